Source: an optimization exercise on an open RTL-to-GDS flow (aim: small area, a short achievable clock period and few clock cycles per item). Production flows keep margins and buffers that such runs may drop.
Where RTL was checked, it was by simulation tests only, not by an equivalence proof against the original.
Order is by start time. A run may have started before the one above it ended, and the first run may already hold edits.
Some runs may be left out. An edit can pass the tests and still lose a function that they never use.
No functional check of the RTL was part of runs 3, 4, 8 to 12, 15 and 16.
Power figures rest on the tool's default switching activity, not on a simulated workload.

===== flow/design.v =====
module qspi_lmx_xpose (
    input  wire        clk,
    input  wire        rst,
    input  wire        cfg_we,
    input  wire [4:0]  cfg_addr,
    input  wire [31:0] cfg_wdata,
    input  wire        start,
    output wire        busy,
    output reg         done,
    output reg  [14:0] xfer_len,
    output reg         warn_clamped,
    output reg         warn_mismatch,
    output reg         warn_all_empty,
    output reg         mem_req_valid,
    input  wire        mem_req_ready,
    output reg  [29:0] mem_req_addr,
    input  wire        mem_rsp_valid,
    input  wire [31:0] mem_rsp_data,
    output reg         out_valid,
    input  wire        out_ready,
    output wire [31:0] out_data
);
    localparam [14:0] MAX_LANE_CLAMP = 15'd16384;
    localparam [2:0] S_IDLE = 3'd0,
                     S_CALC = 3'd1,
                     S_LANE = 3'd2,
                     S_REQ  = 3'd3,
                     S_WAIT = 3'd4,
                     S_OUT  = 3'd5;
    reg [31:0] lane_ptr    [0:3];
    reg [31:0] lane_len    [0:3];
    reg [31:0] lane_pad    [0:3];
    reg [1:0]  lane_padlen [0:3];    
    reg [2:0]  lane_count;
    reg [2:0]  state;
    integer k;
    always @(posedge clk) begin
        if (rst) begin
            for (k = 0; k < 4; k = k + 1) begin
                lane_ptr[k]    <= 32'd0;
                lane_len[k]    <= 32'd0;
                lane_pad[k]    <= 32'd0;
                lane_padlen[k] <= 2'd0;
            end
            lane_count <= 3'd0;
        end else if (cfg_we && state == S_IDLE && !start) begin
            if (cfg_addr[4]) begin
                if (cfg_addr[3:0] == 4'd0)
                    lane_count <= cfg_wdata[2:0];
            end else begin
                case (cfg_addr[1:0])
                    2'd0: lane_ptr[cfg_addr[3:2]]    <= cfg_wdata;
                    2'd1: lane_len[cfg_addr[3:2]]    <= cfg_wdata;
                    2'd2: lane_pad[cfg_addr[3:2]]    <= cfg_wdata;
                    2'd3: lane_padlen[cfg_addr[3:2]] <= cfg_wdata[1:0] - 2'd1;
                endcase
            end
        end
    end
    reg [31:0] len_max;
    reg [31:0] len_min;
    reg [14:0] calc_len;
    reg [35:0] min_x10;
    reg [35:0] max_x9;
    always @(*) begin
        len_max = 32'd0;
        len_min = 32'hFFFFFFFF;
        for (k = 0; k < 4; k = k + 1) begin
            if (k < lane_count) begin
                if (lane_len[k] > len_max) len_max = lane_len[k];
                if (lane_len[k] < len_min) len_min = lane_len[k];
            end
        end
        if (lane_count == 3'd0)
            calc_len = 15'd0;
        else if (len_max > {17'd0, MAX_LANE_CLAMP})
            calc_len = MAX_LANE_CLAMP;
        else
            calc_len = len_max[14:0];
        min_x10 = {4'd0, len_min} * 36'd10;
        max_x9  = {4'd0, len_max} * 36'd9;
    end
    reg [14:0] gap     [0:3];    
    reg [1:0]  phase   [0:3];    
    reg [7:0]  lane_byte [0:3];
    reg [14:0] pos;              
    reg [1:0]  lane;             
    reg [1:0]  byte_sel;         
    wire [14:0] cur_gap   = gap[lane];
    wire [31:0] data_addr = lane_ptr[lane] + {17'd0, pos} - {17'd0, cur_gap};
    wire        lane_used = ({1'b0, lane} < lane_count);
    function [7:0] pad_sel;
        input [31:0] frame;
        input [1:0]  idx;
        begin
            case (idx)
                2'd0: pad_sel = frame[7:0];
                2'd1: pad_sel = frame[15:8];
                2'd2: pad_sel = frame[23:16];
                default: pad_sel = frame[31:24];
            endcase
        end
    endfunction
    always @(posedge clk) begin
        if (rst) begin
            state          <= S_IDLE;
            done           <= 1'b0;
            mem_req_valid  <= 1'b0;
            mem_req_addr   <= 30'd0;
            out_valid      <= 1'b0;
            xfer_len       <= 15'd0;
            warn_clamped   <= 1'b0;
            warn_mismatch  <= 1'b0;
            warn_all_empty <= 1'b0;
            pos            <= 15'd0;
            lane           <= 2'd0;
            byte_sel       <= 2'd0;
            for (k = 0; k < 4; k = k + 1) begin
                gap[k]       <= 15'd0;
                phase[k]     <= 2'd0;
                lane_byte[k] <= 8'd0;
            end
        end else begin
            done <= 1'b0;
            case (state)
                S_IDLE: begin
                    if (start)
                        state <= S_CALC;
                end
                S_CALC: begin
                    xfer_len       <= calc_len;
                    warn_all_empty <= (lane_count != 3'd0) && (len_max == 32'd0);
                    warn_clamped   <= (lane_count != 3'd0) && (len_max > {17'd0, MAX_LANE_CLAMP});
                    warn_mismatch  <= (lane_count != 3'd0) && (len_max != 32'd0) && (min_x10 < max_x9);
                    for (k = 0; k < 4; k = k + 1) begin
                        phase[k] <= 2'd0;
                        if (lane_len[k] < {17'd0, calc_len})
                            gap[k] <= calc_len - lane_len[k][14:0];
                        else
                            gap[k] <= 15'd0;
                    end
                    pos  <= 15'd0;
                    lane <= 2'd0;
                    if (calc_len == 15'd0) begin
                        done  <= 1'b1;
                        state <= S_IDLE;
                    end else begin
                        state <= S_LANE;
                    end
                end
                S_LANE: begin
                    if (!lane_used) begin
                        lane_byte[lane] <= pad_sel(lane_pad[0], phase[0]);
                        lane  <= lane + 2'd1;
                        state <= (lane == 2'd3) ? S_OUT : S_LANE;
                    end else if (pos < cur_gap) begin
                        lane_byte[lane] <= pad_sel(lane_pad[lane], phase[lane]);
                        lane  <= lane + 2'd1;
                        state <= (lane == 2'd3) ? S_OUT : S_LANE;
                    end else begin
                        mem_req_valid <= 1'b1;
                        mem_req_addr  <= data_addr[31:2];
                        byte_sel      <= data_addr[1:0];
                        state         <= S_REQ;
                    end
                end
                S_REQ: begin
                    if (mem_req_ready) begin
                        mem_req_valid <= 1'b0;
                        state         <= S_WAIT;
                    end
                end
                S_WAIT: begin
                    if (mem_rsp_valid) begin
                        lane_byte[lane] <= pad_sel(mem_rsp_data, byte_sel);
                        lane  <= lane + 2'd1;
                        state <= (lane == 2'd3) ? S_OUT : S_LANE;
                    end
                end
                S_OUT: begin
                    if (!out_valid) begin
                        out_valid <= 1'b1;
                    end else if (out_ready) begin
                        out_valid <= 1'b0;
                        for (k = 0; k < 4; k = k + 1)
                            phase[k] <= (phase[k] == lane_padlen[k]) ? 2'd0 : phase[k] + 2'd1;
                        if (pos == xfer_len - 15'd1) begin
                            done  <= 1'b1;
                            state <= S_IDLE;
                        end else begin
                            pos   <= pos + 15'd1;
                            state <= S_LANE;
                        end
                    end
                end
                default: state <= S_IDLE;
            endcase
        end
    end
    assign busy = (state != S_IDLE);
    reg [31:0] word;
    integer b, j;
    always @(*) begin
        for (b = 0; b < 8; b = b + 1)
            for (j = 0; j < 4; j = j + 1)
                word[4*b + j] = lane_byte[j][b];
    end
    assign out_data = {word[7:0], word[15:8], word[23:16], word[31:24]};
endmodule

===== flow/run.sh =====
#!/bin/bash
# synth_recipe.tcl (not shown) runs the flow's synth.tcl, then flattens the netlist and writes it again
# the make line also repeats each setting of config.mk as NAME=value (left out here)
make -C /OpenROAD-flow-scripts/flow DESIGN_CONFIG=/design/flow/config.mk WORK_HOME=/design/flow/orfs CLKGATE_MAP_FILE= SYNTH_SCRIPT=/design/flow/synth_recipe.tcl finish

===== flow/constraint.sdc =====
create_clock -name core_clock -period 13.5 [get_ports {clk}]
set_input_delay 2.7000 -clock core_clock [delete_from_list [all_inputs] [get_ports {clk}]]
set_output_delay 2.7000 -clock core_clock [all_outputs]
set_load 0.01 [all_outputs]

===== flow/config.mk =====
export PLATFORM = sky130hd
export DESIGN_NAME = qspi_lmx_xpose
export DESIGN_NICKNAME = qspi_lmx_xpose
export VERILOG_FILES = /design/flow/design.v
export SDC_FILE = /design/flow/constraint.sdc
export NUM_CORES = 4
export LEC_CHECK = 0
export CAP_MARGIN = 20
export CORE_MARGIN = 2
export CORE_UTILIZATION = 40
export SLEW_MARGIN = 20

==> results of run 1 <==
worst paths after layout:
| check | from | to | cells after the start |
|---|---|---|---|
| max | lane_count[1] | gap[3][14] | 55 |
| min | mem_req_addr[18] | mem_req_addr[18] | 2 |
| min reg2reg | mem_req_addr[18] | mem_req_addr[18] | 2 |
| max reg2reg | lane_count[1] | gap[3][14] | 55 |
what timing repair did:
| action | CTS | global route |
|---|---|---|
| gates resized for setup | 12 | 77 |
| gates cloned | 2 | 2 |
| pin swaps | 1 | 18 |
| setup buffers | 3 | 16 |
| endpoints found under the setup margin | 1 | 32 |
state kept, by name, indices dropped and copies added, names as in the netlist, 2 cells and up, named ones only:
signal,flops
lane_byte,32
phase,8
gap,60
pos,15
lane_len,128
lane_count,3
xfer_len,15
byte_sel,2
lane,2
mem_req_addr,30
lane_pad,128
lane_ptr,128
lane_padlen,8
state,3
routing by layer:
| metal | vias up | wire length, um |
|---|---|---|
| met2 | 1294 | 62000 |
| met3 | 235 | 9580 |
| met4 | 0 | 5650 |
| met1 | 16200 | 60000 |
| met5 | - | 0 |
| li1 | 15700 | - |
through the flow:
stage,cell area (sq um),setup TNS (ns)
2_1_floorplan,40700,0
3_3_place_gp,44300,-0.289
3_5_place_dp,44300,-0.315
4_1_cts,46600,0
5_1_grt,47000,-0.232
6_report,47000,0
area by class of cell:
type                       count  share of cell area
clock inverter                35              0.0101
multi-input combinational   3145               0.495
sequential                   570               0.333
clock buffer                  81              0.0361
inverter                     430              0.0343
tap                         1357              0.0361
antenna                        3            0.000160
timing repair buffer         281              0.0553
cell families (layout without fill, tap and decap cells):
kind of cell,Yosys count,count (layout),share of synthesized area
flip-flops,570,570,0.385
multiplexers,172,172,0.0658
adder cells (fa/ha/maj),524,524,0.165
AND/OR/NAND/NOR,1379,1381,0.152
XOR/XNOR,163,163,0.0351
buffers and inverters,599,827,0.0558
AO/OA/AOI/OAI,905,905,0.141
other,0,3,0
power groups by stage:
stage	clock (mW)	combinational [mW]	sequential, mW
finish	1.83	0.703	1.98
global route	1.92	0.781	1.98
CTS	1.86	0.684	1.98
detailed placement	0	0.678	2.02
global placement	0	0.674	2.02
floorplan	0	0.458	1.99
critical path, delay by kind of cell, from the launching register on:
kind	cells	cell delay [ns]
DFF	1	0.38
xor gates and xnor gates	1	0.12
and+or+nand+nor	16	3.62
buffers and inverters	10	2.12
AOI/OAI and AO/OA	22	4.46
muxes	2	0.70
adders and majority gates	4	1.30
synth_stat cells, types with 60 or more instances:
cell type | count | area share
mux4_2 | 72 | 0.040
ha_1 | 501 | 0.15
a21oi_1 | 311 | 0.038
a21o_1 | 83 | 0.015
edfxtp_1 | 424 | 0.31
inv_1 | 426 | 0.039
xor2_1 | 65 | 0.014
nand2_1 | 364 | 0.034
o21ai_0 | 203 | 0.025
clkbuf_1 | 142 | 0.013
nor2_1 | 581 | 0.054
dfxtp_1 | 146 | 0.072
mux2i_1 | 60 | 0.015
nor3_1 | 83 | 0.010
xnor2_1 | 98 | 0.021
a22o_1 | 60 | 0.013
cells in the final DEF (no fill, tap or decap), drive strengths merged, types with 17 or more instances in the layout:
cell type / instances
clkdlybuf4s50: 158
nor4: 37
ha: 501
fa: 21
nor2b: 44
and3: 28
clkinv: 23
nand3: 52
mux2i: 60
inv: 430
nor3: 83
dfxtp: 146
a31oi: 18
a21o: 83
o31ai: 19
o21a: 21
o21bai: 18
clkbuf: 82
or2: 19
a211oi: 17
o211ai: 40
a21oi: 311
mux4: 72
nand2: 364
mux2: 40
a21boi: 25
or3: 35
edfxtp: 424
nand2b: 48
nor2: 581
xor2: 65
nand4: 51
xnor2: 98
buf: 121
o21ai: 204
a222oi: 25
a22o: 60
==> reports/metrics.csv, run 1 <==
metric,value,unit
status,"complete, no violations",
Slew HR,0.279,
DP Cell Count,5760,
"Min Clock Period, post-route",12.84,ns
cts bufs inserted,61,
Syn Nets,4910,
vias in the first global route,31700,
"Top cell by count, worst path",a21oi_1,
critical path's largest stage delay,0.54,ns
CTS root buffer,clkbuf_16,
die height,323,um
Storage cell area,15700,sq um
fin. max-slew vios,0,
Worst Clk Skew,0.0549,ns
Post-synth EDFFs,424,
TritonCTS clock tree,built,
Crit-path slowest cell,fa_1,
Worst setup EP type,flop,
Core Rows,116,
GRT met3 Usage,0.0351,
met2 Usage GRT,0.413,
fraction of layout cells with a size suffix above 1,0.0971,
Most Crowded Layer GR,met2,
gp weighted congestion,0.983,
pre-CTS worst setup slack,-0.315,ns
fill count,9689,
Gate power share,0.156,
# IOs,160,
Min-Delay Path Class,reg -> reg,
Final Routed Wirelength,137000,um
worst skew pair latency,0.68,ns
Tot GR Track Use,0.260,
area of the multi-input gates,23300,sq um
Synth cell types,82,
area of the die,104000,sq um
final total power,4.52,mW
sw frac,0.274,
final hold violation count,0,
die span in x,323,um
Int Pwr,3.28,mW
PwrDens,96.1,nW/um^2
reg-to-reg setup timing slack,0.66,ns
wire per inst,23.3,um
Mapped Avg Cell Area,9.43,sq um
maximum vdd drop,0.101,mV
Synth Register Bits,570,
Slew @ Worst Pin,1.08,ns
Startpoint Class,flop,
Tcrit/Tclk final,0.951,
sequential share of the synthesized area,0.385,
power share of the clock group,0.406,
Post-CTS Hold Buffers,0,
"Arr. time, crit path",13.37,ns
maximum fanout along the worst path,32,
Max Buffers Root-to-Sink,3,
synthesized instance count,4312,
sequential share of power,0.439,
total congestion overflow,0,
CP Class,reg -> reg,
P_sw,1.24,mW
Post-DRT Antenna Nets,0,
first-pass GRT wire length,204000,um
htree depth,2,
initial antenna violation count,1,
Synth Warn #,3,
critical path data required time,14.03,ns
core area,100000,sq um
port bufs,159,
Post-DP HPWL,102000,um
fmax,77.9,MHz
Final #Nets,5087,
Lkg Pwr,20.3,nW
Sink Count,570,
routed vias,33400,
"Top FF cell, synth",edfxtp_1,
WHS,0.454,ns
Global Route met1 Usage,0.359,
clock-pin slew of the registers on the worst-case setup and hold paths,0.06,ns
Max-Cap Viols,0,
first-pass iteration count of the detailed router,6,
DR iter-0 viols,3371,
Final WS setup,0.656,ns
"FFs w/ async S/R, synth",0,
RSZ-0062 raised after global routing,yes,
Synth-to-Final Area Change,15.7,%
DRC viols,0,
largest net degree at the start of global routing,79,
# setup viols final,0,
routed vias/inst,5.66,
Layout Cells excl Fill,5902,
post-synthesis cell area,40600,sq um
final core occ,0.468,
Starting Density,0.405,
Testbench counts, summed over its fixed seeds: cycles 111,714, items 7,883.
==> inputs of run 2 (changes only) <==
==> flow/design.v (replaced) <==
module qspi_lmx_xpose (
    input  wire        clk,
    input  wire        rst,
    input  wire        cfg_we,
    input  wire [4:0]  cfg_addr,
    input  wire [31:0] cfg_wdata,
    input  wire        start,
    output wire        busy,
    output reg         done,
    output reg  [14:0] xfer_len,
    output reg         warn_clamped,
    output reg         warn_mismatch,
    output reg         warn_all_empty,
    output reg         mem_req_valid,
    input  wire        mem_req_ready,
    output reg  [29:0] mem_req_addr,
    input  wire        mem_rsp_valid,
    input  wire [31:0] mem_rsp_data,
    output reg         out_valid,
    input  wire        out_ready,
    output reg  [31:0] out_data
);
    integer j, k;
    reg [31:0] lane_ptr    [0:3];
    reg [31:0] lane_len    [0:3];
    reg [31:0] lane_pad    [0:3];
    reg [1:0]  lane_padlen [0:3];    
    reg [2:0]  lane_count;
    reg        busy_q;
    assign busy = busy_q;
    wire        wr_ok = cfg_we & ~busy_q & ~start;
    wire [31:0] wdat  = rst ? 32'd0 : cfg_wdata;
    wire [1:0]  wpl   = rst ? 2'd0  : cfg_wdata[1:0] - 2'd1;
    always @(posedge clk) begin
        for (j = 0; j < 4; j = j + 1) begin
            if (rst | (wr_ok & (cfg_addr == {1'b0, j[1:0], 2'd0}))) lane_ptr[j]    <= wdat;
            if (rst | (wr_ok & (cfg_addr == {1'b0, j[1:0], 2'd1}))) lane_len[j]    <= wdat;
            if (rst | (wr_ok & (cfg_addr == {1'b0, j[1:0], 2'd2}))) lane_pad[j]    <= wdat;
            if (rst | (wr_ok & (cfg_addr == {1'b0, j[1:0], 2'd3}))) lane_padlen[j] <= wpl;
        end
        if (rst | (wr_ok & (cfg_addr == 5'd16))) lane_count <= wdat[2:0];
    end
    reg [3:0]  used;
    reg [3:0]  over;
    reg [3:0]  nzl;
    reg [14:0] cl  [0:3];     
    reg [14:0] cu  [0:3];     
    reg [1:0]  eo  [0:3];     
    always @(*) begin
        used[0] = |lane_count;
        used[1] = lane_count[2] | lane_count[1];
        used[2] = lane_count[2] | (lane_count[1] & lane_count[0]);
        used[3] = lane_count[2];
        for (j = 0; j < 4; j = j + 1) begin
            over[j] = (|lane_len[j][31:15]) | (lane_len[j][14] & (|lane_len[j][13:0]));
            nzl[j]  = |lane_len[j];
            cl[j]   = over[j] ? 15'd16384 : lane_len[j][14:0];
            cu[j]   = used[j] ? cl[j] : 15'd0;
            eo[j]   = lane_ptr[j][1:0] + cl[j][1:0];
        end
    end
    wire [14:0] mx01 = (cu[0] > cu[1]) ? cu[0] : cu[1];
    wire [14:0] mx23 = (cu[2] > cu[3]) ? cu[2] : cu[3];
    wire [14:0] l_calc = (mx01 > mx23) ? mx01 : mx23;
    wire start_acc = start & ~busy_q;
    reg [14:0] ro;             
    reg [1:0]  ph [0:3];       
    reg [31:0] slot0 [0:3];
    reg [31:0] slot1 [0:3];
    reg [3:0]  sv0, sv1, swp, srp;
    reg [1:0]  alloc [0:3];
    reg        scan_act;
    reg [12:0] sm;
    reg [1:0]  sl;
    reg [1:0]  slane;
    reg [3:0] el;
    reg [1:0] key  [0:3];
    reg [1:0] rank [0:3];
    reg [1:0] nlast;
    reg [1:0] lane_r0, lane_nx;
    wire [1:0] sl_nx = (sl == nlast) ? 2'd0 : sl + 2'd1;
    always @(*) begin
        el = used & nzl;
        for (j = 0; j < 4; j = j + 1)
            key[j] = eo[j] - 2'd1;
        nlast = 2'd3;
        for (j = 0; j < 4; j = j + 1)
            if (~el[j]) nlast = nlast - 2'd1;
        for (j = 0; j < 4; j = j + 1) begin
            rank[j] = 2'd0;
            for (k = 0; k < 4; k = k + 1)
                if (k != j && el[k] && ((key[k] > key[j]) || ((key[k] == key[j]) && k < j)))
                    rank[j] = rank[j] + 2'd1;
        end
        lane_r0 = 2'd0;
        lane_nx = 2'd0;
        for (j = 0; j < 4; j = j + 1) begin
            if (el[j] && rank[j] == 2'd0) lane_r0 = j[1:0];
            if (el[j] && rank[j] == sl_nx) lane_nx = j[1:0];
        end
    end
    wire [14:0] s_t   = cl[slane] + {13'd0, lane_ptr[slane][1:0]} - 15'd1;
    wire [13:0] s_d   = {1'b0, s_t[14:2]} - {1'b0, sm};
    wire        s_ok  = ~s_d[13];
    wire [29:0] s_addr = lane_ptr[slane][31:2] + {17'd0, s_d[12:0]};
    reg [1:0]  c_lane;
    reg [1:0]  tq [0:3];
    reg [1:0]  tw, tr;
    reg [2:0]  tcnt;
    wire c_acc   = mem_req_valid & mem_req_ready;
    wire c_free  = (~mem_req_valid | mem_req_ready) & ((tcnt + {2'd0, mem_req_valid}) <= 3'd3);
    wire s_alloc_ok = ~alloc[slane][1];
    wire s_issue = scan_act & s_ok & s_alloc_ok & c_free;
    wire s_step  = scan_act & (~s_ok | (s_alloc_ok & c_free));
    wire [1:0] rsp_lane = tq[tr];
    reg [3:0]  idata;
    reg [3:0]  hv;
    reg [3:0]  pop;
    reg [1:0]  bsel [0:3];
    reg [7:0]  lbyte [0:3];
    reg [7:0]  pbyte [0:3];
    reg [31:0] hw;
    reg        all_rdy;
    reg [31:0] wnext;
    wire can_load = (~out_valid | out_ready);
    wire load;
    always @(*) begin
        all_rdy = 1'b1;
        for (j = 0; j < 4; j = j + 1) begin
            idata[j] = used[j] & (ro <= cl[j]);
            hv[j]    = srp[j] ? sv1[j] : sv0[j];
            hw       = srp[j] ? slot1[j] : slot0[j];
            bsel[j]  = eo[j] - ro[1:0];
            pbyte[j] = lane_pad[j][8*ph[j] +: 8];
            if (idata[j] & ~hv[j]) all_rdy = 1'b0;
            lbyte[j] = hw[8*bsel[j] +: 8];
        end
        for (j = 0; j < 4; j = j + 1) begin
            if (~used[j])      lbyte[j] = pbyte[0];
            else if (~idata[j]) lbyte[j] = pbyte[j];
        end
        for (k = 0; k < 8; k = k + 1)
            for (j = 0; j < 4; j = j + 1)
                wnext[(3 - k/2) * 8 + (k%2)*4 + j] = lbyte[j][k];
    end
    assign load = busy_q & (ro != 15'd0) & all_rdy & can_load;
    always @(*) begin
        for (j = 0; j < 4; j = j + 1)
            pop[j] = load & idata[j] & ((bsel[j] == 2'd3) | (ro == 15'd1));
    end
    reg        mm_done;
    reg        mm_pass;
    reg [5:0]  mm_cnt;
    reg [3:0]  cmax, cmin;
    reg [2:0]  xh, yh;
    reg [1:0]  mcar;
    reg        mnz;
    wire [4:0] mm_idx = mm_pass ? mm_cnt[4:0] : ~mm_cnt[4:0];
    reg  [3:0] mb;
    always @(*) begin
        for (j = 0; j < 4; j = j + 1)
            mb[j] = lane_len[j][mm_idx];
    end
    wire       xk = ~mm_cnt[5] & (|(cmin & mb));
    wire       yk = ~mm_cnt[5] & (|(cmax & mb));
    wire [3:0] msum = {3'd0, yk} + {3'd0, yh[2]} - {3'd0, xh[0]} - {3'd0, xh[2]}
                    + {{2{mcar[1]}}, mcar};
    wire [1:0] mcar_n = msum[2:1];
    wire       mnz_n  = mnz | msum[0];
    wire fin = busy_q & mm_done & (ro == 15'd0) & (~out_valid | out_ready);
    always @(posedge clk) begin
        if (rst) begin
            busy_q         <= 1'b0;
            done           <= 1'b0;
            xfer_len       <= 15'd0;
            warn_clamped   <= 1'b0;
            warn_mismatch  <= 1'b0;
            warn_all_empty <= 1'b0;
            ro             <= 15'd0;
            out_valid      <= 1'b0;
            mem_req_valid  <= 1'b0;
            scan_act       <= 1'b0;
            tw             <= 2'd0;
            tr             <= 2'd0;
            tcnt           <= 3'd0;
            sv0            <= 4'd0;
            sv1            <= 4'd0;
            swp            <= 4'd0;
            srp            <= 4'd0;
            mm_done        <= 1'b1;
            for (j = 0; j < 4; j = j + 1)
                alloc[j] <= 2'd0;
        end else begin
            done <= fin;
            if (start_acc) begin
                busy_q         <= 1'b1;
                xfer_len       <= l_calc;
                warn_clamped   <= |(used & over);
                warn_all_empty <= (|lane_count) & (l_calc == 15'd0);
                ro             <= l_calc;
                scan_act       <= (l_calc != 15'd0);
                mm_done        <= 1'b0;
            end else if (fin) begin
                busy_q         <= 1'b0;
            end
            if (start_acc) begin
                sm    <= l_calc[14:2] + {12'd0, l_calc[1]};
                sl    <= 2'd0;
                slane <= lane_r0;
            end else if (s_step) begin
                sl    <= sl_nx;
                slane <= lane_nx;
                if (sl == nlast) begin
                    if (sm == 13'd0) scan_act <= 1'b0;
                    sm <= sm - 13'd1;
                end
            end
            if (s_issue) begin
                mem_req_valid <= 1'b1;
                mem_req_addr  <= s_addr;
                c_lane        <= slane;
            end else if (c_acc) begin
                mem_req_valid <= 1'b0;
            end
            if (c_acc) begin
                tq[tw] <= c_lane;
                tw     <= tw + 2'd1;
            end
            if (mem_rsp_valid)
                tr <= tr + 2'd1;
            tcnt <= tcnt + {2'd0, c_acc} - {2'd0, mem_rsp_valid};
            for (j = 0; j < 4; j = j + 1) begin
                alloc[j] <= alloc[j] + {1'b0, s_issue & (slane == j[1:0])} - {1'b0, pop[j]};
                if (mem_rsp_valid & (rsp_lane == j[1:0])) begin
                    swp[j] <= ~swp[j];
                    if (swp[j]) sv1[j] <= 1'b1; else sv0[j] <= 1'b1;
                end
                if (pop[j]) begin
                    srp[j] <= ~srp[j];
                    if (srp[j]) sv1[j] <= 1'b0; else sv0[j] <= 1'b0;
                end
            end
            if (load) begin
                out_valid <= 1'b1;
                ro        <= ro - 15'd1;
            end else if (out_ready) begin
                out_valid <= 1'b0;
            end
            if (start_acc) begin
                mm_pass <= 1'b0;
                mm_cnt  <= 6'd0;
                cmax    <= used;
                cmin    <= used;
                xh      <= 3'd0;
                yh      <= 3'd0;
                mcar    <= 2'd0;
                mnz     <= 1'b0;
            end else if (~mm_done) begin
                mm_cnt <= mm_cnt + 6'd1;
                if (~mm_pass) begin
                    if (|(cmax & mb))  cmax <= cmax & mb;
                    if (|(cmin & ~mb)) cmin <= cmin & ~mb;
                    if (mm_cnt == 6'd31) begin
                        mm_pass <= 1'b1;
                        mm_cnt  <= 6'd0;
                    end
                end else begin
                    xh   <= {xh[1:0], xk};
                    yh   <= {yh[1:0], yk};
                    mcar <= mcar_n;
                    mnz  <= mnz_n;
                    if (mm_cnt == 6'd35) begin
                        mm_done       <= 1'b1;
                        warn_mismatch <= ~mcar_n[1] & ((mcar_n != 2'd0) | mnz_n);
                    end
                end
            end
        end
    end
    always @(posedge clk) begin
        if (start_acc) begin
            for (j = 0; j < 4; j = j + 1)
                ph[j] <= 2'd0;
        end else if (load) begin
            for (j = 0; j < 4; j = j + 1)
                ph[j] <= (ph[j] == lane_padlen[j]) ? 2'd0 : ph[j] + 2'd1;
        end
        if (load)
            out_data <= wnext;
        for (j = 0; j < 4; j = j + 1) begin
            if (mem_rsp_valid & (rsp_lane == j[1:0]) & ~swp[j]) slot0[j] <= mem_rsp_data;
            if (mem_rsp_valid & (rsp_lane == j[1:0]) &  swp[j]) slot1[j] <= mem_rsp_data;
        end
    end
endmodule
==> reports/metrics.csv, run 2 <==
metric,value,unit
end of the worst hold path,xfer_len[9],
power share of the clock group,0.333,
TritonCTS clock tree,built,
Final #Nets,3400,
first-pass GRT wire length,175000,um
Most Crowded Layer GR,met2,
Synth Register Bits,844,
R2R Path End,sm[5],
fraction of layout cells with a size suffix above 1,0.143,
met2 Usage GRT,0.378,
# IOs,160,
Worst Clk Skew,0.0200,ns
clock-pin slew of the registers on the worst-case setup and hold paths,0.06,ns
GRT met3 Usage,0.0309,
sw frac,0.288,
core area,100000,sq um
DR iter-0 viols,2544,
gp weighted congestion,0.991,
critical path's largest stage delay,0.92,ns
Layout Cells excl Fill,4494,
# resized after CTS,0,
vias in the first global route,26100,
routed vias,25900,
sequential share of the synthesized area,0.608,
Synth-to-Final Area Change,15.6,%
"Top FF cell, synth",edfxtp_1,
Synth Warn #,17,
die span in x,322,um
Post-DP HPWL,84600,um
leading area contributor after synthesis,edfxtp_1,
PwrDens,151,nW/um^2
most common cell in the netlist,edfxtp_1,
Gate power share,0.214,
CTS root buffer,clkbuf_16,
fill count,8773,
"commonest non-fill, non-tap cells in the layout","edfxtp_1, nand2_1, nor2_1",
Slew HR,0.232,
Sink Count,844,
cts bufs inserted,87,
Yosys top cell area share,0.568,
dominant cells by area after synthesis,"edfxtp_1, mux4_2, ha_1",
routed vias/inst,5.76,
area of the multi-input gates,15100,sq um
CP Class,reg -> reg,
Crit-path slowest cell,a32o_1,
DP Cell Count,4334,
Max-Cap Viols,0,
critical path data required time,13.87,ns
status,"complete, no violations",
Mapped Avg Cell Area,13.8,sq um
"most common cell after layout, fill and taps aside",edfxtp_1,
P_sw,2.02,mW
Post-synth EDFFs,764,
"FFs w/ async S/R, synth",0,
Worst setup EP type,flop,
Slew @ Worst Pin,1.15,ns
initial antenna violation count,5,
largest net degree at the start of global routing,61,
"Arr. time, crit path",9.25,ns
port bufs,159,
Commonest cells post-synth,"edfxtp_1, nand2_1, nor2_1",
Storage cell area,24500,sq um
htree depth,3,
# setup viols final,0,
Startpoint Class,flop,
Core Rows,116,
maximum vdd drop,0.129,mV
Int Pwr,5.01,mW
"Top cell by count, worst path",a21o_1,
Syn Nets,3200,
Min-Delay Path Class,reg -> reg,
Global Route met1 Usage,0.314,
Lkg Pwr,16.5,nW
fmax,113,MHz
post-synthesis cell area,40400,sq um
worst skew pair latency,0.65,ns
Post-DRT Antenna Nets,0,
Hold Crit Depth,2,
Worst Hold Launch,xfer_len[9],
Final Routed Wirelength,120000,um
Post-CTS Hold Buffers,0,
worst reg2reg path startpoint,lane_count[2],
Setup Buffers After CTS,0,
"Min Clock Period, post-route",8.88,ns
fin. max-slew vios,0,
Tcrit/Tclk final,0.658,
synthesized instance count,2925,
reg-to-reg setup timing slack,4.62,ns
Tot GR Track Use,0.232,
RSZ-0062 raised after global routing,no,
final core occ,0.466,
first-pass iteration count of the detailed router,7,
die height,322,um
Max Buffers Root-to-Sink,3,
Starting Density,0.403,
final total power,7.03,mW
DRC viols,0,
maximum fanout along the worst path,29,
setup TNS,0,ns
Synth cell types,72,
area of the die,104000,sq um
Worst Reg-to-Reg Cells,30,
final hold violation count,0,
sequential share of power,0.453,
wire per inst,26.8,um
total congestion overflow,0,
==> run 2: cell types whose count changed after synthesis, sizes merged, moves of 61 or more <==
cell and change:
edfxtp +340, mux4 +101, dfxtp -66, ha -309, nor2 -376, inv -297
nand2 -111, o21ai -61, a21oi -184
==> run 2: kinds of logic after synthesis <==
group                    synth area share
flip-flops                          0.608
AND/OR/NAND/NOR                    0.0957
AO/OA/AOI/OAI                      0.0683
buffers and inverters              0.0237
multiplexers                        0.113
adder cells (fa/ha/maj)            0.0630
XOR/XNOR                           0.0282
==> run 2: critical path: cells and delay by family (launching register included) <==
family	cells	cell delay [ns]
compound gates	15	3.84
buf+inv	2	0.45
fa+ha+maj	3	1.02
simple gates	8	2.26
mux	1	0.16
xor+xnor	1	0.14
flops	1	0.72
==> run 2: area by class of cell <==
cell class | instances | share of cell area
diodes | 3 | 0.000161
clock buffers | 110 | 0.0503
clock inverters | 47 | 0.00855
inverters | 131 | 0.0105
multi-input cells | 1830 | 0.324
flip-flops and latches | 844 | 0.526
well taps | 1298 | 0.0348
repair buffers | 231 | 0.0461
==> run 2: how the worst max path moves through the flow <==
stage	to	slack [ns]	cells after the start	start
after floorplan	c_lane[0]	5.07	26	slane[1]
after global placement	sm[5]	4.64	30	lane_count[2]
after detailed placement	sm[5]	4.49	30	lane_count[2]
after CTS	sm[5]	4.46	30	lane_count[2]
after global routing	sm[5]	3.89	30	lane_len[0][10]
final	sm[5]	4.62	30	lane_count[2]
==> run 2: layer usage <==
layer	routed length (um)	up-vias	share of wire
met5	0	-	0
met4	4970	0	0.041
met3	7210	207	0.060
met2	57200	961	0.48
met1	50900	13200	0.42
li1	-	11500	-
==> run 2: power by group through the flow <==
stage / logic [mW] / registers (mW) / clock network (mW)
global route: 1.66 / 3.20 / 2.48
floorplan: 1.03 / 3.19 / 0
finish: 1.51 / 3.19 / 2.34
global placement: 1.47 / 3.23 / 0
CTS: 1.51 / 3.18 / 2.39
detailed placement: 1.50 / 3.24 / 0
==> run 2: per-stage QoR <==
step / cell area (sq um) / setup WS [ns] / hold WS, ns
after global routing: 46700 / 3.89 / 0.476
after CTS: 46600 / 4.46 / 0.457
final: 46700 / 4.62 / 0.455
after floorplan: 40400 / 5.07 / 0.449
after detailed placement: 43900 / 4.49 / 0.449
after global placement: 43900 / 4.64 / 0.444
Testbench counts for the RTL of run 2, summed over its fixed seeds: cycles 9,996, items 7,883.
==> inputs of run 3 (changes only) <==
--- a/flow/design.v
+++ b/flow/design.v
@@ -44,3 +44,3 @@
     reg [3:0]  over;
-    reg [3:0]  nzl;
+    reg [3:0]  el;            
     reg [14:0] cl  [0:3];     
@@ -48,2 +48,6 @@
     reg [1:0]  eo  [0:3];     
+    reg [1:0]  key [0:3];
+    reg [1:0]  rank [0:3];
+    reg [1:0]  nlast_c;
+    reg [7:0]  perm_c;
     always @(*) begin
@@ -55,3 +59,3 @@
             over[j] = (|lane_len[j][31:15]) | (lane_len[j][14] & (|lane_len[j][13:0]));
-            nzl[j]  = |lane_len[j];
+            el[j]   = used[j] & (|lane_len[j]);
             cl[j]   = over[j] ? 15'd16384 : lane_len[j][14:0];
@@ -59,9 +63,45 @@
             eo[j]   = lane_ptr[j][1:0] + cl[j][1:0];
+            key[j]  = eo[j] - 2'd1;
+        end
+        nlast_c = 2'd3;
+        for (j = 0; j < 4; j = j + 1)
+            if (~el[j]) nlast_c = nlast_c - 2'd1;
+        for (j = 0; j < 4; j = j + 1) begin
+            rank[j] = 2'd0;
+            for (k = 0; k < 4; k = k + 1)
+                if (k != j && el[k] && ((key[k] > key[j]) || ((key[k] == key[j]) && k < j)))
+                    rank[j] = rank[j] + 2'd1;
+        end
+        perm_c = 8'd0;
+        for (k = 0; k < 4; k = k + 1)
+            for (j = 0; j < 4; j = j + 1)
+                if (el[j] && rank[j] == k[1:0]) perm_c[2*k +: 2] = j[1:0];
+    end
+    wire ge01 = cu[0] >= cu[1];
+    wire ge02 = cu[0] >= cu[2];
+    wire ge03 = cu[0] >= cu[3];
+    wire ge12 = cu[1] >= cu[2];
+    wire ge13 = cu[1] >= cu[3];
+    wire ge23 = cu[2] >= cu[3];
+    wire [3:0] win = {~ge03 & ~ge13 & ~ge23,
+                      ~ge02 & ~ge12 &  ge23,
+                      ~ge01 &  ge12 &  ge13,
+                       ge01 &  ge02 &  ge03};
+    wire [14:0] l_calc = ({15{win[0]}} & cu[0]) | ({15{win[1]}} & cu[1])
+                       | ({15{win[2]}} & cu[2]) | ({15{win[3]}} & cu[3]);
+    reg [12:0] nreg [0:3];
+    reg [14:0] nsum;
+    always @(posedge clk) begin
+        for (j = 0; j < 4; j = j + 1) begin
+            nsum    = cl[j] + {13'd0, lane_ptr[j][1:0]} - 15'd1;
+            nreg[j] <= nsum[14:2];
         end
     end
-    wire [14:0] mx01 = (cu[0] > cu[1]) ? cu[0] : cu[1];
-    wire [14:0] mx23 = (cu[2] > cu[3]) ? cu[2] : cu[3];
-    wire [14:0] l_calc = (mx01 > mx23) ? mx01 : mx23;
     wire start_acc = start & ~busy_q;
+    reg [7:0]  perm;
+    reg [1:0]  nlast;
+    reg [1:0]  eor [0:3];
+    reg        init_p;
     reg [14:0] ro;             
+    reg [3:0]  idata;          
     reg [1:0]  ph [0:3];       
@@ -75,32 +115,10 @@
     reg [1:0]  slane;
-    reg [3:0] el;
-    reg [1:0] key  [0:3];
-    reg [1:0] rank [0:3];
-    reg [1:0] nlast;
-    reg [1:0] lane_r0, lane_nx;
-    wire [1:0] sl_nx = (sl == nlast) ? 2'd0 : sl + 2'd1;
-    always @(*) begin
-        el = used & nzl;
-        for (j = 0; j < 4; j = j + 1)
-            key[j] = eo[j] - 2'd1;
-        nlast = 2'd3;
-        for (j = 0; j < 4; j = j + 1)
-            if (~el[j]) nlast = nlast - 2'd1;
-        for (j = 0; j < 4; j = j + 1) begin
-            rank[j] = 2'd0;
-            for (k = 0; k < 4; k = k + 1)
-                if (k != j && el[k] && ((key[k] > key[j]) || ((key[k] == key[j]) && k < j)))
-                    rank[j] = rank[j] + 2'd1;
-        end
-        lane_r0 = 2'd0;
-        lane_nx = 2'd0;
-        for (j = 0; j < 4; j = j + 1) begin
-            if (el[j] && rank[j] == 2'd0) lane_r0 = j[1:0];
-            if (el[j] && rank[j] == sl_nx) lane_nx = j[1:0];
-        end
-    end
-    wire [14:0] s_t   = cl[slane] + {13'd0, lane_ptr[slane][1:0]} - 15'd1;
-    wire [13:0] s_d   = {1'b0, s_t[14:2]} - {1'b0, sm};
-    wire        s_ok  = ~s_d[13];
-    wire [29:0] s_addr = lane_ptr[slane][31:2] + {17'd0, s_d[12:0]};
+    wire [1:0]  sl_nx   = (sl == nlast) ? 2'd0 : sl + 2'd1;
+    wire [1:0]  lane_nx = perm[2*sl_nx +: 2];
+    wire [13:0] a_d   = {1'b0, nreg[slane]} - {1'b0, sm};
+    wire        a_ok  = ~a_d[13];
+    reg        b_v;
+    reg [1:0]  b_lane;
+    reg [12:0] b_d;
+    wire [29:0] b_addr = lane_ptr[b_lane][31:2] + {17'd0, b_d};
     reg [1:0]  c_lane;
@@ -109,9 +127,7 @@
     reg [2:0]  tcnt;
-    wire c_acc   = mem_req_valid & mem_req_ready;
-    wire c_free  = (~mem_req_valid | mem_req_ready) & ((tcnt + {2'd0, mem_req_valid}) <= 3'd3);
-    wire s_alloc_ok = ~alloc[slane][1];
-    wire s_issue = scan_act & s_ok & s_alloc_ok & c_free;
-    wire s_step  = scan_act & (~s_ok | (s_alloc_ok & c_free));
+    wire c_acc  = mem_req_valid & mem_req_ready;
+    wire b_go   = b_v & ~alloc[b_lane][1] & (~mem_req_valid | mem_req_ready)
+                  & ((tcnt + {2'd0, mem_req_valid}) <= 3'd3);
+    wire a_step = scan_act & (~b_v | b_go);
     wire [1:0] rsp_lane = tq[tr];
-    reg [3:0]  idata;
     reg [3:0]  hv;
@@ -124,4 +140,2 @@
     reg [31:0] wnext;
-    wire can_load = (~out_valid | out_ready);
-    wire load;
     always @(*) begin
@@ -129,6 +143,5 @@
         for (j = 0; j < 4; j = j + 1) begin
-            idata[j] = used[j] & (ro <= cl[j]);
             hv[j]    = srp[j] ? sv1[j] : sv0[j];
             hw       = srp[j] ? slot1[j] : slot0[j];
-            bsel[j]  = eo[j] - ro[1:0];
+            bsel[j]  = eor[j] - ro[1:0];
             pbyte[j] = lane_pad[j][8*ph[j] +: 8];
@@ -138,3 +151,3 @@
         for (j = 0; j < 4; j = j + 1) begin
-            if (~used[j])      lbyte[j] = pbyte[0];
+            if (~used[j])       lbyte[j] = pbyte[0];
             else if (~idata[j]) lbyte[j] = pbyte[j];
@@ -145,3 +158,4 @@
     end
-    assign load = busy_q & (ro != 15'd0) & all_rdy & can_load;
+    wire ro_nz = |ro;
+    wire load  = busy_q & ~init_p & ro_nz & all_rdy & (~out_valid | out_ready);
     always @(*) begin
@@ -150,2 +164,5 @@
     end
+    wire [14:0] ro_dec = ro - 15'd1;
+    wire [14:0] rx     = init_p ? ro : ro_dec;
+    wire        rx_upd = init_p | load;
     reg        mm_done;
@@ -169,3 +186,3 @@
     wire       mnz_n  = mnz | msum[0];
-    wire fin = busy_q & mm_done & (ro == 15'd0) & (~out_valid | out_ready);
+    wire fin = busy_q & ~init_p & mm_done & ~ro_nz & (~out_valid | out_ready);
     always @(posedge clk) begin
@@ -179,2 +196,3 @@
             ro             <= 15'd0;
+            init_p         <= 1'b0;
             out_valid      <= 1'b0;
@@ -182,2 +200,3 @@
             scan_act       <= 1'b0;
+            b_v            <= 1'b0;
             tw             <= 2'd0;
@@ -193,3 +212,4 @@
         end else begin
-            done <= fin;
+            done   <= fin;
+            init_p <= start_acc;
             if (start_acc) begin
@@ -198,5 +218,4 @@
                 warn_clamped   <= |(used & over);
-                warn_all_empty <= (|lane_count) & (l_calc == 15'd0);
+                warn_all_empty <= (|lane_count) & ~(|el);
                 ro             <= l_calc;
-                scan_act       <= (l_calc != 15'd0);
                 mm_done        <= 1'b0;
@@ -205,9 +224,10 @@
             end
-            if (start_acc) begin
-                sm    <= l_calc[14:2] + {12'd0, l_calc[1]};
-                sl    <= 2'd0;
-                slane <= lane_r0;
-            end else if (s_step) begin
-                sl    <= sl_nx;
-                slane <= lane_nx;
+            if (init_p) begin
+                scan_act <= |xfer_len;
+                sm       <= xfer_len[14:2] + {12'd0, xfer_len[1]};
+                sl       <= 2'd0;
+                slane    <= perm[1:0];
+            end else if (a_step) begin
+                sl       <= sl_nx;
+                slane    <= lane_nx;
                 if (sl == nlast) begin
@@ -217,6 +237,13 @@
             end
-            if (s_issue) begin
+            if (a_step) begin
+                b_v    <= a_ok;
+                b_lane <= slane;
+                b_d    <= a_d[12:0];
+            end else if (b_go) begin
+                b_v    <= 1'b0;
+            end
+            if (b_go) begin
                 mem_req_valid <= 1'b1;
-                mem_req_addr  <= s_addr;
-                c_lane        <= slane;
+                mem_req_addr  <= b_addr;
+                c_lane        <= b_lane;
             end else if (c_acc) begin
@@ -232,3 +259,3 @@
             for (j = 0; j < 4; j = j + 1) begin
-                alloc[j] <= alloc[j] + {1'b0, s_issue & (slane == j[1:0])} - {1'b0, pop[j]};
+                alloc[j] <= alloc[j] + {1'b0, b_go & (b_lane == j[1:0])} - {1'b0, pop[j]};
                 if (mem_rsp_valid & (rsp_lane == j[1:0])) begin
@@ -244,3 +271,3 @@
                 out_valid <= 1'b1;
-                ro        <= ro - 15'd1;
+                ro        <= ro_dec;
             end else if (out_ready) begin
@@ -281,7 +308,15 @@
         if (start_acc) begin
+            perm  <= perm_c;
+            nlast <= nlast_c;
+            for (j = 0; j < 4; j = j + 1) begin
+                eor[j]   <= eo[j];
+                ph[j]    <= 2'd0;
+                idata[j] <= 1'b0;
+            end
+        end else begin
+            if (load)
+                for (j = 0; j < 4; j = j + 1)
+                    ph[j] <= (ph[j] == lane_padlen[j]) ? 2'd0 : ph[j] + 2'd1;
             for (j = 0; j < 4; j = j + 1)
-                ph[j] <= 2'd0;
-        end else if (load) begin
-            for (j = 0; j < 4; j = j + 1)
-                ph[j] <= (ph[j] == lane_padlen[j]) ? 2'd0 : ph[j] + 2'd1;
+                if (rx_upd & used[j] & (rx == cl[j])) idata[j] <= 1'b1;
         end
==> flow/flow/run.sh (new file) <==
#!/bin/bash
# Standard ORFS layout, with timing repair aimed well below the clock period.
set -euo pipefail
bash standard.sh SETUP_SLACK_MARGIN=9 finish > flow_make.log 2>&1
==> flow/standard.sh (new file) <==
#!/bin/bash
# synth_recipe.tcl (not shown) runs the flow's synth.tcl, then flattens the netlist and writes it again
# the make line also repeats each setting of config.mk as NAME=value (left out here)
make -C /OpenROAD-flow-scripts/flow DESIGN_CONFIG=/design/flow/config.mk WORK_HOME=/design/flow/orfs CLKGATE_MAP_FILE= SYNTH_SCRIPT=/design/flow/synth_recipe.tcl "${@:-finish}"
removed: flow/run.sh
==> reports/metrics.csv, run 3 <==
metric,value,unit
status,"complete, no violations",
most common cell in the netlist,edfxtp_1,
final hold violation count,0,
total congestion overflow,0,
Final WS setup,8.88,ns
routed vias/inst,5.84,
first-pass iteration count of the detailed router,8,
maximum vdd drop,0.172,mV
Mapped Avg Cell Area,12.9,sq um
sequential share of power,0.391,
CTS root buffer,clkbuf_16,
sequential share of the synthesized area,0.585,
TritonCTS clock tree,built,
area of the die,117000,sq um
Post-DRT Antenna Nets,0,
Starting Density,0.405,
cts bufs inserted,97,
crit path buf inv count,4,
critical path data required time,14.11,ns
max layer used,met5,
Tcrit/Tclk final,0.342,
Lkg Pwr,20.4,nW
htree depth,3,
Syn Nets,3796,
Slew HR,0.167,
Commonest cells post-synth,"edfxtp_1, nand2_1, nor2_1",
clock-pin slew of the registers on the worst-case setup and hold paths,0.06,ns
Synth cell types,88,
critical path's largest stage delay,0.67,ns
"Min Clock Period, post-route",4.62,ns
Synth-to-Final Area Change,24.8,%
Crit path max-delay family,simple AND/OR/NAND/NOR gates,
Crit-path slowest cell,edfxtp_1,
maximum fanout along the worst path,16,
gp weighted congestion,1.03,
"FFs w/ async S/R, synth",0,
vias in the first global route,30900,
CP Class,reg -> reg,
Worst setup EP type,flop,
dominant cells by area after synthesis,"edfxtp_1, mux4_2, dfxtp_1",
RSZ-0062 raised after global routing,yes,
P_sw,3.08,mW
fin. max-slew vios,0,
Post-CTS Hold Buffers,0,
met2 routed wirelength,70600,um
core area,113000,sq um
routed vias,32200,
WL met1,62000,um
setup TNS,0,ns
Post-synth EDFFs,797,
"most common cell after layout, fill and taps aside",edfxtp_1,
PwrDens,163,nW/um^2
Gate power share,0.309,
Max Buffers Root-to-Sink,3,
Min-Delay Path Class,reg -> reg,
leading area contributor after synthesis,edfxtp_1,
Startpoint Class,flop,
Sink Count,935,
post-synthesis cell area,45700,sq um
# IOs,160,
Slew @ Worst Pin,1.24,ns
Final Routed Wirelength,154000,um
first-pass GRT wire length,217000,um
DR iter-0 viols,3815,
worst reg2reg path startpoint,lane_len[1][2],
"Top FF cell, synth",edfxtp_1,
sw frac,0.332,
Post-DP HPWL,105000,um
Max-Cap Viols,0,
initial antenna violation count,5,
die span in x,342,um
"Top cell by count, worst path",nor2_4,
Synth Register Bits,935,
fmax,217,MHz
Int Pwr,6.18,mW
routed wl met3,13100,um
largest net degree at the start of global routing,64,
DRC viols,0,
Final #Nets,4204,
wire per inst,27.9,um
Yosys top cell area share,0.524,
port bufs,159,
Worst Clk Skew,0.0589,ns
pre-CTS worst setup slack,7.59,ns
"commonest non-fill, non-tap cells in the layout","edfxtp_1, nand2_1, buf_4",
Worst Hold Launch,tw[1],
fraction of layout cells with a size suffix above 1,0.250,
crit path launch,lane_len[1][2],
worst path cell trace,nor4_1 > nand2_1 > o21a_4 > nor2_4 > buf_12 > nand2_8 > nor2_4 > inv_2 > ha_4 > nand2_4 > or3_1 > o211ai_1 > nor4_2 > buf_4 > o21bai_4 > buf_6 > or4b_1 > and3_4 > a311oi_2,
synthesized instance count,3528,
Tot GR Track Use,0.256,
# setup viols final,0,
"Arr. time, crit path",5.23,ns
power share of the clock group,0.299,
Core Rows,123,
worst skew pair latency,0.71,ns
die height,342,um
Synth Warn #,19,
## run 3: kinds of logic (layout without fill, tap and decap cells)
group                    Yosys count  count (layout)  synth area share
AND/OR/NAND/NOR                 1052            1052             0.115
flip-flops                       935             935             0.585
AO/OA/AOI/OAI                    560             564            0.0775
buffers and inverters            345             834            0.0286
XOR/XNOR                         234             234            0.0449
multiplexers                     205             205            0.0945
adder cells (fa/ha/maj)          197             197            0.0552
other                              0               2                 0
## run 3: layer usage
| layer | global-route usage | vias to the layer above |
|---|---|---|
| met1 | 0.344 | 16200 |
| met4 | 0.116 | 4 |
| li1 | - | 14200 |
| met3 | 0.0443 | 360 |
| met5 | 0 | - |
| met2 | 0.408 | 1556 |
## run 3: per-stage QoR
step | total power, mW | utilization | hold slack (ns) | cell area (sq um) | std cells
final | 9.26 | 0.505 | 0.495 | 57000 | 5523
after global routing | 9.59 | 0.505 | 0.530 | 57000 | 5521
after CTS | 9.07 | 0.483 | 0.494 | 54500 | 5408
after detailed placement | 6.21 | 0.438 | 0.474 | 49500 | 5116
after global placement | 6.20 | 0.438 | 0.472 | 49400 | 5116
after floorplan | 5.18 | - | 0.424 | 45800 | 3528
## run 3: worst min-delay path: stages (launching register included)
cell,delay [ns]
dfxtp_1,0.33
nand2_1,0.06
a21oi_1,0.05
## run 3: cell type report
type                       instances  area (sq um)
antenna                            2          5.00
clock buffer                     130          2740
clock inverter                    54           602
fill                            9632         55800
inverter                         190           737
multi-input combinational       2252         19900
sequential                       935         26700
tap                             1500          1880
timing repair buffer             460          4360
## run 3: worst paths after layout
| kind | to | slack, ns | depth (start not counted) |
|---|---|---|---|
| min | tw[1] | 0.50 | 2 |
| min reg2reg | tw[1] | 0.50 | 2 |
| max | xfer_len[1] | 8.88 | 19 |
| max reg2reg | xfer_len[1] | 8.88 | 19 |
## run 3: what timing repair did
action,4_1_cts,5_1_grt
gates resized for setup,184,287
pin swaps,42,125
cloned,8,7
endpoints found under the setup margin,505,283
setup buffers,100,102
## run 3: power groups by stage
stage	clock network [mW]	registers [mW]	logic, mW
after floorplan	0	3.59	1.59
after global placement	0	3.69	2.51
after detailed placement	0	3.69	2.52
after CTS	2.81	3.62	2.64
after global routing	2.93	3.65	3.02
final	2.77	3.62	2.86
==> inputs of run 4 (changes only) <==
==> flow/run.sh (new file) <==
#!/bin/bash
# synth_recipe.tcl (not shown) runs the flow's synth.tcl, then flattens the netlist and writes it again
# the make line also repeats each setting of config.mk as NAME=value (left out here)
make -C /OpenROAD-flow-scripts/flow DESIGN_CONFIG=/design/flow/config.mk WORK_HOME=/design/flow/orfs CLKGATE_MAP_FILE= SYNTH_SCRIPT=/design/flow/synth_recipe.tcl finish
--- a/flow/config.mk
+++ b/flow/config.mk
@@ -10,2 +10,3 @@
 export CORE_UTILIZATION = 40
+export SETUP_SLACK_MARGIN = 5
 export SLEW_MARGIN = 20
removed: flow/flow/run.sh
removed: flow/standard.sh
==> reports/metrics.csv, run 4 <==
metric,value,unit
post-synthesis cell area,45700,sq um
Tot GR Track Use,0.252,
Final Routed Wirelength,148000,um
area of the multi-input gates,17900,sq um
PwrDens,170,nW/um^2
Worst Reg-to-Reg Cells,15,
"FFs w/ async S/R, synth",0,
gp weighted congestion,1.03,
"Min Clock Period, post-route",6.26,ns
DRC viols,0,
Starting Density,0.405,
Max-Cap Viols,0,
maximum fanout along the worst path,30,
routed vias,30800,
final core occ,0.469,
first-pass GRT wire length,213000,um
RSZ-0062 raised after global routing,no,
Slew HR,0.172,
sequential share of the synthesized area,0.585,
initial antenna violation count,6,
"commonest non-fill, non-tap cells in the layout","edfxtp_1, nand2_1, nor2_1",
Mapped Avg Cell Area,12.9,sq um
Final #Nets,3997,
total congestion overflow,0,
htree depth,3,
CTS root buffer,clkbuf_16,
wire per inst,27.9,um
Setup Buffers After CTS,0,
Worst Clk Skew,0.0776,ns
Hold Crit Depth,2,
# IOs,160,
fill count,9949,
dominant cells by area after synthesis,"edfxtp_1, mux4_2, dfxtp_1",
CP Class,reg -> reg,
"most common cell after layout, fill and taps aside",edfxtp_1,
Lkg Pwr,18.8,nW
# resized after CTS,0,
Slew @ Worst Pin,1.24,ns
Post-synth EDFFs,797,
WHS,0.499,ns
first-pass iteration count of the detailed router,8,
largest net degree at the start of global routing,58,
"Top FF cell, synth",edfxtp_1,
fin. max-slew vios,0,
TritonCTS clock tree,built,
Max Buffers Root-to-Sink,3,
final hold violation count,0,
leading area contributor after synthesis,edfxtp_1,
n_diodes,0,
worst skew pair latency,0.74,ns
Core Rows,123,
Yosys top cell area share,0.524,
vias in the first global route,29900,
routed vias/inst,5.79,
die height,342,um
fraction of layout cells with a size suffix above 1,0.135,
port bufs,159,
most common cell in the netlist,edfxtp_1,
setup TNS,0,ns
die span in x,342,um
maximum vdd drop,0.191,mV
Min-Delay Path Class,reg -> reg,
critical path data required time,14.15,ns
Synth cell types,88,
synthesized instance count,3528,
Startpoint Class,flop,
Sink Count,935,
Worst setup EP type,flop,
DR iter-0 viols,3272,
"Arr. time, crit path",6.91,ns
status,"complete, no violations",
Tcrit/Tclk final,0.463,
Synth Warn #,19,
Synth-to-Final Area Change,15.9,%
fmax,160,MHz
cts bufs inserted,100,
core area,113000,sq um
Storage cell area,26700,sq um
Post-DP HPWL,107000,um
Syn Nets,3796,
Commonest cells post-synth,"edfxtp_1, nand2_1, nor2_1",
area of the die,117000,sq um
Post-CTS Hold Buffers,0,
Synth Register Bits,935,
Post-DRT Antenna Nets,0,
clock-pin slew of the registers on the worst-case setup and hold paths,0.08,ns
# setup viols final,0,
-- run 4: changes by cell type in the layout (fill, tap and decap cells not counted), moves of 15 or more --
cell | previous run | this run
a21oi_1 | 107 | 127
a21oi_2 | 18 | 1
buf_12 | 22 | 1
buf_4 | 240 | 93
buf_6 | 28 | 0
ha_1 | 155 | 183
ha_4 | 24 | 0
nand2_1 | 290 | 328
nand2_2 | 24 | 1
nor2_1 | 188 | 207
nor2_4 | 23 | 8
nor4_1 | 32 | 55
nor4_2 | 21 | 6
o21ai_0 | 154 | 181
-- run 4: where the power goes --
group / switching, mW / internal (mW) / total, mW / leakage, nW
Sequential: 0.194 / 3.44 / 3.63 / 8.62
Combinational: 1.58 / 0.999 / 2.58 / 8.58
Clock: 1.20 / 1.56 / 2.76 / 1.62
Total: 2.98 / 6.00 / 8.98 / 18.8
-- run 4: area by class of cell --
class	instances	share of cell area
Sequential cell	935	0.504
Tap cell	1500	0.0355
Inverter	190	0.0135
Multi-Input combinational cell	2248	0.339
Timing Repair Buffer	254	0.0445
Clock buffer	132	0.0517
Clock inverter	57	0.0119
-- run 4: logic make-up (layout without fill, tap and decap cells) --
kind of cell | after synthesis | in the layout | synth area share
and+or+nand+nor | 1052 | 1052 | 0.115
xor gates and xnor gates | 234 | 234 | 0.0449
DFF | 935 | 935 | 0.585
adders and majority gates | 197 | 197 | 0.0552
buffers and inverters | 345 | 633 | 0.0286
AOI/OAI and AO/OA | 560 | 560 | 0.0775
muxes | 205 | 205 | 0.0945
-- run 4: stage by stage --
| stage | area [sq um] | cells | setup WS (ns) | total power, mW |
|---|---|---|---|---|
| after detailed placement | 49500 | 5124 | 7.42 | 6.22 |
| final | 52900 | 5316 | 7.24 | 8.98 |
| after CTS | 52900 | 5313 | 7.45 | 8.98 |
| after floorplan | 45700 | 3528 | 8.18 | 5.18 |
| after global placement | 49500 | 5124 | 7.48 | 6.20 |
| after global routing | 52900 | 5316 | 6.81 | 9.31 |
-- run 4: path summary, 6_finish.rpt --
path,from,end,slack [ns]
hold reg to reg,sv0[0],sv0[0],0.50
hold / removal,sv0[0],sv0[0],0.50
setup / recovery,lane_len[1][8],ro[1],7.24
setup reg to reg,lane_len[1][8],ro[1],7.24
-- run 4: critical path: stages, from the launching register on --
cell and delay, ns:
edfxtp_1 0.74, or3_1 0.53, or4_1 0.47, o21a_1 0.43, nor2_2 0.20, buf_4 0.38
nand2_1 0.27, nor2_1 0.39, ha_1 0.37, a221oi_1 0.29, nand3_1 0.19, a221oi_2 0.47
nand3_1 0.34, nor2_1 0.64, nand3_1 0.19, a311oi_1 0.29
-- run 4: layer usage --
layer / share of wire / vias to the layer above / global-route usage
met3: 0.073 / 310 / 0.0432
li1: - / 13700 / -
met1: 0.41 / 15400 / 0.337
met4: 0.051 / 4 / 0.117
met5: 0.00047 / - / 0
met2: 0.46 / 1314 / 0.401
==> inputs of run 5 (changes only) <==
--- a/flow/design.v
+++ b/flow/design.v
@@ -23,2 +23,15 @@
     integer j, k;
+    function ge15;
+        input [14:0] a, b;
+        reg g, l;
+        integer i;
+        begin
+            g = 1'b0; l = 1'b0;
+            for (i = 0; i < 15; i = i + 1) begin
+                g = (a[i] & ~b[i]) | (~(~a[i] & b[i]) & g);
+                l = (~a[i] & b[i]) | (~(a[i] & ~b[i]) & l);
+            end
+            ge15 = ~l;
+        end
+    endfunction
     reg [31:0] lane_ptr    [0:3];
@@ -42,2 +55,10 @@
     end
+    reg [5:0]  ge_r;          
+    reg [14:0] cu  [0:3];     
+    wire [3:0] win = {~ge_r[2] & ~ge_r[4] & ~ge_r[5],
+                      ~ge_r[1] & ~ge_r[3] &  ge_r[5],
+                      ~ge_r[0] &  ge_r[3] &  ge_r[4],
+                       ge_r[0] &  ge_r[1] &  ge_r[2]};
+    wire [14:0] l_calc = ({15{win[0]}} & cu[0]) | ({15{win[1]}} & cu[1])
+                       | ({15{win[2]}} & cu[2]) | ({15{win[3]}} & cu[3]);
     reg [3:0]  used;
@@ -46,3 +67,2 @@
     reg [14:0] cl  [0:3];     
-    reg [14:0] cu  [0:3];     
     reg [1:0]  eo  [0:3];     
@@ -52,2 +72,3 @@
     reg [7:0]  perm_c;
+    reg [14:0] pc  [0:3];     
     always @(*) begin
@@ -63,3 +84,4 @@
             eo[j]   = lane_ptr[j][1:0] + cl[j][1:0];
-            key[j]  = eo[j] - 2'd1;
+            key[j]  = eo[j] - l_calc[1:0];
+            pc[j]   = cl[j] + {13'd0, lane_ptr[j][1:0]};
         end
@@ -79,20 +101,13 @@
     end
-    wire ge01 = cu[0] >= cu[1];
-    wire ge02 = cu[0] >= cu[2];
-    wire ge03 = cu[0] >= cu[3];
-    wire ge12 = cu[1] >= cu[2];
-    wire ge13 = cu[1] >= cu[3];
-    wire ge23 = cu[2] >= cu[3];
-    wire [3:0] win = {~ge03 & ~ge13 & ~ge23,
-                      ~ge02 & ~ge12 &  ge23,
-                      ~ge01 &  ge12 &  ge13,
-                       ge01 &  ge02 &  ge03};
-    wire [14:0] l_calc = ({15{win[0]}} & cu[0]) | ({15{win[1]}} & cu[1])
-                       | ({15{win[2]}} & cu[2]) | ({15{win[3]}} & cu[3]);
-    reg [12:0] nreg [0:3];
-    reg [14:0] nsum;
+    reg [7:0]  perm;          
+    reg [1:0]  nlast;
+    reg [1:0]  eor [0:3];
+    reg [14:0] preg [0:3];
     always @(posedge clk) begin
+        ge_r  <= {ge15(cu[2], cu[3]), ge15(cu[1], cu[3]), ge15(cu[1], cu[2]),
+                  ge15(cu[0], cu[3]), ge15(cu[0], cu[2]), ge15(cu[0], cu[1])};
+        nlast <= nlast_c;
         for (j = 0; j < 4; j = j + 1) begin
-            nsum    = cl[j] + {13'd0, lane_ptr[j][1:0]} - 15'd1;
-            nreg[j] <= nsum[14:2];
+            eor[j]  <= eo[j];
+            preg[j] <= pc[j];
         end
@@ -100,7 +115,5 @@
     wire start_acc = start & ~busy_q;
-    reg [7:0]  perm;
-    reg [1:0]  nlast;
-    reg [1:0]  eor [0:3];
-    reg        init_p;
+    reg  init1, init2;        
     reg [14:0] ro;             
+    reg [14:0] rm1;            
     reg [3:0]  idata;          
@@ -112,3 +125,4 @@
     reg        scan_act;
-    reg [12:0] sm;
+    reg [15:0] sr;             
+    reg        slast;          
     reg [1:0]  sl;
@@ -117,4 +131,6 @@
     wire [1:0]  lane_nx = perm[2*sl_nx +: 2];
-    wire [13:0] a_d   = {1'b0, nreg[slane]} - {1'b0, sm};
-    wire        a_ok  = ~a_d[13];
+    wire [15:0] sr_nx   = sr - 16'd4;
+    wire [15:0] a_diff = {1'b0, preg[slane]} - sr;
+    wire [3:0]  a_top  = {sr[2], sr[2:0]} + {2'b00, a_diff[1:0]};
+    wire        a_ok   = ~a_diff[15] & (~slast | (~a_top[3] & (a_top != 4'd0)));
     reg        b_v;
@@ -159,10 +175,9 @@
     wire ro_nz = |ro;
-    wire load  = busy_q & ~init_p & ro_nz & all_rdy & (~out_valid | out_ready);
+    wire load  = busy_q & ~init1 & ~init2 & ro_nz & all_rdy & (~out_valid | out_ready);
     always @(*) begin
         for (j = 0; j < 4; j = j + 1)
-            pop[j] = load & idata[j] & ((bsel[j] == 2'd3) | (ro == 15'd1));
+            pop[j] = load & idata[j] & ((bsel[j] == 2'd3) | ~(|rm1));
     end
-    wire [14:0] ro_dec = ro - 15'd1;
-    wire [14:0] rx     = init_p ? ro : ro_dec;
-    wire        rx_upd = init_p | load;
+    wire [14:0] rx     = init2 ? ro : rm1;
+    wire        rx_upd = init2 | load;
     reg        mm_done;
@@ -186,3 +201,3 @@
     wire       mnz_n  = mnz | msum[0];
-    wire fin = busy_q & ~init_p & mm_done & ~ro_nz & (~out_valid | out_ready);
+    wire fin = busy_q & ~init1 & ~init2 & mm_done & ~ro_nz & (~out_valid | out_ready);
     always @(posedge clk) begin
@@ -196,3 +211,4 @@
             ro             <= 15'd0;
-            init_p         <= 1'b0;
+            init1          <= 1'b0;
+            init2          <= 1'b0;
             out_valid      <= 1'b0;
@@ -212,19 +228,26 @@
         end else begin
-            done   <= fin;
-            init_p <= start_acc;
+            done  <= fin;
+            init1 <= start_acc;
+            init2 <= init1;
             if (start_acc) begin
-                busy_q         <= 1'b1;
+                busy_q  <= 1'b1;
+                mm_done <= 1'b0;
+            end else if (fin) begin
+                busy_q  <= 1'b0;
+            end
+            if (init1) begin
                 xfer_len       <= l_calc;
+                ro             <= l_calc;
                 warn_clamped   <= |(used & over);
                 warn_all_empty <= (|lane_count) & ~(|el);
-                ro             <= l_calc;
-                mm_done        <= 1'b0;
-            end else if (fin) begin
-                busy_q         <= 1'b0;
+            end else if (load) begin
+                ro             <= rm1;
             end
-            if (init_p) begin
-                scan_act <= |xfer_len;
-                sm       <= xfer_len[14:2] + {12'd0, xfer_len[1]};
+            if (init1) begin
+                scan_act <= |l_calc;
+                sr       <= {1'b0, l_calc};
+                slast    <= ~(|l_calc[14:1]);
                 sl       <= 2'd0;
-                slane    <= perm[1:0];
+                slane    <= perm_c[1:0];
+                perm     <= perm_c;
             end else if (a_step) begin
@@ -233,4 +256,5 @@
                 if (sl == nlast) begin
-                    if (sm == 13'd0) scan_act <= 1'b0;
-                    sm <= sm - 13'd1;
+                    if (slast) scan_act <= 1'b0;
+                    sr    <= sr_nx;
+                    slast <= sr_nx[15] | ~(|sr_nx[14:1]);
                 end
@@ -240,3 +264,3 @@
                 b_lane <= slane;
-                b_d    <= a_d[12:0];
+                b_d    <= a_diff[14:2];
             end else if (b_go) begin
@@ -271,3 +295,2 @@
                 out_valid <= 1'b1;
-                ro        <= ro_dec;
             end else if (out_ready) begin
@@ -308,6 +331,3 @@
         if (start_acc) begin
-            perm  <= perm_c;
-            nlast <= nlast_c;
             for (j = 0; j < 4; j = j + 1) begin
-                eor[j]   <= eo[j];
                 ph[j]    <= 2'd0;
@@ -322,2 +342,6 @@
         end
+        if (init2)
+            rm1 <= ro - 15'd1;
+        else if (load)
+            rm1 <= rm1 - 15'd1;
         if (load)
==> flow/flow/run.sh (new file) <==
#!/bin/bash
# Standard ORFS layout, with timing repair aimed well below the clock period.
set -euo pipefail
bash standard.sh SETUP_SLACK_MARGIN=9 finish > flow_make.log 2>&1
==> flow/standard.sh (new file) <==
#!/bin/bash
# synth_recipe.tcl (not shown) runs the flow's synth.tcl, then flattens the netlist and writes it again
# the make line also repeats each setting of config.mk as NAME=value (left out here)
make -C /OpenROAD-flow-scripts/flow DESIGN_CONFIG=/design/flow/config.mk WORK_HOME=/design/flow/orfs CLKGATE_MAP_FILE= SYNTH_SCRIPT=/design/flow/synth_recipe.tcl "${@:-finish}"
--- a/flow/config.mk
+++ b/flow/config.mk
@@ -10,3 +10,2 @@
 export CORE_UTILIZATION = 40
-export SETUP_SLACK_MARGIN = 5
 export SLEW_MARGIN = 20
removed: flow/run.sh
==> reports/metrics.csv, run 5 <==
metric,value,unit
gp weighted congestion,0.983,
largest net degree at the start of global routing,67,
Final #Nets,3833,
Int Pwr,5.86,mW
Lkg Pwr,18.6,nW
Starting Density,0.402,
fmax,204,MHz
most common cell in the netlist,edfxtp_1,
die height,337,um
TritonCTS clock tree,built,
Core Rows,122,
first-pass iteration count of the detailed router,6,
Post-DP HPWL,97200,um
Min-Delay Path Class,reg -> reg,
"Top FF cell, synth",edfxtp_1,
Final Routed Wirelength,148000,um
Synth cell types,87,
CTS root buffer,clkbuf_16,
"Cell Area, Placed",48300,sq um
Max-Cap Viols,0,
Startpoint Class,flop,
maximum vdd drop,0.116,mV
Tot GR Track Use,0.260,
maximum fanout along the worst path,4,
core area,110000,sq um
DR iter-0 viols,3706,
Worst Clk Skew,0.0824,ns
port bufs,159,
Synth-to-Final Area Change,22.6,%
Yosys top cell area share,0.546,
Storage cell area,27300,sq um
"commonest non-fill, non-tap cells in the layout","edfxtp_1, nand2_1, nor2_1",
status,"complete, no violations",
power share of the clock group,0.355,
Synth Warn #,20,
fin. max-slew vios,0,
final hold violation count,0,
# setup viols final,0,
fraction of layout cells with a size suffix above 1,0.223,
Mapped Avg Cell Area,13.4,sq um
critical path data required time,13.88,ns
Slew HR,0.179,
Synth Register Bits,961,
post-synthesis cell area,44400,sq um
"Arr. time, crit path",5.29,ns
worst skew pair latency,0.75,ns
routed vias,30400,
sw frac,0.287,
Gate power share,0.203,
htree depth,3,
cts bufs inserted,103,
leading area contributor after synthesis,edfxtp_1,
wire per inst,28.3,um
CP Class,reg -> reg,
dominant cells by area after synthesis,"edfxtp_1, mux4_2, dfxtp_1",
P_sw,2.36,mW
Slew @ Worst Pin,1.23,ns
Commonest cells post-synth,"edfxtp_1, nand2_1, nor2_1",
synthesized instance count,3318,
"most common cell after layout, fill and taps aside",edfxtp_1,
vias in the first global route,29700,
Post-CTS Hold Buffers,0,
first-pass GRT wire length,212000,um
die span in x,337,um
WHS,0.475,ns
# IOs,160,
Worst setup EP type,flop,
Post-DRT Antenna Nets,0,
"FFs w/ async S/R, synth",0,
fill count,9450,
Sink Count,961,
Syn Nets,3485,
sequential share of power,0.442,
area of the die,114000,sq um
"Min Clock Period, post-route",4.91,ns
Tcrit/Tclk final,0.364,
finished layout cell area,54400,sq um
Post-synth EDFFs,806,
routed vias/inst,5.80,
sequential share of the synthesized area,0.616,
setup TNS,0,ns
Max Buffers Root-to-Sink,3,
initial antenna violation count,7,
area of the multi-input gates,17000,sq um
PwrDens,151,nW/um^2
total congestion overflow,0,
DRC viols,0,
RSZ-0062 raised after global routing,yes,
clock-pin slew of the registers on the worst-case setup and hold paths,0.06,ns
==> run 5: cell types whose count changed after synthesis, moves of 27 or more <==
cell / previous run / this run
xnor2_1: 168 / 131
clkbuf_1: 122 / 153
nor3_1: 74 / 47
a22oi_1: 5 / 40
nor2_1: 216 / 259
ha_1: 183 / 80
inv_1: 185 / 133
nand2_1: 328 / 288
==> run 5: final timing paths <==
| path | cells after the start | to | startpoint | slack, ns |
|---|---|---|---|---|
| hold reg to reg | 2 | warn_clamped | warn_clamped | 0.48 |
| hold / removal | 2 | warn_clamped | warn_clamped | 0.48 |
| setup reg to reg | 23 | slane[0] | lane_len[2][1] | 8.59 |
| setup / recovery | 23 | slane[0] | lane_len[2][1] | 8.59 |
==> run 5: power groups by stage <==
| stage | registers [mW] | logic (mW) | clock network [mW] |
|---|---|---|---|
| floorplan | 3.63 | 0.936 | 0 |
| global placement | 3.72 | 1.42 | 0 |
| detailed placement | 3.73 | 1.43 | 0 |
| CTS | 3.63 | 1.60 | 2.96 |
| global route | 3.65 | 1.77 | 3.08 |
| finish | 3.63 | 1.67 | 2.92 |
==> run 5: cells by family after synthesis <==
family,share of synthesized area
compound gates,0.0857
xor+xnor,0.0389
fa+ha+maj,0.0287
buf+inv,0.0310
flops,0.616
mux,0.102
simple gates,0.0981
==> run 5: routing by layer <==
metal  wire [um]  share of wire  vias to the layer above  global-route usage
met4        7020          0.047                        8               0.109
met5          50        0.00034                        -                   0
met3       13100          0.088                      381              0.0610
met1       60100           0.40                    15300               0.346
li1            -              -                    13200                   -
met2       68200           0.46                     1452               0.408
==> run 5: timing repair <==
| action | CTS | global route |
|---|---|---|
| resized for setup | 164 | 54 |
| cloned | 10 | 0 |
| endpoints found under the setup margin | 377 | 299 |
| pin swaps | 60 | 37 |
| setup buffers | 118 | 40 |
==> run 5: area by class of cell <==
class	instances	area share
timing repair buffer	431	0.0748
inverter	140	0.0100
clock buffer	125	0.0499
multi-input combinational	2029	0.313
tap	1488	0.0343
antenna	2	0.0000921
clock inverter	69	0.0151
sequential	961	0.502
==> run 5: per-stage QoR <==
step	power [mW]	cells	utilization	setup WS, ns
2_1_floorplan	4.57	3318	-	8.67
3_3_place_gp	5.15	4878	0.438	7.38
3_5_place_dp	5.15	4879	0.438	7.30
4_1_cts	8.19	5201	0.487	8.57
5_1_grt	8.50	5243	0.492	8.42
6_report	8.22	5245	0.492	8.59
==> run 5: critical path: stages, from the launching register on <==
cell       delay, ns
edfxtp_1        0.46
nor4_4          0.40
nand4_1         0.15
buf_6           0.17
a2111oi_4       0.42
clkbuf_16       0.24
nand2_8         0.06
inv_4           0.05
ha_4            0.12
inv_2           0.03
fa_2            0.56
xor2_2          0.19
xnor2_2         0.15
inv_2           0.09
ha_4            0.22
o21a_1          0.11
o21ai_2         0.22
ha_4            0.25
nor3_2          0.18
a31oi_1         0.07
nor2_1          0.17
o21ai_2         0.11
nand2_1         0.09
o211ai_1        0.09
Testbench counts for the RTL of run 5, summed over its fixed seeds: cycles 10,019, items 7,883.
==> inputs of run 6 (changes only) <==
--- a/flow/config.mk
+++ b/flow/config.mk
@@ -9,3 +9,5 @@
 export CORE_MARGIN = 2
-export CORE_UTILIZATION = 40
+export CORE_UTILIZATION = 60
+export CTS_BUF_LIST = sky130_fd_sc_hd__clkbuf_4 sky130_fd_sc_hd__clkbuf_8
+export CTS_CLUSTER_SIZE = 30
 export SLEW_MARGIN = 20
==> reports/metrics.csv, run 6 <==
metric,value,unit
Worst setup EP type,flop,
"Arr. time, crit path",5.44,ns
setup TNS,0,ns
initial antenna violation count,11,
Synth-to-Final Area Change,19.7,%
status,"complete, no violations",
Min-Delay Path Class,reg -> reg,
die span in x,276,um
PwrDens,148,nW/um^2
final hold violation count,0,
Starting Density,0.607,
cts bufs inserted,153,
Slew HR,0.176,
fmax,207,MHz
Final #Nets,3860,
"Min Clock Period, post-route",4.82,ns
crit path buf inv count,7,
final total power,7.84,mW
worst skew pair latency,0.85,ns
Max-Cap Viols,0,
DRC viols,0,
critical path's largest stage delay,0.48,ns
# setup viols final,0,
die height,276,um
Tot GR Track Use,0.378,
finished layout cell area,53100,sq um
Yosys top cell area share,0.546,
"FFs w/ async S/R, synth",0,
pre-CTS worst setup slack,7.41,ns
Synth Register Bits,961,
Commonest cells post-synth,"edfxtp_1, nand2_1, nor2_1",
Synth cell types,87,
Synth Warn #,20,
most common cell in the netlist,edfxtp_1,
vias in the first global route,31300,
RSZ-0062 raised after global routing,yes,
total congestion overflow,0,
TritonCTS clock tree,built,
Worst Clk Skew,0.0602,ns
Int Pwr,5.51,mW
Syn Nets,3485,
leading area contributor after synthesis,edfxtp_1,
wire per inst,30.3,um
synthesized instance count,3318,
first-pass GRT wire length,205000,um
"Top FF cell, synth",edfxtp_1,
Crit path max-delay family,simple AND/OR/NAND/NOR gates,
area of the multi-input gates,17000,sq um
Tcrit/Tclk final,0.357,
clock-pin slew of the registers on the worst-case setup and hold paths,0.06,ns
critical path data required time,14.11,ns
Final Routed Wirelength,145000,um
Final WS setup,8.68,ns
Mapped Avg Cell Area,13.4,sq um
worst reg2reg path startpoint,lane_len[2][1],
dominant cells by area after synthesis,"edfxtp_1, mux4_2, dfxtp_1",
Core Rows,99,
core area,73100,sq um
sequential share of the synthesized area,0.616,
sw frac,0.298,
fin. max-slew vios,0,
Sink Count,961,
Layout Cells excl Fill,4782,
fraction of layout cells with a size suffix above 1,0.232,
CTS root buffer,clkbuf_8,
Startpoint Class,flop,
Gate power share,0.210,
sequential share of power,0.465,
routed vias/inst,6.66,
"most common cell after layout, fill and taps aside",edfxtp_1,
first-pass iteration count of the detailed router,19,
area of the die,76100,sq um
Post-synth EDFFs,806,
crit path launch,lane_len[2][1],
fill count,4753,
final core occ,0.726,
routed vias,31900,
"Top cell by count, worst path",buf_6,
power share of the clock group,0.325,
Post-DRT Antenna Nets,0,
CP Class,reg -> reg,
Post-CTS Hold Buffers,0,
"Cell Area, Placed",47600,sq um
maximum fanout along the worst path,8,
Slew @ Worst Pin,1.23,ns
Crit-path slowest cell,edfxtp_1,
gp weighted congestion,1.01,
DP Cell Count,4346,
DR iter-0 viols,4179,
Worst Hold Launch,xfer_len[0],
Storage cell area,27300,sq um
Lkg Pwr,18.5,nW
port bufs,159,
# IOs,160,
P_sw,2.34,mW
Post-DP HPWL,93800,um
Max Buffers Root-to-Sink,3,
largest net degree at the start of global routing,68,
htree depth,4,
"commonest non-fill, non-tap cells in the layout","edfxtp_1, nand2_1, nor2_1",
post-synthesis cell area,44400,sq um
maximum vdd drop,0.116,mV
WHS,0.474,ns
-- run 6: cell counts after synthesis --
No cell type changed its count.
-- run 6: power by group through the flow --
stage | clock (mW) | sequential (mW) | combinational [mW]
after floorplan | 0 | 3.63 | 0.936
after global placement | 0 | 3.73 | 1.36
after detailed placement | 0 | 3.74 | 1.39
after CTS | 2.57 | 3.64 | 1.52
after global routing | 2.70 | 3.66 | 1.73
final | 2.55 | 3.65 | 1.65
-- run 6: layout make-up --
type,count,share of cell area
flip-flops and latches,961,0.515
multi-input cells,2026,0.321
repair buffers,411,0.0719
clock buffers,212,0.0494
well taps,959,0.0226
clock inverters,67,0.0100
inverters,140,0.00995
diodes,6,0.000283
-- run 6: cell families after synthesis --
| group | after synthesis | synth area share |
|---|---|---|
| XOR/XNOR | 197 | 0.0389 |
| buffers and inverters | 333 | 0.0310 |
| multiplexers | 222 | 0.102 |
| flip-flops | 961 | 0.616 |
| AND/OR/NAND/NOR | 920 | 0.0981 |
| adder cells (fa/ha/maj) | 96 | 0.0287 |
| AO/OA/AOI/OAI | 589 | 0.0857 |
-- run 6: tightest hold or removal path, stage by stage (launching register included) --
cell and delay (ns):
dfxtp_1 0.31, nand2_1 0.06, a21oi_1 0.05
-- run 6: worst paths after layout --
check | slack (ns) | endpoint | cells past startpoint
min | 0.47 | xfer_len[0] | 2
max reg2reg | 8.68 | perm[0] | 25
max | 8.68 | perm[0] | 25
min reg2reg | 0.47 | xfer_len[0] | 2
-- run 6: per-layer routing --
metal,routed length (um),vias to the layer above,global-route usage
li1,-,13300,-
met1,52500,15900,0.491
met2,67100,2158,0.584
met3,15500,488,0.0894
met4,9740,4,0.225
met5,22,-,0
-- run 6: repair_timing --
| item | CTS | global route |
|---|---|---|
| hold endpoints to repair | 0 | 0 |
| setup endpoints to repair | 255 | 190 |
| pin swaps | 56 | 52 |
| resized for setup | 146 | 84 |
| setup buffers | 99 | 38 |
| cloned | 3 | 4 |
==> inputs of run 7 (changes only) <==
--- a/flow/design.v
+++ b/flow/design.v
@@ -61,4 +61,6 @@
                        ge_r[0] &  ge_r[1] &  ge_r[2]};
-    wire [14:0] l_calc = ({15{win[0]}} & cu[0]) | ({15{win[1]}} & cu[1])
-                       | ({15{win[2]}} & cu[2]) | ({15{win[3]}} & cu[3]);
+    wire [14:0] l_calc = ({15{win[0]}} & cuf[0]) | ({15{win[1]}} & cuf[1])
+                       | ({15{win[2]}} & cuf[2]) | ({15{win[3]}} & cuf[3]);
+    wire [1:0]  l_lo   = ({2{win[0]}} & culo_r[0]) | ({2{win[1]}} & culo_r[1])
+                       | ({2{win[2]}} & culo_r[2]) | ({2{win[3]}} & culo_r[3]);
     reg [3:0]  used;
@@ -67,2 +69,7 @@
     reg [14:0] cl  [0:3];     
+    reg [14:0] clf [0:3];     
+    reg [14:0] cuf [0:3];
+    reg [3:0]  over_r;        
+    reg [1:0]  eor [0:3];
+    reg [1:0]  culo_r [0:3];
     reg [1:0]  eo  [0:3];     
@@ -83,5 +90,7 @@
             cu[j]   = used[j] ? cl[j] : 15'd0;
+            clf[j]  = over_r[j] ? 15'd16384 : lane_len[j][14:0];
+            cuf[j]  = used[j] ? clf[j] : 15'd0;
             eo[j]   = lane_ptr[j][1:0] + cl[j][1:0];
-            key[j]  = eo[j] - l_calc[1:0];
-            pc[j]   = cl[j] + {13'd0, lane_ptr[j][1:0]};
+            key[j]  = eor[j] - l_lo;
+            pc[j]   = clf[j] + {13'd0, lane_ptr[j][1:0]};
         end
@@ -103,3 +112,2 @@
     reg [1:0]  nlast;
-    reg [1:0]  eor [0:3];
     reg [14:0] preg [0:3];
@@ -109,2 +117,5 @@
         nlast <= nlast_c;
+        over_r <= over;
+        for (j = 0; j < 4; j = j + 1)
+            culo_r[j] <= cu[j][1:0];
         for (j = 0; j < 4; j = j + 1) begin
@@ -123,3 +134,6 @@
     reg [3:0]  sv0, sv1, swp, srp;
-    reg [1:0]  alloc [0:3];
+    reg [1:0]  bsel [0:3];
+    reg [1:0]  alloc [0:3];    
+    reg [7:0]  stash [0:3];    
+    reg [3:0]  stv;            
     reg        scan_act;
@@ -144,3 +158,8 @@
     wire c_acc  = mem_req_valid & mem_req_ready;
-    wire b_go   = b_v & ~alloc[b_lane][1] & (~mem_req_valid | mem_req_ready)
+    reg  [3:0] room;
+    always @(*) begin
+        for (j = 0; j < 4; j = j + 1)
+            room[j] = ~alloc[j][1] | (~alloc[j][0] & ~stv[j] & idata[j] & (bsel[j] == 2'd3));
+    end
+    wire b_go   = b_v & room[b_lane] & (~mem_req_valid | mem_req_ready)
                   & ((tcnt + {2'd0, mem_req_valid}) <= 3'd3);
@@ -148,5 +167,9 @@
     wire [1:0] rsp_lane = tq[tr];
+    reg  [3:0] early;
+    always @(*) begin
+        for (j = 0; j < 4; j = j + 1)
+            early[j] = (swp[j] ? sv1[j] : sv0[j]) & ~pop[j];
+    end
     reg [3:0]  hv;
     reg [3:0]  pop;
-    reg [1:0]  bsel [0:3];
     reg [7:0]  lbyte [0:3];
@@ -221,2 +244,3 @@
             sv0            <= 4'd0;
+            stv            <= 4'd0;
             sv1            <= 4'd0;
@@ -287,2 +311,3 @@
                     if (swp[j]) sv1[j] <= 1'b1; else sv0[j] <= 1'b1;
+                    if (early[j]) stv[j] <= 1'b1;
                 end
@@ -290,3 +315,6 @@
                     srp[j] <= ~srp[j];
-                    if (srp[j]) sv1[j] <= 1'b0; else sv0[j] <= 1'b0;
+                    stv[j] <= 1'b0;
+                    if (~stv[j] & ~(mem_rsp_valid & (rsp_lane == j[1:0]) & (swp[j] == srp[j]))) begin
+                        if (srp[j]) sv1[j] <= 1'b0; else sv0[j] <= 1'b0;
+                    end
                 end
@@ -340,3 +368,3 @@
             for (j = 0; j < 4; j = j + 1)
-                if (rx_upd & used[j] & (rx == cl[j])) idata[j] <= 1'b1;
+                if (rx_upd & used[j] & (rx == clf[j])) idata[j] <= 1'b1;
         end
@@ -349,4 +377,9 @@
         for (j = 0; j < 4; j = j + 1) begin
-            if (mem_rsp_valid & (rsp_lane == j[1:0]) & ~swp[j]) slot0[j] <= mem_rsp_data;
-            if (mem_rsp_valid & (rsp_lane == j[1:0]) &  swp[j]) slot1[j] <= mem_rsp_data;
+            if (mem_rsp_valid & (rsp_lane == j[1:0]) & ~swp[j]) slot0[j][23:0] <= mem_rsp_data[23:0];
+            if (mem_rsp_valid & (rsp_lane == j[1:0]) &  swp[j]) slot1[j][23:0] <= mem_rsp_data[23:0];
+            if (mem_rsp_valid & (rsp_lane == j[1:0]) & ~swp[j] & ~early[j]) slot0[j][31:24] <= mem_rsp_data[31:24];
+            if (mem_rsp_valid & (rsp_lane == j[1:0]) &  swp[j] & ~early[j]) slot1[j][31:24] <= mem_rsp_data[31:24];
+            if (mem_rsp_valid & (rsp_lane == j[1:0]) & early[j]) stash[j] <= mem_rsp_data[31:24];
+            if (pop[j] & stv[j] & ~srp[j]) slot0[j][31:24] <= stash[j];
+            if (pop[j] & stv[j] &  srp[j]) slot1[j][31:24] <= stash[j];
         end
==> flow/flow/run.sh (replaced) <==
#!/bin/bash
# Standard ORFS layout, with faster port buffers and timing repair aimed
# well below the clock period.
set -euo pipefail
bash standard.sh SETUP_SLACK_MARGIN=9 "BUFFER_PORTS_ARGS=-buffer_cell sky130_fd_sc_hd__buf_4" finish > flow_make.log 2>&1
==> reports/metrics.csv, run 7 <==
metric,value,unit
status,"complete, no violations",
Tcrit/Tclk final,0.329,
Final Routed Wirelength,154000,um
Synth-to-Final Area Change,14.5,%
post-synthesis compound-gate area fraction,0.0834,
maximum fanout along the worst path,14,
CTS root buffer,clkbuf_8,
DR iter-0 viols,4693,
Min-Delay Path Class,reg -> reg,
critical path's largest stage delay,1.02,ns
RSZ-0062 raised after global routing,yes,
gp weighted congestion,1.05,
# setup viols final,0,
Synth cell types,77,
post-synthesis simple-gate area fraction,0.0984,
leading area contributor after synthesis,edfxtp_1,
area of the die,81000,sq um
core area,77700,sq um
Tot GR Track Use,0.377,
post-synthesis mux area share,0.118,
crit path buf inv count,0,
critical path data required time,14.24,ns
die height,285,um
Slew @ Worst Pin,1.24,ns
Global Route met1 Usage,0.492,
total congestion overflow,0,
Max Buffers Root-to-Sink,3,
Sink Count,1017,
Commonest cells post-synth,"edfxtp_1, nand2_1, nor2_1",
post-synthesis cell area,47200,sq um
final total power,7.84,mW
first-pass iteration count of the detailed router,7,
Yosys top cell area share,0.533,
Worst setup EP type,flop,
Mapped Avg Cell Area,13.4,sq um
Post-DP HPWL,106000,um
worst reg2reg path startpoint,lane_len[0][11],
pre-CTS worst setup slack,8.26,ns
"most common cell after layout, fill and taps aside",edfxtp_1,
DP Cell Count,4642,
Syn Nets,3700,
routed vias/inst,6.74,
Crit path max-delay family,simple AND/OR/NAND/NOR gates,
setup TNS,0,ns
port bufs,159,
"Min Clock Period, post-route",4.44,ns
"FFs w/ async S/R, synth",0,
Synth Warn #,24,
initial antenna violation count,10,
xor and xnor area share after synthesis,0.0371,
worst skew pair latency,0.86,ns
Lkg Pwr,18.9,nW
largest family of logic cells by synthesized area,multiplexers,
dominant cells by area after synthesis,"edfxtp_1, mux4_2, dfxtp_1",
Worst Hold Launch,xfer_len[14],
most common cell in the netlist,edfxtp_1,
htree depth,4,
Starting Density,0.608,
PwrDens,145,nW/um^2
Post-DRT Antenna Nets,0,
area of the multi-input gates,17700,sq um
"Top cell by count, worst path",nor2_1,
cts bufs inserted,162,
Critical Path Stages,10,
DRC viols,0,
Core Rows,102,
sequential share of the synthesized area,0.609,
synthesized instance count,3530,
CP Class,reg -> reg,
Worst Reg-to-Reg Cells,10,
routed vias,33400,
Final #Nets,3954,
vias in the first global route,32700,
fin. max-slew vios,0,
"Top FF cell, synth",edfxtp_1,
Crit-path slowest cell,nor3_1,
Slew HR,0.174,
fmax,225,MHz
R2R Path End,ge_r[0],
GRT met3 Usage,0.0921,
Max-Cap Viols,0,
clock-pin slew of the registers on the worst-case setup and hold paths,0.06,ns
largest net degree at the start of global routing,63,
reg-to-reg setup timing slack,9.06,ns
TritonCTS clock tree,built,
Final WS setup,9.06,ns
"Arr. time, crit path",5.18,ns
fraction of layout cells with a size suffix above 1,0.227,
Post-synth EDFFs,838,
met2 Usage GRT,0.586,
end of the worst hold path,xfer_len[14],
Synth Register Bits,1017,
wire per inst,31.0,um
first-pass GRT wire length,219000,um
final core occ,0.696,
Startpoint Class,flop,
fill count,5221,
"commonest non-fill, non-tap cells in the layout","edfxtp_1, buf_4, nand2_1",
Worst Clk Skew,0.0662,ns
# IOs,160,
final hold violation count,0,
Storage cell area,28700,sq um
die span in x,285,um
worst path cell trace,nor4_2 > a41oi_2 > nor3_1 > nand2_1 > o22ai_1 > nor2_1 > a221oi_1 > nor2_1 > o21a_1 > o21bai_1,
Hold Crit Depth,1,
Layout Cells excl Fill,4955,
Most Crowded Layer GR,met2,
maximum vdd drop,0.115,mV
adder-cell share of the synthesized area,0.0273,
==> run 7: cell types whose count changed after synthesis, moves of 18 or more <==
cell	delta
mux2_2	+70
edfxtp_1	+32
mux2i_1	+25
dfxtp_1	+24
nor2_1	-23
nand2_1	-19
nand4_1	+19
a22oi_1	-18
==> run 7: what timing repair did <==
action,CTS,global route
endpoints found under the setup margin,20,28
pin swaps,0,3
setup buffers,4,9
resized for setup,16,25
hold buffers,0,0
cloned,1,3
==> run 7: layer usage <==
layer	vias up	share of wire
met5	-	0.00048
met4	10	0.062
met3	498	0.11
met2	2190	0.46
met1	16700	0.37
li1	14000	-
==> run 7: power breakdown <==
group | internal, mW | switching, mW | leakage, nW
Combinational | 0.482 | 0.730 | 7.76
Sequential | 3.63 | 0.179 | 9.31
Clock | 1.54 | 1.28 | 1.82
Total | 5.65 | 2.19 | 18.9
==> run 7: stage by stage <==
stage	hold slack, ns	cell area [sq um]
after global placement	0.435	50100
after detailed placement	0.447	50100
final	0.460	54100
after global routing	0.494	54100
after floorplan	0.424	47500
after CTS	0.463	53800
==> run 7: how the worst max path moves through the flow <==
| stage | from | endpoint | slack, ns |
|---|---|---|---|
| floorplan | cfg_addr[3] | lane_ptr[1][0] | 8.73 |
| global placement | rst | xh[1] | 8.34 |
| detailed placement | out_ready | slot1[0][26] | 8.26 |
| CTS | mm_pass | warn_mismatch | 8.90 |
| global route | mm_pass | warn_mismatch | 8.90 |
| finish | lane_len[0][11] | ge_r[0] | 9.06 |
==> run 7: final cells by class <==
cell class                      count  share of cell area
Timing Repair Buffer              280              0.0410
Sequential cell                  1017               0.531
Antenna cell                        2           0.0000925
Inverter                          152              0.0105
Tap cell                         1040              0.0241
Clock inverter                     82              0.0162
Multi-Input combinational cell   2171               0.328
Clock buffer                      211              0.0487
==> run 7: cells by family (layout without fill, tap and decap cells) <==
family,Yosys count,in the layout
flops,1017,1017
simple gates,950,950
compound gates,608,608
buf+inv,342,725
mux,317,317
xor+xnor,199,199
fa+ha+maj,97,97
other cells,0,2
==> run 7: worst register-to-register path, stage by stage (launching register included) <==
cell and delay (ns):
edfxtp_1 0.76, nor4_2 0.49, a41oi_2 0.37, nor3_1 1.02
nand2_1 0.54, o22ai_1 0.34, nor2_1 0.08, a221oi_1 0.25
nor2_1 0.11, o21a_1 0.25, o21bai_1 0.16
Testbench counts for the RTL of run 7, summed over its fixed seeds: cycles 9,529, items 7,883.
==> inputs of run 8 (changes only) <==
--- a/flow/design.v
+++ b/flow/design.v
@@ -79,3 +79,2 @@
     reg [7:0]  perm_c;
-    reg [14:0] pc  [0:3];     
     always @(*) begin
@@ -94,3 +93,2 @@
             key[j]  = eor[j] - l_lo;
-            pc[j]   = clf[j] + {13'd0, lane_ptr[j][1:0]};
         end
@@ -112,3 +110,2 @@
     reg [1:0]  nlast;
-    reg [14:0] preg [0:3];
     always @(posedge clk) begin
@@ -122,3 +119,2 @@
             eor[j]  <= eo[j];
-            preg[j] <= pc[j];
         end
@@ -127,2 +123,3 @@
     reg  init1, init2;        
+    reg  init3;
     reg [14:0] ro;             
@@ -146,5 +143,8 @@
     wire [15:0] sr_nx   = sr - 16'd4;
-    wire [15:0] a_diff = {1'b0, preg[slane]} - sr;
+    reg  [14:0] pcur;
+    wire [14:0] p_nx   = clf[lane_nx] + {13'd0, lane_ptr[lane_nx][1:0]};
+    wire [14:0] p_sl   = clf[slane] + {13'd0, lane_ptr[slane][1:0]};
+    wire [15:0] a_diff = {1'b0, pcur} - sr;
     wire [3:0]  a_top  = {sr[2], sr[2:0]} + {2'b00, a_diff[1:0]};
-    wire        a_ok   = ~a_diff[15] & (~slast | (~a_top[3] & (a_top != 4'd0)));
+    wire        a_ok   = ~a_diff[15] & (|a_diff[14:2]) & (~slast | (~a_top[3] & (a_top != 4'd0)));
     reg        b_v;
@@ -152,3 +152,7 @@
     reg [12:0] b_d;
-    wire [29:0] b_addr = lane_ptr[b_lane][31:2] + {17'd0, b_d};
+    reg  [3:0]  pfm;
+    wire        pf_v    = |pfm;
+    wire [1:0]  pf_lane = pfm[0] ? 2'd0 : pfm[1] ? 2'd1 : pfm[2] ? 2'd2 : 2'd3;
+    wire [1:0]  c_nlane = pf_v ? pf_lane : b_lane;
+    wire [29:0] b_addr  = lane_ptr[c_nlane][31:2] + {17'd0, b_d & {13{~pf_v}}};
     reg [1:0]  c_lane;
@@ -163,5 +167,7 @@
     end
-    wire b_go   = b_v & room[b_lane] & (~mem_req_valid | mem_req_ready)
-                  & ((tcnt + {2'd0, mem_req_valid}) <= 3'd3);
-    wire a_step = scan_act & (~b_v | b_go);
+    wire c_can  = (~mem_req_valid | mem_req_ready) & ((tcnt + {2'd0, mem_req_valid}) <= 3'd3);
+    wire pf_go  = pf_v & c_can;
+    wire b_go   = b_v & room[b_lane] & c_can & ~pf_v;
+    wire c_load = pf_go | b_go;
+    wire a_step = scan_act & ~init2 & (~b_v | b_go);
     wire [1:0] rsp_lane = tq[tr];
@@ -236,2 +242,3 @@
             init2          <= 1'b0;
+            init3          <= 1'b0;
             out_valid      <= 1'b0;
@@ -240,2 +247,3 @@
             b_v            <= 1'b0;
+            pfm            <= 4'd0;
             tw             <= 2'd0;
@@ -255,2 +263,3 @@
             init2 <= init1;
+            init3 <= init2;
             if (start_acc) begin
@@ -269,6 +278,9 @@
             end
+            if (init2) begin
+                pcur     <= p_sl;
+                sr       <= {1'b0, xfer_len} - 16'd4;
+                slast    <= (xfer_len <= 15'd5);
+            end
             if (init1) begin
                 scan_act <= |l_calc;
-                sr       <= {1'b0, l_calc};
-                slast    <= ~(|l_calc[14:1]);
                 sl       <= 2'd0;
@@ -279,2 +291,3 @@
                 slane    <= lane_nx;
+                pcur     <= p_nx;
                 if (sl == nlast) begin
@@ -292,6 +305,10 @@
             end
-            if (b_go) begin
+            if (start_acc)
+                pfm <= el;
+            else if (pf_go)
+                pfm[pf_lane] <= 1'b0;
+            if (c_load) begin
                 mem_req_valid <= 1'b1;
                 mem_req_addr  <= b_addr;
-                c_lane        <= b_lane;
+                c_lane        <= c_nlane;
             end else if (c_acc) begin
@@ -307,3 +324,3 @@
             for (j = 0; j < 4; j = j + 1) begin
-                alloc[j] <= alloc[j] + {1'b0, b_go & (b_lane == j[1:0])} - {1'b0, pop[j]};
+                alloc[j] <= alloc[j] + {1'b0, c_load & (c_nlane == j[1:0])} - {1'b0, pop[j]};
                 if (mem_rsp_valid & (rsp_lane == j[1:0])) begin
--- a/flow/config.mk
+++ b/flow/config.mk
@@ -9,3 +9,3 @@
 export CORE_MARGIN = 2
-export CORE_UTILIZATION = 60
+export CORE_UTILIZATION = 70
 export CTS_BUF_LIST = sky130_fd_sc_hd__clkbuf_4 sky130_fd_sc_hd__clkbuf_8
==> reports/metrics.csv, run 8 <==
metric,value,unit
fin. max-slew vios,0,
TritonCTS clock tree,built,
Post-DRT Antenna Nets,0,
synthesized instance count,3711,
dominant cells by area after synthesis,"edfxtp_1, mux4_2, dfxtp_1",
Max-Cap Viols,0,
largest net degree at the start of global routing,72,
vias in the first global route,34700,
# setup viols final,0,
die height,264,um
Max Buffers Root-to-Sink,3,
leading area contributor after synthesis,edfxtp_1,
core area,67200,sq um
final hold violation count,0,
Sink Count,976,
Synth Register Bits,976,
Post-DP HPWL,103000,um
Tot GR Track Use,0.441,
Post-synth EDFFs,853,
htree depth,4,
Lkg Pwr,18.8,nW
Final Routed Wirelength,156000,um
critical path data required time,14.24,ns
cts bufs inserted,150,
Min-Delay Path Class,reg -> reg,
post-synthesis cell area,47500,sq um
fmax,221,MHz
"most common cell after layout, fill and taps aside",edfxtp_1,
crit path launch,mm_pass,
post-synthesis compound-gate area fraction,0.0993,
adder-cell share of the synthesized area,0.0253,
clock-pin slew of the registers on the worst-case setup and hold paths,0.06,ns
fraction of layout cells with a size suffix above 1,0.214,
xor and xnor area share after synthesis,0.0375,
Mapped Avg Cell Area,12.8,sq um
"Cell Area, Placed",49800,sq um
port bufs,159,
Synth Warn #,22,
Synth-to-Final Area Change,13.1,%
Syn Nets,3876,
gp weighted congestion,1.08,
DR iter-0 viols,6063,
Post-CTS Hold Buffers,0,
R2R Path End,warn_mismatch,
Slew @ Worst Pin,1.36,ns
"FFs w/ async S/R, synth",0,
Startpoint Class,flop,
Worst Reg-to-Reg Cells,17,
DRC viols,0,
Yosys top cell area share,0.539,
critical path's largest stage delay,0.51,ns
worst path cell trace,buf_6 > xor2_4 > buf_4 > clkbuf_16 > buf_4 > mux4_2 > mux4_2 > mux2i_4 > nor2b_1 > nor4_4 > buf_6 > nor2_4 > fa_2 > inv_2 > fa_1 > a2111o_1 > a21oi_2,
Starting Density,0.707,
post-synthesis mux area share,0.106,
Worst Clk Skew,0.0599,ns
Core Rows,95,
RSZ-0062 raised after global routing,yes,
Worst setup EP type,flop,
most common cell in the netlist,edfxtp_1,
CTS root buffer,clkbuf_8,
Crit-path slowest cell,mux4_2,
Worst Hold Launch,warn_clamped,
Slew HR,0.0852,
routed vias/inst,7.22,
Synth cell types,96,
worst skew pair latency,0.85,ns
maximum fanout along the worst path,10,
Commonest cells post-synth,"edfxtp_1, nand2_1, nor2_1",
largest family of logic cells by synthesized area,simple AND/OR/NAND/NOR gates,
Final #Nets,4101,
wire per inst,31.5,um
first-pass iteration count of the detailed router,7,
area of the die,69900,sq um
end of the worst hold path,warn_clamped,
die span in x,264,um
reg-to-reg setup timing slack,8.98,ns
"Arr. time, crit path",5.26,ns
maximum vdd drop,0.139,mV
finished layout cell area,53700,sq um
Hold Crit Depth,2,
total congestion overflow,0,
sequential share of the synthesized area,0.591,
"Top FF cell, synth",edfxtp_1,
final core occ,0.799,
CP Class,reg -> reg,
setup TNS,0,ns
status,"complete, no violations",
# IOs,160,
initial antenna violation count,5,
"Min Clock Period, post-route",4.52,ns
"commonest non-fill, non-tap cells in the layout","edfxtp_1, nand2_1, nor2_1",
post-synthesis simple-gate area fraction,0.113,
PwrDens,147,nW/um^2
Tcrit/Tclk final,0.335,
worst reg2reg path startpoint,mm_pass,
routed vias,35600,
first-pass GRT wire length,225000,um
==> run 8: per-stage QoR <==
stage               std cells  hold WS, ns  total power, mW  setup WS (ns)
floorplan                3711        0.454             4.65           7.52
global placement         4623        0.470             5.12           7.98
detailed placement       4623        0.479             5.19           7.73
CTS                      4913        0.486             7.81           9.00
global route             4937        0.520             8.11           8.83
finish                   4937        0.483             7.91           8.98
==> run 8: logic make-up after synthesis <==
| logic type | Yosys count |
|---|---|
| simple gates | 1092 |
| flops | 976 |
| compound gates | 726 |
| buf+inv | 320 |
| mux | 305 |
| xor+xnor | 201 |
| fa+ha+maj | 91 |
==> run 8: worst max path at each step <==
stage                          end  slack, ns  cells past startpoint
global route               ge_r[5]       8.83                     11
floorplan           lane_pad[2][0]       7.52                      3
finish               warn_mismatch       8.98                     17
global placement      slot1[2][25]       7.98                      6
CTS                  warn_mismatch       9.00                     15
detailed placement    slot1[2][28]       7.73                      6
==> run 8: area by class of cell <==
type                    count  area (sq um)
repair buffers            266          2180
clock buffers             212          2550
flip-flops and latches    976         28100
clock inverters            65           589
well taps                 873          1090
inverters                 126           479
fillers                  3592         13500
multi-input cells        2416         18700
diodes                      3          7.51
==> run 8: layer usage <==
layer / up-vias / global-route usage / part of all wire
met5: - / 0 / 0
met4: 0 / 0.264 / 0.074
met3: 702 / 0.119 / 0.14
met2: 3175 / 0.680 / 0.45
met1: 17200 / 0.569 / 0.33
li1: 14500 / - / -
==> run 8: power breakdown <==
group	switching, mW	internal, mW	total [mW]	leakage [nW]
sequential	0.208	3.56	3.77	9.03
clock	1.25	1.35	2.60	1.66
combinational	0.935	0.611	1.55	8.15
==> run 8: repair_timing <==
action	CTS	global route
pin swaps	3	8
gates resized for setup	44	40
cloned	3	2
setup buffers	10	18
setup endpoints to repair	179	115
==> run 8: worst max-delay path, delay by kind of cell (launching register included) <==
family	cells	cell delay, ns
mux	3	1.09
xor+xnor	1	0.21
simple gates	3	0.44
buf+inv	6	0.91
flops	1	0.40
compound gates	2	0.62
fa+ha+maj	2	0.77
==> inputs of run 9 (changes only) <==
--- a/flow/config.mk
+++ b/flow/config.mk
@@ -9,3 +9,3 @@
 export CORE_MARGIN = 2
-export CORE_UTILIZATION = 70
+export CORE_UTILIZATION = 60
 export CTS_BUF_LIST = sky130_fd_sc_hd__clkbuf_4 sky130_fd_sc_hd__clkbuf_8
==> reports/metrics.csv, run 9 <==
metric,value,unit
initial antenna violation count,5,
Synth-to-Final Area Change,13.2,%
core area,78600,sq um
Final WS setup,9.08,ns
DRC viols,0,
Max Buffers Root-to-Sink,3,
Mapped Avg Cell Area,12.8,sq um
Final #Nets,4103,
first-pass GRT wire length,220000,um
worst skew pair latency,0.83,ns
Post-DP HPWL,108000,um
clock-pin slew of the registers on the worst-case setup and hold paths,0.06,ns
Lkg Pwr,18.8,nW
Slew @ Worst Pin,1.20,ns
"FFs w/ async S/R, synth",0,
critical path data required time,14.26,ns
cts bufs inserted,157,
Post-CTS Hold Buffers,0,
DR iter-0 viols,4298,
area of the die,81400,sq um
xor and xnor area share after synthesis,0.0375,
met2 Usage GRT,0.572,
Final Routed Wirelength,153000,um
Tot GR Track Use,0.372,
"Arr. time, crit path",5.18,ns
largest net degree at the start of global routing,59,
maximum vdd drop,0.123,mV
post-synthesis cell area,47500,sq um
"Top FF cell, synth",edfxtp_1,
"most common cell after layout, fill and taps aside",edfxtp_1,
synthesized instance count,3711,
routed vias,34200,
PwrDens,146,nW/um^2
fin. max-slew vios,0,
Slew HR,0.197,
Post-DRT Antenna Nets,0,
Core Rows,103,
fmax,226,MHz
final hold violation count,0,
post-synthesis simple-gate area fraction,0.113,
htree depth,4,
Global Route met1 Usage,0.506,
DP Cell Count,4816,
Layout Cells excl Fill,5115,
port bufs,159,
sequential share of the synthesized area,0.591,
maximum fanout along the worst path,50,
vias in the first global route,32900,
Synth cell types,96,
# setup viols final,0,
Min-Delay Path Class,reg -> reg,
RSZ-0062 raised after global routing,yes,
adder-cell share of the synthesized area,0.0253,
leading area contributor after synthesis,edfxtp_1,
Max-Cap Viols,0,
Yosys top cell area share,0.539,
first-pass iteration count of the detailed router,8,
gp weighted congestion,1.02,
Worst Clk Skew,0.0526,ns
Post-synth EDFFs,853,
Worst setup EP type,flop,
Startpoint Class,input pin,
Tcrit/Tclk final,0.328,
post-synthesis compound-gate area fraction,0.0993,
TritonCTS clock tree,built,
CP Class,in -> reg,
Syn Nets,3876,
Sink Count,976,
"Min Clock Period, post-route",4.42,ns
total congestion overflow,0,
fraction of layout cells with a size suffix above 1,0.209,
pre-CTS worst setup slack,8.11,ns
"commonest non-fill, non-tap cells in the layout","edfxtp_1, nand2_1, nor2_1",
wire per inst,29.9,um
Starting Density,0.604,
setup TNS,0,ns
Synth Register Bits,976,
fill count,5562,
dominant cells by area after synthesis,"edfxtp_1, mux4_2, dfxtp_1",
Commonest cells post-synth,"edfxtp_1, nand2_1, nor2_1",
status,"complete, no violations",
CTS root buffer,clkbuf_8,
most common cell in the netlist,edfxtp_1,
# IOs,160,
final total power,7.84,mW
post-synthesis mux area share,0.106,
die span in x,285,um
largest family of logic cells by synthesized area,simple AND/OR/NAND/NOR gates,
GRT met3 Usage,0.0737,
routed vias/inst,6.68,
Most Crowded Layer GR,met2,
Synth Warn #,22,
die height,285,um
run 9: cell counts after synthesis:
No cell type changed its count.
run 9: report_power, final:
part,switching [mW],total [mW],internal [mW]
clock network,1.22,2.59,1.37
logic,0.890,1.48,0.595
registers,0.212,3.77,3.56
run 9: path summary, 6_finish.rpt:
| kind | from | end | slack [ns] | cells past startpoint |
|---|---|---|---|---|
| setup / recovery | rst | b_v | 9.08 | 7 |
| hold / removal | swp[2] | swp[2] | 0.50 | 2 |
| setup reg to reg | mm_pass | warn_mismatch | 9.08 | 15 |
| hold reg to reg | swp[2] | swp[2] | 0.50 | 2 |
run 9: cell families after synthesis:
group,after synthesis
DFF,976
adders and majority gates,91
xor gates and xnor gates,201
muxes,305
and+or+nand+nor,1092
buffers and inverters,320
AOI/OAI and AO/OA,726
run 9: worst max-delay path, cell delays in order:
cell and delay (ns):
buf_4 0.12, inv_2 0.03, buf_4 0.68, and3_1 0.96
o2111ai_1 0.23, a211o_1 0.28, a21oi_1 0.13
run 9: what timing repair did:
action	CTS	global route
setup endpoints to repair	28	37
setup buffers	3	5
cloned	0	4
hold endpoints to repair	0	0
pin swaps	0	5
gates resized for setup	20	28
run 9: routing by layer:
metal | vias to the layer above | routed length (um)
met2 | 2193 | 69500
met1 | 17000 | 58600
met3 | 486 | 15200
met5 | - | 48
li1 | 14500 | -
met4 | 4 | 9420
run 9: metrics by stage:
step                hold slack, ns  instance area [sq um]   util
floorplan                    0.454                  47700      -
global placement             0.470                  50100  0.637
detailed placement           0.487                  50100  0.638
CTS                          0.497                  53400  0.680
global route                 0.511                  53700  0.684
finish                       0.497                  53700  0.684
run 9: layout make-up:
type,instances,area [sq um],area share
multi-input cells,2415,18600,0.345
inverters,126,477,0.00887
well taps,1050,1310,0.0244
clock buffers,221,2680,0.0498
clock inverters,63,512,0.00952
flip-flops and latches,976,28100,0.522
diodes,2,5.00,0.0000931
repair buffers,262,2110,0.0393
==> inputs of run 10 (changes only) <==
--- a/flow/design.v
+++ b/flow/design.v
@@ -135,2 +135,3 @@
     reg [3:0]  stv;            
+    reg [3:0]  snp;            
     reg        scan_act;
@@ -176,3 +177,3 @@
         for (j = 0; j < 4; j = j + 1)
-            early[j] = (swp[j] ? sv1[j] : sv0[j]) & ~pop[j];
+            early[j] = swp[j] ? sv1[j] : sv0[j];
     end
@@ -325,2 +326,4 @@
                 alloc[j] <= alloc[j] + {1'b0, c_load & (c_nlane == j[1:0])} - {1'b0, pop[j]};
+                if (stv[j] & ~snp[j])
+                    stv[j] <= 1'b0;
                 if (mem_rsp_valid & (rsp_lane == j[1:0])) begin
@@ -328,3 +331,6 @@
                     if (swp[j]) sv1[j] <= 1'b1; else sv0[j] <= 1'b1;
-                    if (early[j]) stv[j] <= 1'b1;
+                    if (early[j]) begin
+                        stv[j] <= 1'b1;
+                        snp[j] <= ~pop[j];
+                    end
                 end
@@ -332,3 +338,3 @@
                     srp[j] <= ~srp[j];
-                    stv[j] <= 1'b0;
+                    if (stv[j]) snp[j] <= 1'b0;
                     if (~stv[j] & ~(mem_rsp_valid & (rsp_lane == j[1:0]) & (swp[j] == srp[j]))) begin
@@ -399,4 +405,4 @@
             if (mem_rsp_valid & (rsp_lane == j[1:0]) & early[j]) stash[j] <= mem_rsp_data[31:24];
-            if (pop[j] & stv[j] & ~srp[j]) slot0[j][31:24] <= stash[j];
-            if (pop[j] & stv[j] &  srp[j]) slot1[j][31:24] <= stash[j];
+            if (stv[j] & ~snp[j] &  srp[j]) slot0[j][31:24] <= stash[j];
+            if (stv[j] & ~snp[j] & ~srp[j]) slot1[j][31:24] <= stash[j];
         end
==> reports/metrics.csv, run 10 <==
metric,value,unit
port bufs,159,
critical path data required time,14.24,ns
Synth cell types,94,
die span in x,285,um
TritonCTS clock tree,built,
vias in the first global route,32900,
CP Class,reg -> reg,
fill count,5547,
total congestion overflow,0,
Core Rows,103,
Int Pwr,5.45,mW
"most common cell after layout, fill and taps aside",edfxtp_1,
Max-Cap Viols,0,
Lkg Pwr,18.7,nW
R2R Path End,warn_mismatch,
P_sw,2.28,mW
Final Routed Wirelength,146000,um
setup TNS,0,ns
worst skew pair latency,0.85,ns
crit path launch,mm_pass,
sw frac,0.295,
initial antenna violation count,8,
status,"complete, no violations",
gp weighted congestion,1.03,
Synth-to-Final Area Change,13.1,%
met2 Usage GRT,0.543,
final core occ,0.683,
wire per inst,28.7,um
Syn Nets,3851,
first-pass GRT wire length,212000,um
Final #Nets,4087,
Startpoint Class,flop,
Post-DRT Antenna Nets,0,
Global Route met1 Usage,0.468,
worst reg2reg path startpoint,mm_pass,
reg-to-reg setup timing slack,9.02,ns
"Arr. time, crit path",5.23,ns
DRC viols,0,
maximum fanout along the worst path,8,
Max Buffers Root-to-Sink,3,
Min-Delay Path Class,reg -> reg,
Storage cell area,28200,sq um
cts bufs inserted,156,
most common cell in the netlist,edfxtp_1,
Worst Clk Skew,0.0736,ns
WHS,0.499,ns
area of the multi-input gates,18600,sq um
fmax,223,MHz
Layout Cells excl Fill,5098,
Sink Count,980,
htree depth,4,
die height,285,um
Mapped Avg Cell Area,12.9,sq um
"Top FF cell, synth",edfxtp_1,
leading area contributor after synthesis,edfxtp_1,
Post-synth EDFFs,857,
synthesized instance count,3686,
Synth Warn #,22,
Worst setup EP type,flop,
DR iter-0 viols,4320,
"Min Clock Period, post-route",4.48,ns
CTS root buffer,clkbuf_8,
maximum vdd drop,0.130,mV
Slew HR,0.175,
Worst Setup EP,warn_mismatch,
Starting Density,0.604,
sequential share of power,0.489,
Slew @ Worst Pin,1.21,ns
fraction of layout cells with a size suffix above 1,0.212,
"FFs w/ async S/R, synth",0,
area of the die,81500,sq um
Yosys top cell area share,0.542,
GRT met3 Usage,0.0959,
core area,78700,sq um
DP Cell Count,4795,
dominant cells by area after synthesis,"edfxtp_1, mux4_2, dfxtp_1",
largest net degree at the start of global routing,73,
routed vias/inst,6.57,
# IOs,160,
final hold violation count,0,
Gate power share,0.189,
routed vias,33500,
Commonest cells post-synth,"edfxtp_1, nand2_1, nor2_1",
post-synthesis cell area,47500,sq um
power share of the clock group,0.323,
RSZ-0062 raised after global routing,yes,
first-pass iteration count of the detailed router,10,
Post-CTS Hold Buffers,0,
Worst Reg-to-Reg Cells,15,
Tot GR Track Use,0.355,
Synth Register Bits,980,
Tcrit/Tclk final,0.332,
Post-DP HPWL,102000,um
Most Crowded Layer GR,met2,
PwrDens,144,nW/um^2
# setup viols final,0,
sequential share of the synthesized area,0.593,
fin. max-slew vios,0,
clock-pin slew of the registers on the worst-case setup and hold paths,0.06,ns
"commonest non-fill, non-tap cells in the layout","edfxtp_1, nand2_1, nor2_1",
run 10: changes by cell type in the layout (fill, tap and decap cells not counted), moves of 13 or more:
cell | before | now
and2_0 | 0 | 13
and2_1 | 63 | 39
clkinv_1 | 26 | 41
mux2i_1 | 81 | 104
nand2_1 | 334 | 298
nand2b_1 | 52 | 70
nand3_1 | 53 | 40
nor2b_1 | 73 | 51
nor3_1 | 44 | 58
o31ai_1 | 24 | 10
run 10: kinds of logic (layout without fill, tap and decap cells):
group                    Yosys count  count (layout)  synth area share
flip-flops                       980             980             0.593
multiplexers                     333             333             0.112
AO/OA/AOI/OAI                    691             691            0.0941
adder cells (fa/ha/maj)           96              96            0.0264
XOR/XNOR                         213             213            0.0393
buffers and inverters            320             680            0.0264
AND/OR/NAND/NOR                 1053            1054             0.109
other                              0               1                 0
run 10: worst min-delay path by stage:
stage	from	end	slack [ns]	cells past startpoint
floorplan	slane[1]	b_lane[1]	0.42	0
global placement	warn_all_empty	warn_all_empty	0.48	2
detailed placement	warn_all_empty	warn_all_empty	0.49	2
CTS	warn_all_empty	warn_all_empty	0.50	2
global route	warn_all_empty	warn_all_empty	0.52	2
finish	warn_all_empty	warn_all_empty	0.50	2
run 10: cell type report:
cell class	count	share of cell area
Timing Repair inverter	1	0.0000931
Sequential cell	980	0.524
Antenna cell	1	0.0000465
Clock inverter	73	0.00880
Inverter	136	0.00966
Multi-Input combinational cell	2387	0.345
Clock buffer	210	0.0481
Timing Repair Buffer	260	0.0391
Tap cell	1050	0.0244
run 10: routing by layer:
layer | vias to the layer above | part of all wire
met1 | 16600 | 0.38
met5 | - | 0.00018
met4 | 4 | 0.057
li1 | 14500 | -
met2 | 2063 | 0.45
met3 | 407 | 0.11
run 10: timing repair:
| item | 4_1_cts | 5_1_grt |
|---|---|---|
| setup buffers | 7 | 6 |
| gates resized for setup | 27 | 33 |
| pin swaps | 2 | 5 |
| endpoints found under the setup margin | 76 | 37 |
| cloned | 1 | 3 |
run 10: critical path: stages, from the launching register on:
cell and delay, ns:
edfxtp_1 0.35, buf_4 0.18, xor2_4 0.19, buf_12 0.15
buf_12 0.16, mux4_2 0.52, mux4_2 0.49, mux2i_1 0.29
nor2b_1 0.15, nor4_4 0.42, nor2_1 0.11, fa_1 0.40
inv_1 0.08, fa_1 0.43, a2111o_1 0.37, a21oi_1 0.14
run 10: metrics by stage:
stage / setup slack (ns) / instance area (sq um) / total power, mW
CTS: 9.02 / 53400 / 7.70
global route: 8.86 / 53800 / 8.01
global placement: 8.07 / 50200 / 5.15
detailed placement: 7.89 / 50200 / 5.20
finish: 9.02 / 53800 / 7.73
floorplan: 6.48 / 47700 / 4.67
run 10: power groups by stage:
stage               combinational [mW]  clock [mW]  sequential [mW]
floorplan                        0.935           0             3.73
global placement                  1.33           0             3.81
detailed placement                1.38           0             3.83
CTS                               1.41        2.52             3.77
global route                      1.56        2.65             3.79
finish                            1.46        2.49             3.78
==> inputs of run 11 (changes only) <==
--- a/flow/design.v
+++ b/flow/design.v
@@ -158,2 +158,4 @@
     wire [29:0] b_addr  = lane_ptr[c_nlane][31:2] + {17'd0, b_d & {13{~pf_v}}};
+    wire [1:0]  f_lane  = el[0] ? 2'd0 : el[1] ? 2'd1 : el[2] ? 2'd2 : 2'd3;
+    wire        f_go    = start_acc & (|el);
     reg [1:0]  c_lane;
@@ -172,2 +174,3 @@
     wire c_load = pf_go | b_go;
+    wire [1:0] c_alane = start_acc ? f_lane : c_nlane;
     wire a_step = scan_act & ~init2 & (~b_v | b_go);
@@ -306,7 +309,13 @@
             end
-            if (start_acc)
-                pfm <= el;
-            else if (pf_go)
+            if (start_acc) begin
+                pfm         <= el;
+                pfm[f_lane] <= 1'b0;
+            end else if (pf_go) begin
                 pfm[pf_lane] <= 1'b0;
-            if (c_load) begin
+            end
+            if (f_go) begin
+                mem_req_valid <= 1'b1;
+                mem_req_addr  <= lane_ptr[f_lane][31:2];
+                c_lane        <= f_lane;
+            end else if (c_load) begin
                 mem_req_valid <= 1'b1;
@@ -325,3 +334,3 @@
             for (j = 0; j < 4; j = j + 1) begin
-                alloc[j] <= alloc[j] + {1'b0, c_load & (c_nlane == j[1:0])} - {1'b0, pop[j]};
+                alloc[j] <= alloc[j] + {1'b0, (f_go | c_load) & (c_alane == j[1:0])} - {1'b0, pop[j]};
                 if (stv[j] & ~snp[j])
==> flow/flow/run.sh (replaced) <==
#!/bin/bash
# Standard ORFS layout, with faster port buffers and timing repair aimed
# well below the clock period.
set -euo pipefail
bash standard.sh SETUP_SLACK_MARGIN=10 "BUFFER_PORTS_ARGS=-buffer_cell sky130_fd_sc_hd__buf_4" finish > flow_make.log 2>&1
==> reports/metrics.csv, run 11 <==
metric,value,unit
wire per inst,30.7,um
pre-CTS worst setup slack,8.20,ns
cts bufs inserted,157,
routed vias/inst,6.74,
fraction of layout cells with a size suffix above 1,0.345,
max layer used,met5,
CP Class,reg -> reg,
Lkg Pwr,21.2,nW
Post-DP HPWL,106000,um
routed wl met3,17900,um
leading area contributor after synthesis,edfxtp_1,
fmax,237,MHz
first-pass GRT wire length,233000,um
Tot GR Track Use,0.390,
finished layout cell area,60600,sq um
"Cell Area, Placed",52100,sq um
Commonest cells post-synth,"edfxtp_1, nand2_1, nor2_1",
Slew HR,0.177,
first-pass iteration count of the detailed router,14,
die span in x,288,um
Post-DRT Antenna Nets,0,
setup TNS,0,ns
Final Routed Wirelength,165000,um
Core Rows,104,
crit path buf inv count,3,
TritonCTS clock tree,built,
Crit-path slowest cell,mux4_2,
total congestion overflow,0,
synthesized instance count,3702,
Synth-to-Final Area Change,24.9,%
Startpoint Class,flop,
vias in the first global route,35500,
Post-CTS Hold Buffers,0,
Max-Cap Viols,0,
Final WS setup,9.27,ns
Mapped Avg Cell Area,13.1,sq um
sequential share of the synthesized area,0.581,
die height,288,um
Slew @ Worst Pin,1.23,ns
Synth cell types,94,
gp weighted congestion,1.07,
maximum vdd drop,0.132,mV
core area,80300,sq um
Synth Register Bits,980,
"most common cell after layout, fill and taps aside",edfxtp_1,
worst path cell trace,xor2_4 > buf_12 > buf_16 > mux4_2 > mux4_2 > mux2i_4 > nor2b_2 > nor4_4 > nor2_2 > fa_2 > inv_2 > fa_1 > a2111o_1 > a21oi_1,
initial antenna violation count,6,
Starting Density,0.604,
status,"complete, no violations",
"commonest non-fill, non-tap cells in the layout","edfxtp_1, buf_4, nand2_1",
# IOs,160,
final hold violation count,0,
critical path data required time,14.26,ns
"FFs w/ async S/R, synth",0,
critical path's largest stage delay,0.56,ns
Synth Warn #,22,
post-synthesis cell area,48500,sq um
Min-Delay Path Class,reg -> reg,
Tcrit/Tclk final,0.313,
Crit path max-delay family,multiplexers,
PwrDens,139,nW/um^2
clock-pin slew of the registers on the worst-case setup and hold paths,0.06,ns
Max Buffers Root-to-Sink,3,
final total power,8.42,mW
met2 routed wirelength,77900,um
Post-synth EDFFs,857,
DRC viols,0,
"Min Clock Period, post-route",4.23,ns
port bufs,159,
WL met1,57600,um
dominant cells by area after synthesis,"edfxtp_1, mux4_2, dfxtp_1",
CTS root buffer,clkbuf_8,
DR iter-0 viols,4449,
fin. max-slew vios,0,
Layout Cells excl Fill,5374,
Worst setup EP type,flop,
DP Cell Count,4783,
Syn Nets,3869,
"Arr. time, crit path",4.98,ns
maximum fanout along the worst path,8,
Yosys top cell area share,0.531,
most common cell in the netlist,edfxtp_1,
worst skew pair latency,0.86,ns
Sink Count,980,
Worst Clk Skew,0.0531,ns
area of the die,83100,sq um
Final #Nets,4349,
htree depth,4,
routed vias,36200,
"Top FF cell, synth",edfxtp_1,
"Top cell by count, worst path",mux4_2,
largest net degree at the start of global routing,77,
# setup viols final,0,
RSZ-0062 raised after global routing,yes,
==> run 11: worst min-delay path: stages, from the launching register on <==
cell and delay, ns:
dfxtp_2 0.33, nand2b_1 0.06, a21oi_1 0.05
==> run 11: through the flow <==
step                      utilization  hold WS, ns
after global routing            0.755        0.490
after global placement          0.648        0.467
after CTS                       0.733        0.479
after floorplan                     -        0.424
final                           0.755        0.484
after detailed placement        0.649        0.471
==> run 11: area by class of cell <==
class,instances,area (sq um)
antenna,4,10.0
multi-input combinational,2405,21800
sequential,980,28300
clock inverter,86,802
inverter,123,522
tap,1060,1330
timing repair inverter,2,10.0
clock buffer,201,2520
timing repair buffer,513,5320
fill,4819,19700
==> run 11: power by group <==
part / internal (mW) / switching, mW / total, mW / leakage (nW)
Combinational: 0.868 / 1.06 / 1.92 / 10.4
Clock: 1.48 / 1.24 / 2.72 / 1.74
Sequential: 3.57 / 0.198 / 3.77 / 9.08
Total: 5.92 / 2.50 / 8.42 / 21.2
==> run 11: cell families (layout without fill, tap and decap cells) <==
group | Yosys count | in the layout | synth area share
fa+ha+maj | 93 | 93 | 0.0253
xor+xnor | 206 | 206 | 0.0372
other cells | 0 | 4 | 0
flops | 980 | 980 | 0.581
simple gates | 1002 | 1007 | 0.103
mux | 389 | 389 | 0.130
compound gates | 707 | 710 | 0.0965
buf+inv | 325 | 925 | 0.0266
==> run 11: per-layer routing <==
metal,up-vias,track usage
li1,15200,-
met1,18000,0.478
met2,2330,0.616
met3,604,0.104
met4,2,0.248
met5,-,0.000568
==> run 11: timing repair <==
action | in CTS | in global routing
hold endpoints to repair | 0 | 0
cloned | 25 | 8
setup buffers | 176 | 91
pin swaps | 72 | 91
endpoints found under the setup margin | 1130 | 605
gates resized for setup | 333 | 190
==> run 11: final timing paths <==
kind	start	end	slack, ns	cells after the start
min	warn_all_empty	warn_all_empty	0.48	2
max reg2reg	mm_pass	warn_mismatch	9.27	14
min reg2reg	warn_all_empty	warn_all_empty	0.48	2
max	mm_pass	warn_mismatch	9.27	14
==> inputs of run 12 (changes only) <==
==> flow/flow/run.sh (replaced) <==
#!/bin/bash
# Standard ORFS layout, with faster port buffers and timing repair aimed
# well below the clock period.
set -euo pipefail
bash standard.sh SETUP_SLACK_MARGIN=9 "BUFFER_PORTS_ARGS=-buffer_cell sky130_fd_sc_hd__buf_4" finish > flow_make.log 2>&1
==> reports/metrics.csv, run 12 <==
metric,value,unit
Yosys top cell area share,0.531,
largest net degree at the start of global routing,77,
Post-synth EDFFs,857,
sequential share of the synthesized area,0.581,
fraction of layout cells with a size suffix above 1,0.229,
Lkg Pwr,19.0,nW
RSZ-0062 raised after global routing,yes,
Post-DRT Antenna Nets,0,
final core occ,0.688,
"Arr. time, crit path",5.24,ns
xor and xnor area share after synthesis,0.0372,
R2R Path End,warn_mismatch,
status,"complete, no violations",
area of the die,83100,sq um
post-synthesis mux area share,0.130,
Synth-to-Final Area Change,13.9,%
"FFs w/ async S/R, synth",0,
wire per inst,29.2,um
Post-DP HPWL,104000,um
synthesized instance count,3702,
dominant cells by area after synthesis,"edfxtp_1, mux4_2, dfxtp_1",
worst path cell trace,xor2_4 > buf_12 > mux4_2 > mux4_2 > mux2i_4 > nor2b_1 > nor4_2 > nor2_1 > fa_2 > inv_2 > fa_1 > a2111o_1 > a21oi_2,
setup TNS,0,ns
critical path's largest stage delay,0.55,ns
Tot GR Track Use,0.360,
"most common cell after layout, fill and taps aside",edfxtp_1,
cts bufs inserted,157,
DP Cell Count,4811,
"Min Clock Period, post-route",4.50,ns
total congestion overflow,0,
Worst Reg-to-Reg Cells,13,
Slew @ Worst Pin,1.20,ns
initial antenna violation count,7,
Commonest cells post-synth,"edfxtp_1, nand2_1, nor2_1",
"Top cell by count, worst path",mux4_2,
core area,80300,sq um
die height,288,um
"Top FF cell, synth",edfxtp_1,
first-pass iteration count of the detailed router,7,
Layout Cells excl Fill,5132,
Max-Cap Viols,0,
TritonCTS clock tree,built,
Startpoint Class,flop,
post-synthesis cell area,48500,sq um
post-synthesis simple-gate area fraction,0.103,
adder-cell share of the synthesized area,0.0253,
Syn Nets,3869,
clock-pin slew of the registers on the worst-case setup and hold paths,0.07,ns
fill count,5486,
Worst Hold Launch,warn_all_empty,
Tcrit/Tclk final,0.333,
maximum vdd drop,0.123,mV
Max Buffers Root-to-Sink,3,
Post-CTS Hold Buffers,0,
fin. max-slew vios,0,
Slew HR,0.196,
DRC viols,0,
critical path data required time,14.24,ns
Worst Clk Skew,0.0519,ns
die span in x,288,um
Hold Crit Depth,2,
pre-CTS worst setup slack,7.57,ns
worst reg2reg path startpoint,mm_cnt[0],
Storage cell area,28200,sq um
Min-Delay Path Class,reg -> reg,
reg-to-reg setup timing slack,9.00,ns
DR iter-0 viols,3769,
CTS root buffer,clkbuf_8,
leading area contributor after synthesis,edfxtp_1,
Final #Nets,4111,
gp weighted congestion,1.02,
Final WS setup,9.00,ns
most common cell in the netlist,edfxtp_1,
CP Class,reg -> reg,
vias in the first global route,34000,
Synth cell types,94,
Crit-path slowest cell,mux4_2,
fmax,222,MHz
final hold violation count,0,
"commonest non-fill, non-tap cells in the layout","edfxtp_1, nand2_1, buf_4",
Worst setup EP type,flop,
port bufs,159,
routed vias/inst,6.64,
# setup viols final,0,
largest family of logic cells by synthesized area,multiplexers,
first-pass GRT wire length,218000,um
Synth Warn #,22,
Synth Register Bits,980,
maximum fanout along the worst path,8,
worst skew pair latency,0.85,ns
end of the worst hold path,warn_all_empty,
Mapped Avg Cell Area,13.1,sq um
Starting Density,0.604,
routed vias,34100,
post-synthesis compound-gate area fraction,0.0965,
Final Routed Wirelength,150000,um
htree depth,4,
Sink Count,980,
# IOs,160,
PwrDens,144,nW/um^2
Core Rows,104,
area of the multi-input gates,19500,sq um
## run 12: cell types whose count changed in the layout (fill, tap and decap cells not counted), sizes merged, moves of 3 or more
cell,previous run,this run
buf,498,280
clkinv,65,49
clkbuf,207,220
bufbuf,9,1
inv,123,131
bufinv,12,6
clkinvlp,11,7
diode,4,1
o21ai,218,215
## run 12: worst max-delay path by stage
| stage | to | from | cells after the start | slack, ns |
|---|---|---|---|---|
| after floorplan | lane_ptr[1][0] | cfg_addr[3] | 2 | 6.52 |
| after global placement | mem_req_addr[23] | start | 7 | 7.49 |
| after detailed placement | sr[7] | mem_req_ready | 9 | 7.57 |
| after CTS | warn_mismatch | mm_cnt[0] | 13 | 8.98 |
| after global routing | warn_mismatch | mm_cnt[0] | 13 | 8.84 |
| final | warn_mismatch | mm_cnt[0] | 13 | 9.00 |
## run 12: layer usage
layer  global-route usage  part of all wire  vias to the layer above  wire length, um
met2                0.593              0.48                     1957            72100
met5                    0           0.00029                        -               44
met4                0.179             0.054                        6             8130
met3               0.0764             0.094                      426            14100
li1                     -                 -                    14700                -
met1                0.455              0.37                    17000            55500
## run 12: stage by stage
stage | power [mW] | hold WS [ns] | area [sq um]
final | 7.95 | 0.498 | 55200
after global routing | 8.22 | 0.508 | 55200
after CTS | 7.92 | 0.496 | 54900
after detailed placement | 5.25 | 0.472 | 51300
after global placement | 5.20 | 0.464 | 51200
after floorplan | 4.69 | 0.424 | 48600
## run 12: logic make-up after synthesis
kind of cell | after synthesis
compound gates | 707
xor+xnor | 206
fa+ha+maj | 93
buf+inv | 325
flops | 980
mux | 389
simple gates | 1002
## run 12: worst max-delay path: cells and delay by family (launching register included)
kind                     cells  cell delay, ns
flip-flops                   1            0.50
adder cells (fa/ha/maj)      2            0.79
AO/OA/AOI/OAI                2            0.56
XOR/XNOR                     1            0.38
AND/OR/NAND/NOR              3            0.61
multiplexers                 3            1.30
buffers and inverters        2            0.27
## run 12: final cells by class
| class | count | share of cell area |
|---|---|---|
| antenna | 1 | 0.0000453 |
| clock inverter | 70 | 0.0115 |
| multi-input combinational | 2397 | 0.354 |
| inverter | 123 | 0.00845 |
| clock buffer | 216 | 0.0481 |
| sequential | 980 | 0.511 |
| tap | 1060 | 0.0240 |
| timing repair buffer | 285 | 0.0436 |
## run 12: repair_timing
item	4_1_cts	5_1_grt
setup buffers	14	12
gates resized for setup	27	27
endpoints found under the setup margin	79	95
pin swaps	4	13
hold endpoints to repair	0	0
gates cloned	2	3
## run 12: where the power goes
group / switching (mW) / total (mW) / internal, mW
sequential: 0.186 / 3.76 / 3.57
clock: 1.25 / 2.67 / 1.42
combinational: 0.890 / 1.53 / 0.635
==> inputs of run 13 (changes only) <==
--- a/flow/design.v
+++ b/flow/design.v
@@ -135,3 +135,2 @@
     reg [3:0]  stv;            
-    reg [3:0]  snp;            
     reg        scan_act;
@@ -149,3 +148,3 @@
     wire [3:0]  a_top  = {sr[2], sr[2:0]} + {2'b00, a_diff[1:0]};
-    wire        a_ok   = ~a_diff[15] & (|a_diff[14:2]) & (~slast | (~a_top[3] & (a_top != 4'd0)));
+    wire        a_ok   = ~a_diff[15] & (~slast | (~a_top[3] & (a_top != 4'd0)));
     reg        b_v;
@@ -153,9 +152,3 @@
     reg [12:0] b_d;
-    reg  [3:0]  pfm;
-    wire        pf_v    = |pfm;
-    wire [1:0]  pf_lane = pfm[0] ? 2'd0 : pfm[1] ? 2'd1 : pfm[2] ? 2'd2 : 2'd3;
-    wire [1:0]  c_nlane = pf_v ? pf_lane : b_lane;
-    wire [29:0] b_addr  = lane_ptr[c_nlane][31:2] + {17'd0, b_d & {13{~pf_v}}};
-    wire [1:0]  f_lane  = el[0] ? 2'd0 : el[1] ? 2'd1 : el[2] ? 2'd2 : 2'd3;
-    wire        f_go    = start_acc & (|el);
+    wire [29:0] b_addr = lane_ptr[b_lane][31:2] + {17'd0, b_d};
     reg [1:0]  c_lane;
@@ -170,7 +163,4 @@
     end
-    wire c_can  = (~mem_req_valid | mem_req_ready) & ((tcnt + {2'd0, mem_req_valid}) <= 3'd3);
-    wire pf_go  = pf_v & c_can;
-    wire b_go   = b_v & room[b_lane] & c_can & ~pf_v;
-    wire c_load = pf_go | b_go;
-    wire [1:0] c_alane = start_acc ? f_lane : c_nlane;
+    wire b_go   = b_v & room[b_lane] & (~mem_req_valid | mem_req_ready)
+                  & ((tcnt + {2'd0, mem_req_valid}) <= 3'd3);
     wire a_step = scan_act & ~init2 & (~b_v | b_go);
@@ -180,3 +170,3 @@
         for (j = 0; j < 4; j = j + 1)
-            early[j] = swp[j] ? sv1[j] : sv0[j];
+            early[j] = (swp[j] ? sv1[j] : sv0[j]) & ~pop[j];
     end
@@ -251,3 +241,2 @@
             b_v            <= 1'b0;
-            pfm            <= 4'd0;
             tw             <= 2'd0;
@@ -282,9 +271,8 @@
             end
-            if (init2) begin
+            if (init2)
                 pcur     <= p_sl;
-                sr       <= {1'b0, xfer_len} - 16'd4;
-                slast    <= (xfer_len <= 15'd5);
-            end
             if (init1) begin
                 scan_act <= |l_calc;
+                sr       <= {1'b0, l_calc};
+                slast    <= ~(|l_calc[14:1]);
                 sl       <= 2'd0;
@@ -309,16 +297,6 @@
             end
-            if (start_acc) begin
-                pfm         <= el;
-                pfm[f_lane] <= 1'b0;
-            end else if (pf_go) begin
-                pfm[pf_lane] <= 1'b0;
-            end
-            if (f_go) begin
-                mem_req_valid <= 1'b1;
-                mem_req_addr  <= lane_ptr[f_lane][31:2];
-                c_lane        <= f_lane;
-            end else if (c_load) begin
+            if (b_go) begin
                 mem_req_valid <= 1'b1;
                 mem_req_addr  <= b_addr;
-                c_lane        <= c_nlane;
+                c_lane        <= b_lane;
             end else if (c_acc) begin
@@ -334,5 +312,3 @@
             for (j = 0; j < 4; j = j + 1) begin
-                alloc[j] <= alloc[j] + {1'b0, (f_go | c_load) & (c_alane == j[1:0])} - {1'b0, pop[j]};
-                if (stv[j] & ~snp[j])
-                    stv[j] <= 1'b0;
+                alloc[j] <= alloc[j] + {1'b0, b_go & (b_lane == j[1:0])} - {1'b0, pop[j]};
                 if (mem_rsp_valid & (rsp_lane == j[1:0])) begin
@@ -340,6 +316,3 @@
                     if (swp[j]) sv1[j] <= 1'b1; else sv0[j] <= 1'b1;
-                    if (early[j]) begin
-                        stv[j] <= 1'b1;
-                        snp[j] <= ~pop[j];
-                    end
+                    if (early[j]) stv[j] <= 1'b1;
                 end
@@ -347,3 +320,3 @@
                     srp[j] <= ~srp[j];
-                    if (stv[j]) snp[j] <= 1'b0;
+                    stv[j] <= 1'b0;
                     if (~stv[j] & ~(mem_rsp_valid & (rsp_lane == j[1:0]) & (swp[j] == srp[j]))) begin
@@ -414,4 +387,4 @@
             if (mem_rsp_valid & (rsp_lane == j[1:0]) & early[j]) stash[j] <= mem_rsp_data[31:24];
-            if (stv[j] & ~snp[j] &  srp[j]) slot0[j][31:24] <= stash[j];
-            if (stv[j] & ~snp[j] & ~srp[j]) slot1[j][31:24] <= stash[j];
+            if (pop[j] & stv[j] & ~srp[j]) slot0[j][31:24] <= stash[j];
+            if (pop[j] & stv[j] &  srp[j]) slot1[j][31:24] <= stash[j];
         end
==> reports/metrics.csv, run 13 <==
metric,value,unit
Final #Nets,3873,
area of the die,79500,sq um
adder-cell share of the synthesized area,0.0263,
port bufs,159,
xor and xnor area share after synthesis,0.0406,
Startpoint Class,flop,
Slew @ Worst Pin,1.22,ns
routed vias/inst,6.52,
# IOs,160,
CTS root buffer,clkbuf_8,
"Cell Area, Placed",49100,sq um
Commonest cells post-synth,"edfxtp_1, nand2_1, nor2_1",
Layout Cells excl Fill,4867,
fin. max-slew vios,0,
Worst setup EP type,flop,
Final WS setup,9.09,ns
core area,76200,sq um
critical path data required time,14.25,ns
pre-CTS worst setup slack,8.00,ns
maximum vdd drop,0.115,mV
routed vias,31700,
"Min Clock Period, post-route",4.41,ns
Synth Warn #,22,
total congestion overflow,0,
largest net degree at the start of global routing,68,
Post-DP HPWL,98600,um
Synth-to-Final Area Change,14.6,%
Lkg Pwr,18.4,nW
Storage cell area,28000,sq um
Max Buffers Root-to-Sink,3,
worst skew pair latency,0.85,ns
post-synthesis simple-gate area fraction,0.0972,
PwrDens,141,nW/um^2
Core Rows,101,
cts bufs inserted,156,
"FFs w/ async S/R, synth",0,
post-synthesis cell area,46400,sq um
RSZ-0062 raised after global routing,no,
finished layout cell area,53100,sq um
fraction of layout cells with a size suffix above 1,0.234,
Worst Clk Skew,0.0612,ns
Min-Delay Path Class,reg -> reg,
"Top FF cell, synth",edfxtp_1,
"most common cell after layout, fill and taps aside",edfxtp_1,
post-synthesis mux area share,0.125,
synthesized instance count,3446,
DR iter-0 viols,3935,
sequential share of the synthesized area,0.604,
Max-Cap Viols,0,
die span in x,282,um
CP Class,reg -> reg,
clock-pin slew of the registers on the worst-case setup and hold paths,0.06,ns
Starting Density,0.608,
Sink Count,972,
dominant cells by area after synthesis,"edfxtp_1, mux4_2, dfxtp_1",
initial antenna violation count,15,
fmax,227,MHz
Mapped Avg Cell Area,13.5,sq um
TritonCTS clock tree,built,
Post-synth EDFFs,853,
wire per inst,28.7,um
fill count,5219,
Tot GR Track Use,0.355,
first-pass iteration count of the detailed router,6,
final hold violation count,0,
largest family of logic cells by synthesized area,multiplexers,
gp weighted congestion,1.02,
# setup viols final,0,
Syn Nets,3610,
"commonest non-fill, non-tap cells in the layout","edfxtp_1, buf_4, nand2_1",
most common cell in the netlist,edfxtp_1,
setup TNS,0,ns
DRC viols,0,
Yosys top cell area share,0.553,
leading area contributor after synthesis,edfxtp_1,
"Arr. time, crit path",5.16,ns
Slew HR,0.185,
die height,282,um
htree depth,4,
post-synthesis compound-gate area fraction,0.0813,
maximum fanout along the worst path,15,
final total power,7.49,mW
Post-DRT Antenna Nets,0,
Tcrit/Tclk final,0.327,
vias in the first global route,31200,
DP Cell Count,4548,
status,"complete, no violations",
Synth Register Bits,972,
Synth cell types,85,
Final Routed Wirelength,140000,um
first-pass GRT wire length,203000,um
area of the multi-input gates,17800,sq um
[run 13: changes by cell type after synthesis, moves of 15 or more]
| cell | previous run | this run |
|---|---|---|
| mux2_1 | 26 | 0 |
| nand2_1 | 285 | 253 |
| a21oi_1 | 132 | 157 |
| nor2_1 | 261 | 244 |
| o21ai_0 | 190 | 175 |
| clkbuf_1 | 150 | 128 |
| xnor2_1 | 133 | 149 |
| o21ai_1 | 24 | 5 |
| a221o_1 | 25 | 2 |
| o211ai_1 | 45 | 11 |
| and2_1 | 33 | 17 |
[run 13: logic make-up after synthesis]
family,after synthesis
compound gates,595
xor+xnor,215
fa+ha+maj,93
buf+inv,304
flops,972
mux,348
simple gates,919
[run 13: timing repair]
item	CTS	global route
resized for setup	12	37
setup endpoints to repair	78	107
hold buffers	0	0
setup buffers	10	16
gates cloned	1	1
hold endpoints to repair	0	0
pin swaps	2	7
[run 13: layout make-up]
cell class,count,share of cell area
antenna,1,0.0000471
clock buffer,223,0.0520
clock inverter,62,0.00956
inverter,136,0.00975
multi-input combinational,2170,0.335
sequential,972,0.527
tap,1030,0.0243
timing repair buffer,273,0.0426
[run 13: path summary, 6_finish.rpt]
| check | from | cells after the start | end | slack [ns] |
|---|---|---|---|---|
| setup / recovery | lane_len[0][4] | 11 | ge_r[2] | 9.09 |
| hold / removal | xfer_len[3] | 1 | xfer_len[3] | 0.45 |
| setup reg to reg | lane_len[0][4] | 11 | ge_r[2] | 9.09 |
| hold reg to reg | xfer_len[3] | 1 | xfer_len[3] | 0.45 |
[run 13: where the power goes]
| part | switching [mW] | total (mW) | internal, mW |
|---|---|---|---|
| sequential | 0.169 | 3.67 | 3.51 |
| clock | 1.24 | 2.65 | 1.41 |
| combinational | 0.687 | 1.17 | 0.484 |
| total | 2.10 | 7.49 | 5.40 |
[run 13: metrics by stage]
| step | hold WS (ns) | utilization |
|---|---|---|
| global placement | 0.440 | 0.645 |
| floorplan | 0.424 | - |
| detailed placement | 0.443 | 0.645 |
| global route | 0.492 | 0.697 |
| finish | 0.453 | 0.697 |
| CTS | 0.457 | 0.690 |
[run 13: per-layer routing]
layer | up-vias | track usage | share of wire | wire, um
met5 | - | 0 | 0.00057 | 79
met4 | 12 | 0.183 | 0.056 | 7820
met3 | 372 | 0.0731 | 0.10 | 13900
met2 | 1914 | 0.555 | 0.47 | 65000
met1 | 15700 | 0.476 | 0.38 | 52900
li1 | 13700 | - | - | -
[run 13: worst max-delay path, stage by stage (launching register included)]
cell	delay, ns
edfxtp_1	0.61
nor4_2	0.65
a41oi_2	0.35
or4_4	0.71
o21ai_1	0.40
nand2_1	0.15
a311oi_2	0.32
o31ai_1	0.16
a31oi_1	0.17
o21ai_1	0.11
a31oi_1	0.41
maj3_1	0.28
Testbench counts for the RTL of run 13, summed over its fixed seeds: cycles 9,555, items 7,883.
==> inputs of run 14 (changes only) <==
==> flow/flow/run.sh (replaced) <==
#!/bin/bash
# Standard ORFS layout, with faster port buffers and timing repair aimed
# well below the clock period.
set -euo pipefail
bash standard.sh SETUP_SLACK_MARGIN=8.5 "BUFFER_PORTS_ARGS=-buffer_cell sky130_fd_sc_hd__buf_4" finish > flow_make.log 2>&1
==> reports/metrics.csv, run 14 <==
metric,value,unit
status,"complete, no violations",
most common cell in the netlist,edfxtp_1,
routed vias,31300,
CTS root buffer,clkbuf_8,
Layout Cells excl Fill,4840,
TritonCTS clock tree,built,
Gate power share,0.150,
"most common cell after layout, fill and taps aside",edfxtp_1,
fmax,216,MHz
maximum fanout along the worst path,16,
RSZ-0062 raised after global routing,no,
PwrDens,141,nW/um^2
"Arr. time, crit path",5.39,ns
Final Routed Wirelength,138000,um
Post-DRT Antenna Nets,0,
core area,76200,sq um
Post-DP HPWL,97700,um
Commonest cells post-synth,"edfxtp_1, nand2_1, nor2_1",
Slew @ Worst Pin,1.17,ns
setup TNS,0,ns
DP Cell Count,4550,
total congestion overflow,0,
critical path data required time,14.27,ns
sequential share of the synthesized area,0.604,
cts bufs inserted,155,
clock-pin slew of the registers on the worst-case setup and hold paths,0.06,ns
"FFs w/ async S/R, synth",0,
die height,282,um
Slew HR,0.214,
Synth Register Bits,972,
dominant cells by area after synthesis,"edfxtp_1, mux4_2, dfxtp_1",
Min-Delay Path Class,reg -> reg,
first-pass iteration count of the detailed router,6,
area of the die,79500,sq um
Lkg Pwr,18.1,nW
Syn Nets,3610,
Startpoint Class,flop,
worst skew pair latency,0.87,ns
Mapped Avg Cell Area,13.5,sq um
sw frac,0.278,
pre-CTS worst setup slack,8.15,ns
Final #Nets,3846,
fin. max-slew vios,0,
Final WS setup,8.88,ns
Worst setup EP type,flop,
P_sw,2.06,mW
synthesized instance count,3446,
leading area contributor after synthesis,edfxtp_1,
worst path cell trace,xnor2_2 > buf_4 > mux4_2 > mux4_2 > mux2i_1 > nor2b_1 > nor4_2 > nor2_1 > fa_1 > inv_1 > fa_1 > a2111o_1 > a21oi_1,
final hold violation count,0,
Max-Cap Viols,0,
DR iter-0 viols,4097,
Crit-path slowest cell,mux4_2,
gp weighted congestion,1.01,
wire per inst,28.5,um
fill count,5226,
maximum vdd drop,0.127,mV
Post-synth EDFFs,853,
power share of the clock group,0.353,
Tot GR Track Use,0.349,
first-pass GRT wire length,200000,um
"Top FF cell, synth",edfxtp_1,
die span in x,282,um
DRC viols,0,
post-synthesis cell area,46400,sq um
port bufs,159,
Synth Warn #,22,
Yosys top cell area share,0.553,
Synth-to-Final Area Change,13.2,%
largest net degree at the start of global routing,68,
Tcrit/Tclk final,0.342,
critical path's largest stage delay,0.59,ns
Sink Count,972,
"Min Clock Period, post-route",4.62,ns
Max Buffers Root-to-Sink,3,
vias in the first global route,30600,
# IOs,160,
sequential share of power,0.496,
htree depth,4,
"commonest non-fill, non-tap cells in the layout","edfxtp_1, nand2_1, buf_4",
fraction of layout cells with a size suffix above 1,0.217,
initial antenna violation count,16,
# setup viols final,0,
Worst Clk Skew,0.0780,ns
Int Pwr,5.34,mW
CP Class,reg -> reg,
Synth cell types,85,
Starting Density,0.608,
Core Rows,101,
routed vias/inst,6.47,
==> run 14: cell counts after synthesis <==
Identical to the previous run, type by type.
==> run 14: timing repair <==
| action | 4_1_cts | 5_1_grt |
|---|---|---|
| hold buffers | 0 | 0 |
| endpoints found under the hold margin | 0 | 0 |
| gates resized for setup | 0 | 8 |
| setup buffers | 0 | 5 |
| setup endpoints to repair | 0 | 11 |
==> run 14: stage by stage <==
stage	hold WS, ns	total power, mW	utilization	area [sq um]
after global routing	0.485	7.63	0.689	52500
after detailed placement	0.446	4.82	0.644	49100
after CTS	0.459	7.41	0.687	52300
after global placement	0.439	4.78	0.644	49000
final	0.456	7.40	0.689	52500
after floorplan	0.421	4.38	-	46400
==> run 14: metal layers <==
| metal | track usage | part of all wire |
|---|---|---|
| met1 | 0.462 | 0.38 |
| met3 | 0.0810 | 0.098 |
| met2 | 0.557 | 0.48 |
| met4 | 0.155 | 0.045 |
| met5 | 0 | 0.00059 |
==> run 14: cell type report <==
type | count | area (sq um) | share of cell area
sequential | 972 | 28000 | 0.534
multi-input combinational | 2170 | 17500 | 0.334
clock buffer | 214 | 2590 | 0.0495
timing repair buffer | 247 | 1880 | 0.0359
tap | 1030 | 1290 | 0.0246
clock inverter | 67 | 649 | 0.0124
inverter | 136 | 510 | 0.00973
antenna | 4 | 10.0 | 0.000191
==> run 14: path summary, 6_finish.rpt <==
check | from | endpoint | slack, ns | cells after the start
setup reg to reg | mm_cnt[0] | warn_mismatch | 8.88 | 13
hold / removal | xfer_len[12] | xfer_len[12] | 0.46 | 1
hold reg to reg | xfer_len[12] | xfer_len[12] | 0.46 | 1
setup / recovery | mm_cnt[0] | warn_mismatch | 8.88 | 13
==> run 14: worst max-delay path: cells and delay by family, from the launching register on <==
family | cells | cell delay, ns
DFF | 1 | 0.51
buffers and inverters | 2 | 0.42
AOI/OAI and AO/OA | 2 | 0.51
xor gates and xnor gates | 1 | 0.23
and+or+nand+nor | 3 | 0.64
adders and majority gates | 2 | 0.84
muxes | 3 | 1.39
==> run 14: cell families (layout without fill, tap and decap cells) <==
family	after synthesis	in the layout	share of synthesized area
AND/OR/NAND/NOR	919	919	0.0972
adder cells (fa/ha/maj)	93	93	0.0263
buffers and inverters	304	664	0.0252
AO/OA/AOI/OAI	595	595	0.0813
flip-flops	972	972	0.604
other	0	4	0
multiplexers	348	348	0.125
XOR/XNOR	215	215	0.0406
==> run 14: power by group through the flow <==
stage	clock, mW	sequential [mW]	combinational, mW
floorplan	0	3.64	0.747
detailed placement	0	3.73	1.09
global route	2.76	3.69	1.19
global placement	0	3.72	1.06
CTS	2.64	3.67	1.10
finish	2.61	3.67	1.11
==> inputs of run 15 (changes only) <==
--- a/flow/design.v
+++ b/flow/design.v
@@ -135,2 +135,3 @@
     reg [3:0]  stv;            
+    reg [3:0]  snp;            
     reg        scan_act;
@@ -170,3 +171,3 @@
         for (j = 0; j < 4; j = j + 1)
-            early[j] = (swp[j] ? sv1[j] : sv0[j]) & ~pop[j];
+            early[j] = swp[j] ? sv1[j] : sv0[j];
     end
@@ -313,2 +314,4 @@
                 alloc[j] <= alloc[j] + {1'b0, b_go & (b_lane == j[1:0])} - {1'b0, pop[j]};
+                if (stv[j] & ~snp[j])
+                    stv[j] <= 1'b0;
                 if (mem_rsp_valid & (rsp_lane == j[1:0])) begin
@@ -316,3 +319,6 @@
                     if (swp[j]) sv1[j] <= 1'b1; else sv0[j] <= 1'b1;
-                    if (early[j]) stv[j] <= 1'b1;
+                    if (early[j]) begin
+                        stv[j] <= 1'b1;
+                        snp[j] <= ~pop[j];
+                    end
                 end
@@ -320,3 +326,3 @@
                     srp[j] <= ~srp[j];
-                    stv[j] <= 1'b0;
+                    if (stv[j]) snp[j] <= 1'b0;
                     if (~stv[j] & ~(mem_rsp_valid & (rsp_lane == j[1:0]) & (swp[j] == srp[j]))) begin
@@ -387,4 +393,4 @@
             if (mem_rsp_valid & (rsp_lane == j[1:0]) & early[j]) stash[j] <= mem_rsp_data[31:24];
-            if (pop[j] & stv[j] & ~srp[j]) slot0[j][31:24] <= stash[j];
-            if (pop[j] & stv[j] &  srp[j]) slot1[j][31:24] <= stash[j];
+            if (stv[j] & ~snp[j] &  srp[j]) slot0[j][31:24] <= stash[j];
+            if (stv[j] & ~snp[j] & ~srp[j]) slot1[j][31:24] <= stash[j];
         end
==> flow/flow/run.sh (replaced) <==
#!/bin/bash
# Standard ORFS layout, with faster port buffers and timing repair aimed
# well below the clock period.
set -euo pipefail
bash standard.sh SETUP_SLACK_MARGIN=9 "BUFFER_PORTS_ARGS=-buffer_cell sky130_fd_sc_hd__buf_4" finish > flow_make.log 2>&1
==> reports/metrics.csv, run 15 <==
metric,value,unit
maximum fanout along the worst path,8,
port bufs,159,
Final #Nets,3863,
# setup viols final,0,
Commonest cells post-synth,"edfxtp_1, nand2_1, nor2_1",
Synth Warn #,22,
clock-pin slew of the registers on the worst-case setup and hold paths,0.06,ns
Slew HR,0.136,
area of the die,80200,sq um
post-synthesis mux area share,0.126,
cts bufs inserted,156,
Mapped Avg Cell Area,13.5,sq um
critical path's largest stage delay,0.54,ns
Worst setup EP type,flop,
vias in the first global route,31600,
post-synthesis compound-gate area fraction,0.0822,
worst path cell trace,buf_12 > xnor2_4 > buf_12 > mux4_2 > mux4_2 > mux2i_4 > nor2b_1 > nor4_4 > nor2_1 > fa_1 > inv_1 > fa_1 > a2111o_1 > a21oi_1,
adder-cell share of the synthesized area,0.0267,
Core Rows,102,
dominant cells by area after synthesis,"edfxtp_1, mux4_2, dfxtp_1",
gp weighted congestion,1.06,
first-pass iteration count of the detailed router,7,
status,"complete, no violations",
Post-synth EDFFs,857,
synthesized instance count,3454,
critical path data required time,14.24,ns
CTS root buffer,clkbuf_8,
leading area contributor after synthesis,edfxtp_1,
Crit-path slowest cell,mux4_2,
Worst Clk Skew,0.0723,ns
fmax,222,MHz
Slew @ Worst Pin,1.29,ns
sequential share of the synthesized area,0.601,
"most common cell after layout, fill and taps aside",edfxtp_1,
Post-CTS Hold Buffers,0,
Post-DP HPWL,102000,um
"Top FF cell, synth",edfxtp_1,
die span in x,283,um
Tot GR Track Use,0.364,
first-pass GRT wire length,211000,um
htree depth,4,
most common cell in the netlist,edfxtp_1,
setup TNS,0,ns
Post-DRT Antenna Nets,0,
core area,77300,sq um
largest net degree at the start of global routing,70,
post-synthesis simple-gate area fraction,0.0986,
DRC viols,0,
wire per inst,30.3,um
Lkg Pwr,18.3,nW
CP Class,reg -> reg,
post-synthesis cell area,46800,sq um
fin. max-slew vios,0,
Startpoint Class,flop,
fraction of layout cells with a size suffix above 1,0.223,
worst skew pair latency,0.86,ns
Synth cell types,98,
"Min Clock Period, post-route",4.51,ns
Max-Cap Viols,0,
DR iter-0 viols,4099,
PwrDens,142,nW/um^2
Synth-to-Final Area Change,13.6,%
xor and xnor area share after synthesis,0.0398,
"FFs w/ async S/R, synth",0,
maximum vdd drop,0.169,mV
total congestion overflow,0,
Tcrit/Tclk final,0.334,
Synth Register Bits,976,
RSZ-0062 raised after global routing,yes,
"Arr. time, crit path",5.25,ns
final core occ,0.687,
initial antenna violation count,7,
# IOs,160,
largest family of logic cells by synthesized area,multiplexers,
fill count,5295,
Min-Delay Path Class,reg -> reg,
routed vias,32100,
Max Buffers Root-to-Sink,3,
"commonest non-fill, non-tap cells in the layout","edfxtp_1, nand2_1, buf_4",
Sink Count,976,
Yosys top cell area share,0.550,
die height,283,um
TritonCTS clock tree,built,
routed vias/inst,6.59,
Starting Density,0.605,
final hold violation count,0,
Syn Nets,3618,
Final Routed Wirelength,147000,um
[run 15: worst paths after layout]
kind | startpoint | to | slack (ns) | depth (start not counted)
worst min register to register | xfer_len[12] | xfer_len[12] | 0.46 | 1
worst max register to register | mm_pass | warn_mismatch | 8.99 | 14
worst max-delay path | mm_pass | warn_mismatch | 8.99 | 14
worst min-delay path | xfer_len[12] | xfer_len[12] | 0.46 | 1
[run 15: logic make-up after synthesis]
logic type / Yosys count
buffers and inverters: 304
adders and majority gates: 96
and+or+nand+nor: 929
DFF: 976
muxes: 351
AOI/OAI and AO/OA: 592
xor gates and xnor gates: 206
[run 15: area by class of cell]
cell class	instances	area, sq um	share of cell area
well taps	1040	1300	0.0245
flip-flops and latches	976	28100	0.529
diodes	2	5.00	0.0000942
clock buffers	197	2500	0.0471
clock inverters	90	793	0.0149
repair buffers	259	2060	0.0387
inverters	132	495	0.00932
multi-input cells	2174	17900	0.336
[run 15: worst max-delay path: cells and delay by family (launching register included)]
kind                       cells  cell delay, ns
DFF                            1            0.42
buffers and inverters          3            0.44
and+or+nand+nor                3            0.67
xor gates and xnor gates       1            0.27
muxes                          3            1.29
AOI/OAI and AO/OA              2            0.53
adders and majority gates      2            0.83
[run 15: what timing repair did]
| action | in CTS | in global routing |
|---|---|---|
| endpoints found under the setup margin | 9 | 25 |
| pin swaps | 0 | 3 |
| setup buffers | 2 | 16 |
| gates resized for setup | 7 | 28 |
| cloned | 0 | 3 |
[run 15: stage by stage]
| stage | hold slack (ns) | instances | total power, mW | area, sq um | worst slack (ns) |
|---|---|---|---|---|---|
| 6_report | 0.457 | 4870 | 7.55 | 53100 | 8.99 |
| 5_1_grt | 0.472 | 4869 | 7.79 | 53100 | 8.88 |
| 2_1_floorplan | 0.421 | 3454 | 4.43 | 47100 | 8.67 |
| 3_3_place_gp | 0.445 | 4560 | 4.83 | 49500 | 8.23 |
| 4_1_cts | 0.460 | 4849 | 7.52 | 52800 | 8.87 |
| 3_5_place_dp | 0.447 | 4560 | 4.87 | 49500 | 8.20 |
[run 15: power by group]
part           switching (mW)  leakage [nW]  internal (mW)
sequential              0.178          9.01           3.52
combinational           0.692          7.63          0.489
clock                    1.23          1.70           1.44
total                    2.10          18.3           5.45
[run 15: layer usage]
layer | GRT usage | vias up | part of all wire
met1 | 0.467 | 16100 | 0.37
met2 | 0.587 | 1896 | 0.48
li1 | - | 13700 | -
met3 | 0.0738 | 412 | 0.094
met5 | 0 | - | 0.00019
met4 | 0.196 | 4 | 0.060
==> inputs of run 16 (changes only) <==
--- a/flow/design.v
+++ b/flow/design.v
@@ -125,4 +125,5 @@
     reg [14:0] ro;             
-    reg [14:0] rm1;            
+    reg [3:0]  idr;            
     reg [3:0]  idata;          
+    wire       ro_one;
     reg [1:0]  ph [0:3];       
@@ -202,6 +203,9 @@
         for (j = 0; j < 4; j = j + 1)
-            pop[j] = load & idata[j] & ((bsel[j] == 2'd3) | ~(|rm1));
+            pop[j] = load & idata[j] & ((bsel[j] == 2'd3) | ro_one);
+    end
+    assign ro_one = (ro == 15'd1);
+    always @(*) begin
+        for (j = 0; j < 4; j = j + 1)
+            idata[j] = idr[j] | (used[j] & (ro == clf[j]));
     end
-    wire [14:0] rx     = init2 ? ro : rm1;
-    wire        rx_upd = init2 | load;
     reg        mm_done;
@@ -270,3 +274,3 @@
             end else if (load) begin
-                ro             <= rm1;
+                ro             <= ro - 15'd1;
             end
@@ -372,15 +376,10 @@
                 ph[j]    <= 2'd0;
-                idata[j] <= 1'b0;
+                idr[j]   <= 1'b0;
+            end
+        end else if (load) begin
+            for (j = 0; j < 4; j = j + 1) begin
+                ph[j]  <= (ph[j] == lane_padlen[j]) ? 2'd0 : ph[j] + 2'd1;
+                idr[j] <= idata[j];
             end
-        end else begin
-            if (load)
-                for (j = 0; j < 4; j = j + 1)
-                    ph[j] <= (ph[j] == lane_padlen[j]) ? 2'd0 : ph[j] + 2'd1;
-            for (j = 0; j < 4; j = j + 1)
-                if (rx_upd & used[j] & (rx == clf[j])) idata[j] <= 1'b1;
         end
-        if (init2)
-            rm1 <= ro - 15'd1;
-        else if (load)
-            rm1 <= rm1 - 15'd1;
         if (load)
==> reports/metrics.csv, run 16 <==
metric,value,unit
Worst Reg-to-Reg Cells,15,
Slew HR,0.195,
leading area contributor after synthesis,edfxtp_1,
CP Class,reg -> out,
crit path buf inv count,1,
Core Rows,102,
port bufs,159,
"most common cell after layout, fill and taps aside",edfxtp_1,
Commonest cells post-synth,"edfxtp_1, nand2_1, nor2_1",
Synth Register Bits,961,
Worst setup EP type,output pin,
Post-DRT Antenna Nets,0,
Slew @ Worst Pin,1.20,ns
area of the die,80100,sq um
Post-CTS Hold Buffers,0,
R2R Path End,warn_mismatch,
dominant cells by area after synthesis,"edfxtp_1, mux4_2, dfxtp_1",
area of the multi-input gates,18100,sq um
Syn Nets,3691,
die height,283,um
crit path launch,busy_q,
Synth-to-Final Area Change,14.8,%
critical path data required time,10.80,ns
Max Buffers Root-to-Sink,3,
xor and xnor area share after synthesis,0.0315,
Yosys top cell area share,0.541,
fraction of layout cells with a size suffix above 1,0.242,
Storage cell area,27700,sq um
status,"complete, no violations",
vias in the first global route,32600,
setup TNS,0,ns
sequential share of the synthesized area,0.592,
largest family of logic cells by synthesized area,multiplexers,
critical path's largest stage delay,0.73,ns
Mapped Avg Cell Area,13.3,sq um
TritonCTS clock tree,built,
fmax,224,MHz
Lkg Pwr,18.9,nW
htree depth,4,
Min-Delay Path Class,reg -> reg,
"Arr. time, crit path",1.76,ns
routed vias/inst,6.70,
Crit-path slowest cell,dfxtp_1,
adder-cell share of the synthesized area,0.0257,
"commonest non-fill, non-tap cells in the layout","edfxtp_1, buf_4, nand2_1",
clock-pin slew of the registers on the worst-case setup and hold paths,0.06,ns
Synth Warn #,22,
gp weighted congestion,0.989,
final core occ,0.694,
# IOs,160,
Critical Path Stages,1,
worst skew pair latency,0.86,ns
Synth cell types,98,
post-synthesis cell area,46700,sq um
post-synthesis mux area share,0.123,
core area,77300,sq um
maximum fanout along the worst path,5,
most common cell in the netlist,edfxtp_1,
Max-Cap Viols,0,
"Top FF cell, synth",edfxtp_1,
Starting Density,0.604,
Post-synth EDFFs,842,
DRC viols,0,
wire per inst,30.1,um
RSZ-0062 raised after global routing,no,
"FFs w/ async S/R, synth",0,
maximum vdd drop,0.137,mV
post-synthesis compound-gate area fraction,0.0978,
reg-to-reg setup timing slack,9.04,ns
Tot GR Track Use,0.368,
cts bufs inserted,157,
total congestion overflow,0,
worst reg2reg path startpoint,mm_pass,
Crit path max-delay family,flip-flops,
Worst Clk Skew,0.0699,ns
Sink Count,961,
Post-DP HPWL,103000,um
fin. max-slew vios,0,
largest net degree at the start of global routing,68,
DR iter-0 viols,4457,
die span in x,283,um
first-pass iteration count of the detailed router,8,
Final #Nets,3954,
worst path cell trace,buf_4,
Final Routed Wirelength,149000,um
initial antenna violation count,3,
# setup viols final,0,
routed vias,33200,
Tcrit/Tclk final,0.331,
post-synthesis simple-gate area fraction,0.0977,
fill count,5358,
Worst Setup EP,busy,
CTS root buffer,clkbuf_8,
Startpoint Class,flop,
synthesized instance count,3526,
PwrDens,159,nW/um^2
"Min Clock Period, post-route",4.46,ns
final hold violation count,0,
first-pass GRT wire length,215000,um
[run 16: changes by cell type in the layout (fill, tap and decap cells not counted), sizes merged, moves of 14 or more]
cell    change
a21oi      +19
buf        +58
xnor2      -17
nor2b      -20
clkbuf     +19
o32ai      +17
xor2       -19
o211ai     -14
nor2       +28
nor4bb     +17
edfxtp     -15
o22ai      +15
a31oi      +21
[run 16: stage by stage]
step | hold slack, ns | worst slack [ns] | power (mW) | area, sq um | cells
3_5_place_dp | 0.451 | 7.49 | 5.73 | 49400 | 4612
2_1_floorplan | 0.421 | 8.67 | 4.98 | 47000 | 3526
3_3_place_gp | 0.438 | 7.54 | 5.68 | 49400 | 4611
4_1_cts | 0.467 | 8.94 | 8.44 | 53100 | 4922
5_1_grt | 0.497 | 8.95 | 8.81 | 53600 | 4960
6_report | 0.468 | 9.04 | 8.54 | 53600 | 4960
[run 16: timing repair]
action / CTS / global route
endpoints found under the hold margin: 0 / 0
resized for setup: 28 / 35
setup endpoints to repair: 135 / 77
cloned: 2 / 2
pin swaps: 5 / 7
setup buffers: 19 / 32
[run 16: cell type report]
type / instances / share of cell area
multi-input combinational: 2206 / 0.338
sequential: 961 / 0.516
tap: 1040 / 0.0243
clock inverter: 71 / 0.0122
timing repair buffer: 316 / 0.0492
antenna: 1 / 0.0000466
clock buffer: 218 / 0.0500
inverter: 147 / 0.0109
[run 16: logic make-up after synthesis]
logic type / Yosys count
adders and majority gates: 91
muxes: 339
and+or+nand+nor: 925
DFF: 961
buffers and inverters: 360
AOI/OAI and AO/OA: 683
xor gates and xnor gates: 167
[run 16: metal layers]
metal	GRT usage	part of all wire	wire (um)	up-vias
li1	-	-	-	14000
met1	0.493	0.37	56000	16700
met2	0.584	0.47	70400	2148
met3	0.0742	0.10	15600	374
met4	0.170	0.049	7360	0
met5	0	0	0	-
[run 16: how the worst min path moves through the flow]
stage	cells after the start	from	slack, ns	endpoint
after floorplan	0	b_lane[1]	0.42	c_lane[1]
after global placement	2	idr[3]	0.44	idr[3]
after detailed placement	2	idr[3]	0.45	idr[3]
after CTS	1	xfer_len[8]	0.47	xfer_len[8]
after global routing	1	xfer_len[8]	0.50	xfer_len[8]
final	1	xfer_len[8]	0.47	xfer_len[8]
[run 16: where the power goes]
part / leakage, nW / internal, mW / switching, mW
sequential: 8.87 / 3.53 / 0.285
clock: 1.76 / 1.42 / 1.26
combinational: 8.25 / 0.824 / 1.23
==> inputs of run 17 (changes only) <==
==> flow/design.v: back to that of run 13 <==
--- a/flow/config.mk
+++ b/flow/config.mk
@@ -9,5 +9,4 @@
 export CORE_MARGIN = 2
-export CORE_UTILIZATION = 60
+export CORE_UTILIZATION = 50
 export CTS_BUF_LIST = sky130_fd_sc_hd__clkbuf_4 sky130_fd_sc_hd__clkbuf_8
-export CTS_CLUSTER_SIZE = 30
 export SLEW_MARGIN = 20
==> reports/metrics.csv, run 17 <==
metric,value,unit
core area,91800,sq um
Lkg Pwr,18.4,nW
Post-CTS Hold Buffers,0,
Startpoint Class,input pin,
"Min Clock Period, post-route",4.45,ns
Crit path max-delay family,compound AO/OA/AOI/OAI gates,
port bufs,159,
Syn Nets,3610,
RSZ-0062 raised after global routing,yes,
Worst Clk Skew,0.0393,ns
Slew HR,0.103,
Worst setup EP type,flop,
"FFs w/ async S/R, synth",0,
Slew @ Worst Pin,1.33,ns
critical path data required time,13.97,ns
htree depth,4,
finished layout cell area,53400,sq um
# IOs,160,
Synth cell types,85,
Starting Density,0.505,
DR iter-0 viols,3492,
Max-Cap Viols,0,
Gate power share,0.157,
leading area contributor after synthesis,edfxtp_1,
Synth-to-Final Area Change,15.1,%
Final Routed Wirelength,148000,um
maximum vdd drop,0.107,mV
vias in the first global route,30900,
"Arr. time, crit path",4.92,ns
worst skew pair latency,0.85,ns
fraction of layout cells with a size suffix above 1,0.235,
sequential share of power,0.494,
post-synthesis cell area,46400,sq um
synthesized instance count,3446,
maximum fanout along the worst path,15,
worst path cell trace,buf_4 > nand2b_1 > nand4_1 > a211oi_2 > inv_1 > nand2_1 > nand3_1 > o21ai_4,
die height,308,um
Synth Register Bits,972,
Final #Nets,3880,
Tot GR Track Use,0.311,
die span in x,308,um
initial antenna violation count,10,
"Cell Area, Placed",49500,sq um
area of the die,95200,sq um
TritonCTS clock tree,built,
Min-Delay Path Class,reg -> reg,
# setup viols final,0,
crit path buf inv count,2,
total congestion overflow,0,
"most common cell after layout, fill and taps aside",edfxtp_1,
clock-pin slew of the registers on the worst-case setup and hold paths,0.06,ns
Tcrit/Tclk final,0.329,
Post-DRT Antenna Nets,0,
sw frac,0.278,
Sink Count,972,
CP Class,in -> reg,
Int Pwr,5.37,mW
status,"complete, no violations",
fin. max-slew vios,0,
power share of the clock group,0.349,
Max Buffers Root-to-Sink,3,
routed vias,31300,
dominant cells by area after synthesis,"edfxtp_1, mux4_2, dfxtp_1",
critical path's largest stage delay,0.58,ns
Crit-path slowest cell,o21ai_4,
Post-synth EDFFs,853,
first-pass GRT wire length,212000,um
"commonest non-fill, non-tap cells in the layout","edfxtp_1, buf_4, nand2_1",
sequential share of the synthesized area,0.604,
PwrDens,140,nW/um^2
Synth Warn #,22,
cts bufs inserted,163,
routed vias/inst,6.13,
DRC viols,0,
Commonest cells post-synth,"edfxtp_1, nand2_1, nor2_1",
"Top FF cell, synth",edfxtp_1,
first-pass iteration count of the detailed router,7,
Mapped Avg Cell Area,13.5,sq um
wire per inst,29.0,um
final hold violation count,0,
Post-DP HPWL,104000,um
P_sw,2.07,mW
gp weighted congestion,0.971,
most common cell in the netlist,edfxtp_1,
Core Rows,111,
largest net degree at the start of global routing,71,
setup TNS,0,ns
fmax,225,MHz
Yosys top cell area share,0.553,
CTS root buffer,clkbuf_8,
## run 17: changes by cell type in the layout (fill, tap and decap cells not counted), moves of 17 or more
| cell | change |
|---|---|
| buf_4 | -37 |
| a31oi_1 | -29 |
| xnor2_1 | +28 |
| o32ai_1 | -22 |
| nor2_1 | -20 |
| nor4bb_1 | -18 |
| xor2_1 | +17 |
## run 17: power by group through the flow
stage,sequential (mW),combinational (mW),clock (mW)
3_5_place_dp,3.73,1.12,0
4_1_cts,3.67,1.14,2.66
3_3_place_gp,3.73,1.09,0
2_1_floorplan,3.64,0.754,0
6_report,3.68,1.17,2.60
5_1_grt,3.69,1.25,2.79
## run 17: area by class of cell
cell class,instances,area (sq um)
fill,7444,38400
sequential,972,28000
multi-input combinational,2170,17800
clock buffer,236,2900
timing repair buffer,273,2250
tap,1243,1560
inverter,136,518
clock inverter,63,349
antenna,5,12.5
## run 17: kinds of logic after synthesis
| family | synth area share |
|---|---|
| AOI/OAI and AO/OA | 0.0813 |
| xor gates and xnor gates | 0.0406 |
| adders and majority gates | 0.0263 |
| buffers and inverters | 0.0252 |
| DFF | 0.604 |
| muxes | 0.125 |
| and+or+nand+nor | 0.0972 |
## run 17: repair_timing
| item | in CTS | in global routing |
|---|---|---|
| setup endpoints to repair | 76 | 60 |
| pin swaps | 2 | 7 |
| setup buffers | 14 | 9 |
| gates resized for setup | 14 | 28 |
| gates cloned | 1 | 1 |
| hold endpoints to repair | 0 | 0 |
## run 17: final timing paths
path                         to  slack (ns)  cells past startpoint           from
setup / recovery         sr[12]        9.05                      8  mem_req_ready
setup reg to reg  warn_mismatch        9.07                     15      mm_cnt[0]
hold / removal      xfer_len[3]        0.47                      1    xfer_len[3]
hold reg to reg     xfer_len[3]        0.47                      1    xfer_len[3]
## run 17: routing by layer
layer  part of all wire  global-route usage
met1               0.40               0.413
met2               0.47               0.500
met3              0.083              0.0670
met4              0.040               0.124
met5            0.00039                   0
## run 17: worst register-to-register path, stage by stage, from the launching register on
cell      delay, ns
edfxtp_1       0.47
buf_6          0.17
xor2_4         0.25
buf_12         0.18
buf_12         0.13
mux4_2         0.48
mux4_2         0.56
mux2i_4        0.23
nor2b_4        0.08
nor4_4         0.33
nor2_2         0.09
fa_2           0.34
inv_2          0.06
fa_1           0.44
a2111o_1       0.43
a21oi_1        0.13
## run 17: metrics by stage
| step | instances | hold slack [ns] | setup WS [ns] | power, mW | utilization |
|---|---|---|---|---|---|
| after floorplan | 3446 | 0.424 | 8.67 | 4.39 | - |
| after global placement | 4763 | 0.437 | 7.90 | 4.82 | 0.539 |
| after detailed placement | 4765 | 0.458 | 7.81 | 4.85 | 0.539 |
| after CTS | 5079 | 0.473 | 9.00 | 7.47 | 0.577 |
| after global routing | 5095 | 0.487 | 8.91 | 7.73 | 0.581 |
| final | 5098 | 0.468 | 9.05 | 7.45 | 0.581 |
Testbench counts for the RTL of run 17, summed over its fixed seeds: cycles 9,555, items 7,883.
==> inputs of run 18 (changes only) <==
--- a/flow/config.mk
+++ b/flow/config.mk
@@ -7,6 +7,7 @@
 export LEC_CHECK = 0
-export CAP_MARGIN = 20
+export CAP_MARGIN = 5
 export CORE_MARGIN = 2
-export CORE_UTILIZATION = 50
+export CORE_UTILIZATION = 60
 export CTS_BUF_LIST = sky130_fd_sc_hd__clkbuf_4 sky130_fd_sc_hd__clkbuf_8
-export SLEW_MARGIN = 20
+export CTS_CLUSTER_SIZE = 30
+export SLEW_MARGIN = 5
==> reports/metrics.csv, run 18 <==
metric,value,unit
status,"complete, no violations",
"commonest non-fill, non-tap cells in the layout","edfxtp_1, buf_4, nand2_1",
Post-CTS Hold Buffers,0,
Startpoint Class,flop,
Post-synth EDFFs,853,
Storage cell area,28000,sq um
Gate power share,0.157,
Syn Nets,3610,
Worst Clk Skew,0.0520,ns
Max-Cap Viols,0,
Lkg Pwr,18.2,nW
sw frac,0.278,
worst skew pair latency,0.84,ns
area of the die,79500,sq um
routed vias/inst,6.52,
"most common cell after layout, fill and taps aside",edfxtp_1,
maximum fanout along the worst path,8,
Synth cell types,85,
pre-CTS worst setup slack,7.57,ns
setup TNS,0,ns
synthesized instance count,3446,
fmax,226,MHz
DRC viols,0,
Yosys top cell area share,0.553,
first-pass iteration count of the detailed router,6,
initial antenna violation count,12,
Slew @ Worst Pin,1.37,ns
core area,76200,sq um
Final WS setup,9.08,ns
P_sw,2.05,mW
CTS root buffer,clkbuf_8,
total congestion overflow,0,
Int Pwr,5.33,mW
htree depth,4,
final hold violation count,0,
die span in x,282,um
PwrDens,140,nW/um^2
Tcrit/Tclk final,0.327,
first-pass GRT wire length,203000,um
sequential share of power,0.498,
area of the multi-input gates,17700,sq um
DR iter-0 viols,3866,
final core occ,0.691,
power share of the clock group,0.345,
Mapped Avg Cell Area,13.5,sq um
finished layout cell area,52700,sq um
"Arr. time, crit path",5.17,ns
critical path data required time,14.25,ns
Post-DRT Antenna Nets,0,
die height,282,um
Synth Warn #,22,
Sink Count,972,
fill count,5268,
Post-DP HPWL,98600,um
Synth Register Bits,972,
Core Rows,101,
# setup viols final,0,
"Min Clock Period, post-route",4.42,ns
most common cell in the netlist,edfxtp_1,
TritonCTS clock tree,built,
WHS,0.452,ns
Starting Density,0.608,
routed vias,31600,
"Top FF cell, synth",edfxtp_1,
vias in the first global route,31100,
RSZ-0062 raised after global routing,no,
maximum vdd drop,0.108,mV
post-synthesis cell area,46400,sq um
"Cell Area, Placed",49100,sq um
leading area contributor after synthesis,edfxtp_1,
fraction of layout cells with a size suffix above 1,0.225,
dominant cells by area after synthesis,"edfxtp_1, mux4_2, dfxtp_1",
"FFs w/ async S/R, synth",0,
CP Class,reg -> reg,
wire per inst,28.6,um
# IOs,160,
Min-Delay Path Class,reg -> reg,
sequential share of the synthesized area,0.604,
clock-pin slew of the registers on the worst-case setup and hold paths,0.06,ns
cts bufs inserted,153,
Commonest cells post-synth,"edfxtp_1, nand2_1, nor2_1",
fin. max-slew vios,0,
gp weighted congestion,1.02,
Final Routed Wirelength,139000,um
largest net degree at the start of global routing,68,
port bufs,159,
Worst setup EP type,flop,
Synth-to-Final Area Change,13.7,%
Tot GR Track Use,0.353,
Slew HR,0.0848,
Final #Nets,3859,
Max Buffers Root-to-Sink,3,
-- run 18: kinds of logic (layout without fill, tap and decap cells) --
kind of cell,after synthesis,count (layout),synth area share
adders and majority gates,93,93,0.0263
buffers and inverters,304,674,0.0252
DFF,972,972,0.604
xor gates and xnor gates,215,215,0.0406
other,0,1,0
AOI/OAI and AO/OA,595,595,0.0813
muxes,348,348,0.125
and+or+nand+nor,919,919,0.0972
-- run 18: area by class of cell --
| cell class | count | area share |
|---|---|---|
| multi-input cells | 2170 | 0.336 |
| flip-flops and latches | 972 | 0.531 |
| well taps | 1030 | 0.0245 |
| clock buffers | 211 | 0.0493 |
| repair buffers | 262 | 0.0391 |
| clock inverters | 65 | 0.00983 |
| diodes | 1 | 0.0000475 |
| inverters | 136 | 0.00983 |
-- run 18: power by group through the flow --
stage | sequential, mW | combinational [mW] | clock, mW
3_3_place_gp | 3.72 | 1.07 | 0
3_5_place_dp | 3.73 | 1.10 | 0
5_1_grt | 3.69 | 1.24 | 2.71
6_report | 3.67 | 1.16 | 2.55
2_1_floorplan | 3.64 | 0.754 | 0
4_1_cts | 3.67 | 1.12 | 2.58
-- run 18: stage by stage --
stage / cells / power, mW
floorplan: 3446 / 4.39
global placement: 4547 / 4.79
detailed placement: 4547 / 4.83
CTS: 4832 / 7.37
global route: 4847 / 7.63
finish: 4847 / 7.38
-- run 18: path summary, 6_finish.rpt --
path / start / to / slack (ns) / cells past startpoint
setup / recovery: mm_pass / warn_mismatch / 9.08 / 15
hold / removal: xfer_len[3] / xfer_len[3] / 0.45 / 1
setup reg to reg: mm_pass / warn_mismatch / 9.08 / 15
hold reg to reg: xfer_len[3] / xfer_len[3] / 0.45 / 1
-- run 18: per-layer routing --
metal / routed length (um) / track usage
met2: 65800 / 0.563
met3: 13700 / 0.0697
met4: 6800 / 0.164
met5: 51 / 0
met1: 52500 / 0.473
-- run 18: worst max-delay path, stage by stage (launching register included) --
cell and delay, ns:
edfxtp_1 0.47, buf_6 0.18, xor2_4 0.25, clkbuf_16 0.22, buf_4 0.11, mux4_2 0.48, mux4_2 0.55, mux2i_4 0.21
nor2b_1 0.13, nor4_4 0.27, nor2_2 0.07, fa_1 0.38, inv_1 0.07, fa_1 0.44, a2111o_1 0.38, a21oi_1 0.13
-- run 18: repair_timing --
| item | 4_1_cts | 5_1_grt |
|---|---|---|
| setup endpoints to repair | 212 | 102 |
| pin swaps | 2 | 2 |
| setup buffers | 9 | 12 |
| gates cloned | 0 | 2 |
| endpoints found under the hold margin | 0 | 0 |
| gates resized for setup | 15 | 35 |

==> static timing again, ports no longer ideal <==
No port has a modelled driver above. Below, the same layouts with a new extraction and two added sets of constraints.
Step 1: set_driving_cell puts a clkbuf_16 on clk and a buf_2 on each other input, an assumption about the parent block.
Step 2 adds t to the input delays and takes it off the output delays; t is the mean of the earliest and latest rising clock arrival at the registers after step 1. Input paths then give back, and output paths get back, about the clock's delay inside the block.
a / b / c = no drivers / after step 1 / after step 2; a / b = the first two.
| run | t, ns | setup slack, ns | worst slew at a driven data input, ns |
|---|---|---|---|
| run 1 | 0.726 | 0.656 / 0.656 / 0.656 | 0.07 |
| run 2 | 0.710 | 4.622 / 4.622 / 4.622 | 0.10 |
| run 3 | 0.756 | 8.881 / 8.881 / 8.365 | 0.07 |
| run 4 | 0.764 | 7.244 / 7.244 / 7.244 | 0.09 |
| run 5 | 0.769 | 8.591 / 8.591 / 7.868 | 0.18 |
| run 6 | 0.890 | 8.679 / 8.679 / 7.862 | 0.12 |
| run 7 | 0.896 | 9.055 / 9.033 / 8.238 | 0.11 |
| run 8 | 0.885 | 8.982 / 8.982 / 8.211 | 0.11 |
| run 9 | 0.875 | 9.077 / 9.080 / 8.241 | 0.09 |
| run 10 | 0.883 | 9.015 / 9.015 / 8.243 | 0.09 |
| run 11 | 0.896 | 9.272 / 9.272 / 8.847 | 0.17 |
| run 12 | 0.886 | 8.999 / 8.968 / 8.344 | 0.08 |
| run 13 | 0.885 | 9.092 / 9.092 / 8.293 | 0.11 |
| run 14 | 0.904 | 8.877 / 8.869 / 8.185 | 0.11 |
| run 15 | 0.886 | 8.986 / 8.986 / 8.304 | 0.11 |
| run 16 | 0.887 | 9.036 / 8.971 / 8.302 | 0.08 |
| run 17 | 0.896 | 9.054 / 9.007 / 8.200 | 0.12 |
| run 18 | 0.876 | 9.081 / 9.081 / 8.276 | 0.11 |
After both steps setup and hold are still met in every run listed. For run 17, which loses most, drivers alone change the setup slack by -0.047 ns; drivers and shift together by -0.854 ns.
